Context: an optimization exercise on an open-source flow, tuned for small area, a short achievable clock period and few clock cycles. The choices shown serve that exercise and are no tape-out recipe. RTL that was checked went through simulation tests only; none was proved equivalent to the original. The runs stand in the order in which they began. Some may have run side by side, so a run need not build on the results above it, and the first need not be the original design. Some runs may be left out. An edit can pass the tests and still lose a function that they never use. Function not checked in runs 1 to 3: the RTL went through the layout flow alone. Power figures rest on the tool's default switching activity, not on a simulated workload.

File: flow/design.v
module pcmux_rx (
    input  wire        clk,
    input  wire        rst,
    input  wire        in_valid,
    input  wire [7:0]  in_data,
    output wire        in_ready,
    input  wire [11:0] cfg_prog_en,
    input  wire [95:0] cfg_prog_code,
    output reg         tel_valid,
    output wire [7:0]  tel_data,
    output reg         evt_valid,
    output wire [7:0]  evt_data,
    output reg         ack
);
    localparam K_VER    = 4'd0;   
    localparam K_TEMP   = 4'd1;   
    localparam K_SALT   = 4'd2;   
    localparam K_STAT   = 4'd3;   
    localparam K_CBAD   = 4'd4;   
    localparam K_PBAD   = 4'd5;   
    localparam K_CKSUM  = 4'd6;   
    localparam K_OVF    = 4'd7;   
    localparam K_PSHORT = 4'd8;   
    localparam K_PSTAT  = 4'd9;   
    reg        rdy;
    reg        a_v, b_v;
    reg  [7:0] a_d, b_d;
    assign in_ready = rdy;
    wire take = in_valid & rdy;
    reg  [5:0]  len;         
    reg         typ;         
    reg         bad1;        
    reg  [7:0]  rb1;         
    reg  [2:0]  kdec;        
    reg  [7:0]  prev;        
    reg  [15:0] sum;         
    reg  [8*61-1:0] rbv;     
    reg        act_v, pend_v;
    reg  [3:0] akind, pkind;
    reg  [5:0] avlen, pvlen;
    reg  [3:0] arec;
    reg  [5:0] abp;
    reg  [7:0] aerr;
    reg  [15:0] ea;          
    function uses_ea(input [3:0] k);
        uses_ea = (k == K_CBAD) || (k == K_PBAD) || (k == K_CKSUM) ||
                  (k == K_OVF) || (k == K_PSHORT);
    endfunction
    wire [7:0] p6 = rbv[8*(9) +: 8];
    wire [7:0] p7 = rbv[8*(10) +: 8];
    reg prog_known;
    integer pi;
    always @(*) begin
        prog_known = 1'b0;
        for (pi = 0; pi < 12; pi = pi + 1)
            if (cfg_prog_en[pi] && cfg_prog_code[pi*8 +: 8] == p7)
                prog_known = 1'b1;
    end
    wire [15:0] salt_ppm = {8'd0, rbv[8*(4) +: 8]} * 16'd50;
    wire [7:0]  mx = arec[0] ? rbv[8*(22) +: 8] : rbv[8*(20) +: 8];
    wire [7:0]  my = arec[0] ? rbv[8*(23) +: 8] : rbv[8*(21) +: 8];
    wire [15:0] hm = {8'd0, mx} * 16'd60 + {8'd0, my};
    reg  [7:0] vbyte;
    integer vi;
    always @(*) begin
        vbyte = 8'h00;
        case (abp)
            6'd2:  vbyte = rbv[8*(5) +: 8];  6'd3:  vbyte = rbv[8*(6) +: 8];  6'd4:  vbyte = rbv[8*(7) +: 8];
            6'd5:  vbyte = rbv[8*(8) +: 8];  6'd6:  vbyte = rbv[8*(9) +: 8];  6'd7:  vbyte = rbv[8*(10) +: 8];
            6'd8:  vbyte = rbv[8*(11) +: 8]; 6'd9:  vbyte = rbv[8*(12) +: 8]; 6'd10: vbyte = rbv[8*(13) +: 8];
            6'd11: vbyte = rbv[8*(14) +: 8]; 6'd12: vbyte = rbv[8*(15) +: 8]; 6'd13: vbyte = rbv[8*(16) +: 8];
            6'd14: vbyte = rbv[8*(17) +: 8]; 6'd15: vbyte = rbv[8*(18) +: 8]; 6'd16: vbyte = rbv[8*(19) +: 8];
            6'd17: vbyte = rbv[8*(20) +: 8]; 6'd18: vbyte = rbv[8*(21) +: 8]; 6'd19: vbyte = rbv[8*(22) +: 8];
            6'd20: vbyte = rbv[8*(23) +: 8]; 6'd21: vbyte = rbv[8*(24) +: 8]; 6'd22: vbyte = rbv[8*(25) +: 8];
            6'd23: vbyte = rbv[8*(26) +: 8]; 6'd24: vbyte = rbv[8*(27) +: 8]; 6'd25: vbyte = rbv[8*(28) +: 8];
            6'd26: vbyte = rbv[8*(29) +: 8]; 6'd27: vbyte = rbv[8*(30) +: 8]; 6'd28: vbyte = rbv[8*(31) +: 8];
            6'd29: vbyte = rbv[8*(32) +: 8]; 6'd30: vbyte = rbv[8*(33) +: 8]; 6'd31: vbyte = rbv[8*(34) +: 8];
            6'd32: vbyte = rbv[8*(35) +: 8]; 6'd33: vbyte = rbv[8*(36) +: 8]; 6'd34: vbyte = rbv[8*(37) +: 8];
            6'd35: vbyte = rbv[8*(38) +: 8]; 6'd36: vbyte = rbv[8*(39) +: 8]; 6'd37: vbyte = rbv[8*(40) +: 8];
            6'd38: vbyte = rbv[8*(41) +: 8]; 6'd39: vbyte = rbv[8*(42) +: 8]; 6'd40: vbyte = rbv[8*(43) +: 8];
            6'd41: vbyte = rbv[8*(44) +: 8]; 6'd42: vbyte = rbv[8*(45) +: 8]; 6'd43: vbyte = rbv[8*(46) +: 8];
            6'd44: vbyte = rbv[8*(47) +: 8]; 6'd45: vbyte = rbv[8*(48) +: 8]; 6'd46: vbyte = rbv[8*(49) +: 8];
            6'd47: vbyte = rbv[8*(50) +: 8]; 6'd48: vbyte = rbv[8*(51) +: 8]; 6'd49: vbyte = rbv[8*(52) +: 8];
            6'd50: vbyte = rbv[8*(53) +: 8]; 6'd51: vbyte = rbv[8*(54) +: 8]; 6'd52: vbyte = rbv[8*(55) +: 8];
            6'd53: vbyte = rbv[8*(56) +: 8]; 6'd54: vbyte = rbv[8*(57) +: 8]; 6'd55: vbyte = rbv[8*(58) +: 8];
            6'd56: vbyte = rbv[8*(59) +: 8]; 6'd57: vbyte = rbv[8*(60) +: 8];
            default: vbyte = 8'h00;
        endcase
    end
    reg        r_evt;
    reg [7:0]  r_id;
    reg [5:0]  r_len;
    reg [31:0] r_val;
    reg        r_last;
    always @(*) begin
        r_evt  = 1'b0;
        r_id   = 8'h00;
        r_len  = 6'd1;
        r_val  = 32'd0;
        r_last = 1'b1;
        case (akind)
            K_VER: begin
                r_id  = 8'h01;
                r_len = avlen;
            end
            K_TEMP: begin
                r_id  = 8'h02;
                r_val = {rbv[8*(4) +: 8], 24'd0};
            end
            K_SALT: begin
                if (arec == 4'd0) begin
                    r_id   = 8'h03;
                    r_len  = 6'd2;
                    r_val  = {salt_ppm, 16'd0};
                    r_last = 1'b0;
                end else begin
                    r_id   = {4'h1, 1'b0, arec[2:0] - 3'd1};
                    r_val  = {7'd0, aerr[arec[2:0] - 3'd1], 24'd0};
                    r_last = (arec == 4'd8);
                end
            end
            K_STAT: begin
                r_id  = 8'h04;
                r_val = {8'h01, 24'd0};
            end
            K_CBAD: begin
                r_evt = 1'b1;
                r_id  = 8'h01;
                r_val = {ea[15:8], 24'd0};
            end
            K_PBAD: begin
                r_evt = 1'b1;
                r_id  = 8'h02;
                r_len = 6'd2;
                r_val = {ea, 16'd0};
            end
            K_CKSUM: begin
                r_evt = 1'b1;
                r_id  = 8'h03;
                r_len = 6'd4;
                r_val = {sum, ea};
            end
            K_OVF: begin
                r_evt = 1'b1;
                r_id  = 8'h04;
                r_val = {ea[15:8], 24'd0};
            end
            K_PSHORT: begin
                r_evt = 1'b1;
                r_id  = 8'h09;
                r_val = {ea[15:8], 24'd0};
            end
            K_PSTAT: begin
                r_last = (arec == 4'd7);
                case (arec[2:0])
                    3'd0: begin
                        if (p6 == 8'h0A) begin
                            r_id = 8'h20; r_val = {8'h01, 24'd0};
                        end else if (p6 == 8'h04) begin
                            r_id = 8'h20; r_val = {8'h00, 24'd0};
                        end else begin
                            r_evt = 1'b1; r_id = 8'h07; r_val = {p6, 24'd0};
                        end
                    end
                    3'd1: begin
                        r_val = {p7, 24'd0};
                        if (prog_known) r_id = 8'h21;
                        else begin r_evt = 1'b1; r_id = 8'h08; end
                    end
                    3'd2: begin r_id = 8'h22; r_len = 6'd2; r_val = {rbv[8*(12) +: 8], rbv[8*(13) +: 8], 16'd0}; end
                    3'd3: begin r_id = 8'h23; r_len = 6'd2; r_val = {rbv[8*(14) +: 8], rbv[8*(15) +: 8], 16'd0}; end
                    3'd4: begin r_id = 8'h24; r_val = {rbv[8*(16) +: 8], 24'd0}; end
                    3'd5: begin r_id = 8'h25; r_val = {rbv[8*(17) +: 8], 24'd0}; end
                    default: begin
                        r_id = {7'b0010011, arec[0]}; r_len = 6'd2; r_val = {hm, 16'd0};
                    end
                endcase
            end
            default: ;
        endcase
    end
    wire [5:0] vpos = abp - 6'd2;
    reg  [7:0] emit_byte;
    always @(*) begin
        if (abp == 6'd0)
            emit_byte = r_id;
        else if (abp == 6'd1)
            emit_byte = {2'b00, r_len};
        else if (akind == K_VER)
            emit_byte = vbyte;
        else
            emit_byte = r_val[(6'd31 - {vpos[1:0], 3'b000}) -: 8];
    end
    wire rec_done   = (abp == r_len + 6'd1);
    wire act_finish = act_v & rec_done & r_last;
    reg [6:0] fa, fp;
    always @(*) begin
        fa = 7'd64;
        case (akind)
            K_VER:   fa = (abp < 6'd2) ? 7'd5 : {1'b0, abp} + 7'd3;
            K_TEMP:  fa = 7'd4;
            K_SALT:  fa = (arec == 4'd0) ? 7'd4 : 7'd64;
            K_CKSUM: fa = 7'd3;
            K_PSTAT: begin
                case (arec[2:0])
                    3'd0: fa = 7'd9;
                    3'd1: fa = 7'd10;
                    3'd2: fa = 7'd12;
                    3'd3: fa = 7'd14;
                    3'd4: fa = 7'd16;
                    3'd5: fa = 7'd17;
                    3'd6: fa = 7'd20;
                    default: fa = 7'd22;
                endcase
            end
            default: fa = 7'd64;
        endcase
        if (!act_v) fa = 7'd64;
        fp = 7'd64;
        case (pkind)
            K_VER:   fp = 7'd5;
            K_TEMP:  fp = 7'd4;
            K_SALT:  fp = 7'd4;
            K_CKSUM: fp = 7'd3;
            K_PSTAT: fp = 7'd9;
            default: fp = 7'd64;
        endcase
        if (!pend_v) fp = 7'd64;
    end
    wire blocked_pos = (len >= 6'd3) && ({1'b0, len} >= fa || {1'b0, len} >= fp);
    wire [7:0] b = a_d;
    wire [7:0] n = rbv[8*(8) +: 8];
    wire       pos0 = (len == 6'd0);
    wire       start = pos0 && (b == 8'h10 || b == 8'hFF);
    wire [2:0] kd_b = (b == 8'h03) ? 3'd0 : (b == 8'h16) ? 3'd1 :
                      (b == 8'h12) ? 3'd2 : (b == 8'h01) ? 3'd3 : 3'd4;
    wire       c_bad   = (len >= 6'd2) && bad1;
    wire       c_done  = !c_bad && (len >= 6'd3) && (prev == 8'h10) && (b == 8'h03);
    wire [2:0] c_k     = (len == 6'd3) ? kd_b : kdec;
    reg [7:0] hdr_exp;
    always @(*) begin
        case (len[1:0])
            2'd1:    hdr_exp = 8'h00;
            2'd2:    hdr_exp = 8'hFF;
            default: hdr_exp = 8'hA5;
        endcase
    end
    wire       p_hbad  = (len >= 6'd1) && (len <= 6'd3) && (b != hdr_exp);
    wire       p_done  = (len >= 6'd10) && ({3'd0, len} == {1'b0, n} + 9'd10);
    wire       p_ckbad = (sum != {prev, b});
    wire       p_stat  = (rbv[8*(6) +: 8] == 8'h60) && (rbv[8*(7) +: 8] == 8'h07);
    wire       p_add   = (len >= 6'd4) && (len <= 6'd8 || ({3'd0, len} <= {1'b0, n} + 9'd8));
    wire       ceil    = (len == 6'd63);
    reg        f_end;        
    reg [3:0]  f_kind;
    reg        f_job;        
    reg [5:0]  f_vlen;
    reg [15:0] f_ea;
    reg        f_ack;
    always @(*) begin
        f_end  = 1'b0;
        f_kind = K_VER;
        f_job  = 1'b0;
        f_vlen = (len >= 6'd8) ? len - 6'd7 : 6'd0;
        f_ea   = {prev, b};
        f_ack  = 1'b0;
        if (!pos0) begin
            if (!typ) begin
                if (c_done) begin
                    f_end = 1'b1;
                    f_ack = 1'b1;
                    f_job = (c_k != 3'd4);
                    f_kind = {1'b0, c_k};
                end else if (ceil) begin
                    f_end  = 1'b1;
                    f_job  = 1'b1;
                    f_kind = c_bad ? K_CBAD : K_OVF;
                    f_ea   = c_bad ? {rb1, 8'h00} : {8'h10, 8'h00};
                end
            end else begin
                if (p_hbad) begin
                    f_end  = 1'b1;
                    f_job  = 1'b1;
                    f_kind = K_PBAD;
                    f_ea   = {6'd0, len[1:0], b};
                end else if (p_done) begin
                    f_end = 1'b1;
                    if (p_ckbad) begin
                        f_job  = 1'b1;
                        f_kind = K_CKSUM;
                    end else if (p_stat) begin
                        f_job  = 1'b1;
                        f_kind = (n < 8'd13) ? K_PSHORT : K_PSTAT;
                        f_ea   = {n, 8'h00};
                    end
                end else if (ceil) begin
                    f_end  = 1'b1;
                    f_job  = 1'b1;
                    f_kind = K_OVF;
                    f_ea   = {8'hFF, 8'h00};
                end
            end
        end
    end
    wire ea_busy  = (act_v && uses_ea(akind)) || (pend_v && uses_ea(pkind));
    wire can_job  = !pend_v || act_finish;
    wire blocked  = blocked_pos ||
                    (f_job && (!can_job || (uses_ea(f_kind) && ea_busy)));
    wire proc     = a_v && !blocked;
    wire wr_buf   = a_v && !blocked_pos && (len >= 6'd4) && (len <= 6'd60);
    wire new_job  = proc && f_job;
    integer wi;
    always @(posedge clk) begin
        for (wi = 4; wi <= 60; wi = wi + 1)
            if (wr_buf && len == wi) rbv[8*wi +: 8] <= b;
    end
    reg [7:0] obyte;
    assign tel_data = obyte;
    assign evt_data = obyte;
    always @(posedge clk) begin
        tel_valid <= 1'b0;
        evt_valid <= 1'b0;
        ack       <= 1'b0;
        if (rst) begin
            rdy    <= 1'b1;
            a_v    <= 1'b0;
            b_v    <= 1'b0;
            len    <= 6'd0;
            act_v  <= 1'b0;
            pend_v <= 1'b0;
        end else begin
            if (!a_v || proc) begin
                if (b_v) begin
                    a_d <= b_d;
                    a_v <= 1'b1;
                    b_v <= take;
                    b_d <= in_data;
                    rdy <= !take;
                end else begin
                    a_d <= in_data;
                    a_v <= take;
                    rdy <= 1'b1;
                end
            end else begin
                if (take) begin
                    b_d <= in_data;
                    b_v <= 1'b1;
                end
                rdy <= !(take || b_v);
            end
            if (proc) begin
                prev <= b;
                if (pos0) begin
                    if (start) begin
                        typ <= (b == 8'hFF);
                        len <= 6'd1;
                    end
                end else if (f_end) begin
                    len <= 6'd0;
                end else begin
                    len <= len + 6'd1;
                end
                if (len == 6'd1) begin
                    bad1 <= (b != 8'h02);
                    rb1  <= b;
                end
                if (len == 6'd3) begin
                    kdec <= kd_b;
                    sum  <= {8'd0, b};
                end else if (p_add) begin
                    sum  <= sum + {8'd0, b};
                end
                if (f_ack) ack <= 1'b1;
                if (f_job && uses_ea(f_kind)) ea <= f_ea;
            end
            if (act_v) begin
                if (r_evt) evt_valid <= 1'b1;
                else       tel_valid <= 1'b1;
                obyte <= emit_byte;
                if (rec_done) begin
                    abp  <= 6'd0;
                    arec <= arec + 4'd1;
                end else begin
                    abp <= abp + 6'd1;
                end
            end
            if (!act_v || act_finish) begin
                if (pend_v) begin
                    act_v <= 1'b1;
                    akind <= pkind;
                    avlen <= pvlen;
                    arec  <= 4'd0;
                    abp   <= 6'd0;
                    aerr  <= rbv[8*(5) +: 8];
                    pend_v <= new_job;
                    pkind  <= f_kind;
                    pvlen  <= f_vlen;
                end else if (new_job) begin
                    act_v <= 1'b1;
                    akind <= f_kind;
                    avlen <= f_vlen;
                    arec  <= 4'd0;
                    abp   <= 6'd0;
                    aerr  <= (len == 6'd5) ? b : rbv[8*(5) +: 8];
                end else begin
                    act_v <= 1'b0;
                end
            end else if (new_job) begin
                pend_v <= 1'b1;
                pkind  <= f_kind;
                pvlen  <= f_vlen;
            end
        end
    end
endmodule
File: flow/run.sh
#!/bin/bash
# synth_recipe.tcl (not shown) runs the flow's synth.tcl, then flattens the netlist and writes it again
# the make line also repeats each setting of config.mk as NAME=value (left out here)
make -C /OpenROAD-flow-scripts/flow DESIGN_CONFIG=/design/flow/config.mk WORK_HOME=/design/flow/orfs CLKGATE_MAP_FILE= SYNTH_SCRIPT=/design/flow/synth_recipe.tcl finish
File: flow/constraint.sdc
create_clock -name core_clock -period 10.0 [get_ports {clk}]
set_input_delay 2.0000 -clock core_clock [delete_from_list [all_inputs] [get_ports {clk}]]
set_output_delay 2.0000 -clock core_clock [all_outputs]
set_load 0.01 [all_outputs]
File: flow/config.mk
export PLATFORM = sky130hd
export DESIGN_NAME = pcmux_rx
export DESIGN_NICKNAME = pcmux_rx
export VERILOG_FILES = /design/flow/design.v
export SDC_FILE = /design/flow/constraint.sdc
export NUM_CORES = 4
export LEC_CHECK = 0
export CAP_MARGIN = 20
export CORE_MARGIN = 2
export CORE_UTILIZATION = 40
export SLEW_MARGIN = 20
==> results of run 1 <==
## worst max-delay path: cells and delay by family, from the launching register on
kind	cells	cell delay (ns)
AND/OR/NAND/NOR	3	2.03
buffers and inverters	2	0.53
flip-flops	1	0.36
adder cells (fa/ha/maj)	3	1.25
AO/OA/AOI/OAI	7	2.02
## metal layers
layer  track usage [%]  wire length [µm]  vias to the layer above
met5                 0                51                        -
met4             14.41              6261                        8
met3             8.901             15620                      276
met2             47.42             54110                     1640
met1             44.54             50870                    11760
li1                  -                 -                     9686
## state kept, by name, indices dropped and copies added, names as in the netlist, 3 cells and up
name and cells:
abp 6, rb1 8, kdec 3, b_d 8, avlen 6, pkind 4, arec 4, sum 16
len 6, ea 16, rbv 456, pvlen 6, prev 8, akind 4, aerr 8, a_d 8
obyte 8
## worst paths after layout
check / endpoint / cells after the start
worst min register to register: a_d[0] / 1
worst max-delay path: rbv[457] / 15
worst max register to register: rbv[457] / 15
worst min-delay path: a_d[0] / 1
## cell type report
class	count	share of cell area [%]
inverters	83	0.9053
flip-flops and latches	585	50.64
well taps	969	3.523
multi-input cells	1622	33.78
clock inverters	36	1.236
diodes	4	0.02908
repair buffers	202	5.406
clock buffers	74	4.483
## stage by stage
stage | total power [W] | instance area, µm²
4_1_cts | 0.005427 | 34380
3_5_place_dp | 0.003202 | 32410
5_1_grt | 0.005545 | 34410
6_report | 0.005417 | 34420
2_1_floorplan | 0.003003 | 29790
3_3_place_gp | 0.003201 | 32390
## report_power, final
group	switching, W	leakage (nW)	internal, W
sequential	0.0000118	5.26	0.00270
clock	0.000995	0.946	0.00126
combinational	0.000283	5.25	0.000169
total	0.00129	11.5	0.00413
## cell families after synthesis
group | after synthesis | share of synthesized area (%)
simple gates | 667 | 11.40
compound gates | 622 | 15.22
flops | 585 | 58.50
buf+inv | 194 | 2.650
xor+xnor | 156 | 4.633
fa+ha+maj | 113 | 5.200
mux | 64 | 2.390
## cell usage in the layout (no fill, tap or decap), types with 14 or more instances in the layout
master           instances
edfxtp_1               571
a22oi_1                200
nor2_1                 193
clkdlybuf4s50_1        138
nand2_1                133
a21oi_1                 96
ha_1                    95
inv_1                   82
xnor2_1                 82
xor2_1                  73
o21ai_0                 69
nand4_1                 63
buf_4                   61
clkbuf_16               59
nor3_1                  45
nand3_1                 44
mux2_2                  37
a221oi_1                28
nor4_1                  26
mux2i_1                 25
a22o_1                  24
nand2b_1                22
a211oi_1                20
nor2b_1                 18
fa_1                    18
o22ai_1                 17
a21o_1                  17
or3_1                   16
o21a_1                  15
and2_1                  15
a31oi_1                 14
dfxtp_1                 14
clkbuf_1                14
==> out/results.ini, run 1 <==
[routing]
remaining_drc_errors = 0
routed_via_density = 6.537
vias = 23370
wire_per_inst_um = 35.50
antenna_left = 0
wl_mm = 126.9
drt-pass1-iter-count = 8
drt-initial-drc-count = 3553

[critical_path]
cpPeakStageDelay_ns = 0.95
crit_fanout = 23
arrival_ns = 6.83
endpoint_kind = flip-flop
path_common_cell = ha_1
r2r-start = arec[0]
required_ns = 10.30
critPathKind = flip-flop to flip-flop
r2r_slack_ns = 3.47
critPathLaunch = arec[0]
worstPathCellList = buf_4 > ha_1 > ha_1 > inv_1 > nand3_1 > a21oi_1 > o41ai_1 > ha_1 > a21o_1 > a31oi_1 > o21ai_0 > a2bb2oi_1 > o2111a_1 > nand3_1 > nor2_1
cp-start-kind = flip-flop
cpMaxStageDelayCell = nor2_1

[placement]
routabilityCongestion = 1.090
dpl.cell_count = 3459
hpwl_mm = 94.28
post-place-ws_ns = 3.592
port-buffer-count = 138

[die]
die_area_um2 = 76670
std_cell_rows = 100
floorplan.initialDensity_pct = 40.21
pin_count = 139
core_um2 = 74070
dieHeight_um = 276.9
dieWidth_um = 276.9

[cts]
tritoncts = done
clk_path_buf_depth = 3
post_cts_buffers = 0
cts_num_sinks = 585
clockRootBuffer = clkbuf_16
clk_latency_ns = 0.68
ctsHoldBuffers = 0
cts_resized = 0
cts_buffers = 59
path_clk_slew_ns = 0.06
htree_levels = 2

[layout]
final_nets = 2785
nFillCells = 6594
seq_area_um2 = 17430
syn_to_final_growth_pct = 15.54
multiInputGateArea_um2 = 11630
final_core_util_pct = 46.46
instances_no_fill = 3575
drive_gt1_share_pct = 9.646

[synth]
synth-async-reset-ratio_pct = 0
synthTopCellsByArea = edfxtp_1 (58%), a22oi_1 (5.0%), ha_1 (4.0%)
syn-num-nets = 2633
yosysWarnings = 1
synth_edf_count = 571
synth.cells.most_frequent = edfxtp_1 (571), a22oi_1 (200), nor2_1 (198)
yosysSeqAreaShare_pct = 58.50
synth_top_area_share_pct = 57.56
avgSynthCellArea_um2 = 12.41
synth_seq_cells = 585
syn_inst = 2401
synth_area_um2 = 29790
post-synth-top-count-cell = edfxtp_1
yosysUniqueCellTypes = 101
synth_flop_cell = edfxtp_1
synth_area_leader_cell = edfxtp_1

[sta]
hold_viol = 0
drv_slew = 0
min_period_ns = 6.534
fmax_ghz = 0.1530
setup_tns_ns = 0
hold_slack_ns = 0.5478
finalWorstSetupSlack_ns = 3.466
rsz0062_at_grt = no
setup_violations = 0
fin_crit_sh_pct = 65.34
maxSlewHeadroom_pct = 18.81
finClkSkew_ns = 0.06379
worstMarginPinSlew_ns = 1.205

[flow_run]
maxCapViolations = 0

[worst_hold_path]
min-delay-path-class = flip-flop to flip-flop
min_from = b_d[0]

[pwr]
p_leak_nw = 11.46
ir_worst_vdd_v = 0.0001430
power_density_nw_per_um2 = 157.4

[global_routing]
grt_max_degree = 64
grt_pass1_vias = 22100
track_usage_pct = 32.26
antenna_found_initial = 7
grt-ovfl-total = 0
grt_pass1_wl_mm = 174.6

[run_status]
status = complete, no violations

==> run 2, diff against run 1 <==
--- a/flow/design.v
+++ b/flow/design.v
@@ -31,20 +31,15 @@
     reg         typ;         
     reg         bad1;        
-    reg  [7:0]  rb1;         
     reg  [2:0]  kdec;        
     reg  [7:0]  prev;        
     reg  [15:0] sum;         
+    reg  [7:0]  rb4;         
     reg  [8*61-1:0] rbv;     
-    reg        act_v, pend_v;
-    reg  [3:0] akind, pkind;
-    reg  [5:0] avlen, pvlen;
+    reg        act_v, pend_v, q1_v;
+    reg  [3:0] akind, pkind, q1kind;
+    reg  [15:0] q1dat;
     reg  [3:0] arec;
     reg  [5:0] abp;
-    reg  [7:0] aerr;
-    reg  [15:0] ea;          
-    function uses_ea(input [3:0] k);
-        uses_ea = (k == K_CBAD) || (k == K_PBAD) || (k == K_CKSUM) ||
-                  (k == K_OVF) || (k == K_PSHORT);
-    endfunction
+    reg  [15:0] adat, pdat;  
     wire [7:0] p6 = rbv[8*(9) +: 8];
     wire [7:0] p7 = rbv[8*(10) +: 8];
@@ -57,8 +52,10 @@
                 prog_known = 1'b1;
     end
-    wire [15:0] salt_ppm = {8'd0, rbv[8*(4) +: 8]} * 16'd50;
     wire [7:0]  mx = arec[0] ? rbv[8*(22) +: 8] : rbv[8*(20) +: 8];
     wire [7:0]  my = arec[0] ? rbv[8*(23) +: 8] : rbv[8*(21) +: 8];
+    wire [15:0] salt_ppm = {8'd0, adat[15:8]} * 16'd50;
     wire [15:0] hm = {8'd0, mx} * 16'd60 + {8'd0, my};
+    reg  [15:0] prod;
+    always @(posedge clk) prod <= (akind == K_SALT) ? salt_ppm : hm;
     reg  [7:0] vbyte;
     integer vi;
@@ -102,9 +99,9 @@
             K_VER: begin
                 r_id  = 8'h01;
-                r_len = avlen;
+                r_len = adat[5:0];
             end
             K_TEMP: begin
                 r_id  = 8'h02;
-                r_val = {rbv[8*(4) +: 8], 24'd0};
+                r_val = {adat[15:8], 24'd0};
             end
             K_SALT: begin
@@ -112,9 +109,9 @@
                     r_id   = 8'h03;
                     r_len  = 6'd2;
-                    r_val  = {salt_ppm, 16'd0};
+                    r_val  = {prod, 16'd0};
                     r_last = 1'b0;
                 end else begin
                     r_id   = {4'h1, 1'b0, arec[2:0] - 3'd1};
-                    r_val  = {7'd0, aerr[arec[2:0] - 3'd1], 24'd0};
+                    r_val  = {7'd0, adat[arec[2:0] - 3'd1], 24'd0};
                     r_last = (arec == 4'd8);
                 end
@@ -127,5 +124,5 @@
                 r_evt = 1'b1;
                 r_id  = 8'h01;
-                r_val = {ea[15:8], 24'd0};
+                r_val = {adat[15:8], 24'd0};
             end
             K_PBAD: begin
@@ -133,5 +130,5 @@
                 r_id  = 8'h02;
                 r_len = 6'd2;
-                r_val = {ea, 16'd0};
+                r_val = {adat, 16'd0};
             end
             K_CKSUM: begin
@@ -139,15 +136,15 @@
                 r_id  = 8'h03;
                 r_len = 6'd4;
-                r_val = {sum, ea};
+                r_val = {sum, adat};
             end
             K_OVF: begin
                 r_evt = 1'b1;
                 r_id  = 8'h04;
-                r_val = {ea[15:8], 24'd0};
+                r_val = {adat[15:8], 24'd0};
             end
             K_PSHORT: begin
                 r_evt = 1'b1;
                 r_id  = 8'h09;
-                r_val = {ea[15:8], 24'd0};
+                r_val = {adat[15:8], 24'd0};
             end
             K_PSTAT: begin
@@ -173,5 +170,5 @@
                     3'd5: begin r_id = 8'h25; r_val = {rbv[8*(17) +: 8], 24'd0}; end
                     default: begin
-                        r_id = {7'b0010011, arec[0]}; r_len = 6'd2; r_val = {hm, 16'd0};
+                        r_id = {7'b0010011, arec[0]}; r_len = 6'd2; r_val = {prod, 16'd0};
                     end
                 endcase
@@ -192,13 +189,10 @@
             emit_byte = r_val[(6'd31 - {vpos[1:0], 3'b000}) -: 8];
     end
-    wire rec_done   = (abp == r_len + 6'd1);
+    reg  rec_done;           
     wire act_finish = act_v & rec_done & r_last;
-    reg [6:0] fa, fp;
+    reg [6:0] fa;
     always @(*) begin
-        fa = 7'd64;
         case (akind)
             K_VER:   fa = (abp < 6'd2) ? 7'd5 : {1'b0, abp} + 7'd3;
-            K_TEMP:  fa = 7'd4;
-            K_SALT:  fa = (arec == 4'd0) ? 7'd4 : 7'd64;
             K_CKSUM: fa = 7'd3;
             K_PSTAT: begin
@@ -217,16 +211,10 @@
         endcase
         if (!act_v) fa = 7'd64;
-        fp = 7'd64;
-        case (pkind)
-            K_VER:   fp = 7'd5;
-            K_TEMP:  fp = 7'd4;
-            K_SALT:  fp = 7'd4;
-            K_CKSUM: fp = 7'd3;
-            K_PSTAT: fp = 7'd9;
-            default: fp = 7'd64;
-        endcase
-        if (!pend_v) fp = 7'd64;
     end
-    wire blocked_pos = (len >= 6'd3) && ({1'b0, len} >= fa || {1'b0, len} >= fp);
+    reg  [6:0] fence;        
+    reg        pf_ck, pf_ver, pf_st;    
+    wire blocked_pos = (len >= 6'd3) &&
+                       ({1'b0, len} >= fence || pf_ck ||
+                        (pf_ver && len >= 6'd5) || (pf_st && len >= 6'd9));
     wire [7:0] b = a_d;
     wire [7:0] n = rbv[8*(8) +: 8];
@@ -247,5 +235,6 @@
     end
     wire       p_hbad  = (len >= 6'd1) && (len <= 6'd3) && (b != hdr_exp);
-    wire       p_done  = (len >= 6'd10) && ({3'd0, len} == {1'b0, n} + 9'd10);
+    reg        p_last;       
+    wire       p_done  = p_last;
     wire       p_ckbad = (sum != {prev, b});
     wire       p_stat  = (rbv[8*(6) +: 8] == 8'h60) && (rbv[8*(7) +: 8] == 8'h07);
@@ -256,5 +245,5 @@
     reg        f_job;        
     reg [5:0]  f_vlen;
-    reg [15:0] f_ea;
+    reg [15:0] f_dat;
     reg        f_ack;
     always @(*) begin
@@ -263,5 +252,5 @@
         f_job  = 1'b0;
         f_vlen = (len >= 6'd8) ? len - 6'd7 : 6'd0;
-        f_ea   = {prev, b};
+        f_dat  = {prev, b};
         f_ack  = 1'b0;
         if (!pos0) begin
@@ -272,9 +261,11 @@
                     f_job = (c_k != 3'd4);
                     f_kind = {1'b0, c_k};
+                    if (c_k == 3'd0) f_dat = {10'd0, f_vlen};
+                    else             f_dat = {rb4, (len == 6'd5) ? b : rbv[8*(5) +: 8]};
                 end else if (ceil) begin
                     f_end  = 1'b1;
                     f_job  = 1'b1;
                     f_kind = c_bad ? K_CBAD : K_OVF;
-                    f_ea   = c_bad ? {rb1, 8'h00} : {8'h10, 8'h00};
+                    f_dat   = c_bad ? {rb4, 8'h00} : {8'h10, 8'h00};
                 end
             end else begin
@@ -283,5 +274,5 @@
                     f_job  = 1'b1;
                     f_kind = K_PBAD;
-                    f_ea   = {6'd0, len[1:0], b};
+                    f_dat   = {6'd0, len[1:0], b};
                 end else if (p_done) begin
                     f_end = 1'b1;
@@ -292,5 +283,5 @@
                         f_job  = 1'b1;
                         f_kind = (n < 8'd13) ? K_PSHORT : K_PSTAT;
-                        f_ea   = {n, 8'h00};
+                        f_dat   = {n, 8'h00};
                     end
                 end else if (ceil) begin
@@ -298,19 +289,17 @@
                     f_job  = 1'b1;
                     f_kind = K_OVF;
-                    f_ea   = {8'hFF, 8'h00};
+                    f_dat   = {8'hFF, 8'h00};
                 end
             end
         end
     end
-    wire ea_busy  = (act_v && uses_ea(akind)) || (pend_v && uses_ea(pkind));
-    wire can_job  = !pend_v || act_finish;
-    wire blocked  = blocked_pos ||
-                    (f_job && (!can_job || (uses_ea(f_kind) && ea_busy)));
+    wire act_free = !act_v || act_finish;
+    wire blocked  = blocked_pos || (f_end && q1_v);
     wire proc     = a_v && !blocked;
-    wire wr_buf   = a_v && !blocked_pos && (len >= 6'd4) && (len <= 6'd60);
+    wire wr_buf   = a_v && !blocked_pos && (len >= 6'd5) && (len <= 6'd60);
     wire new_job  = proc && f_job;
     integer wi;
     always @(posedge clk) begin
-        for (wi = 4; wi <= 60; wi = wi + 1)
+        for (wi = 5; wi <= 60; wi = wi + 1)
             if (wr_buf && len == wi) rbv[8*wi +: 8] <= b;
     end
@@ -327,6 +316,12 @@
             b_v    <= 1'b0;
             len    <= 6'd0;
+            fence  <= 7'd64;
+            pf_ck  <= 1'b0;
+            pf_ver <= 1'b0;
+            pf_st  <= 1'b0;
+            p_last <= 1'b0;
             act_v  <= 1'b0;
             pend_v <= 1'b0;
+            q1_v   <= 1'b0;
         end else begin
             if (!a_v || proc) begin
@@ -349,6 +344,12 @@
                 rdy <= !(take || b_v);
             end
+            fence  <= fa;
+            pf_ck  <= (pend_v && pkind == K_CKSUM) || (q1_v && q1kind == K_CKSUM);
+            pf_ver <= (pend_v && pkind == K_VER)   || (q1_v && q1kind == K_VER);
+            pf_st  <= (pend_v && pkind == K_PSTAT) || (q1_v && q1kind == K_PSTAT);
             if (proc) begin
                 prev <= b;
+                p_last <= typ && !f_end && (len >= 6'd9) &&
+                          ({3'd0, len} == {1'b0, n} + 9'd9);
                 if (pos0) begin
                     if (start) begin
@@ -361,8 +362,6 @@
                     len <= len + 6'd1;
                 end
-                if (len == 6'd1) begin
-                    bad1 <= (b != 8'h02);
-                    rb1  <= b;
-                end
+                if (len == 6'd1) bad1 <= (b != 8'h02);
+                if (len == 6'd1 || (len == 6'd4 && !bad1)) rb4 <= b;
                 if (len == 6'd3) begin
                     kdec <= kd_b;
@@ -372,5 +371,4 @@
                 end
                 if (f_ack) ack <= 1'b1;
-                if (f_job && uses_ea(f_kind)) ea <= f_ea;
             end
             if (act_v) begin
@@ -378,4 +376,5 @@
                 else       tel_valid <= 1'b1;
                 obyte <= emit_byte;
+                rec_done <= !rec_done && (abp == r_len);
                 if (rec_done) begin
                     abp  <= 6'd0;
@@ -385,29 +384,43 @@
                 end
             end
-            if (!act_v || act_finish) begin
+            if (act_free) begin
                 if (pend_v) begin
                     act_v <= 1'b1;
                     akind <= pkind;
-                    avlen <= pvlen;
                     arec  <= 4'd0;
                     abp   <= 6'd0;
-                    aerr  <= rbv[8*(5) +: 8];
-                    pend_v <= new_job;
-                    pkind  <= f_kind;
-                    pvlen  <= f_vlen;
+                    rec_done <= 1'b0;
+                    adat  <= pdat;
+                    pend_v <= q1_v | new_job;
+                    q1_v   <= q1_v & new_job;
+                    if (q1_v) begin
+                        pkind  <= q1kind;
+                        pdat   <= q1dat;
+                    end else begin
+                        pkind  <= f_kind;
+                        pdat   <= f_dat;
+                    end
+                    q1kind <= f_kind;
+                    q1dat  <= f_dat;
                 end else if (new_job) begin
                     act_v <= 1'b1;
                     akind <= f_kind;
-                    avlen <= f_vlen;
                     arec  <= 4'd0;
                     abp   <= 6'd0;
-                    aerr  <= (len == 6'd5) ? b : rbv[8*(5) +: 8];
+                    rec_done <= 1'b0;
+                    adat  <= f_dat;
                 end else begin
                     act_v <= 1'b0;
                 end
             end else if (new_job) begin
-                pend_v <= 1'b1;
-                pkind  <= f_kind;
-                pvlen  <= f_vlen;
+                if (!pend_v) begin
+                    pend_v <= 1'b1;
+                    pkind  <= f_kind;
+                    pdat   <= f_dat;
+                end else begin
+                    q1_v   <= 1'b1;
+                    q1kind <= f_kind;
+                    q1dat  <= f_dat;
+                end
             end
         end
==> out/results.ini, run 2 <==
[run_status]
status = complete, no violations

[cts]
ctsHoldBuffers = 0  ; unchanged
htree_levels = 3  ; +1
post_cts_buffers = 0  ; unchanged
tritoncts = done
cts_num_sinks = 621  ; +6.2%
cts_buffers = 67  ; +14%
clockRootBuffer = clkbuf_16
clk_path_buf_depth = 3  ; unchanged
clk_latency_ns = 0.65  ; -0.03 ns
cts_resized = 0  ; unchanged
path_clk_slew_ns = 0.07  ; about the same

[layout]
largest_register = rbv
syn_to_final_growth_pct = 16.71
layout_commonest_cell = edfxtp_1
final_area_um2 = 37410  ; +8.7%
final_cell_mix = edfxtp_1 (580), nor2_1 (179), nand2_1 (145)
insertedDiodeCount = 0  ; -4
drive_gt1_share_pct = 11.47  ; +1.8 points
largest_reg_flops = 448  ; -1.8%
instances_no_fill = 3919  ; +9.6%
final_nets = 3052  ; +9.6%

[pwr]
power_density_nw_per_um2 = 163.8  ; +4.1%
p_leak_nw = 12.80  ; +12%
ir_worst_vdd_v = 0.0001123  ; -21%

[synth]
yosysSeqAreaShare_pct = 56.90  ; -1.6 points
synth-async-reset-ratio_pct = 0  ; unchanged
syn_inst = 2660  ; +11%
post-synth-top-count-cell = edfxtp_1
synth-xor-area-share_pct = 4.235  ; -0.40 points
synth.cells.most_frequent = edfxtp_1 (580), nor2_1 (187), nand2_1 (145)
synth_fa_ha_area_share_pct = 4.988  ; -0.21 points
synthTopCellsByArea = edfxtp_1 (54%), ha_1 (3.9%), xor2_1 (2.8%)
syn-num-nets = 2896  ; +10%
synth_seq_cells = 621  ; +6.2%
yosysUniqueCellTypes = 97  ; -4.0%
avgSynthCellArea_um2 = 12.05  ; -2.9%
yosys.area_share.simple_pct = 13.06  ; +1.7 points
synth_edf_count = 580  ; +1.6%
synth.area.mux_share_pct = 3.388  ; +1.0 points
synth_comb_area_leader = compound AO/OA/AOI/OAI gates
yosysWarnings = 1  ; unchanged
synth-compound-area-share_pct = 14.59  ; -0.63 points
synth_area_um2 = 32050  ; +7.6%
synth_flop_cell = edfxtp_1
synth_area_leader_cell = edfxtp_1
synth_top_area_share_pct = 54.33  ; -3.2 points

[sta]
min_period_ns = 5.154  ; -1.380 ns
fin_crit_sh_pct = 51.54  ; -14 points
fmax_ghz = 0.1940  ; +27%
finClkSkew_ns = 0.04713  ; -0.01666 ns
setup_violations = 0  ; unchanged
maxSlewHeadroom_pct = 14.23  ; -4.6 points
hold_viol = 0  ; unchanged
setup_tns_ns = 0  ; unchanged
drv_slew = 0  ; unchanged
worstMarginPinSlew_ns = 1.282  ; +0.07660 ns
rsz0062_at_grt = no

[routing]
vias = 25940  ; +11%
drt-initial-drc-count = 4666  ; +31%
remaining_drc_errors = 0  ; unchanged
wl_mm = 134.4  ; +5.9%
drt-pass1-iter-count = 8  ; unchanged
wire_per_inst_um = 34.30  ; -3.4%
antenna_left = 0  ; unchanged
routed_via_density = 6.618  ; +1.2%

[global_routing]
grt-ovfl-total = 0  ; unchanged
grt_pass1_vias = 24720  ; +12%
track_usage_pct = 32.01  ; -0.26 points
grt_max_degree = 66  ; +3.1%
antenna_found_initial = 3  ; -4
grt_pass1_wl_mm = 186.7  ; +6.9%

[critical_path]
rr_worst_depth = 10  ; -5
endpoint_kind = flip-flop
required_ns = 10.36  ; +0.06 ns
arrival_ns = 5.51  ; -1.32 ns
crit_fanout = 31  ; +35%
critPathKind = flip-flop to flip-flop
critPathLaunch = abp[0]
cp-start-kind = flip-flop
r2r-start = abp[0]
r2r_slack_ns = 4.85  ; +1.38 ns

[worst_hold_path]
min-delay-path-class = flip-flop to flip-flop
min_from = q1dat[1]
min_path_cells = 1  ; unchanged

[die]
pin_count = 139  ; unchanged
floorplan.initialDensity_pct = 40.51  ; +0.29 points
core_um2 = 79130  ; +6.8%
std_cell_rows = 103  ; +3.0%
dieWidth_um = 287.1  ; +3.7%
dieHeight_um = 287.1  ; +3.7%
die_area_um2 = 82420  ; +7.5%

[placement]
hpwl_mm = 96.97  ; +2.9%
routabilityCongestion = 1.069  ; -1.9%
dpl.cell_count = 3797  ; +9.8%
placed_area_um2 = 35010  ; +8.0%
port-buffer-count = 138  ; unchanged

[flow_run]
maxCapViolations = 0  ; unchanged

[run 2: cell types whose count changed in the layout (fill, tap and decap cells not counted), sizes merged, moves of 20 or more]
| cell | delta |
|---|---|
| a22oi | -82 |
| and3 | +61 |
| a32oi | +57 |
| buf | +35 |
| xnor2 | -29 |
| xor2 | +29 |
| dfxtp | +27 |
| mux2 | +27 |
| a2111oi | +20 |
| o21ai | +20 |
[run 2: report_power, final]
group / switching (W) / internal (W) / total, W
sequential: 0.0000294 / 0.00288 / 0.00291
combinational: 0.000328 / 0.000182 / 0.000510
clock: 0.00110 / 0.00161 / 0.00271
total: 0.00146 / 0.00467 / 0.00613
[run 2: kinds of logic (layout without fill, tap and decap cells)]
kind of cell               after synthesis  in the layout
and+or+nand+nor                        790            790
muxes                                   98             98
adders and majority gates              117            117
DFF                                    621            621
xor gates and xnor gates               155            155
AOI/OAI and AO/OA                      646            646
buffers and inverters                  233            442
[run 2: path summary, 6_finish.rpt]
kind,endpoint
setup / recovery,obyte[5]
hold / removal,pdat[1]
setup reg to reg,obyte[5]
hold reg to reg,pdat[1]
[run 2: critical path: stages (launching register included)]
cell       delay (ns)
edfxtp_1         1.07
inv_2            0.32
ha_1             0.30
buf_4            0.28
and3b_1          0.42
and3_1           0.28
a2111oi_0        0.93
nand4_1          0.14
or4_1            0.71
a221oi_1         0.32
a211oi_1         0.09
[run 2: per-stage QoR]
step                setup slack (ns)  total power [W]  hold WS (ns)  utilization (%)
floorplan                      4.993         0.003220        0.4728                -
detailed placement             5.015         0.003453        0.5247            44.25
global route                   4.783         0.006269        0.5671            47.28
finish                         4.846         0.006128        0.5413            47.28
global placement               4.981         0.003448        0.5276            44.22
CTS                            4.941         0.006119        0.5428            47.25
[run 2: cell type report]
cell class	count	area [µm²]
inverters	83	311.5
fillers	7011	41720
clock buffers	82	1753
repair buffers	237	2128
clock inverters	40	620.6
well taps	1050	1314
multi-input cells	1806	13050
flip-flops and latches	621	18240
[run 2: routing by layer]
| layer | wire, µm | part of all wire [%] | vias up | track usage (%) |
|---|---|---|---|---|
| met1 | 52390 | 39 | 12950 | 43.55 |
| met3 | 16450 | 12 | 365 | 7.841 |
| met4 | 7118 | 5.3 | 0 | 14.95 |
| li1 | - | - | 10730 | - |
| met2 | 58450 | 43 | 1897 | 48.13 |
| met5 | 0 | 0 | - | 0 |
==> run 3, diff against run 2 <==
==> flow/flow/run.sh (new file) <==
#!/bin/bash
# Standard layout, with repair_timing aiming well below the clock period.
set -euo pipefail
bash standard.sh SETUP_SLACK_MARGIN=6.5 finish > standard_flow.log 2>&1
==> flow/standard.sh (new file) <==
#!/bin/bash
# synth_recipe.tcl (not shown) runs the flow's synth.tcl, then flattens the netlist and writes it again
# the make line also repeats each setting of config.mk as NAME=value (left out here)
make -C /OpenROAD-flow-scripts/flow DESIGN_CONFIG=/design/flow/config.mk WORK_HOME=/design/flow/orfs CLKGATE_MAP_FILE= SYNTH_SCRIPT=/design/flow/synth_recipe.tcl "${@:-finish}"
removed: flow/run.sh
==> out/results.ini, run 3 <==
[cts]
tritoncts = done
cts_buffers = 69  ; +3.0%
clk_latency_ns = 0.65  ; about the same
htree_levels = 3  ; unchanged
path_clk_slew_ns = 0.06  ; about the same
clk_path_buf_depth = 3  ; unchanged
clockRootBuffer = clkbuf_16
cts_num_sinks = 621  ; unchanged
ctsHoldBuffers = 0  ; unchanged

[critical_path]
critPathKind = flip-flop to flip-flop
required_ns = 10.51  ; +0.15 ns
cpMaxStageDelayCell = fa_2
cp-start-kind = flip-flop
crit_fanout = 6  ; -81%
rr_worst_depth = 14  ; +4
cpPeakStageDelay_ns = 0.61  ; -0.46 ns
worstPathCellList = buf_12 > mux2_4 > fa_1 > fa_2 > inv_2 > fa_2 > inv_2 > ha_4 > inv_6 > o21ai_4 > o2111ai_4 > nor4_4 > a211o_1 > nand3_1
endpoint_kind = flip-flop
r2r_slack_ns = 5.92  ; +1.07 ns
arrival_ns = 4.59  ; -0.92 ns

[flow_run]
maxCapViolations = 0  ; unchanged

[pwr]
power_density_nw_per_um2 = 157.3  ; -4.0%
p_leak_nw = 14.07  ; +9.9%
ir_worst_vdd_v = 0.0001135  ; +1.1%

[run_status]
status = complete, no violations

[synth]
synth_edf_count = 580  ; unchanged
yosysWarnings = 1  ; unchanged
avgSynthCellArea_um2 = 12.05  ; unchanged
yosysUniqueCellTypes = 97  ; unchanged
synth_top_area_share_pct = 54.33  ; unchanged
synth_flop_cell = edfxtp_1
syn_inst = 2660  ; unchanged
synthTopCellsByArea = edfxtp_1 (54%), ha_1 (3.9%), xor2_1 (2.8%)
synth-async-reset-ratio_pct = 0  ; unchanged
yosysSeqAreaShare_pct = 56.90  ; unchanged
synth_area_um2 = 32050  ; unchanged
post-synth-top-count-cell = edfxtp_1
synth.cells.most_frequent = edfxtp_1 (580), nor2_1 (187), nand2_1 (145)
syn-num-nets = 2896  ; unchanged
synth_seq_cells = 621  ; unchanged
synth_area_leader_cell = edfxtp_1

[die]
pin_count = 139  ; unchanged
std_cell_rows = 103  ; unchanged
core_um2 = 79130  ; unchanged
floorplan.initialDensity_pct = 40.51  ; unchanged
die_area_um2 = 82420  ; unchanged
dieWidth_um = 287.1  ; unchanged
dieHeight_um = 287.1  ; unchanged

[sta]
maxSlewHeadroom_pct = 17.92  ; +3.7 points
hold_slack_ns = 0.5475  ; +0.006221 ns
min_period_ns = 4.082  ; -1.072 ns
setup_tns_ns = 0  ; unchanged
fin_crit_sh_pct = 40.82  ; -11 points
drv_slew = 0  ; unchanged
hold_viol = 0  ; unchanged
finClkSkew_ns = 0.03115  ; -0.01598 ns
rsz0062_at_grt = yes
worstMarginPinSlew_ns = 1.227  ; -0.05505 ns
fmax_ghz = 0.2450  ; +26%
setup_violations = 0  ; unchanged

[routing]
remaining_drc_errors = 0  ; unchanged
wl_mm = 144.4  ; +7.4%
wire_per_inst_um = 35.61  ; +3.8%
routed_via_density = 6.688  ; +1.1%
drt-pass1-iter-count = 8  ; unchanged
antenna_left = 0  ; unchanged
drt-initial-drc-count = 4231  ; -9.3%
vias = 27110  ; +4.5%

[global_routing]
grt-ovfl-total = 0  ; unchanged
grt_pass1_wl_mm = 195.7  ; +4.9%
antenna_found_initial = 10  ; +7
track_usage_pct = 33.84  ; +1.8 points
grt_pass1_vias = 25410  ; +2.8%
grt_max_degree = 62  ; -6.1%

[layout]
largest_reg_flops = 448  ; unchanged
final_nets = 3182  ; +4.3%
layout_commonest_cell = edfxtp_1
final_cell_mix = edfxtp_1 (580), buf_4 (174), nor2_1 (144)
drive_gt1_share_pct = 21.81  ; +10 points
final_core_util_pct = 51.27  ; +4.0 points
largest_register = rbv
syn_to_final_growth_pct = 26.57

[placement]
hpwl_mm = 99.49  ; +2.6%
routabilityCongestion = 1.116  ; +4.4%
port-buffer-count = 138  ; unchanged

[worst_hold_path]
min_path_cells = 1  ; unchanged
min-delay-path-class = flip-flop to flip-flop

[run 3: path summary, 6_finish.rpt]
path,endpoint,from
hold reg to reg,pdat[10],q1dat[10]
hold / removal,pdat[10],q1dat[10]
setup / recovery,prod[13],arec[0]
setup reg to reg,prod[13],arec[0]
[run 3: timing repair]
action	CTS	global route
pin swaps	44	66
gates cloned	9	3
gates resized for setup	216	133
setup buffers	69	46
endpoints found under the setup margin	642	218
[run 3: stage by stage]
stage          total power (W)  worst slack, ns  area, µm²  instances
4_1_cts               0.006301            5.916      39460       4002
2_1_floorplan         0.003247            5.981      32390       2660
3_3_place_gp          0.003479            5.180      35260       3794
6_report              0.006381            5.918      40570       4054
3_5_place_dp          0.003485            5.138      35320       3796
5_1_grt               0.006511            5.762      40570       4053
[run 3: critical path, delay by kind of cell (launching register included)]
family | cells | cell delay, ns
buffers and inverters | 4 | 0.30
muxes | 1 | 0.34
and+or+nand+nor | 2 | 0.41
DFF | 1 | 0.44
AOI/OAI and AO/OA | 3 | 0.48
adders and majority gates | 4 | 1.96
[run 3: report_power, final]
part,internal (W),total [W],switching (W)
logic,0.000282,0.000691,0.000409
clock network,0.00164,0.00279,0.00115
registers,0.00288,0.00290,0.0000206
[run 3: final cells by class]
type | count | area [µm²]
clock inverters | 45 | 658.1
diodes | 1 | 2.502
repair buffers | 362 | 3606
fillers | 6776 | 38560
multi-input cells | 1809 | 14570
well taps | 1050 | 1314
clock buffers | 83 | 1819
inverters | 83 | 355.3
flip-flops and latches | 621 | 18250
[run 3: cells by family after synthesis]
logic type	after synthesis	share of synthesized area, %
AO/OA/AOI/OAI	646	14.59
XOR/XNOR	155	4.235
adder cells (fa/ha/maj)	117	4.989
buffers and inverters	233	2.838
flip-flops	621	56.90
multiplexers	98	3.388
AND/OR/NAND/NOR	790	13.06
[run 3: metal layers]
| metal | global-route usage (%) | part of all wire, % | wire (µm) |
|---|---|---|---|
| met2 | 49.57 | 42 | 61200 |
| met4 | 17.60 | 6.6 | 9599 |
| met5 | 0.7558 | 0.13 | 192 |
| met1 | 44.70 | 37 | 53580 |
| met3 | 10.94 | 14 | 19800 |
==> run 4, diff against run 3 <==
--- a/flow/design.v
+++ b/flow/design.v
@@ -52,37 +52,42 @@
                 prog_known = 1'b1;
     end
-    wire [7:0]  mx = arec[0] ? rbv[8*(22) +: 8] : rbv[8*(20) +: 8];
+    wire        is_salt = (akind == K_SALT);
+    wire [7:0]  mx = is_salt ? adat[15:8] : arec[0] ? rbv[8*(22) +: 8] : rbv[8*(20) +: 8];
     wire [7:0]  my = arec[0] ? rbv[8*(23) +: 8] : rbv[8*(21) +: 8];
-    wire [15:0] salt_ppm = {8'd0, adat[15:8]} * 16'd50;
-    wire [15:0] hm = {8'd0, mx} * 16'd60 + {8'd0, my};
     reg  [15:0] prod;
-    always @(posedge clk) prod <= (akind == K_SALT) ? salt_ppm : hm;
-    reg  [7:0] vbyte;
-    integer vi;
+    always @(posedge clk) begin
+        if (abp == 6'd0)
+            prod <= is_salt ? {3'd0, mx, 5'd0} + {4'd0, mx, 4'd0}
+                            : {2'd0, mx, 6'd0} + {8'd0, my};
+        else if (abp == 6'd1)
+            prod <= is_salt ? prod + {7'd0, mx, 1'b0}
+                            : prod - {6'd0, mx, 2'd0};
+    end
+    reg  [7:0] vnext, vbyte;
     always @(*) begin
-        vbyte = 8'h00;
         case (abp)
-            6'd2:  vbyte = rbv[8*(5) +: 8];  6'd3:  vbyte = rbv[8*(6) +: 8];  6'd4:  vbyte = rbv[8*(7) +: 8];
-            6'd5:  vbyte = rbv[8*(8) +: 8];  6'd6:  vbyte = rbv[8*(9) +: 8];  6'd7:  vbyte = rbv[8*(10) +: 8];
-            6'd8:  vbyte = rbv[8*(11) +: 8]; 6'd9:  vbyte = rbv[8*(12) +: 8]; 6'd10: vbyte = rbv[8*(13) +: 8];
-            6'd11: vbyte = rbv[8*(14) +: 8]; 6'd12: vbyte = rbv[8*(15) +: 8]; 6'd13: vbyte = rbv[8*(16) +: 8];
-            6'd14: vbyte = rbv[8*(17) +: 8]; 6'd15: vbyte = rbv[8*(18) +: 8]; 6'd16: vbyte = rbv[8*(19) +: 8];
-            6'd17: vbyte = rbv[8*(20) +: 8]; 6'd18: vbyte = rbv[8*(21) +: 8]; 6'd19: vbyte = rbv[8*(22) +: 8];
-            6'd20: vbyte = rbv[8*(23) +: 8]; 6'd21: vbyte = rbv[8*(24) +: 8]; 6'd22: vbyte = rbv[8*(25) +: 8];
-            6'd23: vbyte = rbv[8*(26) +: 8]; 6'd24: vbyte = rbv[8*(27) +: 8]; 6'd25: vbyte = rbv[8*(28) +: 8];
-            6'd26: vbyte = rbv[8*(29) +: 8]; 6'd27: vbyte = rbv[8*(30) +: 8]; 6'd28: vbyte = rbv[8*(31) +: 8];
-            6'd29: vbyte = rbv[8*(32) +: 8]; 6'd30: vbyte = rbv[8*(33) +: 8]; 6'd31: vbyte = rbv[8*(34) +: 8];
-            6'd32: vbyte = rbv[8*(35) +: 8]; 6'd33: vbyte = rbv[8*(36) +: 8]; 6'd34: vbyte = rbv[8*(37) +: 8];
-            6'd35: vbyte = rbv[8*(38) +: 8]; 6'd36: vbyte = rbv[8*(39) +: 8]; 6'd37: vbyte = rbv[8*(40) +: 8];
-            6'd38: vbyte = rbv[8*(41) +: 8]; 6'd39: vbyte = rbv[8*(42) +: 8]; 6'd40: vbyte = rbv[8*(43) +: 8];
-            6'd41: vbyte = rbv[8*(44) +: 8]; 6'd42: vbyte = rbv[8*(45) +: 8]; 6'd43: vbyte = rbv[8*(46) +: 8];
-            6'd44: vbyte = rbv[8*(47) +: 8]; 6'd45: vbyte = rbv[8*(48) +: 8]; 6'd46: vbyte = rbv[8*(49) +: 8];
-            6'd47: vbyte = rbv[8*(50) +: 8]; 6'd48: vbyte = rbv[8*(51) +: 8]; 6'd49: vbyte = rbv[8*(52) +: 8];
-            6'd50: vbyte = rbv[8*(53) +: 8]; 6'd51: vbyte = rbv[8*(54) +: 8]; 6'd52: vbyte = rbv[8*(55) +: 8];
-            6'd53: vbyte = rbv[8*(56) +: 8]; 6'd54: vbyte = rbv[8*(57) +: 8]; 6'd55: vbyte = rbv[8*(58) +: 8];
-            6'd56: vbyte = rbv[8*(59) +: 8]; 6'd57: vbyte = rbv[8*(60) +: 8];
-            default: vbyte = 8'h00;
+            6'd1: vnext = rbv[8*(5) +: 8]; 6'd2: vnext = rbv[8*(6) +: 8]; 6'd3: vnext = rbv[8*(7) +: 8];
+            6'd4: vnext = rbv[8*(8) +: 8]; 6'd5: vnext = rbv[8*(9) +: 8]; 6'd6: vnext = rbv[8*(10) +: 8];
+            6'd7: vnext = rbv[8*(11) +: 8]; 6'd8: vnext = rbv[8*(12) +: 8]; 6'd9: vnext = rbv[8*(13) +: 8];
+            6'd10: vnext = rbv[8*(14) +: 8]; 6'd11: vnext = rbv[8*(15) +: 8]; 6'd12: vnext = rbv[8*(16) +: 8];
+            6'd13: vnext = rbv[8*(17) +: 8]; 6'd14: vnext = rbv[8*(18) +: 8]; 6'd15: vnext = rbv[8*(19) +: 8];
+            6'd16: vnext = rbv[8*(20) +: 8]; 6'd17: vnext = rbv[8*(21) +: 8]; 6'd18: vnext = rbv[8*(22) +: 8];
+            6'd19: vnext = rbv[8*(23) +: 8]; 6'd20: vnext = rbv[8*(24) +: 8]; 6'd21: vnext = rbv[8*(25) +: 8];
+            6'd22: vnext = rbv[8*(26) +: 8]; 6'd23: vnext = rbv[8*(27) +: 8]; 6'd24: vnext = rbv[8*(28) +: 8];
+            6'd25: vnext = rbv[8*(29) +: 8]; 6'd26: vnext = rbv[8*(30) +: 8]; 6'd27: vnext = rbv[8*(31) +: 8];
+            6'd28: vnext = rbv[8*(32) +: 8]; 6'd29: vnext = rbv[8*(33) +: 8]; 6'd30: vnext = rbv[8*(34) +: 8];
+            6'd31: vnext = rbv[8*(35) +: 8]; 6'd32: vnext = rbv[8*(36) +: 8]; 6'd33: vnext = rbv[8*(37) +: 8];
+            6'd34: vnext = rbv[8*(38) +: 8]; 6'd35: vnext = rbv[8*(39) +: 8]; 6'd36: vnext = rbv[8*(40) +: 8];
+            6'd37: vnext = rbv[8*(41) +: 8]; 6'd38: vnext = rbv[8*(42) +: 8]; 6'd39: vnext = rbv[8*(43) +: 8];
+            6'd40: vnext = rbv[8*(44) +: 8]; 6'd41: vnext = rbv[8*(45) +: 8]; 6'd42: vnext = rbv[8*(46) +: 8];
+            6'd43: vnext = rbv[8*(47) +: 8]; 6'd44: vnext = rbv[8*(48) +: 8]; 6'd45: vnext = rbv[8*(49) +: 8];
+            6'd46: vnext = rbv[8*(50) +: 8]; 6'd47: vnext = rbv[8*(51) +: 8]; 6'd48: vnext = rbv[8*(52) +: 8];
+            6'd49: vnext = rbv[8*(53) +: 8]; 6'd50: vnext = rbv[8*(54) +: 8]; 6'd51: vnext = rbv[8*(55) +: 8];
+            6'd52: vnext = rbv[8*(56) +: 8]; 6'd53: vnext = rbv[8*(57) +: 8]; 6'd54: vnext = rbv[8*(58) +: 8];
+            6'd55: vnext = rbv[8*(59) +: 8]; 6'd56: vnext = rbv[8*(60) +: 8];
+            default: vnext = 8'h00;
         endcase
     end
+    always @(posedge clk) vbyte <= vnext;
     reg        r_evt;
     reg [7:0]  r_id;
==> flow/flow/run.sh (replaced) <==
#!/bin/bash
# The standard layout (standard.sh, standard synthesis), with two
# changes to how it is made:
#  - repair_timing aims at 6.5 ns of setup slack, well inside the period;
#  - the port buffers are plain sky130_fd_sc_hd__buf_2 cells.
# Everything else (SDC, period, floorplan, CTS, routing) is the standard flow.
set -euo pipefail
bash standard.sh SETUP_SLACK_MARGIN=6.5 \
    "BUFFER_PORTS_ARGS=-buffer_cell sky130_fd_sc_hd__buf_2" \
    finish > standard_flow.log 2>&1
==> out/results.ini, run 4 <==
[run_status]
status = complete, no violations

[worst_hold_path]
min_path_cells = 1  ; unchanged
min_from = b_d[3]
holdPathEnd = a_d[3]
min-delay-path-class = flip-flop to flip-flop

[synth]
synth_fa_ha_area_share_pct = 3.190  ; -1.8 points
synth-compound-area-share_pct = 14.91  ; +0.32 points
post-synth-top-count-cell = edfxtp_1
synth_edf_count = 596  ; +2.8%
synth_flop_cell = edfxtp_1
syn-num-nets = 2706  ; -6.6%
yosys.area_share.simple_pct = 11.47  ; -1.6 points
synth_area_leader_cell = edfxtp_1
yosysSeqAreaShare_pct = 60.10  ; +3.2 points
synth_area_um2 = 30910  ; -3.6%
synth_top_area_share_pct = 57.90  ; +3.6 points
avgSynthCellArea_um2 = 12.31  ; +2.1%
synth_comb_area_leader = compound AO/OA/AOI/OAI gates
yosysUniqueCellTypes = 94  ; -3.1%
synthTopCellsByArea = edfxtp_1 (58%), a22oi_1 (4.6%), xor2_1 (3.1%)
syn_inst = 2512  ; -5.6%
synth-async-reset-ratio_pct = 0  ; unchanged
synth_seq_cells = 630  ; +1.4%
synth.area.mux_share_pct = 3.279  ; -0.11 points
synth.cells.most_frequent = edfxtp_1 (596), nor2_1 (213), a22oi_1 (189)
synth-xor-area-share_pct = 4.477  ; +0.24 points
yosysWarnings = 1  ; unchanged

[critical_path]
endpoint_kind = flip-flop
required_ns = 10.36  ; -0.15 ns
reg2reg_to = q1kind[3]
cp-start-kind = flip-flop
arrival_ns = 3.94  ; -0.65 ns
rr_worst_depth = 10  ; -4
crit_fanout = 5  ; -1
critPathKind = flip-flop to flip-flop
r2r_slack_ns = 6.42  ; +0.50 ns
r2r-start = a_d[7]

[placement]
port-buffer-count = 138  ; unchanged
post-place-ws_ns = 5.383  ; +0.2451 ns
hpwl_mm = 90.04  ; -9.5%
routabilityCongestion = 1.003  ; -10%

[layout]
syn_to_final_growth_pct = 22.57
final_cell_mix = edfxtp_1 (596), a22oi_1 (187), nor2_1 (163)
layout_commonest_cell = edfxtp_1
final_nets = 2993  ; -5.9%
insertedDiodeCount = 0  ; -1
largest_reg_flops = 448  ; unchanged
nFillCells = 6615  ; -2.4%
largest_register = rbv
drive_gt1_share_pct = 24.29  ; +2.5 points

[global_routing]
grt-ovfl-total = 0  ; unchanged
antenna_found_initial = 3  ; -7
track_usage_pct = 32.87  ; -0.97 points
grt_max_degree = 70  ; +13%
grt_pass1_vias = 23730  ; -6.6%
grt_pass1_wl_mm = 181.9  ; -7.1%

[routing]
antenna_left = 0  ; unchanged
vias = 25250  ; -6.9%
wire_per_inst_um = 34.51  ; -3.1%
drt-pass1-iter-count = 6  ; -2
routed_via_density = 6.497  ; -2.9%
remaining_drc_errors = 0  ; unchanged
drt-initial-drc-count = 3866  ; -8.6%
wl_mm = 134.1  ; -7.1%

[sta]
min_period_ns = 3.584  ; -0.4978 ns
finalWorstSetupSlack_ns = 6.416  ; +0.4978 ns
fin_crit_sh_pct = 35.84  ; -5.0 points
drv_slew = 0  ; unchanged
finClkSkew_ns = 0.02550  ; -0.005653 ns
setup_violations = 0  ; unchanged
worstMarginPinSlew_ns = 1.180  ; -0.04693 ns
rsz0062_at_grt = yes
fmax_ghz = 0.2790  ; +14%
setup_tns_ns = 0  ; unchanged
maxSlewHeadroom_pct = 21.06  ; +3.1 points
hold_viol = 0  ; unchanged

[cts]
cts_num_sinks = 630  ; +1.4%
tritoncts = done
clk_path_buf_depth = 3  ; unchanged
path_clk_slew_ns = 0.06  ; about the same
ctsHoldBuffers = 0  ; unchanged
clockRootBuffer = clkbuf_16
clk_latency_ns = 0.65  ; about the same
cts_buffers = 70  ; +1.4%
htree_levels = 3  ; unchanged

[die]
std_cell_rows = 101  ; -1.9%
die_area_um2 = 79520  ; -3.5%
floorplan.initialDensity_pct = 40.57  ; +0.057 points
dieHeight_um = 282.0  ; -1.8%
dieWidth_um = 282.0  ; -1.8%
pin_count = 139  ; unchanged
core_um2 = 76200  ; -3.7%

[pwr]
totalPowerFinal_w = 0.005878  ; -7.9%
p_leak_nw = 12.92  ; -8.2%
ir_worst_vdd_v = 0.0001333  ; +17%
power_density_nw_per_um2 = 155.1  ; -1.4%

[flow_run]
maxCapViolations = 0  ; unchanged

-- run 4: cell count changes in the layout (fill, tap and decap cells not counted), moves of 17 or more --
| cell | delta |
|---|---|
| a221oi_1 | +17 |
| a22oi_1 | +75 |
| a32oi_1 | -47 |
| and3_1 | -63 |
| buf_2 | +137 |
| buf_4 | -19 |
| clkdlybuf4s50_1 | -113 |
| dlygate4sd2_1 | -21 |
| ha_1 | -24 |
| nand2_1 | -21 |
| nand3_1 | +25 |
| nor2_1 | +19 |
-- run 4: how the worst max path moves through the flow --
stage | cells after the start | slack, ns | end | startpoint
after floorplan | 9 | 5.87 | q1dat[0] | a_d[7]
after global placement | 8 | 5.50 | q1dat[2] | len[1]
after detailed placement | 7 | 5.38 | q1dat[3] | len[1]
after CTS | 11 | 6.45 | q1kind[3] | len[1]
after global routing | 12 | 6.36 | prod[11] | akind[3]
final | 10 | 6.42 | q1kind[3] | a_d[7]
-- run 4: metal layers --
layer / track usage (%) / vias to the layer above / routed length, µm
li1: - / 10420 / -
met4: 15.34 / 4 / 7408
met1: 44.15 / 12660 / 51760
met2: 50.65 / 1833 / 59550
met5: 0 / - / 24
met3: 7.367 / 335 / 15390
-- run 4: critical path, stage by stage, from the launching register on --
cell      delay [ns]
edfxtp_1        0.43
buf_12          0.17
or4_4           0.53
or4_4           0.48
o31ai_4         0.31
o41a_1          0.22
nor2_2          0.07
or3_4           0.47
buf_6           0.15
a211oi_4        0.29
buf_6           0.17
-- run 4: per-stage QoR --
| step | hold WS (ns) | cell area, µm² | cells | utilization, % |
|---|---|---|---|---|
| after CTS | 0.5486 | 37080 | 3834 | 48.66 |
| after detailed placement | 0.5348 | 33190 | 3638 | 43.55 |
| after global placement | 0.5282 | 33150 | 3636 | 43.50 |
| after floorplan | 0.5151 | 31030 | 2512 | - |
| final | 0.5446 | 37890 | 3887 | 49.72 |
| after global routing | 0.5658 | 37890 | 3887 | 49.72 |
-- run 4: power by group --
group          internal (W)  switching, W  total, W
registers           0.00289     0.0000129   0.00291
clock network       0.00147       0.00113   0.00260
logic              0.000136      0.000230  0.000366
-- run 4: logic make-up (layout without fill, tap and decap cells) --
| group | after synthesis | in the layout |
|---|---|---|
| compound gates | 652 | 654 |
| xor+xnor | 158 | 158 |
| fa+ha+maj | 76 | 76 |
| buf+inv | 195 | 537 |
| flops | 630 | 630 |
| mux | 91 | 91 |
| simple gates | 710 | 711 |
-- run 4: area by class of cell --
class / instances / area [µm²] / area share (%)
inverter: 65 / 260.3 / 0.6869
tap: 1030 / 1289 / 3.401
clock buffer: 90 / 1909 / 5.039
multi-input combinational: 1690 / 12610 / 33.29
sequential: 630 / 18590 / 49.06
timing repair buffer: 342 / 2856 / 7.539
clock inverter: 40 / 375.4 / 0.9907
-- run 4: what timing repair did --
action | CTS | global route
gates cloned | 15 | 3
setup buffers | 51 | 50
gates resized for setup | 181 | 74
hold endpoints to repair | 0 | 0
pin swaps | 24 | 36
setup endpoints to repair | 641 | 486
Testbench counts for the RTL of run 4, summed over its fixed seeds: cycles 50,288.
==> run 5, diff against run 4 <==
--- a/flow/design.v
+++ b/flow/design.v
@@ -13,14 +13,11 @@
     output reg         ack
 );
-    localparam K_VER    = 4'd0;   
-    localparam K_TEMP   = 4'd1;   
-    localparam K_SALT   = 4'd2;   
-    localparam K_STAT   = 4'd3;   
-    localparam K_CBAD   = 4'd4;   
-    localparam K_PBAD   = 4'd5;   
-    localparam K_CKSUM  = 4'd6;   
-    localparam K_OVF    = 4'd7;   
-    localparam K_PSHORT = 4'd8;   
-    localparam K_PSTAT  = 4'd9;   
+    localparam K_VER    = 3'd0;   
+    localparam K_SALT   = 3'd1;   
+    localparam K_PSTAT  = 3'd2;   
+    localparam K_CKSUM  = 3'd3;   
+    localparam K_TEL1   = 3'd4;   
+    localparam K_EVT1   = 3'd5;   
+    localparam K_PBAD   = 3'd6;   
     reg        rdy;
     reg        a_v, b_v;
@@ -37,9 +34,10 @@
     reg  [8*61-1:0] rbv;     
     reg        act_v, pend_v, q1_v;
-    reg  [3:0] akind, pkind, q1kind;
+    reg  [2:0] akind, pkind, q1kind;
     reg  [15:0] q1dat;
     reg  [3:0] arec;
     reg  [5:0] abp;
     reg  [15:0] adat, pdat;  
+    reg        lastrec;      
     wire [7:0] p6 = rbv[8*(9) +: 8];
     wire [7:0] p7 = rbv[8*(10) +: 8];
@@ -94,5 +92,4 @@
     reg [5:0]  r_len;
     reg [31:0] r_val;
-    reg        r_last;
     always @(*) begin
         r_evt  = 1'b0;
@@ -100,5 +97,4 @@
         r_len  = 6'd1;
         r_val  = 32'd0;
-        r_last = 1'b1;
         case (akind)
             K_VER: begin
@@ -106,8 +102,4 @@
                 r_len = adat[5:0];
             end
-            K_TEMP: begin
-                r_id  = 8'h02;
-                r_val = {adat[15:8], 24'd0};
-            end
             K_SALT: begin
                 if (arec == 4'd0) begin
@@ -115,19 +107,17 @@
                     r_len  = 6'd2;
                     r_val  = {prod, 16'd0};
-                    r_last = 1'b0;
                 end else begin
                     r_id   = {4'h1, 1'b0, arec[2:0] - 3'd1};
                     r_val  = {7'd0, adat[arec[2:0] - 3'd1], 24'd0};
-                    r_last = (arec == 4'd8);
                 end
             end
-            K_STAT: begin
-                r_id  = 8'h04;
-                r_val = {8'h01, 24'd0};
+            K_TEL1: begin
+                r_id  = adat[15:8];
+                r_val = {adat[7:0], 24'd0};
             end
-            K_CBAD: begin
+            K_EVT1: begin
                 r_evt = 1'b1;
-                r_id  = 8'h01;
-                r_val = {adat[15:8], 24'd0};
+                r_id  = adat[15:8];
+                r_val = {adat[7:0], 24'd0};
             end
             K_PBAD: begin
@@ -143,16 +133,5 @@
                 r_val = {sum, adat};
             end
-            K_OVF: begin
-                r_evt = 1'b1;
-                r_id  = 8'h04;
-                r_val = {adat[15:8], 24'd0};
-            end
-            K_PSHORT: begin
-                r_evt = 1'b1;
-                r_id  = 8'h09;
-                r_val = {adat[15:8], 24'd0};
-            end
             K_PSTAT: begin
-                r_last = (arec == 4'd7);
                 case (arec[2:0])
                     3'd0: begin
@@ -195,5 +174,5 @@
     end
     reg  rec_done;           
-    wire act_finish = act_v & rec_done & r_last;
+    wire act_finish = act_v & rec_done & lastrec;
     reg [6:0] fa;
     always @(*) begin
@@ -230,5 +209,5 @@
     wire       c_bad   = (len >= 6'd2) && bad1;
     wire       c_done  = !c_bad && (len >= 6'd3) && (prev == 8'h10) && (b == 8'h03);
-    wire [2:0] c_k     = (len == 6'd3) ? kd_b : kdec;
+    wire [2:0] c_k     = (len == 6'd3) ? 3'd0 : kdec;
     reg [7:0] hdr_exp;
     always @(*) begin
@@ -242,10 +221,11 @@
     reg        p_last;       
     wire       p_done  = p_last;
-    wire       p_ckbad = (sum != {prev, b});
+    reg        ck_hi;        
+    wire       p_ckbad = !ck_hi || (sum[7:0] != b);
     wire       p_stat  = (rbv[8*(6) +: 8] == 8'h60) && (rbv[8*(7) +: 8] == 8'h07);
     wire       p_add   = (len >= 6'd4) && (len <= 6'd8 || ({3'd0, len} <= {1'b0, n} + 9'd8));
     wire       ceil    = (len == 6'd63);
     reg        f_end;        
-    reg [3:0]  f_kind;
+    reg [2:0]  f_kind;
     reg        f_job;        
     reg [5:0]  f_vlen;
@@ -265,12 +245,15 @@
                     f_ack = 1'b1;
                     f_job = (c_k != 3'd4);
-                    f_kind = {1'b0, c_k};
-                    if (c_k == 3'd0) f_dat = {10'd0, f_vlen};
-                    else             f_dat = {rb4, (len == 6'd5) ? b : rbv[8*(5) +: 8]};
+                    case (c_k)
+                        3'd0: begin f_kind = K_VER;  f_dat = {10'd0, f_vlen}; end
+                        3'd1: begin f_kind = K_TEL1; f_dat = {8'h02, rb4}; end
+                        3'd2: begin f_kind = K_SALT; f_dat = {rb4, (len == 6'd5) ? b : rbv[8*(5) +: 8]}; end
+                        default: begin f_kind = K_TEL1; f_dat = {8'h04, 8'h01}; end
+                    endcase
                 end else if (ceil) begin
                     f_end  = 1'b1;
                     f_job  = 1'b1;
-                    f_kind = c_bad ? K_CBAD : K_OVF;
-                    f_dat   = c_bad ? {rb4, 8'h00} : {8'h10, 8'h00};
+                    f_kind = K_EVT1;
+                    f_dat  = c_bad ? {8'h01, rb4} : {8'h04, 8'h10};
                 end
             end else begin
@@ -287,12 +270,12 @@
                     end else if (p_stat) begin
                         f_job  = 1'b1;
-                        f_kind = (n < 8'd13) ? K_PSHORT : K_PSTAT;
-                        f_dat   = {n, 8'h00};
+                        f_kind = (n < 8'd13) ? K_EVT1 : K_PSTAT;
+                        f_dat  = {8'h09, n};
                     end
                 end else if (ceil) begin
                     f_end  = 1'b1;
                     f_job  = 1'b1;
-                    f_kind = K_OVF;
-                    f_dat   = {8'hFF, 8'h00};
+                    f_kind = K_EVT1;
+                    f_dat  = {8'h04, 8'hFF};
                 end
             end
@@ -355,4 +338,5 @@
             if (proc) begin
                 prev <= b;
+                ck_hi <= (sum[15:8] == b);
                 p_last <= typ && !f_end && (len >= 6'd9) &&
                           ({3'd0, len} == {1'b0, n} + 9'd9);
@@ -385,4 +369,6 @@
                     abp  <= 6'd0;
                     arec <= arec + 4'd1;
+                    lastrec <= (akind == K_SALT && arec == 4'd7) ||
+                               (akind == K_PSTAT && arec == 4'd6);
                 end else begin
                     abp <= abp + 6'd1;
@@ -393,4 +379,5 @@
                     act_v <= 1'b1;
                     akind <= pkind;
+                    lastrec <= (pkind != K_SALT) && (pkind != K_PSTAT);
                     arec  <= 4'd0;
                     abp   <= 6'd0;
@@ -411,4 +398,5 @@
                     act_v <= 1'b1;
                     akind <= f_kind;
+                    lastrec <= (f_kind != K_SALT) && (f_kind != K_PSTAT);
                     arec  <= 4'd0;
                     abp   <= 6'd0;
--- a/flow/config.mk
+++ b/flow/config.mk
@@ -8,4 +8,7 @@
 export CAP_MARGIN = 20
 export CORE_MARGIN = 2
-export CORE_UTILIZATION = 40
+export CORE_UTILIZATION = 55
+export CTS_BUF_LIST = sky130_fd_sc_hd__clkbuf_16
+export CTS_CLUSTER_DIAMETER = 60
+export CTS_CLUSTER_SIZE = 20
 export SLEW_MARGIN = 20
==> out/results.ini, run 5 <==
[global_routing]
track_usage_pct = 41.33  ; +8.5 points
grt_max_degree = 61  ; -13%
grt_busiest_layer = met2
global_route.usage.met1_pct = 56.24  ; +12 points
grtUsageMet2_pct = 60.46  ; +9.8 points
grt-ovfl-total = 0  ; unchanged
grt_pass1_vias = 22900  ; -3.5%
met3_usage_pct = 12.50  ; +5.1 points
antenna_found_initial = 5  ; +2
grt_pass1_wl_mm = 166.9  ; -8.2%

[layout]
drive_gt1_share_pct = 21.83  ; -2.5 points
layout_commonest_cell = edfxtp_1
largest_reg_flops = 448  ; unchanged
syn_to_final_growth_pct = 18.96
final_nets = 2980  ; -0.43%
final_cell_mix = edfxtp_1 (595), nor2_1 (196), nand2_1 (168)
nFillCells = 4109  ; -38%
final_area_um2 = 36420  ; -3.9%
largest_register = rbv

[die]
std_cell_rows = 86  ; -15%
core_um2 = 55090  ; -28%
dieHeight_um = 239.9  ; -15%
pin_count = 139  ; unchanged
dieWidth_um = 239.9  ; -15%
die_area_um2 = 57570  ; -28%
floorplan.initialDensity_pct = 55.57  ; +15 points

[cts]
cts_buffers = 45  ; -36%
cts_num_sinks = 629  ; -0.16%
clk_path_buf_depth = 3  ; unchanged
path_clk_slew_ns = 0.08  ; +0.02 ns
htree_levels = 2  ; -1
clockRootBuffer = clkbuf_16
clk_latency_ns = 0.65  ; about the same
tritoncts = done

[sta]
min_period_ns = 3.754  ; +0.1699 ns
fmax_ghz = 0.2664  ; -4.5%
finalWorstSetupSlack_ns = 6.246  ; -0.1699 ns
rsz0062_at_grt = yes
maxSlewHeadroom_pct = 20.68  ; -0.38 points
setup_violations = 0  ; unchanged
drv_slew = 0  ; unchanged
finClkSkew_ns = 0.03352  ; +0.008029 ns
fin_crit_sh_pct = 37.54  ; +1.7 points
hold_viol = 0  ; unchanged
setup_tns_ns = 0  ; unchanged
worstMarginPinSlew_ns = 1.189  ; +0.008770 ns

[worst_hold_path]
holdPathEnd = pdat[3]
min_path_cells = 2  ; +1
min_from = q1dat[3]
min-delay-path-class = flip-flop to flip-flop

[synth]
synth_top_area_share_pct = 58.36  ; +0.46 points
synth.cells.most_frequent = edfxtp_1 (595), nor2_1 (262), nand2_1 (171)
syn_inst = 2539  ; +1.1%
synth-async-reset-ratio_pct = 0  ; unchanged
synth_seq_cells = 629  ; -0.16%
synth_area_leader_cell = edfxtp_1
synth_edf_count = 595  ; -0.17%
synth_area_um2 = 30620  ; -0.96%
yosys.area_share.simple_pct = 11.53  ; +0.058 points
synth.area.mux_share_pct = 2.615  ; -0.66 points
synth-compound-area-share_pct = 14.61  ; -0.30 points
synth_flop_cell = edfxtp_1
avgSynthCellArea_um2 = 12.06  ; -2.0%
synth-xor-area-share_pct = 4.777  ; +0.30 points
synthTopCellsByArea = edfxtp_1 (58%), a22oi_1 (4.0%), nor2_1 (3.2%)
yosysUniqueCellTypes = 78  ; -17%
synth_fa_ha_area_share_pct = 3.261  ; +0.072 points
post-synth-top-count-cell = edfxtp_1
yosysSeqAreaShare_pct = 60.58  ; +0.48 points
synth_comb_area_leader = compound AO/OA/AOI/OAI gates
yosysWarnings = 1  ; unchanged
syn-num-nets = 2734  ; +1.0%

[routing]
wl_mm = 123.9  ; -7.6%
remaining_drc_errors = 0  ; unchanged
vias = 25320  ; +0.25%
drt-pass1-iter-count = 7  ; +1
drt-initial-drc-count = 4253  ; +10%
wire_per_inst_um = 34.80  ; +0.84%
antenna_left = 0  ; unchanged
routed_via_density = 7.109  ; +9.4%

[placement]
hpwl_mm = 83.93  ; -6.8%
post-place-ws_ns = 5.333  ; -0.05006 ns
routabilityCongestion = 1.052  ; +4.8%
placed_area_um2 = 32310  ; -2.6%
port-buffer-count = 138  ; unchanged

[pwr]
power_frac_comb_pct = 6.5  ; +0.3 points
power_density_nw_per_um2 = 140.7  ; -9.3%
ir_worst_vdd_v = 0.0001720  ; +29%
power.share.clock_pct = 37.0  ; -7.3 points
seq_power_share_pct = 56.5  ; +7.0 points
p_sw_share_pct = 24.06  ; +0.66 points
p_int_w = 0.003893  ; -14%
p_switching_w = 0.001233  ; -10%
p_leak_nw = 12.36  ; -4.3%

[critical_path]
required_ns = 10.44  ; +0.08 ns
rr_worst_depth = 9  ; -1
endpoint_kind = flip-flop
r2r-start = abp[0]
cp-start-kind = flip-flop
reg2reg_to = vbyte[0]
arrival_ns = 4.19  ; +0.25 ns
critPathKind = flip-flop to flip-flop
crit_fanout = 32  ; +27
r2r_slack_ns = 6.25  ; -0.17 ns

[run_status]
status = complete, no violations

[flow_run]
maxCapViolations = 0  ; unchanged

## run 5: cell count changes after synthesis, moves of 10 or more
cell      before  now
a221oi_1      37   47
a22o_1        29   48
a22oi_1      189  165
inv_1         62   73
mux2_2        52   36
nand2_1      127  171
nand3_1       79   59
nand3b_1      15    4
nor2_1       213  262
o21ai_0       94  112
o22ai_1        5   17
xnor2_1       49   71
xor2_1       109   96
## run 5: final cells by class
class | count | area [µm²] | area share (%)
Sequential cell | 629 | 18560 | 50.97
Inverter | 76 | 290.3 | 0.7970
Multi-Input combinational cell | 1716 | 12310 | 33.81
Clock inverter | 29 | 322.8 | 0.8863
Timing Repair Buffer | 317 | 2868 | 7.874
Clock buffer | 45 | 1126 | 3.092
Tap cell | 748 | 935.9 | 2.570
Antenna cell | 1 | 2.502 | 0.006870
## run 5: what timing repair did
item,CTS,global route
hold buffers,0,0
gates cloned,3,11
setup buffers,86,26
setup endpoints to repair,668,622
resized for setup,177,104
pin swaps,54,28
## run 5: worst max-delay path: stages, from the launching register on
cell,delay (ns)
edfxtp_1,0.34
buf_6,0.28
inv_1,0.22
ha_1,0.33
nand2_1,0.21
nor2_1,0.28
a22oi_1,0.66
nand4_1,0.39
nor3_1,0.56
nand2_1,0.29
## run 5: metrics by stage
step                hold slack, ns  std cells  utilization [%]  total power (W)
finish                      0.5183       3561            66.11         0.005126
global route                0.5637       3560            66.11         0.005224
CTS                         0.5209       3523            64.50         0.005081
detailed placement          0.5039       3360            58.65         0.003241
global placement            0.4862       3360            58.60         0.003235
floorplan                   0.4836       2539                -         0.003112
## run 5: worst max path at each step
stage	from	to	slack, ns	cells after the start
after detailed placement	len[1]	adat[2]	5.33	9
after global placement	len[1]	rbv[298]	5.38	9
after floorplan	a_d[5]	adat[0]	6.28	9
after CTS	len[2]	lastrec	6.50	9
final	abp[0]	vbyte[0]	6.25	9
after global routing	abp[0]	vbyte[0]	6.39	9
## run 5: cell families after synthesis
kind of cell / count (synthesis)
simple gates: 750
compound gates: 644
flops: 629
buf+inv: 199
xor+xnor: 167
fa+ha+maj: 77
mux: 73
## run 5: power groups by stage
stage | sequential [W] | combinational, W | clock [W]
after floorplan | 0.00297 | 0.000144 | 0
final | 0.00290 | 0.000334 | 0.00190
after global placement | 0.00296 | 0.000277 | 0
after CTS | 0.00290 | 0.000296 | 0.00189
after detailed placement | 0.00296 | 0.000282 | 0
after global routing | 0.00290 | 0.000347 | 0.00198
## run 5: metal layers
| layer | share of wire, % | up-vias |
|---|---|---|
| met3 | 16 | 446 |
| met5 | 0.020 | - |
| li1 | - | 10280 |
| met2 | 42 | 2300 |
| met4 | 6.7 | 4 |
| met1 | 35 | 12280 |
Testbench counts for the RTL of run 5, summed over its fixed seeds: cycles 50,288.
==> run 6, diff against run 5 <==
--- a/flow/design.v
+++ b/flow/design.v
@@ -15,9 +15,10 @@
     localparam K_VER    = 3'd0;   
     localparam K_SALT   = 3'd1;   
-    localparam K_PSTAT  = 3'd2;   
-    localparam K_CKSUM  = 3'd3;   
+    localparam K_PSTA   = 3'd2;   
+    localparam K_PSTB   = 3'd3;   
     localparam K_TEL1   = 3'd4;   
     localparam K_EVT1   = 3'd5;   
     localparam K_PBAD   = 3'd6;   
+    localparam K_CKSUM  = 3'd7;   
     reg        rdy;
     reg        a_v, b_v;
@@ -27,4 +28,5 @@
     reg  [5:0]  len;         
     reg         typ;         
+    reg         pbank;       
     reg         bad1;        
     reg  [2:0]  kdec;        
@@ -33,33 +35,12 @@
     reg  [7:0]  rb4;         
     reg  [8*61-1:0] rbv;     
-    reg        act_v, pend_v, q1_v;
-    reg  [2:0] akind, pkind, q1kind;
-    reg  [15:0] q1dat;
-    reg  [3:0] arec;
-    reg  [5:0] abp;
-    reg  [15:0] adat, pdat;  
-    reg        lastrec;      
-    wire [7:0] p6 = rbv[8*(9) +: 8];
-    wire [7:0] p7 = rbv[8*(10) +: 8];
-    reg prog_known;
-    integer pi;
-    always @(*) begin
-        prog_known = 1'b0;
-        for (pi = 0; pi < 12; pi = pi + 1)
-            if (cfg_prog_en[pi] && cfg_prog_code[pi*8 +: 8] == p7)
-                prog_known = 1'b1;
-    end
-    wire        is_salt = (akind == K_SALT);
-    wire [7:0]  mx = is_salt ? adat[15:8] : arec[0] ? rbv[8*(22) +: 8] : rbv[8*(20) +: 8];
-    wire [7:0]  my = arec[0] ? rbv[8*(23) +: 8] : rbv[8*(21) +: 8];
-    reg  [15:0] prod;
-    always @(posedge clk) begin
-        if (abp == 6'd0)
-            prod <= is_salt ? {3'd0, mx, 5'd0} + {4'd0, mx, 4'd0}
-                            : {2'd0, mx, 6'd0} + {8'd0, my};
-        else if (abp == 6'd1)
-            prod <= is_salt ? prod + {7'd0, mx, 1'b0}
-                            : prod - {6'd0, mx, 2'd0};
-    end
+    reg         act_v, pend_v, q1_v;
+    reg  [2:0]  akind, pkind, q1kind;
+    reg  [15:0] adat, pdat, q1dat;   
+    reg  [3:0]  arec;
+    reg  [5:0]  abp;
+    reg         lastrec;     
+    reg         rec_done;    
+    wire a_pst = (akind == K_PSTA) || (akind == K_PSTB);
     reg  [7:0] vnext, vbyte;
     always @(*) begin
@@ -88,8 +69,32 @@
     end
     always @(posedge clk) vbyte <= vnext;
+    wire       fbank = akind[0];
+    wire [7:0] p6 = adat[15:8];
+    wire [7:0] p7 = adat[7:0];
+    reg prog_known;
+    integer pi;
+    always @(*) begin
+        prog_known = 1'b0;
+        for (pi = 0; pi < 12; pi = pi + 1)
+            if (cfg_prog_en[pi] && cfg_prog_code[pi*8 +: 8] == p7)
+                prog_known = 1'b1;
+    end
+    wire        is_salt = (akind == K_SALT);
+    wire [7:0]  mx = is_salt ? adat[15:8] : arec[0] ? (fbank ? rbv[8*((22) + 12) +: 8] : rbv[8*(22) +: 8]) : (fbank ? rbv[8*((20) + 12) +: 8] : rbv[8*(20) +: 8]);
+    wire [7:0]  my = arec[0] ? (fbank ? rbv[8*((23) + 12) +: 8] : rbv[8*(23) +: 8]) : (fbank ? rbv[8*((21) + 12) +: 8] : rbv[8*(21) +: 8]);
+    reg  [15:0] prod;
+    always @(posedge clk) begin
+        if (abp == 6'd0)
+            prod <= is_salt ? {3'd0, mx, 5'd0} + {4'd0, mx, 4'd0}
+                            : {2'd0, mx, 6'd0} + {8'd0, my};
+        else if (abp == 6'd1)
+            prod <= is_salt ? prod + {7'd0, mx, 1'b0}
+                            : prod - {6'd0, mx, 2'd0};
+    end
     reg        r_evt;
     reg [7:0]  r_id;
     reg [5:0]  r_len;
     reg [31:0] r_val;
+    reg        r_vb;         
     always @(*) begin
         r_evt  = 1'b0;
@@ -97,8 +102,10 @@
         r_len  = 6'd1;
         r_val  = 32'd0;
+        r_vb   = 1'b0;
         case (akind)
             K_VER: begin
                 r_id  = 8'h01;
                 r_len = adat[5:0];
+                r_vb  = 1'b1;
             end
             K_SALT: begin
@@ -133,5 +140,5 @@
                 r_val = {sum, adat};
             end
-            K_PSTAT: begin
+            default: begin   
                 case (arec[2:0])
                     3'd0: begin
@@ -149,8 +156,8 @@
                         else begin r_evt = 1'b1; r_id = 8'h08; end
                     end
-                    3'd2: begin r_id = 8'h22; r_len = 6'd2; r_val = {rbv[8*(12) +: 8], rbv[8*(13) +: 8], 16'd0}; end
-                    3'd3: begin r_id = 8'h23; r_len = 6'd2; r_val = {rbv[8*(14) +: 8], rbv[8*(15) +: 8], 16'd0}; end
-                    3'd4: begin r_id = 8'h24; r_val = {rbv[8*(16) +: 8], 24'd0}; end
-                    3'd5: begin r_id = 8'h25; r_val = {rbv[8*(17) +: 8], 24'd0}; end
+                    3'd2: begin r_id = 8'h22; r_len = 6'd2; r_val = {(fbank ? rbv[8*((12) + 12) +: 8] : rbv[8*(12) +: 8]), (fbank ? rbv[8*((13) + 12) +: 8] : rbv[8*(13) +: 8]), 16'd0}; end
+                    3'd3: begin r_id = 8'h23; r_len = 6'd2; r_val = {(fbank ? rbv[8*((14) + 12) +: 8] : rbv[8*(14) +: 8]), (fbank ? rbv[8*((15) + 12) +: 8] : rbv[8*(15) +: 8]), 16'd0}; end
+                    3'd4: begin r_id = 8'h24; r_val = {(fbank ? rbv[8*((16) + 12) +: 8] : rbv[8*(16) +: 8]), 24'd0}; end
+                    3'd5: begin r_id = 8'h25; r_val = {(fbank ? rbv[8*((17) + 12) +: 8] : rbv[8*(17) +: 8]), 24'd0}; end
                     default: begin
                         r_id = {7'b0010011, arec[0]}; r_len = 6'd2; r_val = {prod, 16'd0};
@@ -158,5 +165,4 @@
                 endcase
             end
-            default: ;
         endcase
     end
@@ -168,39 +174,53 @@
         else if (abp == 6'd1)
             emit_byte = {2'b00, r_len};
-        else if (akind == K_VER)
+        else if (r_vb)
             emit_byte = vbyte;
         else
             emit_byte = r_val[(6'd31 - {vpos[1:0], 3'b000}) -: 8];
     end
-    reg  rec_done;           
     wire act_finish = act_v & rec_done & lastrec;
     reg [6:0] fa;
+    reg [5:0] fb;
     always @(*) begin
+        fb = 6'd23;
+        case (arec[2:0])
+            3'd0, 3'd1, 3'd2: fa = 7'd12;
+            3'd3:    fa = 7'd14;
+            3'd4:    fa = 7'd16;
+            3'd5:    fa = 7'd17;
+            3'd6:    fa = 7'd20;
+            default: fa = 7'd22;
+        endcase
         case (akind)
-            K_VER:   fa = (abp < 6'd2) ? 7'd5 : {1'b0, abp} + 7'd3;
-            K_CKSUM: fa = 7'd3;
-            K_PSTAT: begin
-                case (arec[2:0])
-                    3'd0: fa = 7'd9;
-                    3'd1: fa = 7'd10;
-                    3'd2: fa = 7'd12;
-                    3'd3: fa = 7'd14;
-                    3'd4: fa = 7'd16;
-                    3'd5: fa = 7'd17;
-                    3'd6: fa = 7'd20;
-                    default: fa = 7'd22;
-                endcase
+            K_VER: begin
+                fa = (abp < 6'd2) ? 7'd5 : {1'b0, abp} + 7'd3;
+                fb = 6'd60;
+            end
+            K_PSTA: ;
+            K_PSTB: begin
+                fa = fa + 7'd12;
+                fb = 6'd35;
             end
+            K_CKSUM: fa = 7'd0;
             default: fa = 7'd64;
         endcase
         if (!act_v) fa = 7'd64;
     end
-    reg  [6:0] fence;        
-    reg        pf_ck, pf_ver, pf_st;    
-    wire blocked_pos = (len >= 6'd3) &&
-                       ({1'b0, len} >= fence || pf_ck ||
-                        (pf_ver && len >= 6'd5) || (pf_st && len >= 6'd9));
+    reg  [6:0] flo;
+    reg  [5:0] fhi;
+    reg        pf_ck, pf_ver, pf_sa, pf_sb;
+    reg        p_wr;         
+    reg  [5:0] wslot;        
+    reg        w_sa, w_sb;   
+    wire blocked_pos =
+        ((len >= 6'd3) && (flo == 7'd0 || pf_ck)) ||
+        (p_wr && (({1'b0, wslot} >= flo && wslot <= fhi) || pf_ver ||
+                  (pf_sa && w_sa) || (pf_sb && w_sb)));
     wire [7:0] b = a_d;
-    wire [7:0] n = rbv[8*(8) +: 8];
+    wire [7:0] n   = rbv[8*(8) +: 8];
+    wire [7:0] r6  = rbv[8*(6) +: 8];
+    wire [7:0] r7  = rbv[8*(7) +: 8];
+    wire [7:0] r9  = rbv[8*(9) +: 8];
+    wire [7:0] r10 = rbv[8*(10) +: 8];
     wire       pos0 = (len == 6'd0);
     wire       start = pos0 && (b == 8'h10 || b == 8'hFF);
@@ -223,5 +243,5 @@
     reg        ck_hi;        
     wire       p_ckbad = !ck_hi || (sum[7:0] != b);
-    wire       p_stat  = (rbv[8*(6) +: 8] == 8'h60) && (rbv[8*(7) +: 8] == 8'h07);
+    wire       p_stat  = (r6 == 8'h60) && (r7 == 8'h07);
     wire       p_add   = (len >= 6'd4) && (len <= 6'd8 || ({3'd0, len} <= {1'b0, n} + 9'd8));
     wire       ceil    = (len == 6'd63);
@@ -262,5 +282,5 @@
                     f_job  = 1'b1;
                     f_kind = K_PBAD;
-                    f_dat   = {6'd0, len[1:0], b};
+                    f_dat  = {6'd0, len[1:0], b};
                 end else if (p_done) begin
                     f_end = 1'b1;
@@ -270,6 +290,11 @@
                     end else if (p_stat) begin
                         f_job  = 1'b1;
-                        f_kind = (n < 8'd13) ? K_EVT1 : K_PSTAT;
-                        f_dat  = {8'h09, n};
+                        if (n < 8'd13) begin
+                            f_kind = K_EVT1;
+                            f_dat  = {8'h09, n};
+                        end else begin
+                            f_kind = pbank ? K_PSTB : K_PSTA;
+                            f_dat  = {r9, r10};
+                        end
                     end
                 end else if (ceil) begin
@@ -285,14 +310,22 @@
     wire blocked  = blocked_pos || (f_end && q1_v);
     wire proc     = a_v && !blocked;
-    wire wr_buf   = a_v && !blocked_pos && (len >= 6'd5) && (len <= 6'd60);
+    wire wr_buf   = a_v && !blocked_pos && p_wr;
+    wire [5:0] len1   = len + 6'd1;
+    wire [5:0] wslot1 = (typ && pbank && len1 >= 6'd12) ? len1 + 6'd12 : len1;
     wire new_job  = proc && f_job;
     integer wi;
     always @(posedge clk) begin
         for (wi = 5; wi <= 60; wi = wi + 1)
-            if (wr_buf && len == wi) rbv[8*wi +: 8] <= b;
+            if (wr_buf && wslot == wi) rbv[8*wi +: 8] <= b;
     end
     reg [7:0] obyte;
     assign tel_data = obyte;
     assign evt_data = obyte;
+    function fst_a(input v, input [2:0] k);
+        fst_a = v && (k == K_PSTA);
+    endfunction
+    function fst_b(input v, input [2:0] k);
+        fst_b = v && (k == K_PSTB);
+    endfunction
     always @(posedge clk) begin
         tel_valid <= 1'b0;
@@ -304,8 +337,15 @@
             b_v    <= 1'b0;
             len    <= 6'd0;
-            fence  <= 7'd64;
+            p_wr   <= 1'b0;
+            wslot  <= 6'd0;
+            w_sa   <= 1'b0;
+            w_sb   <= 1'b0;
+            pbank  <= 1'b0;
+            flo    <= 7'd64;
+            fhi    <= 6'd60;
             pf_ck  <= 1'b0;
             pf_ver <= 1'b0;
-            pf_st  <= 1'b0;
+            pf_sa  <= 1'b0;
+            pf_sb  <= 1'b0;
             p_last <= 1'b0;
             act_v  <= 1'b0;
@@ -332,10 +372,12 @@
                 rdy <= !(take || b_v);
             end
-            fence  <= fa;
+            flo    <= fa;
+            fhi    <= fb;
             pf_ck  <= (pend_v && pkind == K_CKSUM) || (q1_v && q1kind == K_CKSUM);
             pf_ver <= (pend_v && pkind == K_VER)   || (q1_v && q1kind == K_VER);
-            pf_st  <= (pend_v && pkind == K_PSTAT) || (q1_v && q1kind == K_PSTAT);
+            pf_sa  <= fst_a(pend_v, pkind) || fst_a(q1_v, q1kind);
+            pf_sb  <= fst_b(pend_v, pkind) || fst_b(q1_v, q1kind);
             if (proc) begin
-                prev <= b;
+                prev  <= b;
                 ck_hi <= (sum[15:8] == b);
                 p_last <= typ && !f_end && (len >= 6'd9) &&
@@ -344,10 +386,20 @@
                     if (start) begin
                         typ <= (b == 8'hFF);
-                        len <= 6'd1;
+                        if (b == 8'hFF) pbank <= !pbank;
+                        len   <= 6'd1;
+                        wslot <= 6'd1;
                     end
                 end else if (f_end) begin
-                    len <= 6'd0;
+                    len   <= 6'd0;
+                    p_wr  <= 1'b0;
+                    wslot <= 6'd0;
+                    w_sa  <= 1'b0;
+                    w_sb  <= 1'b0;
                 end else begin
-                    len <= len + 6'd1;
+                    len   <= len1;
+                    p_wr  <= (len1 >= 6'd5) && (!typ || len1 <= 6'd23) && (len1 <= 6'd60);
+                    wslot <= wslot1;
+                    w_sa  <= (wslot1 >= 6'd12) && (wslot1 <= 6'd23);
+                    w_sb  <= (wslot1 >= 6'd24) && (wslot1 <= 6'd35);
                 end
                 if (len == 6'd1) bad1 <= (b != 8'h02);
@@ -370,5 +422,5 @@
                     arec <= arec + 4'd1;
                     lastrec <= (akind == K_SALT && arec == 4'd7) ||
-                               (akind == K_PSTAT && arec == 4'd6);
+                               (a_pst && arec == 4'd6);
                 end else begin
                     abp <= abp + 6'd1;
@@ -377,30 +429,30 @@
             if (act_free) begin
                 if (pend_v) begin
-                    act_v <= 1'b1;
-                    akind <= pkind;
-                    lastrec <= (pkind != K_SALT) && (pkind != K_PSTAT);
-                    arec  <= 4'd0;
-                    abp   <= 6'd0;
+                    act_v   <= 1'b1;
+                    akind   <= pkind;
+                    lastrec <= (pkind == K_VER) || pkind[2];
+                    arec    <= 4'd0;
+                    abp     <= 6'd0;
                     rec_done <= 1'b0;
-                    adat  <= pdat;
-                    pend_v <= q1_v | new_job;
-                    q1_v   <= q1_v & new_job;
+                    adat    <= pdat;
+                    pend_v  <= q1_v | new_job;
+                    q1_v    <= q1_v & new_job;
                     if (q1_v) begin
-                        pkind  <= q1kind;
-                        pdat   <= q1dat;
+                        pkind <= q1kind;
+                        pdat  <= q1dat;
                     end else begin
-                        pkind  <= f_kind;
-                        pdat   <= f_dat;
+                        pkind <= f_kind;
+                        pdat  <= f_dat;
                     end
                     q1kind <= f_kind;
                     q1dat  <= f_dat;
                 end else if (new_job) begin
-                    act_v <= 1'b1;
-                    akind <= f_kind;
-                    lastrec <= (f_kind != K_SALT) && (f_kind != K_PSTAT);
-                    arec  <= 4'd0;
-                    abp   <= 6'd0;
+                    act_v   <= 1'b1;
+                    akind   <= f_kind;
+                    lastrec <= (f_kind == K_VER) || f_kind[2];
+                    arec    <= 4'd0;
+                    abp     <= 6'd0;
                     rec_done <= 1'b0;
-                    adat  <= f_dat;
+                    adat    <= f_dat;
                 end else begin
                     act_v <= 1'b0;
==> out/results.ini, run 6 <==
[routing]
drt-pass1-iter-count = 7  ; unchanged
drt-initial-drc-count = 5407  ; +27%
routed_via_density = 7.351  ; +3.4%
antenna_left = 0  ; unchanged
remaining_drc_errors = 0  ; unchanged
vias = 27700  ; +9.4%
wl_mm = 137.7  ; +11%
wire_per_inst_um = 36.55  ; +5.0%

[critical_path]
cp-start-kind = flip-flop
crit_fanout = 14  ; -56%
endpoint_kind = flip-flop
critPathKind = flip-flop to flip-flop
required_ns = 10.53  ; +0.09 ns
r2r_slack_ns = 6.33  ; +0.09 ns
arrival_ns = 4.20  ; about the same

[cts]
cts_num_sinks = 642  ; +2.1%
htree_levels = 2  ; unchanged
clockRootBuffer = clkbuf_16
clk_latency_ns = 0.65  ; about the same
cts_buffers = 49  ; +8.9%
path_clk_slew_ns = 0.08  ; about the same
tritoncts = done
clk_path_buf_depth = 3  ; unchanged

[sta]
maxSlewHeadroom_pct = 13.37  ; -7.3 points
worstMarginPinSlew_ns = 1.295  ; +0.1061 ns
setup_tns_ns = 0  ; unchanged
finClkSkew_ns = 0.04449  ; +0.01097 ns
setup_violations = 0  ; unchanged
hold_slack_ns = 0.5271  ; +0.008765 ns
fin_crit_sh_pct = 36.68  ; -0.86 points
drv_slew = 0  ; unchanged
rsz0062_at_grt = yes
fmax_ghz = 0.2726  ; +2.3%
finalWorstSetupSlack_ns = 6.332  ; +0.08585 ns
hold_viol = 0  ; unchanged
min_period_ns = 3.668  ; -0.08585 ns

[synth]
synth_seq_cells = 642  ; +2.1%
yosysSeqAreaShare_pct = 57.53  ; -3.1 points
synth_flop_cell = edfxtp_1
post-synth-top-count-cell = edfxtp_1
avgSynthCellArea_um2 = 11.88  ; -1.5%
synth_area_um2 = 32690  ; +6.8%
synthTopCellsByArea = edfxtp_1 (55%), a22oi_1 (3.8%), ha_1 (3.1%)
synth_area_leader_cell = edfxtp_1
synth_top_area_share_pct = 54.65  ; -3.7 points
syn_inst = 2752  ; +8.4%
yosysWarnings = 1  ; unchanged
yosysUniqueCellTypes = 83  ; +6.4%
synth.cells.most_frequent = edfxtp_1 (595), nor2_1 (245), a22oi_1 (166), nand2_1 (166), o21ai_0 (127)
synth_edf_count = 595  ; unchanged
syn-num-nets = 2957  ; +8.2%
synth-async-reset-ratio_pct = 0  ; unchanged

[pwr]
p_leak_nw = 13.02  ; +5.4%
ir_worst_vdd_v = 0.0001738  ; +1.0%
power_density_nw_per_um2 = 141.3  ; +0.40%

[global_routing]
track_usage_pct = 43.35  ; +2.0 points
grt_max_degree = 60  ; -1.6%
grt_pass1_vias = 25050  ; +9.4%
antenna_found_initial = 9  ; +4
grt_pass1_wl_mm = 186.2  ; +12%
grt-ovfl-total = 0  ; unchanged

[layout]
syn_to_final_growth_pct = 16.20
final_nets = 3159  ; +6.0%
layout_commonest_cell = edfxtp_1
largest_register = rbv
largest_reg_flops = 448  ; unchanged
instances_no_fill = 3768  ; +5.8%
final_cell_mix = edfxtp_1 (595), nor2_1 (186), a22oi_1 (165)
drive_gt1_share_pct = 21.33  ; -0.51 points
final_core_util_pct = 64.49  ; -1.6 points

[run_status]
status = complete, no violations

[die]
core_um2 = 58910  ; +6.9%
dieHeight_um = 247.8  ; +3.3%
pin_count = 139  ; unchanged
std_cell_rows = 89  ; +3.5%
die_area_um2 = 61410  ; +6.7%
dieWidth_um = 247.8  ; +3.3%
floorplan.initialDensity_pct = 55.50  ; -0.073 points

[flow_run]
maxCapViolations = 0  ; unchanged

[placement]
hpwl_mm = 96.26  ; +15%
routabilityCongestion = 1.118  ; +6.3%
dpl.cell_count = 3574  ; +6.4%
port-buffer-count = 138  ; unchanged
post-place-ws_ns = 5.483  ; +0.1505 ns

[worst_hold_path]
min-delay-path-class = flip-flop to flip-flop

==> run 6: cell types whose count changed in the layout (fill, tap and decap cells not counted), moves of 17 or more <==
cell,before,now
and3_1,12,33
nor2_2,7,33
mux2i_1,34,57
o21ai_0,92,110
buf_12,44,12
mux2_2,36,60
nor2_4,61,26
nand3_1,54,71
==> run 6: cell families after synthesis <==
group | after synthesis | synth area share [%]
xor+xnor | 165 | 4.420
compound gates | 712 | 15.21
buf+inv | 228 | 2.732
fa+ha+maj | 87 | 3.437
flops | 642 | 57.53
simple gates | 779 | 11.57
mux | 139 | 5.098
==> run 6: repair_timing <==
| item | CTS | global route |
|---|---|---|
| endpoints found under the hold margin | 0 | 0 |
| pin swaps | 17 | 23 |
| hold buffers | 0 | 0 |
| setup buffers | 42 | 43 |
| resized for setup | 184 | 95 |
| gates cloned | 8 | 9 |
| endpoints found under the setup margin | 690 | 363 |
==> run 6: area by class of cell <==
| type | count | area [µm²] |
|---|---|---|
| tap | 773 | 967.2 |
| inverter | 78 | 319.1 |
| sequential | 642 | 18820 |
| antenna | 8 | 20.02 |
| clock buffer | 50 | 1251 |
| clock inverter | 34 | 364.1 |
| multi-input combinational | 1888 | 13950 |
| timing repair inverter | 1 | 5.005 |
| fill | 4474 | 20920 |
| timing repair buffer | 294 | 2290 |
==> run 6: worst max-delay path, stage by stage, from the launching register on <==
cell and delay [ns]:
edfxtp_1 0.70, nor2_1 0.67, nand2_1 0.24, nor2_1 0.99, a22oi_1 0.44, nand4_1 0.28, nor3_1 0.08, nand2_1 0.18
==> run 6: report_power, final <==
| group | internal [W] | switching (W) | total (W) |
|---|---|---|---|
| clock | 0.000985 | 0.00106 | 0.00205 |
| combinational | 0.000129 | 0.000235 | 0.000364 |
| sequential | 0.00294 | 0.0000150 | 0.00295 |
==> run 6: metrics by stage <==
step / instance area [µm²] / total power, W
3_3_place_gp: 34290 / 0.003313
4_1_cts: 37060 / 0.005325
5_1_grt: 37970 / 0.005465
6_report: 37990 / 0.005368
2_1_floorplan: 32840 / 0.003180
3_5_place_dp: 34290 / 0.003317
==> run 6: final timing paths <==
kind | from | to | cells past startpoint
max | abp[3] | vbyte[5] | 7
min | q1dat[3] | pdat[3] | 2
max reg2reg | abp[3] | vbyte[5] | 7
min reg2reg | q1dat[3] | pdat[3] | 2
==> run 6: routing by layer <==
layer  routed length (µm)  GRT usage, %  up-vias
met5                  288         2.146        -
met4                 9859         22.42        8
met3                21280         14.90      575
met2                56830         62.32     2528
met1                49470         58.05    13470
li1                     -             -    11120
Testbench counts for the RTL of run 6, summed over its fixed seeds: cycles 47,810.
==> run 7, diff against run 6 <==
--- a/flow/design.v
+++ b/flow/design.v
@@ -26,4 +26,9 @@
     assign in_ready = rdy;
     wire take = in_valid & rdy;
+    function [5:0] bcls(input [7:0] x);
+        bcls = {x == 8'h03, x == 8'h10, x == 8'hFF, x == 8'h02, x == 8'h00, x == 8'hA5};
+    endfunction
+    reg  [5:0] a_c;
+    wire a_03 = a_c[5], a_10 = a_c[4], a_ff = a_c[3], a_02 = a_c[2], a_00 = a_c[1], a_a5 = a_c[0];
     reg  [5:0]  len;         
     reg         typ;         
@@ -44,25 +49,27 @@
     wire a_pst = (akind == K_PSTA) || (akind == K_PSTB);
     reg  [7:0] vnext, vbyte;
+    reg  [5:0] vidx;
+    always @(posedge clk) vidx <= abp + 6'd5;
     always @(*) begin
-        case (abp)
-            6'd1: vnext = rbv[8*(5) +: 8]; 6'd2: vnext = rbv[8*(6) +: 8]; 6'd3: vnext = rbv[8*(7) +: 8];
-            6'd4: vnext = rbv[8*(8) +: 8]; 6'd5: vnext = rbv[8*(9) +: 8]; 6'd6: vnext = rbv[8*(10) +: 8];
-            6'd7: vnext = rbv[8*(11) +: 8]; 6'd8: vnext = rbv[8*(12) +: 8]; 6'd9: vnext = rbv[8*(13) +: 8];
-            6'd10: vnext = rbv[8*(14) +: 8]; 6'd11: vnext = rbv[8*(15) +: 8]; 6'd12: vnext = rbv[8*(16) +: 8];
-            6'd13: vnext = rbv[8*(17) +: 8]; 6'd14: vnext = rbv[8*(18) +: 8]; 6'd15: vnext = rbv[8*(19) +: 8];
-            6'd16: vnext = rbv[8*(20) +: 8]; 6'd17: vnext = rbv[8*(21) +: 8]; 6'd18: vnext = rbv[8*(22) +: 8];
-            6'd19: vnext = rbv[8*(23) +: 8]; 6'd20: vnext = rbv[8*(24) +: 8]; 6'd21: vnext = rbv[8*(25) +: 8];
-            6'd22: vnext = rbv[8*(26) +: 8]; 6'd23: vnext = rbv[8*(27) +: 8]; 6'd24: vnext = rbv[8*(28) +: 8];
-            6'd25: vnext = rbv[8*(29) +: 8]; 6'd26: vnext = rbv[8*(30) +: 8]; 6'd27: vnext = rbv[8*(31) +: 8];
-            6'd28: vnext = rbv[8*(32) +: 8]; 6'd29: vnext = rbv[8*(33) +: 8]; 6'd30: vnext = rbv[8*(34) +: 8];
-            6'd31: vnext = rbv[8*(35) +: 8]; 6'd32: vnext = rbv[8*(36) +: 8]; 6'd33: vnext = rbv[8*(37) +: 8];
-            6'd34: vnext = rbv[8*(38) +: 8]; 6'd35: vnext = rbv[8*(39) +: 8]; 6'd36: vnext = rbv[8*(40) +: 8];
-            6'd37: vnext = rbv[8*(41) +: 8]; 6'd38: vnext = rbv[8*(42) +: 8]; 6'd39: vnext = rbv[8*(43) +: 8];
-            6'd40: vnext = rbv[8*(44) +: 8]; 6'd41: vnext = rbv[8*(45) +: 8]; 6'd42: vnext = rbv[8*(46) +: 8];
-            6'd43: vnext = rbv[8*(47) +: 8]; 6'd44: vnext = rbv[8*(48) +: 8]; 6'd45: vnext = rbv[8*(49) +: 8];
-            6'd46: vnext = rbv[8*(50) +: 8]; 6'd47: vnext = rbv[8*(51) +: 8]; 6'd48: vnext = rbv[8*(52) +: 8];
-            6'd49: vnext = rbv[8*(53) +: 8]; 6'd50: vnext = rbv[8*(54) +: 8]; 6'd51: vnext = rbv[8*(55) +: 8];
-            6'd52: vnext = rbv[8*(56) +: 8]; 6'd53: vnext = rbv[8*(57) +: 8]; 6'd54: vnext = rbv[8*(58) +: 8];
-            6'd55: vnext = rbv[8*(59) +: 8]; 6'd56: vnext = rbv[8*(60) +: 8];
+        case (vidx)
+            6'd5: vnext = rbv[8*(5) +: 8]; 6'd6: vnext = rbv[8*(6) +: 8]; 6'd7: vnext = rbv[8*(7) +: 8];
+            6'd8: vnext = rbv[8*(8) +: 8]; 6'd9: vnext = rbv[8*(9) +: 8]; 6'd10: vnext = rbv[8*(10) +: 8];
+            6'd11: vnext = rbv[8*(11) +: 8]; 6'd12: vnext = rbv[8*(12) +: 8]; 6'd13: vnext = rbv[8*(13) +: 8];
+            6'd14: vnext = rbv[8*(14) +: 8]; 6'd15: vnext = rbv[8*(15) +: 8]; 6'd16: vnext = rbv[8*(16) +: 8];
+            6'd17: vnext = rbv[8*(17) +: 8]; 6'd18: vnext = rbv[8*(18) +: 8]; 6'd19: vnext = rbv[8*(19) +: 8];
+            6'd20: vnext = rbv[8*(20) +: 8]; 6'd21: vnext = rbv[8*(21) +: 8]; 6'd22: vnext = rbv[8*(22) +: 8];
+            6'd23: vnext = rbv[8*(23) +: 8]; 6'd24: vnext = rbv[8*(24) +: 8]; 6'd25: vnext = rbv[8*(25) +: 8];
+            6'd26: vnext = rbv[8*(26) +: 8]; 6'd27: vnext = rbv[8*(27) +: 8]; 6'd28: vnext = rbv[8*(28) +: 8];
+            6'd29: vnext = rbv[8*(29) +: 8]; 6'd30: vnext = rbv[8*(30) +: 8]; 6'd31: vnext = rbv[8*(31) +: 8];
+            6'd32: vnext = rbv[8*(32) +: 8]; 6'd33: vnext = rbv[8*(33) +: 8]; 6'd34: vnext = rbv[8*(34) +: 8];
+            6'd35: vnext = rbv[8*(35) +: 8]; 6'd36: vnext = rbv[8*(36) +: 8]; 6'd37: vnext = rbv[8*(37) +: 8];
+            6'd38: vnext = rbv[8*(38) +: 8]; 6'd39: vnext = rbv[8*(39) +: 8]; 6'd40: vnext = rbv[8*(40) +: 8];
+            6'd41: vnext = rbv[8*(41) +: 8]; 6'd42: vnext = rbv[8*(42) +: 8]; 6'd43: vnext = rbv[8*(43) +: 8];
+            6'd44: vnext = rbv[8*(44) +: 8]; 6'd45: vnext = rbv[8*(45) +: 8]; 6'd46: vnext = rbv[8*(46) +: 8];
+            6'd47: vnext = rbv[8*(47) +: 8]; 6'd48: vnext = rbv[8*(48) +: 8]; 6'd49: vnext = rbv[8*(49) +: 8];
+            6'd50: vnext = rbv[8*(50) +: 8]; 6'd51: vnext = rbv[8*(51) +: 8]; 6'd52: vnext = rbv[8*(52) +: 8];
+            6'd53: vnext = rbv[8*(53) +: 8]; 6'd54: vnext = rbv[8*(54) +: 8]; 6'd55: vnext = rbv[8*(55) +: 8];
+            6'd56: vnext = rbv[8*(56) +: 8]; 6'd57: vnext = rbv[8*(57) +: 8]; 6'd58: vnext = rbv[8*(58) +: 8];
+            6'd59: vnext = rbv[8*(59) +: 8]; 6'd60: vnext = rbv[8*(60) +: 8];
             default: vnext = 8'h00;
         endcase
@@ -224,19 +231,13 @@
     wire [7:0] r10 = rbv[8*(10) +: 8];
     wire       pos0 = (len == 6'd0);
-    wire       start = pos0 && (b == 8'h10 || b == 8'hFF);
+    wire       start = pos0 && (a_10 || a_ff);
     wire [2:0] kd_b = (b == 8'h03) ? 3'd0 : (b == 8'h16) ? 3'd1 :
                       (b == 8'h12) ? 3'd2 : (b == 8'h01) ? 3'd3 : 3'd4;
     wire       c_bad   = (len >= 6'd2) && bad1;
-    wire       c_done  = !c_bad && (len >= 6'd3) && (prev == 8'h10) && (b == 8'h03);
+    reg        pv10;         
+    wire       c_done  = !c_bad && (len >= 6'd3) && pv10 && a_03;
     wire [2:0] c_k     = (len == 6'd3) ? 3'd0 : kdec;
-    reg [7:0] hdr_exp;
-    always @(*) begin
-        case (len[1:0])
-            2'd1:    hdr_exp = 8'h00;
-            2'd2:    hdr_exp = 8'hFF;
-            default: hdr_exp = 8'hA5;
-        endcase
-    end
-    wire       p_hbad  = (len >= 6'd1) && (len <= 6'd3) && (b != hdr_exp);
+    wire       p_hbad  = (len == 6'd1 && !a_00) || (len == 6'd2 && !a_ff) ||
+                         (len == 6'd3 && !a_a5);
     reg        p_last;       
     wire       p_done  = p_last;
@@ -356,4 +357,5 @@
                 if (b_v) begin
                     a_d <= b_d;
+                    a_c <= bcls(b_d);
                     a_v <= 1'b1;
                     b_v <= take;
@@ -362,4 +364,5 @@
                 end else begin
                     a_d <= in_data;
+                    a_c <= bcls(in_data);
                     a_v <= take;
                     rdy <= 1'b1;
@@ -380,4 +383,5 @@
             if (proc) begin
                 prev  <= b;
+                pv10  <= a_10;
                 ck_hi <= (sum[15:8] == b);
                 p_last <= typ && !f_end && (len >= 6'd9) &&
@@ -385,6 +389,6 @@
                 if (pos0) begin
                     if (start) begin
-                        typ <= (b == 8'hFF);
-                        if (b == 8'hFF) pbank <= !pbank;
+                        typ <= a_ff;
+                        if (a_ff) pbank <= !pbank;
                         len   <= 6'd1;
                         wslot <= 6'd1;
@@ -403,5 +407,5 @@
                     w_sb  <= (wslot1 >= 6'd24) && (wslot1 <= 6'd35);
                 end
-                if (len == 6'd1) bad1 <= (b != 8'h02);
+                if (len == 6'd1) bad1 <= !a_02;
                 if (len == 6'd1 || (len == 6'd4 && !bad1)) rb4 <= b;
                 if (len == 6'd3) begin
==> out/results.ini, run 7 <==
[sta]
worstMarginPinSlew_ns = 1.266  ; -0.02837 ns
hold_viol = 0  ; unchanged
fin_crit_sh_pct = 35.81  ; -0.88 points
drv_slew = 0  ; unchanged
setup_tns_ns = 0  ; unchanged
hold_slack_ns = 0.5366  ; +0.009479 ns
finClkSkew_ns = 0.04652  ; +0.002025 ns
maxSlewHeadroom_pct = 15.27  ; +1.9 points
fmax_ghz = 0.2793  ; +2.4%
min_period_ns = 3.581  ; -0.08753 ns
rsz0062_at_grt = yes
setup_violations = 0  ; unchanged

[routing]
vias = 27980  ; +1.0%
drt-initial-drc-count = 4808  ; -11%
wire_per_inst_um = 35.82  ; -2.0%
antenna_left = 0  ; unchanged
remaining_drc_errors = 0  ; unchanged
wl_mm = 137.9  ; +0.14%
drt-pass1-iter-count = 10  ; +3
routed_via_density = 7.267  ; -1.1%

[cts]
path_clk_slew_ns = 0.08  ; about the same
cts_num_sinks = 655  ; +2.0%
cts_buffers = 48  ; -2.0%
clk_latency_ns = 0.64  ; about the same
tritoncts = done
clk_path_buf_depth = 3  ; unchanged
clockRootBuffer = clkbuf_16
htree_levels = 2  ; unchanged

[placement]
routabilityCongestion = 1.048  ; -6.2%
dpl.cell_count = 3677  ; +2.9%
placed_area_um2 = 35170  ; +2.6%
port-buffer-count = 138  ; unchanged
hpwl_mm = 98.31  ; +2.1%

[synth]
synth_top_area_share_pct = 54.16  ; -0.49 points
syn-num-nets = 3017  ; +2.0%
synth_flop_cell = edfxtp_1
avgSynthCellArea_um2 = 11.87  ; -0.12%
synth_area_um2 = 33380  ; +2.1%
yosysWarnings = 1  ; unchanged
synth-async-reset-ratio_pct = 0  ; unchanged
synth.cells.most_frequent = edfxtp_1 (602), nor2_1 (271), nand2_1 (148)
yosysUniqueCellTypes = 93  ; +12%
yosysSeqAreaShare_pct = 57.34  ; -0.19 points
syn_inst = 2813  ; +2.2%
synth_seq_cells = 655  ; +2.0%
synth_edf_count = 602  ; +1.2%
synthTopCellsByArea = edfxtp_1 (54%), a22oi_1 (3.3%), dfxtp_1 (3.2%)
synth_area_leader_cell = edfxtp_1
post-synth-top-count-cell = edfxtp_1

[critical_path]
cp-start-kind = flip-flop
r2r-start = vidx[3]
required_ns = 10.50  ; -0.03 ns
endpoint_kind = flip-flop
arrival_ns = 4.08  ; -0.12 ns
critPathLaunch = vidx[3]
crit_fanout = 10  ; -4
critPathKind = flip-flop to flip-flop

[layout]
final_nets = 3231  ; +2.3%
nFillCells = 4662  ; +4.2%
largest_register = rbv
instances_no_fill = 3850  ; +2.2%
final_core_util_pct = 64.01  ; -0.49 points
layout_commonest_cell = edfxtp_1
drive_gt1_share_pct = 19.75  ; -1.6 points
final_cell_mix = edfxtp_1 (602), nor2_1 (218), a22oi_1 (146), buf_4 (146), nand2_1 (140)
largest_reg_flops = 448  ; unchanged
final_area_um2 = 38490  ; +1.3%
syn_to_final_growth_pct = 15.31

[die]
floorplan.initialDensity_pct = 55.51  ; about the same
die_area_um2 = 62680  ; +2.1%
dieHeight_um = 250.4  ; +1.0%
dieWidth_um = 250.4  ; +1.0%
pin_count = 139  ; unchanged
std_cell_rows = 90  ; +1.1%
core_um2 = 60130  ; +2.1%

[global_routing]
grt_max_degree = 62  ; +3.3%
grt_pass1_vias = 25900  ; +3.4%
grt-ovfl-total = 0  ; unchanged
grt_pass1_wl_mm = 191.6  ; +2.9%
antenna_found_initial = 8  ; -1
track_usage_pct = 43.03  ; -0.31 points

[worst_hold_path]
min-delay-path-class = flip-flop to flip-flop
min_from = q1dat[10]

[flow_run]
maxCapViolations = 0  ; unchanged

[pwr]
p_leak_nw = 13.30  ; +2.1%
ir_worst_vdd_v = 0.0001663  ; -4.3%
power_density_nw_per_um2 = 144.8  ; +2.5%

[run_status]
status = complete, no violations

[run 7: final timing paths]
path	to	slack (ns)	depth (start not counted)
min	pdat[10]	0.54	2
max	vbyte[2]	6.42	7
max reg2reg	vbyte[2]	6.42	7
min reg2reg	pdat[10]	0.54	2
[run 7: worst max-delay path, stage by stage, from the launching register on]
cell and delay (ns):
dfxtp_1 0.68, nor2b_1 0.40, nand3_1 0.21, nor2_1 0.93, a22oi_1 0.60, nand4_1 0.26, nor2_1 0.10, nand4_1 0.25
[run 7: repair_timing]
| item | in CTS | in global routing |
|---|---|---|
| pin swaps | 13 | 16 |
| setup buffers | 35 | 38 |
| hold buffers | 0 | 0 |
| endpoints found under the setup margin | 667 | 540 |
| gates resized for setup | 166 | 57 |
| cloned | 4 | 4 |
[run 7: through the flow]
stage               setup WS [ns]  power (W)
detailed placement          5.089   0.003527
global placement            5.233   0.003522
finish                      6.419   0.005572
floorplan                   6.433   0.003325
CTS                         6.454   0.005521
global route                6.344   0.005668
[run 7: layout make-up]
class | count | area, µm² | share of cell area, %
flip-flops and latches | 655 | 19150 | 49.75
well taps | 782 | 978.4 | 2.542
clock inverters | 36 | 341.6 | 0.8875
inverters | 89 | 345.3 | 0.8972
clock buffers | 50 | 1251 | 3.251
multi-input cells | 1923 | 14030 | 36.46
repair buffers | 310 | 2377 | 6.177
diodes | 5 | 12.51 | 0.03251
[run 7: power by group]
part / internal [W] / switching [W] / leakage (nW)
sequential: 0.00301 / 0.0000321 / 5.88
clock: 0.000977 / 0.00107 / 0.819
combinational: 0.000159 / 0.000321 / 6.60
total: 0.00415 / 0.00142 / 13.3
[run 7: logic make-up after synthesis]
logic type / Yosys count / synth area share, %
simple gates: 800 / 11.63
compound gates: 734 / 15.67
flops: 655 / 57.34
buf+inv: 235 / 2.853
xor+xnor: 176 / 4.641
mux: 128 / 4.573
fa+ha+maj: 85 / 3.299
[run 7: per-layer routing]
layer	global-route usage, %	share of wire [%]	up-vias
met2	62.21	42	2442
met4	21.20	6.4	4
met3	13.63	15	450
li1	-	-	11370
met5	0	0.020	-
met1	58.81	37	13710
Testbench counts for the RTL of run 7, summed over its fixed seeds: cycles 47,810.
==> run 8, diff against run 7 <==
==> flow/design.v (replaced) <==
module pcmux_rx (
    input  wire        clk,
    input  wire        rst,
    input  wire        in_valid,
    input  wire [7:0]  in_data,
    output wire        in_ready,
    input  wire [11:0] cfg_prog_en,
    input  wire [95:0] cfg_prog_code,
    output reg         tel_valid,
    output wire [7:0]  tel_data,
    output reg         evt_valid,
    output wire [7:0]  evt_data,
    output reg         ack
);
    localparam K_VER    = 3'd0;   
    localparam K_SALT   = 3'd1;   
    localparam K_PSTAT  = 3'd2;   
    localparam K_CKSUM  = 3'd3;   
    localparam K_TEL1   = 3'd4;   
    localparam K_EVT1   = 3'd5;   
    localparam K_PBAD   = 3'd6;   
    reg        rdy;
    reg        a_v, b_v;
    reg  [7:0] a_d, b_d;
    assign in_ready = rdy;
    wire take = in_valid & rdy;
    function [5:0] bcls(input [7:0] x);
        bcls = {x == 8'h03, x == 8'h10, x == 8'hFF, x == 8'h02, x == 8'h00, x == 8'hA5};
    endfunction
    reg  [5:0] a_c;
    wire a_03 = a_c[5], a_10 = a_c[4], a_ff = a_c[3], a_02 = a_c[2], a_00 = a_c[1], a_a5 = a_c[0];
    reg  [5:0]  len;         
    reg         typ;         
    reg         bad1;        
    reg  [2:0]  kdec;        
    reg  [7:0]  prev;        
    reg  [15:0] sum;         
    reg  [7:0]  rb4;         
    reg  [8*61-1:0] rbv;     
    reg        act_v, pend_v, q1_v;
    reg  [2:0] akind, pkind, q1kind;
    reg  [15:0] q1dat;
    reg  [3:0] arec;
    reg  [5:0] abp;
    reg  [15:0] adat, pdat;  
    reg        lastrec;      
    wire [7:0] p6 = rbv[8*(9) +: 8];
    wire [7:0] p7 = rbv[8*(10) +: 8];
    reg prog_known;
    integer pi;
    always @(*) begin
        prog_known = 1'b0;
        for (pi = 0; pi < 12; pi = pi + 1)
            if (cfg_prog_en[pi] && cfg_prog_code[pi*8 +: 8] == p7)
                prog_known = 1'b1;
    end
    wire        is_salt = (akind == K_SALT);
    wire [7:0]  mx = is_salt ? adat[15:8] : arec[0] ? rbv[8*(22) +: 8] : rbv[8*(20) +: 8];
    wire [7:0]  my = arec[0] ? rbv[8*(23) +: 8] : rbv[8*(21) +: 8];
    reg  [15:0] prod;
    always @(posedge clk) begin
        if (abp == 6'd0)
            prod <= is_salt ? {3'd0, mx, 5'd0} + {4'd0, mx, 4'd0}
                            : {2'd0, mx, 6'd0} + {8'd0, my};
        else if (abp == 6'd1)
            prod <= is_salt ? prod + {7'd0, mx, 1'b0}
                            : prod - {6'd0, mx, 2'd0};
    end
    reg  [7:0] vnext, vbyte;
    always @(*) begin
        case (abp)
            6'd1: vnext = rbv[8*(5) +: 8]; 6'd2: vnext = rbv[8*(6) +: 8]; 6'd3: vnext = rbv[8*(7) +: 8];
            6'd4: vnext = rbv[8*(8) +: 8]; 6'd5: vnext = rbv[8*(9) +: 8]; 6'd6: vnext = rbv[8*(10) +: 8];
            6'd7: vnext = rbv[8*(11) +: 8]; 6'd8: vnext = rbv[8*(12) +: 8]; 6'd9: vnext = rbv[8*(13) +: 8];
            6'd10: vnext = rbv[8*(14) +: 8]; 6'd11: vnext = rbv[8*(15) +: 8]; 6'd12: vnext = rbv[8*(16) +: 8];
            6'd13: vnext = rbv[8*(17) +: 8]; 6'd14: vnext = rbv[8*(18) +: 8]; 6'd15: vnext = rbv[8*(19) +: 8];
            6'd16: vnext = rbv[8*(20) +: 8]; 6'd17: vnext = rbv[8*(21) +: 8]; 6'd18: vnext = rbv[8*(22) +: 8];
            6'd19: vnext = rbv[8*(23) +: 8]; 6'd20: vnext = rbv[8*(24) +: 8]; 6'd21: vnext = rbv[8*(25) +: 8];
            6'd22: vnext = rbv[8*(26) +: 8]; 6'd23: vnext = rbv[8*(27) +: 8]; 6'd24: vnext = rbv[8*(28) +: 8];
            6'd25: vnext = rbv[8*(29) +: 8]; 6'd26: vnext = rbv[8*(30) +: 8]; 6'd27: vnext = rbv[8*(31) +: 8];
            6'd28: vnext = rbv[8*(32) +: 8]; 6'd29: vnext = rbv[8*(33) +: 8]; 6'd30: vnext = rbv[8*(34) +: 8];
            6'd31: vnext = rbv[8*(35) +: 8]; 6'd32: vnext = rbv[8*(36) +: 8]; 6'd33: vnext = rbv[8*(37) +: 8];
            6'd34: vnext = rbv[8*(38) +: 8]; 6'd35: vnext = rbv[8*(39) +: 8]; 6'd36: vnext = rbv[8*(40) +: 8];
            6'd37: vnext = rbv[8*(41) +: 8]; 6'd38: vnext = rbv[8*(42) +: 8]; 6'd39: vnext = rbv[8*(43) +: 8];
            6'd40: vnext = rbv[8*(44) +: 8]; 6'd41: vnext = rbv[8*(45) +: 8]; 6'd42: vnext = rbv[8*(46) +: 8];
            6'd43: vnext = rbv[8*(47) +: 8]; 6'd44: vnext = rbv[8*(48) +: 8]; 6'd45: vnext = rbv[8*(49) +: 8];
            6'd46: vnext = rbv[8*(50) +: 8]; 6'd47: vnext = rbv[8*(51) +: 8]; 6'd48: vnext = rbv[8*(52) +: 8];
            6'd49: vnext = rbv[8*(53) +: 8]; 6'd50: vnext = rbv[8*(54) +: 8]; 6'd51: vnext = rbv[8*(55) +: 8];
            6'd52: vnext = rbv[8*(56) +: 8]; 6'd53: vnext = rbv[8*(57) +: 8]; 6'd54: vnext = rbv[8*(58) +: 8];
            6'd55: vnext = rbv[8*(59) +: 8]; 6'd56: vnext = rbv[8*(60) +: 8];
            default: vnext = 8'h00;
        endcase
    end
    always @(posedge clk) vbyte <= vnext;
    reg        r_evt;
    reg [7:0]  r_id;
    reg [5:0]  r_len;
    reg [31:0] r_val;
    always @(*) begin
        r_evt  = 1'b0;
        r_id   = 8'h00;
        r_len  = 6'd1;
        r_val  = 32'd0;
        case (akind)
            K_VER: begin
                r_id  = 8'h01;
                r_len = adat[5:0];
            end
            K_SALT: begin
                if (arec == 4'd0) begin
                    r_id   = 8'h03;
                    r_len  = 6'd2;
                    r_val  = {prod, 16'd0};
                end else begin
                    r_id   = {4'h1, 1'b0, arec[2:0] - 3'd1};
                    r_val  = {7'd0, adat[arec[2:0] - 3'd1], 24'd0};
                end
            end
            K_TEL1: begin
                r_id  = adat[15:8];
                r_val = {adat[7:0], 24'd0};
            end
            K_EVT1: begin
                r_evt = 1'b1;
                r_id  = adat[15:8];
                r_val = {adat[7:0], 24'd0};
            end
            K_PBAD: begin
                r_evt = 1'b1;
                r_id  = 8'h02;
                r_len = 6'd2;
                r_val = {adat, 16'd0};
            end
            K_CKSUM: begin
                r_evt = 1'b1;
                r_id  = 8'h03;
                r_len = 6'd4;
                r_val = {sum, adat};
            end
            K_PSTAT: begin
                case (arec[2:0])
                    3'd0: begin
                        if (p6 == 8'h0A) begin
                            r_id = 8'h20; r_val = {8'h01, 24'd0};
                        end else if (p6 == 8'h04) begin
                            r_id = 8'h20; r_val = {8'h00, 24'd0};
                        end else begin
                            r_evt = 1'b1; r_id = 8'h07; r_val = {p6, 24'd0};
                        end
                    end
                    3'd1: begin
                        r_val = {p7, 24'd0};
                        if (prog_known) r_id = 8'h21;
                        else begin r_evt = 1'b1; r_id = 8'h08; end
                    end
                    3'd2: begin r_id = 8'h22; r_len = 6'd2; r_val = {rbv[8*(12) +: 8], rbv[8*(13) +: 8], 16'd0}; end
                    3'd3: begin r_id = 8'h23; r_len = 6'd2; r_val = {rbv[8*(14) +: 8], rbv[8*(15) +: 8], 16'd0}; end
                    3'd4: begin r_id = 8'h24; r_val = {rbv[8*(16) +: 8], 24'd0}; end
                    3'd5: begin r_id = 8'h25; r_val = {rbv[8*(17) +: 8], 24'd0}; end
                    default: begin
                        r_id = {7'b0010011, arec[0]}; r_len = 6'd2; r_val = {prod, 16'd0};
                    end
                endcase
            end
            default: ;
        endcase
    end
    wire [5:0] vpos = abp - 6'd2;
    reg  [7:0] emit_byte;
    always @(*) begin
        if (abp == 6'd0)
            emit_byte = r_id;
        else if (abp == 6'd1)
            emit_byte = {2'b00, r_len};
        else if (akind == K_VER)
            emit_byte = vbyte;
        else
            emit_byte = r_val[(6'd31 - {vpos[1:0], 3'b000}) -: 8];
    end
    reg  rec_done;           
    wire act_finish = act_v & rec_done & lastrec;
    reg [6:0] fa;
    always @(*) begin
        case (akind)
            K_VER:   fa = (abp < 6'd2) ? 7'd5 : {1'b0, abp} + 7'd3;
            K_CKSUM: fa = 7'd3;
            K_PSTAT: begin
                case (arec[2:0])
                    3'd0: fa = 7'd9;
                    3'd1: fa = 7'd10;
                    3'd2: fa = 7'd12;
                    3'd3: fa = 7'd14;
                    3'd4: fa = 7'd16;
                    3'd5: fa = 7'd17;
                    3'd6: fa = 7'd20;
                    default: fa = 7'd22;
                endcase
            end
            default: fa = 7'd64;
        endcase
        if (!act_v) fa = 7'd64;
    end
    reg  [6:0] fence;        
    reg        pf_ck, pf_ver, pf_st;    
    wire blocked_pos = (len >= 6'd3) &&
                       ({1'b0, len} >= fence || pf_ck ||
                        (pf_ver && len >= 6'd5) || (pf_st && len >= 6'd9));
    wire [7:0] b = a_d;
    wire [7:0] n = rbv[8*(8) +: 8];
    wire       pos0 = (len == 6'd0);
    wire       start = pos0 && (a_10 || a_ff);
    wire [2:0] kd_b = (b == 8'h03) ? 3'd0 : (b == 8'h16) ? 3'd1 :
                      (b == 8'h12) ? 3'd2 : (b == 8'h01) ? 3'd3 : 3'd4;
    wire       c_bad   = (len >= 6'd2) && bad1;
    reg        pv10;         
    wire       c_done  = !c_bad && (len >= 6'd3) && pv10 && a_03;
    wire [2:0] c_k     = (len == 6'd3) ? 3'd0 : kdec;
    wire       p_hbad  = (len == 6'd1 && !a_00) || (len == 6'd2 && !a_ff) ||
                         (len == 6'd3 && !a_a5);
    reg        p_last;       
    wire       p_done  = p_last;
    reg        ck_hi;        
    wire       p_ckbad = !ck_hi || (sum[7:0] != b);
    wire       p_stat  = (rbv[8*(6) +: 8] == 8'h60) && (rbv[8*(7) +: 8] == 8'h07);
    wire       p_add   = (len >= 6'd4) && (len <= 6'd8 || ({3'd0, len} <= {1'b0, n} + 9'd8));
    wire       ceil    = (len == 6'd63);
    reg        f_end;        
    reg [2:0]  f_kind;
    reg        f_job;        
    reg [5:0]  f_vlen;
    reg [15:0] f_dat;
    reg        f_ack;
    always @(*) begin
        f_end  = 1'b0;
        f_kind = K_VER;
        f_job  = 1'b0;
        f_vlen = (len >= 6'd8) ? len - 6'd7 : 6'd0;
        f_dat  = {prev, b};
        f_ack  = 1'b0;
        if (!pos0) begin
            if (!typ) begin
                if (c_done) begin
                    f_end = 1'b1;
                    f_ack = 1'b1;
                    f_job = (c_k != 3'd4);
                    case (c_k)
                        3'd0: begin f_kind = K_VER;  f_dat = {10'd0, f_vlen}; end
                        3'd1: begin f_kind = K_TEL1; f_dat = {8'h02, rb4}; end
                        3'd2: begin f_kind = K_SALT; f_dat = {rb4, (len == 6'd5) ? b : rbv[8*(5) +: 8]}; end
                        default: begin f_kind = K_TEL1; f_dat = {8'h04, 8'h01}; end
                    endcase
                end else if (ceil) begin
                    f_end  = 1'b1;
                    f_job  = 1'b1;
                    f_kind = K_EVT1;
                    f_dat  = c_bad ? {8'h01, rb4} : {8'h04, 8'h10};
                end
            end else begin
                if (p_hbad) begin
                    f_end  = 1'b1;
                    f_job  = 1'b1;
                    f_kind = K_PBAD;
                    f_dat   = {6'd0, len[1:0], b};
                end else if (p_done) begin
                    f_end = 1'b1;
                    if (p_ckbad) begin
                        f_job  = 1'b1;
                        f_kind = K_CKSUM;
                    end else if (p_stat) begin
                        f_job  = 1'b1;
                        f_kind = (n < 8'd13) ? K_EVT1 : K_PSTAT;
                        f_dat  = {8'h09, n};
                    end
                end else if (ceil) begin
                    f_end  = 1'b1;
                    f_job  = 1'b1;
                    f_kind = K_EVT1;
                    f_dat  = {8'h04, 8'hFF};
                end
            end
        end
    end
    wire act_free = !act_v || act_finish;
    wire blocked  = blocked_pos || (f_end && q1_v);
    wire proc     = a_v && !blocked;
    wire wr_buf   = a_v && !blocked_pos && (len >= 6'd5) && (len <= 6'd60);
    wire new_job  = proc && f_job;
    integer wi;
    always @(posedge clk) begin
        for (wi = 5; wi <= 60; wi = wi + 1)
            if (wr_buf && len == wi) rbv[8*wi +: 8] <= b;
    end
    reg [7:0] obyte;
    assign tel_data = obyte;
    assign evt_data = obyte;
    always @(posedge clk) begin
        tel_valid <= 1'b0;
        evt_valid <= 1'b0;
        ack       <= 1'b0;
        if (rst) begin
            rdy    <= 1'b1;
            a_v    <= 1'b0;
            b_v    <= 1'b0;
            len    <= 6'd0;
            fence  <= 7'd64;
            pf_ck  <= 1'b0;
            pf_ver <= 1'b0;
            pf_st  <= 1'b0;
            p_last <= 1'b0;
            act_v  <= 1'b0;
            pend_v <= 1'b0;
            q1_v   <= 1'b0;
        end else begin
            if (!a_v || proc) begin
                if (b_v) begin
                    a_d <= b_d;
                    a_c <= bcls(b_d);
                    a_v <= 1'b1;
                    b_v <= take;
                    b_d <= in_data;
                    rdy <= !take;
                end else begin
                    a_d <= in_data;
                    a_c <= bcls(in_data);
                    a_v <= take;
                    rdy <= 1'b1;
                end
            end else begin
                if (take) begin
                    b_d <= in_data;
                    b_v <= 1'b1;
                end
                rdy <= !(take || b_v);
            end
            fence  <= fa;
            pf_ck  <= (pend_v && pkind == K_CKSUM) || (q1_v && q1kind == K_CKSUM);
            pf_ver <= (pend_v && pkind == K_VER)   || (q1_v && q1kind == K_VER);
            pf_st  <= (pend_v && pkind == K_PSTAT) || (q1_v && q1kind == K_PSTAT);
            if (proc) begin
                prev <= b;
                pv10 <= a_10;
                ck_hi <= (sum[15:8] == b);
                p_last <= typ && !f_end && (len >= 6'd9) &&
                          ({3'd0, len} == {1'b0, n} + 9'd9);
                if (pos0) begin
                    if (start) begin
                        typ <= a_ff;
                        len <= 6'd1;
                    end
                end else if (f_end) begin
                    len <= 6'd0;
                end else begin
                    len <= len + 6'd1;
                end
                if (len == 6'd1) bad1 <= !a_02;
                if (len == 6'd1 || (len == 6'd4 && !bad1)) rb4 <= b;
                if (len == 6'd3) begin
                    kdec <= kd_b;
                    sum  <= {8'd0, b};
                end else if (p_add) begin
                    sum  <= sum + {8'd0, b};
                end
                if (f_ack) ack <= 1'b1;
            end
            if (act_v) begin
                if (r_evt) evt_valid <= 1'b1;
                else       tel_valid <= 1'b1;
                obyte <= emit_byte;
                rec_done <= !rec_done && (abp == r_len);
                if (rec_done) begin
                    abp  <= 6'd0;
                    arec <= arec + 4'd1;
                    lastrec <= (akind == K_SALT && arec == 4'd7) ||
                               (akind == K_PSTAT && arec == 4'd6);
                end else begin
                    abp <= abp + 6'd1;
                end
            end
            if (act_free) begin
                if (pend_v) begin
                    act_v <= 1'b1;
                    akind <= pkind;
                    lastrec <= (pkind != K_SALT) && (pkind != K_PSTAT);
                    arec  <= 4'd0;
                    abp   <= 6'd0;
                    rec_done <= 1'b0;
                    adat  <= pdat;
                    pend_v <= q1_v | new_job;
                    q1_v   <= q1_v & new_job;
                    if (q1_v) begin
                        pkind  <= q1kind;
                        pdat   <= q1dat;
                    end else begin
                        pkind  <= f_kind;
                        pdat   <= f_dat;
                    end
                    q1kind <= f_kind;
                    q1dat  <= f_dat;
                end else if (new_job) begin
                    act_v <= 1'b1;
                    akind <= f_kind;
                    lastrec <= (f_kind != K_SALT) && (f_kind != K_PSTAT);
                    arec  <= 4'd0;
                    abp   <= 6'd0;
                    rec_done <= 1'b0;
                    adat  <= f_dat;
                end else begin
                    act_v <= 1'b0;
                end
            end else if (new_job) begin
                if (!pend_v) begin
                    pend_v <= 1'b1;
                    pkind  <= f_kind;
                    pdat   <= f_dat;
                end else begin
                    q1_v   <= 1'b1;
                    q1kind <= f_kind;
                    q1dat  <= f_dat;
                end
            end
        end
    end
endmodule
==> out/results.ini, run 8 <==
[run_status]
status = complete, no violations

[critical_path]
r2r_slack_ns = 6.49  ; +0.07 ns
reg2reg_to = vbyte[5]
cp-endpoint = vbyte[5]
rr_worst_depth = 9  ; +2
crit_fanout = 20  ; +10
arrival_ns = 3.94  ; -0.14 ns
worstPathCellList = buf_4 > and2_0 > nand2_1 > nor2_1 > buf_4 > a22oi_1 > nand2_1 > or4_1 > or4_1
r2r-start = abp[3]
cpPeakStageDelay_ns = 0.59  ; -0.34 ns
cp_top_family = simple AND/OR/NAND/NOR gates
path_depth = 9  ; +2
cp_num_buf_inv = 2  ; +2
required_ns = 10.43  ; -0.07 ns
critPathLaunch = abp[3]
critPathKind = flip-flop to flip-flop
cp-start-kind = flip-flop
cpMaxStageDelayCell = or4_1
endpoint_kind = flip-flop

[routing]
wl_mm = 124.1  ; -10%
drt-pass1-iter-count = 9  ; -1
antenna_left = 0  ; unchanged
remaining_drc_errors = 0  ; unchanged
routed_via_density = 7.212  ; -0.75%
wire_per_inst_um = 35.26  ; -1.6%
drt-initial-drc-count = 4558  ; -5.2%
vias = 25390  ; -9.3%

[synth]
synth_area_um2 = 31290  ; -6.3%
avgSynthCellArea_um2 = 12.32  ; +3.8%
synth_top_area_share_pct = 57.78  ; +3.6 points
synth_edf_count = 602  ; unchanged
post-synth-top-count-cell = edfxtp_1
syn_inst = 2539  ; -9.7%
synth_area_leader_cell = edfxtp_1
yosysWarnings = 1  ; unchanged
synth_fa_ha_area_share_pct = 3.000  ; -0.30 points
synth_flop_cell = edfxtp_1
yosys.area_share.simple_pct = 11.36  ; -0.27 points
synthTopCellsByArea = edfxtp_1 (58%), a22oi_1 (3.3%), ha_1 (2.7%)
yosysUniqueCellTypes = 89  ; -4.3%
synth-compound-area-share_pct = 15.74  ; +0.072 points
yosysSeqAreaShare_pct = 59.96  ; +2.6 points
synth-xor-area-share_pct = 4.535  ; -0.11 points
synth.area.mux_share_pct = 2.752  ; -1.8 points
synth-async-reset-ratio_pct = 0  ; unchanged
syn-num-nets = 2730  ; -9.5%
synth_comb_area_leader = compound AO/OA/AOI/OAI gates
synth.cells.most_frequent = edfxtp_1 (602), nor2_1 (221), nand2_1 (138)
synth_seq_cells = 636  ; -2.9%

[die]
floorplan.initialDensity_pct = 55.59  ; +0.083 points
die_area_um2 = 58810  ; -6.2%
std_cell_rows = 87  ; -3.3%
dieWidth_um = 242.5  ; -3.1%
core_um2 = 56280  ; -6.4%
pin_count = 139  ; unchanged
dieHeight_um = 242.5  ; -3.1%

[cts]
cts_buffers = 47  ; -2.1%
cts_num_sinks = 636  ; -2.9%
path_clk_slew_ns = 0.08  ; about the same
clockRootBuffer = clkbuf_16
tritoncts = done
clk_path_buf_depth = 3  ; unchanged
htree_levels = 2  ; unchanged
clk_latency_ns = 0.65  ; about the same
ctsHoldBuffers = 0  ; unchanged

[sta]
fin_crit_sh_pct = 35.13  ; -0.68 points
finClkSkew_ns = 0.04938  ; +0.002863 ns
rsz0062_at_grt = no
drv_slew = 0  ; unchanged
hold_viol = 0  ; unchanged
worstMarginPinSlew_ns = 1.195  ; -0.07152 ns
min_period_ns = 3.513  ; -0.06831 ns
finalWorstSetupSlack_ns = 6.487  ; +0.06831 ns
fmax_ghz = 0.2847  ; +1.9%
maxSlewHeadroom_pct = 20.05  ; +4.8 points
setup_violations = 0  ; unchanged
setup_tns_ns = 0  ; unchanged

[worst_hold_path]
min_path_cells = 1  ; -1
min-delay-path-class = flip-flop to flip-flop

[placement]
dpl.cell_count = 3375  ; -8.2%
post-place-ws_ns = 5.444  ; +0.3550 ns
placed_area_um2 = 33040  ; -6.0%
routabilityCongestion = 1.037  ; -1.1%
port-buffer-count = 138  ; unchanged
hpwl_mm = 87.85  ; -11%

[global_routing]
grt_pass1_wl_mm = 172.1  ; -10%
grt-ovfl-total = 0  ; unchanged
track_usage_pct = 41.17  ; -1.9 points
grt_pass1_vias = 23230  ; -10%
grt_max_degree = 64  ; +3.2%
antenna_found_initial = 4  ; -4

[layout]
final_cell_mix = edfxtp_1 (602), nor2_1 (163), buf_2 (139)
syn_to_final_growth_pct = 14.74
multiInputGateArea_um2 = 12510  ; -11%
final_area_um2 = 35900  ; -6.7%
instances_no_fill = 3520  ; -8.6%
largest_register = rbv
seq_area_um2 = 18770  ; -2.0%
layout_commonest_cell = edfxtp_1
largest_reg_flops = 448  ; unchanged
nFillCells = 4359  ; -6.5%
final_nets = 2913  ; -9.8%
drive_gt1_share_pct = 19.74  ; about the same

[flow_run]
maxCapViolations = 0  ; unchanged

[pwr]
p_leak_nw = 11.99  ; -9.9%
totalPowerFinal_w = 0.005312  ; -4.7%
ir_worst_vdd_v = 0.0001588  ; -4.5%
power_density_nw_per_um2 = 148.0  ; +2.2%

run 8: cell types whose count changed in the layout (fill, tap and decap cells not counted), sizes merged, moves of 11 or more:
cell    previous run  this run
nor2             273       222
a221oi            71        60
nor3              66        53
nand4             71        60
mux4              15         2
o21ai            114        93
nand2            150       139
mux2i             67        23
dfxtp             53        34
a21oi            138        97
ha                80        67
nor4              42        31
xor2             108        87
buf              302       255
run 8: worst reg2reg max path: stages (launching register included):
cell	delay (ns)
edfxtp_1	0.36
buf_4	0.23
and2_0	0.32
nand2_1	0.21
nor2_1	0.13
buf_4	0.24
a22oi_1	0.45
nand2_1	0.20
or4_1	0.56
or4_1	0.59
run 8: report_power, final:
| group | internal [W] | total (W) | switching (W) |
|---|---|---|---|
| logic | 0.000127 | 0.000367 | 0.000240 |
| clock network | 0.000970 | 0.00200 | 0.00103 |
| registers | 0.00292 | 0.00295 | 0.0000253 |
| total | 0.00402 | 0.00531 | 0.00129 |
run 8: per-layer routing:
metal / part of all wire, % / global-route usage [%] / wire [µm]
met5: 0.0097 / 0 / 12
met4: 4.9 / 16.72 / 6089
met3: 15 / 12.88 / 18830
met2: 42 / 59.08 / 52320
met1: 38 / 58.27 / 46870
run 8: how the worst min path moves through the flow:
stage	start	endpoint	slack (ns)
6_report	a_c[2]	bad1	0.53
5_1_grt	a_c[2]	bad1	0.57
4_1_cts	a_c[2]	bad1	0.54
3_5_place_dp	q1dat[4]	pdat[4]	0.52
3_3_place_gp	q1dat[4]	pdat[4]	0.51
2_1_floorplan	a_c[4]	pv10	0.45
run 8: through the flow:
step | hold slack (ns) | utilization (%)
final | 0.5342 | 63.78
after CTS | 0.5353 | 62.66
after floorplan | 0.4456 | -
after detailed placement | 0.5186 | 58.72
after global routing | 0.5677 | 63.77
after global placement | 0.5143 | 58.65
run 8: logic make-up after synthesis:
logic type | count (synthesis)
buf+inv | 207
xor+xnor | 162
flops | 636
simple gates | 712
compound gates | 673
mux | 77
fa+ha+maj | 72
run 8: repair_timing:
| action | 4_1_cts | 5_1_grt |
|---|---|---|
| resized for setup | 120 | 67 |
| pin swaps | 7 | 12 |
| endpoints found under the setup margin | 628 | 490 |
| gates cloned | 2 | 2 |
| setup buffers | 23 | 26 |
run 8: layout make-up:
type | count | area share (%)
sequential | 636 | 52.29
multi-input combinational | 1698 | 34.86
inverter | 83 | 0.8714
timing repair buffer | 256 | 4.925
tap | 756 | 2.635
clock buffer | 48 | 3.346
clock inverter | 40 | 1.053
antenna | 3 | 0.02091
Testbench counts for the RTL of run 8, summed over its fixed seeds: cycles 50,288.
==> run 9, diff against run 8 <==
--- a/flow/design.v
+++ b/flow/design.v
@@ -68,25 +68,27 @@
     end
     reg  [7:0] vnext, vbyte;
+    reg  [5:0] vidx;
+    always @(posedge clk) vidx <= abp + 6'd5;
     always @(*) begin
-        case (abp)
-            6'd1: vnext = rbv[8*(5) +: 8]; 6'd2: vnext = rbv[8*(6) +: 8]; 6'd3: vnext = rbv[8*(7) +: 8];
-            6'd4: vnext = rbv[8*(8) +: 8]; 6'd5: vnext = rbv[8*(9) +: 8]; 6'd6: vnext = rbv[8*(10) +: 8];
-            6'd7: vnext = rbv[8*(11) +: 8]; 6'd8: vnext = rbv[8*(12) +: 8]; 6'd9: vnext = rbv[8*(13) +: 8];
-            6'd10: vnext = rbv[8*(14) +: 8]; 6'd11: vnext = rbv[8*(15) +: 8]; 6'd12: vnext = rbv[8*(16) +: 8];
-            6'd13: vnext = rbv[8*(17) +: 8]; 6'd14: vnext = rbv[8*(18) +: 8]; 6'd15: vnext = rbv[8*(19) +: 8];
-            6'd16: vnext = rbv[8*(20) +: 8]; 6'd17: vnext = rbv[8*(21) +: 8]; 6'd18: vnext = rbv[8*(22) +: 8];
-            6'd19: vnext = rbv[8*(23) +: 8]; 6'd20: vnext = rbv[8*(24) +: 8]; 6'd21: vnext = rbv[8*(25) +: 8];
-            6'd22: vnext = rbv[8*(26) +: 8]; 6'd23: vnext = rbv[8*(27) +: 8]; 6'd24: vnext = rbv[8*(28) +: 8];
-            6'd25: vnext = rbv[8*(29) +: 8]; 6'd26: vnext = rbv[8*(30) +: 8]; 6'd27: vnext = rbv[8*(31) +: 8];
-            6'd28: vnext = rbv[8*(32) +: 8]; 6'd29: vnext = rbv[8*(33) +: 8]; 6'd30: vnext = rbv[8*(34) +: 8];
-            6'd31: vnext = rbv[8*(35) +: 8]; 6'd32: vnext = rbv[8*(36) +: 8]; 6'd33: vnext = rbv[8*(37) +: 8];
-            6'd34: vnext = rbv[8*(38) +: 8]; 6'd35: vnext = rbv[8*(39) +: 8]; 6'd36: vnext = rbv[8*(40) +: 8];
-            6'd37: vnext = rbv[8*(41) +: 8]; 6'd38: vnext = rbv[8*(42) +: 8]; 6'd39: vnext = rbv[8*(43) +: 8];
-            6'd40: vnext = rbv[8*(44) +: 8]; 6'd41: vnext = rbv[8*(45) +: 8]; 6'd42: vnext = rbv[8*(46) +: 8];
-            6'd43: vnext = rbv[8*(47) +: 8]; 6'd44: vnext = rbv[8*(48) +: 8]; 6'd45: vnext = rbv[8*(49) +: 8];
-            6'd46: vnext = rbv[8*(50) +: 8]; 6'd47: vnext = rbv[8*(51) +: 8]; 6'd48: vnext = rbv[8*(52) +: 8];
-            6'd49: vnext = rbv[8*(53) +: 8]; 6'd50: vnext = rbv[8*(54) +: 8]; 6'd51: vnext = rbv[8*(55) +: 8];
-            6'd52: vnext = rbv[8*(56) +: 8]; 6'd53: vnext = rbv[8*(57) +: 8]; 6'd54: vnext = rbv[8*(58) +: 8];
-            6'd55: vnext = rbv[8*(59) +: 8]; 6'd56: vnext = rbv[8*(60) +: 8];
+        case (vidx)
+            6'd5: vnext = rbv[8*(5) +: 8]; 6'd6: vnext = rbv[8*(6) +: 8]; 6'd7: vnext = rbv[8*(7) +: 8];
+            6'd8: vnext = rbv[8*(8) +: 8]; 6'd9: vnext = rbv[8*(9) +: 8]; 6'd10: vnext = rbv[8*(10) +: 8];
+            6'd11: vnext = rbv[8*(11) +: 8]; 6'd12: vnext = rbv[8*(12) +: 8]; 6'd13: vnext = rbv[8*(13) +: 8];
+            6'd14: vnext = rbv[8*(14) +: 8]; 6'd15: vnext = rbv[8*(15) +: 8]; 6'd16: vnext = rbv[8*(16) +: 8];
+            6'd17: vnext = rbv[8*(17) +: 8]; 6'd18: vnext = rbv[8*(18) +: 8]; 6'd19: vnext = rbv[8*(19) +: 8];
+            6'd20: vnext = rbv[8*(20) +: 8]; 6'd21: vnext = rbv[8*(21) +: 8]; 6'd22: vnext = rbv[8*(22) +: 8];
+            6'd23: vnext = rbv[8*(23) +: 8]; 6'd24: vnext = rbv[8*(24) +: 8]; 6'd25: vnext = rbv[8*(25) +: 8];
+            6'd26: vnext = rbv[8*(26) +: 8]; 6'd27: vnext = rbv[8*(27) +: 8]; 6'd28: vnext = rbv[8*(28) +: 8];
+            6'd29: vnext = rbv[8*(29) +: 8]; 6'd30: vnext = rbv[8*(30) +: 8]; 6'd31: vnext = rbv[8*(31) +: 8];
+            6'd32: vnext = rbv[8*(32) +: 8]; 6'd33: vnext = rbv[8*(33) +: 8]; 6'd34: vnext = rbv[8*(34) +: 8];
+            6'd35: vnext = rbv[8*(35) +: 8]; 6'd36: vnext = rbv[8*(36) +: 8]; 6'd37: vnext = rbv[8*(37) +: 8];
+            6'd38: vnext = rbv[8*(38) +: 8]; 6'd39: vnext = rbv[8*(39) +: 8]; 6'd40: vnext = rbv[8*(40) +: 8];
+            6'd41: vnext = rbv[8*(41) +: 8]; 6'd42: vnext = rbv[8*(42) +: 8]; 6'd43: vnext = rbv[8*(43) +: 8];
+            6'd44: vnext = rbv[8*(44) +: 8]; 6'd45: vnext = rbv[8*(45) +: 8]; 6'd46: vnext = rbv[8*(46) +: 8];
+            6'd47: vnext = rbv[8*(47) +: 8]; 6'd48: vnext = rbv[8*(48) +: 8]; 6'd49: vnext = rbv[8*(49) +: 8];
+            6'd50: vnext = rbv[8*(50) +: 8]; 6'd51: vnext = rbv[8*(51) +: 8]; 6'd52: vnext = rbv[8*(52) +: 8];
+            6'd53: vnext = rbv[8*(53) +: 8]; 6'd54: vnext = rbv[8*(54) +: 8]; 6'd55: vnext = rbv[8*(55) +: 8];
+            6'd56: vnext = rbv[8*(56) +: 8]; 6'd57: vnext = rbv[8*(57) +: 8]; 6'd58: vnext = rbv[8*(58) +: 8];
+            6'd59: vnext = rbv[8*(59) +: 8]; 6'd60: vnext = rbv[8*(60) +: 8];
             default: vnext = 8'h00;
         endcase
==> out/results.ini, run 9 <==
[die]
floorplan.initialDensity_pct = 55.90  ; +0.31 points
dieHeight_um = 243.9  ; +0.56%
core_um2 = 56600  ; +0.58%
die_area_um2 = 59470  ; +1.1%
dieWidth_um = 243.9  ; +0.56%
std_cell_rows = 87  ; unchanged
pin_count = 139  ; unchanged

[critical_path]
r2r-start = vidx[2]
cp-endpoint = vbyte[0]
critPathKind = flip-flop to flip-flop
endpoint_kind = flip-flop
crit_fanout = 17  ; -15%
critPathLaunch = vidx[2]
reg2reg_to = vbyte[0]
rr_worst_depth = 6  ; -3
arrival_ns = 3.98  ; +0.04 ns
r2r_slack_ns = 6.45  ; -0.04 ns
required_ns = 10.43  ; about the same
cp-start-kind = flip-flop

[cts]
tritoncts = done
cts_buffers = 48  ; +2.1%
clockRootBuffer = clkbuf_16
htree_levels = 2  ; unchanged
clk_latency_ns = 0.64  ; about the same
ctsHoldBuffers = 0  ; unchanged
clk_path_buf_depth = 3  ; unchanged
path_clk_slew_ns = 0.08  ; about the same
cts_num_sinks = 642  ; +0.94%

[synth]
yosysSeqAreaShare_pct = 59.66  ; -0.30 points
synthTopCellsByArea = edfxtp_1 (57%), xnor2_1 (4.0%), a22oi_1 (2.8%)
synth-compound-area-share_pct = 15.41  ; -0.33 points
synth_seq_cells = 642  ; +0.94%
synth_area_um2 = 31640  ; +1.1%
post-synth-top-count-cell = edfxtp_1
synth-xor-area-share_pct = 4.595  ; +0.059 points
synth_flop_cell = edfxtp_1
syn_inst = 2603  ; +2.5%
synth_area_leader_cell = edfxtp_1
yosysUniqueCellTypes = 93  ; +4.5%
yosys.area_share.simple_pct = 12.16  ; +0.80 points
avgSynthCellArea_um2 = 12.16  ; -1.3%
synth_comb_area_leader = compound AO/OA/AOI/OAI gates
synth.cells.most_frequent = edfxtp_1 (602), nor2_1 (233), nand2_1 (159)
yosysWarnings = 1  ; unchanged
syn-num-nets = 2794  ; +2.3%
synth.area.mux_share_pct = 2.736  ; -0.015 points
synth_fa_ha_area_share_pct = 2.997  ; about the same
synth-async-reset-ratio_pct = 0  ; unchanged
synth_top_area_share_pct = 57.13  ; -0.65 points
synth_edf_count = 602  ; unchanged

[layout]
drive_gt1_share_pct = 19.46  ; -0.28 points
instances_no_fill = 3585  ; +1.8%
multiInputGateArea_um2 = 12960  ; +3.6%
layout_commonest_cell = edfxtp_1
final_cell_mix = edfxtp_1 (602), nor2_1 (175), nand2_1 (156)
final_nets = 2983  ; +2.4%
seq_area_um2 = 18890  ; +0.63%
largest_register = rbv
largest_reg_flops = 448  ; unchanged
nFillCells = 4278  ; -1.9%
syn_to_final_growth_pct = 15.34

[routing]
drt-initial-drc-count = 4574  ; +0.35%
remaining_drc_errors = 0  ; unchanged
wl_mm = 128.4  ; +3.5%
drt-pass1-iter-count = 8  ; -1
routed_via_density = 7.250  ; +0.53%
antenna_left = 0  ; unchanged
wire_per_inst_um = 35.83  ; +1.6%
vias = 25990  ; +2.4%

[global_routing]
grt_pass1_vias = 24350  ; +4.8%
antenna_found_initial = 6  ; +2
grt_busiest_layer = met2
track_usage_pct = 42.54  ; +1.4 points
grt_pass1_wl_mm = 179.6  ; +4.4%
grtUsageMet2_pct = 61.01  ; +1.9 points
grt-ovfl-total = 0  ; unchanged
met3_usage_pct = 14.29  ; +1.4 points
global_route.usage.met1_pct = 57.39  ; -0.88 points
grt_max_degree = 59  ; -7.8%

[flow_run]
maxCapViolations = 0  ; unchanged

[pwr]
power_frac_comb_pct = 8.3  ; +1.4 points
p_int_w = 0.004059  ; +0.94%
totalPowerFinal_w = 0.005443  ; +2.5%
power_density_nw_per_um2 = 149.1  ; +0.79%
ir_worst_vdd_v = 0.0001886  ; +19%
p_leak_nw = 12.01  ; +0.14%
power.share.clock_pct = 36.6  ; -1.0 points
seq_power_share_pct = 55.1  ; -0.4 points
p_sw_share_pct = 25.43  ; +1.1 points
p_switching_w = 0.001384  ; +7.3%

[sta]
hold_viol = 0  ; unchanged
setup_violations = 0  ; unchanged
setup_tns_ns = 0  ; unchanged
rsz0062_at_grt = no
maxSlewHeadroom_pct = 14.88  ; -5.2 points
fmax_ghz = 0.2816  ; -1.1%
finalWorstSetupSlack_ns = 6.449  ; -0.03871 ns
finClkSkew_ns = 0.04922  ; -0.0001566 ns
min_period_ns = 3.551  ; +0.03871 ns
drv_slew = 0  ; unchanged
fin_crit_sh_pct = 35.51  ; +0.39 points
worstMarginPinSlew_ns = 1.272  ; +0.07733 ns

[worst_hold_path]
min-delay-path-class = flip-flop to flip-flop
min_path_cells = 0  ; -1

[placement]
port-buffer-count = 138  ; unchanged
post-place-ws_ns = 5.337  ; -0.1066 ns
routabilityCongestion = 1.078  ; +4.0%
hpwl_mm = 92.13  ; +4.9%
dpl.cell_count = 3423  ; +1.4%

[run_status]
status = complete, no violations

==> run 9: cell count changes after synthesis, sizes merged, moves of 10 or more <==
cell | before | now
a21oi | 97 | 129
a221o | 15 | 3
a221oi | 60 | 75
a22o | 56 | 68
a22oi | 136 | 118
inv | 81 | 69
mux2 | 52 | 40
mux2i | 23 | 37
nand2 | 139 | 160
nor2 | 222 | 233
nor3 | 53 | 75
or4 | 18 | 8
xnor2 | 75 | 144
xor2 | 87 | 22
==> run 9: cells by family after synthesis <==
group / after synthesis
AND/OR/NAND/NOR: 775
AO/OA/AOI/OAI: 674
flip-flops: 642
buffers and inverters: 194
XOR/XNOR: 166
multiplexers: 79
adder cells (fa/ha/maj): 73
==> run 9: what timing repair did <==
action | in CTS | in global routing
pin swaps | 27 | 22
setup buffers | 48 | 21
gates resized for setup | 162 | 64
gates cloned | 2 | 3
setup endpoints to repair | 602 | 602
==> run 9: final cells by class <==
| type | instances | area share [%] |
|---|---|---|
| sequential | 642 | 51.76 |
| inverter | 73 | 0.7885 |
| timing repair buffer | 257 | 5.053 |
| multi-input combinational | 1770 | 35.51 |
| tap | 756 | 2.592 |
| clock buffer | 50 | 3.428 |
| antenna | 3 | 0.02057 |
| clock inverter | 34 | 0.8502 |
==> run 9: through the flow <==
stage                     instance area [µm²]  utilization (%)  hold WS, ns
after floorplan                         31710                -       0.4275
after global placement                  33250            58.74       0.4440
after detailed placement                33260            58.75       0.4691
after CTS                               36010            63.62       0.4885
after global routing                    36490            64.46       0.5026
final                                   36500            64.48       0.4855
==> run 9: critical path, cell delays in order, from the launching register on <==
cell and delay (ns):
dfxtp_1 0.78, nor2_1 0.19, and3b_1 0.44, a22o_1 0.44
a221oi_1 0.42, nand4_1 0.33, or4_1 0.74
==> run 9: worst min-delay path by stage <==
stage | startpoint | endpoint | slack (ns)
3_3_place_gp | a_c[4] | pv10 | 0.44
5_1_grt | a_c[4] | pv10 | 0.50
3_5_place_dp | a_c[4] | pv10 | 0.47
4_1_cts | a_c[4] | pv10 | 0.49
6_report | a_c[4] | pv10 | 0.49
2_1_floorplan | a_c[4] | pv10 | 0.43
==> run 9: power by group through the flow <==
stage / combinational [W] / sequential, W / clock (W)
2_1_floorplan: 0.000221 / 0.00304 / 0
3_3_place_gp: 0.000401 / 0.00306 / 0
3_5_place_dp: 0.000406 / 0.00306 / 0
4_1_cts: 0.000419 / 0.00300 / 0.00199
5_1_grt: 0.000468 / 0.00300 / 0.00208
6_report: 0.000451 / 0.00300 / 0.00199
==> run 9: layer usage <==
| layer | part of all wire (%) | routed length (µm) |
|---|---|---|
| met5 | 0.010 | 13 |
| met2 | 42 | 54370 |
| met4 | 6.8 | 8770 |
| met1 | 36 | 46480 |
| met3 | 15 | 18810 |
Testbench counts for the RTL of run 9, summed over its fixed seeds: cycles 50,288.
==> run 10, diff against run 9 <==
==> flow/design.v: back to that of run 8 <==
--- a/flow/config.mk
+++ b/flow/config.mk
@@ -8,5 +8,5 @@
 export CAP_MARGIN = 20
 export CORE_MARGIN = 2
-export CORE_UTILIZATION = 55
+export CORE_UTILIZATION = 65
 export CTS_BUF_LIST = sky130_fd_sc_hd__clkbuf_16
 export CTS_CLUSTER_DIAMETER = 60
==> out/results.ini, run 10 <==
[pwr]
power_density_nw_per_um2 = 145.6  ; -2.4%
seq_power_share_pct = 56.9  ; +1.8 points
p_leak_nw = 11.88  ; -1.0%
p_sw_share_pct = 23.79  ; -1.6 points
power_frac_comb_pct = 7.3  ; -1.0 points
p_switching_w = 0.001231  ; -11%
power.share.clock_pct = 35.7  ; -0.9 points
p_int_w = 0.003943  ; -2.9%
ir_worst_vdd_v = 0.0001593  ; -16%

[layout]
final_cell_mix = edfxtp_1 (602), nor2_1 (167), buf_2 (140)
largest_reg_flops = 448  ; unchanged
syn_to_final_growth_pct = 13.61
final_nets = 2912  ; -2.4%
layout_commonest_cell = edfxtp_1
largest_register = rbv
final_area_um2 = 35540  ; -2.6%
drive_gt1_share_pct = 19.55  ; +0.086 points

[routing]
drt-initial-drc-count = 5290  ; +16%
wire_per_inst_um = 35.91  ; +0.23%
drt-pass1-iter-count = 17  ; +9
antenna_left = 0  ; unchanged
remaining_drc_errors = 0  ; unchanged
routed_via_density = 7.797  ; +7.5%
vias = 26250  ; +1.0%
wl_mm = 120.9  ; -5.9%

[critical_path]
required_ns = 10.40  ; -0.03 ns
cp_num_buf_inv = 1  ; +1
cpMaxStageDelayCell = or4_1
rr_worst_depth = 8  ; +2
cp_top_family = simple AND/OR/NAND/NOR gates
reg2reg_to = vbyte[1]
critPathKind = flip-flop to flip-flop
cp-start-kind = flip-flop
endpoint_kind = flip-flop
arrival_ns = 4.07  ; +0.09 ns
cpPeakStageDelay_ns = 0.83  ; +0.05 ns
r2r_slack_ns = 6.32  ; -0.13 ns
r2r-start = abp[0]
crit_fanout = 24  ; +7
worstPathCellList = buf_4 > ha_1 > nand3b_1 > nor2_1 > a22o_1 > a221oi_1 > nand4_1 > or4_1

[global_routing]
grt_pass1_vias = 23920  ; -1.8%
grt_pass1_wl_mm = 168.6  ; -6.1%
track_usage_pct = 47.66  ; +5.1 points
antenna_found_initial = 10  ; +4
grt_max_degree = 66  ; +12%
grt-ovfl-total = 0  ; unchanged

[worst_hold_path]
min_from = q1dat[7]
holdPathEnd = pdat[7]
min_path_cells = 2  ; +2
min-delay-path-class = flip-flop to flip-flop

[synth]
yosysSeqAreaShare_pct = 59.96  ; +0.30 points
synthTopCellsByArea = edfxtp_1 (58%), a22oi_1 (3.3%), ha_1 (2.7%)
synth_area_um2 = 31290  ; -1.1%
synth_flop_cell = edfxtp_1
synth-async-reset-ratio_pct = 0  ; unchanged
yosysUniqueCellTypes = 89  ; -4.3%
synth.cells.most_frequent = edfxtp_1 (602), nor2_1 (221), nand2_1 (138)
syn_inst = 2539  ; -2.5%
syn-num-nets = 2730  ; -2.3%
synth_edf_count = 602  ; unchanged
synth_top_area_share_pct = 57.78  ; +0.65 points
avgSynthCellArea_um2 = 12.32  ; +1.4%
yosysWarnings = 1  ; unchanged
synth_area_leader_cell = edfxtp_1
post-synth-top-count-cell = edfxtp_1
synth_seq_cells = 636  ; -0.93%

[sta]
min_period_ns = 3.678  ; +0.1266 ns
drv_slew = 0  ; unchanged
rsz0062_at_grt = yes
worstMarginPinSlew_ns = 1.296  ; +0.02392 ns
setup_tns_ns = 0  ; unchanged
fmax_ghz = 0.2719  ; -3.4%
fin_crit_sh_pct = 36.78  ; +1.3 points
hold_viol = 0  ; unchanged
finClkSkew_ns = 0.02507  ; -0.02415 ns
maxSlewHeadroom_pct = 13.28  ; -1.6 points
setup_violations = 0  ; unchanged

[flow_run]
maxCapViolations = 0  ; unchanged

[placement]
port-buffer-count = 138  ; unchanged
hpwl_mm = 84.83  ; -7.9%
routabilityCongestion = 1.075  ; -0.32%
placed_area_um2 = 32800  ; -1.4%

[die]
std_cell_rows = 80  ; -8.0%
pin_count = 139  ; unchanged
die_area_um2 = 49900  ; -16%
dieWidth_um = 223.4  ; -8.4%
floorplan.initialDensity_pct = 65.66  ; +9.8 points
dieHeight_um = 223.4  ; -8.4%
core_um2 = 47650  ; -16%

[cts]
tritoncts = done
cts_buffers = 44  ; -8.3%
clk_path_buf_depth = 3  ; unchanged
clk_latency_ns = 0.62  ; -0.02 ns
ctsHoldBuffers = 0  ; unchanged
path_clk_slew_ns = 0.08  ; about the same
htree_levels = 2  ; unchanged
cts_num_sinks = 636  ; -0.93%
clockRootBuffer = clkbuf_16

[run_status]
status = complete, no violations

==> run 10: cell count changes after synthesis, sizes merged, moves of 14 or more <==
cell,before,now
a21oi,129,97
a221oi,75,60
a22oi,118,136
mux2i,37,23
nand2,160,139
nor3,75,53
xnor2,144,75
xor2,22,87
==> run 10: metrics by stage <==
| step | instances | power, W | setup WS (ns) | hold WS (ns) | utilization, % |
|---|---|---|---|---|---|
| floorplan | 2539 | 0.003189 | 6.500 | 0.4456 | - |
| global placement | 3228 | 0.003332 | 5.530 | 0.5083 | 68.82 |
| detailed placement | 3229 | 0.003340 | 5.404 | 0.5133 | 68.85 |
| CTS | 3328 | 0.005112 | 6.449 | 0.5289 | 73.25 |
| global route | 3363 | 0.005245 | 6.429 | 0.5558 | 74.58 |
| finish | 3367 | 0.005174 | 6.322 | 0.5324 | 74.60 |
==> run 10: kinds of logic (layout without fill, tap and decap cells) <==
kind of cell | count (synthesis) | in the layout | share of synthesized area (%)
AND/OR/NAND/NOR | 712 | 713 | 11.36
AO/OA/AOI/OAI | 673 | 673 | 15.74
flip-flops | 636 | 636 | 59.96
buffers and inverters | 207 | 414 | 2.660
XOR/XNOR | 162 | 162 | 4.535
multiplexers | 77 | 77 | 2.752
adder cells (fa/ha/maj) | 72 | 72 | 3.000
other | 0 | 5 | 0
==> run 10: worst max-delay path by stage <==
stage	start	depth (start not counted)	endpoint	slack, ns
2_1_floorplan	cfg_prog_code[51]	7	obyte[3]	6.50
3_3_place_gp	len[1]	8	adat[12]	5.53
3_5_place_dp	len[1]	8	adat[14]	5.40
4_1_cts	len[0]	10	rbv[395]	6.45
5_1_grt	akind[1]	13	prod[9]	6.43
6_report	abp[0]	8	vbyte[1]	6.32
==> run 10: worst reg2reg max path, stage by stage, from the launching register on <==
cell	delay (ns)
edfxtp_1	0.42
buf_4	0.26
ha_1	0.33
nand3b_1	0.25
nor2_1	0.26
a22o_1	0.27
a221oi_1	0.47
nand4_1	0.37
or4_1	0.83
==> run 10: area by class of cell <==
type / instances / area, µm²
repair buffers: 258 / 1763
multi-input cells: 1697 / 12500
repair inverters: 1 / 5.005
well taps: 615 / 769.5
clock inverters: 26 / 255.2
clock buffers: 46 / 1151
diodes: 5 / 12.51
flip-flops and latches: 636 / 18770
inverters: 83 / 316.6
fillers: 2987 / 12100
==> run 10: routing by layer <==
metal	part of all wire, %	wire length, µm	GRT usage, %
met5	0.29	351	0
met4	6.0	7240	20.15
met3	18	22030	22.01
met2	41	50130	68.46
met1	34	41160	62.77
==> run 10: power groups by stage <==
stage	clock, W	sequential, W	combinational, W
after floorplan	0	0.00301	0.000180
after global placement	0	0.00301	0.000323
final	0.00185	0.00295	0.000380
after CTS	0.00182	0.00295	0.000344
after detailed placement	0	0.00301	0.000330
after global routing	0.00191	0.00295	0.000392
==> run 10: timing repair <==
| action | in CTS | in global routing |
|---|---|---|
| setup buffers | 24 | 32 |
| gates resized for setup | 125 | 71 |
| cloned | 3 | 2 |
| pin swaps | 9 | 16 |
| endpoints found under the setup margin | 638 | 345 |
Testbench counts for the RTL of run 10, summed over its fixed seeds: cycles 50,288.
==> run 11, diff against run 10 <==
==> flow/flow/run.sh (replaced) <==
#!/bin/bash
# The standard layout (standard.sh, standard synthesis), with two
# changes to how it is made:
#  - repair_timing aims at 6.5 ns of setup slack, well inside the period;
#  - the port buffers are plain sky130_fd_sc_hd__buf_1 cells.
# Everything else (SDC, period, floorplan, CTS, routing) is the standard flow.
set -euo pipefail
bash standard.sh SETUP_SLACK_MARGIN=6.5 \
    "BUFFER_PORTS_ARGS=-buffer_cell sky130_fd_sc_hd__buf_1" \
    finish > standard_flow.log 2>&1
--- a/flow/config.mk
+++ b/flow/config.mk
@@ -8,7 +8,7 @@
 export CAP_MARGIN = 20
 export CORE_MARGIN = 2
-export CORE_UTILIZATION = 65
+export CORE_UTILIZATION = 55
 export CTS_BUF_LIST = sky130_fd_sc_hd__clkbuf_16
-export CTS_CLUSTER_DIAMETER = 60
-export CTS_CLUSTER_SIZE = 20
+export CTS_CLUSTER_DIAMETER = 80
+export CTS_CLUSTER_SIZE = 25
 export SLEW_MARGIN = 20
==> out/results.ini, run 11 <==
[synth]
synth_top_area_share_pct = 57.78  ; unchanged
synth_edf_count = 602  ; unchanged
yosysSeqAreaShare_pct = 59.96  ; unchanged
syn-num-nets = 2730  ; unchanged
yosysWarnings = 1  ; unchanged
synth_area_um2 = 31290  ; unchanged
synth.cells.most_frequent = edfxtp_1 (602), nor2_1 (221), nand2_1 (138)
synth-async-reset-ratio_pct = 0  ; unchanged
synthTopCellsByArea = edfxtp_1 (58%), a22oi_1 (3.3%), ha_1 (2.7%)
synth_flop_cell = edfxtp_1
synth_area_leader_cell = edfxtp_1
yosysUniqueCellTypes = 89  ; unchanged
syn_inst = 2539  ; unchanged
post-synth-top-count-cell = edfxtp_1
avgSynthCellArea_um2 = 12.32  ; unchanged
synth_seq_cells = 636  ; unchanged

[layout]
largest_register = rbv
layout_commonest_cell = edfxtp_1
final_nets = 2887  ; -0.86%
final_cell_mix = edfxtp_1 (602), nor2_1 (161), nand2_1 (138), buf_1 (138), a22oi_1 (136)
nFillCells = 4459  ; +49%
syn_to_final_growth_pct = 11.55
drive_gt1_share_pct = 13.07  ; -6.5 points
final_core_util_pct = 62.01  ; -13 points
largest_reg_flops = 448  ; unchanged

[pwr]
ir_worst_vdd_v = 0.0001406  ; -12%
power_density_nw_per_um2 = 141.9  ; -2.5%
p_leak_nw = 11.23  ; -5.5%
totalPowerFinal_w = 0.004951  ; -4.3%

[cts]
clk_latency_ns = 0.63  ; about the same
ctsHoldBuffers = 0  ; unchanged
cts_num_sinks = 636  ; unchanged
clockRootBuffer = clkbuf_16
htree_levels = 2  ; unchanged
path_clk_slew_ns = 0.10  ; +0.02 ns
cts_buffers = 36  ; -18%
tritoncts = done
clk_path_buf_depth = 3  ; unchanged

[die]
pin_count = 139  ; unchanged
floorplan.initialDensity_pct = 55.59  ; -10 points
std_cell_rows = 87  ; +8.8%
dieWidth_um = 242.5  ; +8.6%
core_um2 = 56280  ; +18%
die_area_um2 = 58810  ; +18%
dieHeight_um = 242.5  ; +8.6%

[sta]
worstMarginPinSlew_ns = 1.315  ; +0.01899 ns
setup_tns_ns = 0  ; unchanged
finClkSkew_ns = 0.03697  ; +0.01190 ns
rsz0062_at_grt = yes
hold_viol = 0  ; unchanged
fin_crit_sh_pct = 35.71  ; -1.1 points
fmax_ghz = 0.2800  ; +3.0%
maxSlewHeadroom_pct = 12.01  ; -1.3 points
setup_violations = 0  ; unchanged
drv_slew = 0  ; unchanged
min_period_ns = 3.571  ; -0.1069 ns
finalWorstSetupSlack_ns = 6.429  ; +0.1069 ns
hold_slack_ns = 0.5394  ; +0.006982 ns

[placement]
hpwl_mm = 88.50  ; +4.3%
port-buffer-count = 138  ; unchanged
routabilityCongestion = 1.116  ; +3.8%
post-place-ws_ns = 5.451  ; +0.04683 ns

[routing]
wl_mm = 125.0  ; +3.4%
wire_per_inst_um = 35.97  ; +0.15%
vias = 25440  ; -3.1%
routed_via_density = 7.321  ; -6.1%
drt-initial-drc-count = 4884  ; -7.7%
drt-pass1-iter-count = 8  ; -9
remaining_drc_errors = 0  ; unchanged
antenna_left = 0  ; unchanged

[critical_path]
crit_fanout = 16  ; -33%
cp-start-kind = flip-flop
required_ns = 10.49  ; +0.09 ns
endpoint_kind = flip-flop
arrival_ns = 4.06  ; about the same
critPathKind = flip-flop to flip-flop

[global_routing]
grt_pass1_vias = 23240  ; -2.8%
antenna_found_initial = 7  ; -3
grt_max_degree = 64  ; -3.0%
grt-ovfl-total = 0  ; unchanged
track_usage_pct = 41.59  ; -6.1 points
grt_pass1_wl_mm = 174.3  ; +3.4%

[run_status]
status = complete, no violations

[worst_hold_path]
min-delay-path-class = flip-flop to flip-flop

[flow_run]
maxCapViolations = 0  ; unchanged

## run 11: changes by cell type in the layout (fill, tap and decap cells not counted), moves of 4 or more
cell       before  now
nor2_2         19   28
a221oi_2        8    3
buf_4         104   92
buf_2         140    1
buf_12         11    5
a221oi_1       52   57
buf_1           0  138
clkbuf_16      48   37
clkinv_8        6    2
nor2_1        167  161
a21oi_2         5    1
## run 11: critical path: stages, from the launching register on
cell	delay [ns]
edfxtp_1	0.43
buf_4	0.23
ha_1	0.29
nand2_1	0.27
nor2_1	0.20
buf_4	0.23
a222oi_1	0.86
nand4_1	0.36
or4_1	0.56
## run 11: cell type report
type,instances,area [µm²],share of cell area [%]
Clock inverter,22,216.5,0.6202
Clock buffer,36,900.9,2.581
Antenna cell,3,7.507,0.02151
Timing Repair Buffer,241,1384,3.965
Tap cell,756,945.9,2.710
Inverter,83,312.8,0.8963
Sequential cell,636,18770,53.78
Multi-Input combinational cell,1698,12360,35.43
## run 11: repair_timing
item                       in CTS  in global routing
resized for setup             111                 45
gates cloned                    2                  2
setup buffers                  23                 16
pin swaps                       7                  9
setup endpoints to repair     613                233
## run 11: path summary, 6_finish.rpt
check | slack (ns) | depth (start not counted) | startpoint | end
hold reg to reg | 0.54 | 1 | a_c[2] | bad1
setup reg to reg | 6.43 | 8 | abp[1] | vbyte[4]
hold / removal | 0.54 | 1 | a_c[2] | bad1
setup / recovery | 6.43 | 8 | abp[1] | vbyte[4]
## run 11: cell families (layout without fill, tap and decap cells)
group	count (synthesis)	count (layout)	synth area share (%)
buf+inv	207	382	2.660
xor+xnor	162	162	4.535
flops	636	636	59.96
compound gates	673	673	15.74
mux	77	77	2.752
other cells	0	3	0
fa+ha+maj	72	72	3.000
simple gates	712	714	11.36
## run 11: power breakdown
group | total [W] | internal, W | leakage [nW] | switching [W]
clock | 0.00164 | 0.000697 | 0.566 | 0.000946
combinational | 0.000353 | 0.000120 | 4.94 | 0.000233
sequential | 0.00296 | 0.00292 | 5.72 | 0.0000308
## run 11: routing by layer
| layer | global-route usage [%] | part of all wire (%) |
|---|---|---|
| met1 | 58.01 | 37 |
| met2 | 59.16 | 41 |
| met3 | 14.10 | 16 |
| met4 | 18.30 | 5.5 |
| met5 | 0 | 0.052 |
## run 11: through the flow
step	area, µm²	cells
2_1_floorplan	31400	2539
3_3_place_gp	32790	3370
3_5_place_dp	32830	3371
4_1_cts	34540	3454
5_1_grt	34890	3472
6_report	34900	3475
==> run 12, diff against run 11 <==
==> flow/flow/run.sh (replaced) <==
#!/bin/bash
# The standard layout (standard.sh, standard synthesis), with two
# changes to how it is made:
#  - repair_timing aims at 6.6 ns of setup slack, well inside the period;
#  - the port buffers are plain sky130_fd_sc_hd__buf_2 cells.
# Everything else (SDC, period, floorplan, CTS, routing) is the standard flow.
set -euo pipefail
bash standard.sh SETUP_SLACK_MARGIN=6.6 \
    "BUFFER_PORTS_ARGS=-buffer_cell sky130_fd_sc_hd__buf_2" \
    finish > standard_flow.log 2>&1
--- a/flow/config.mk
+++ b/flow/config.mk
@@ -10,5 +10,5 @@
 export CORE_UTILIZATION = 55
 export CTS_BUF_LIST = sky130_fd_sc_hd__clkbuf_16
-export CTS_CLUSTER_DIAMETER = 80
-export CTS_CLUSTER_SIZE = 25
+export CTS_CLUSTER_DIAMETER = 60
+export CTS_CLUSTER_SIZE = 20
 export SLEW_MARGIN = 20
==> out/results.ini, run 12 <==
[sta]
setup_tns_ns = 0  ; unchanged
fin_crit_sh_pct = 35.30  ; -0.41 points
hold_slack_ns = 0.5349  ; -0.004515 ns
worstMarginPinSlew_ns = 1.252  ; -0.06296 ns
min_period_ns = 3.530  ; -0.04095 ns
finClkSkew_ns = 0.04971  ; +0.01274 ns
rsz0062_at_grt = yes
drv_slew = 0  ; unchanged
setup_violations = 0  ; unchanged
hold_viol = 0  ; unchanged
maxSlewHeadroom_pct = 16.22  ; +4.2 points
fmax_ghz = 0.2833  ; +1.2%

[synth]
yosysSeqAreaShare_pct = 59.96  ; unchanged
synth.cells.most_frequent = edfxtp_1 (602), nor2_1 (221), nand2_1 (138)
post-synth-top-count-cell = edfxtp_1
synth_flop_cell = edfxtp_1
avgSynthCellArea_um2 = 12.32  ; unchanged
synth_area_leader_cell = edfxtp_1
synth_seq_cells = 636  ; unchanged
syn_inst = 2539  ; unchanged
synth_area_um2 = 31290  ; unchanged
yosysWarnings = 1  ; unchanged
synth_top_area_share_pct = 57.78  ; unchanged
synth-async-reset-ratio_pct = 0  ; unchanged
synthTopCellsByArea = edfxtp_1 (58%), a22oi_1 (3.3%), ha_1 (2.7%)
yosysUniqueCellTypes = 89  ; unchanged
synth_edf_count = 602  ; unchanged
syn-num-nets = 2730  ; unchanged

[critical_path]
required_ns = 10.44  ; -0.05 ns
cp-start-kind = flip-flop
arrival_ns = 3.97  ; -0.09 ns
critPathKind = flip-flop to flip-flop
critPathLaunch = abp[0]
endpoint_kind = flip-flop
rr_worst_depth = 10  ; +2
r2r-start = abp[0]
crit_fanout = 12  ; -4

[flow_run]
maxCapViolations = 0  ; unchanged

[placement]
port-buffer-count = 138  ; unchanged
hpwl_mm = 86.84  ; -1.9%
dpl.cell_count = 3368  ; -0.089%
routabilityCongestion = 1.091  ; -2.2%

[layout]
seq_area_um2 = 18770  ; unchanged
final_nets = 2926  ; +1.4%
final_cell_mix = edfxtp_1 (602), nor2_1 (157), buf_2 (139)
instances_no_fill = 3524  ; +1.4%
largest_register = rbv
layout_commonest_cell = edfxtp_1
multiInputGateArea_um2 = 12700  ; +2.7%
nFillCells = 4377  ; -1.8%
largest_reg_flops = 448  ; unchanged
syn_to_final_growth_pct = 15.63
drive_gt1_share_pct = 21.05  ; +8.0 points

[die]
floorplan.initialDensity_pct = 55.59  ; unchanged
dieWidth_um = 242.5  ; unchanged
pin_count = 139  ; unchanged
core_um2 = 56280  ; unchanged
dieHeight_um = 242.5  ; unchanged
die_area_um2 = 58810  ; unchanged
std_cell_rows = 87  ; unchanged

[routing]
wl_mm = 123.5  ; -1.1%
wire_per_inst_um = 35.06  ; -2.5%
remaining_drc_errors = 0  ; unchanged
drt-initial-drc-count = 4727  ; -3.2%
antenna_left = 0  ; unchanged
routed_via_density = 7.247  ; -1.0%
vias = 25540  ; +0.39%
drt-pass1-iter-count = 8  ; unchanged

[worst_hold_path]
min-delay-path-class = flip-flop to flip-flop
min_path_cells = 2  ; +1
min_from = q1dat[6]

[global_routing]
track_usage_pct = 41.25  ; -0.34 points
grt_max_degree = 63  ; -1.6%
grtUsageMet2_pct = 57.32  ; -1.8 points
met3_usage_pct = 14.79  ; +0.69 points
grt_busiest_layer = met1
grt_pass1_vias = 23540  ; +1.3%
antenna_found_initial = 8  ; +1
global_route.usage.met1_pct = 58.11  ; +0.099 points
grt-ovfl-total = 0  ; unchanged
grt_pass1_wl_mm = 173.4  ; -0.49%

[pwr]
ir_worst_vdd_v = 0.0001390  ; -1.2%
p_leak_nw = 12.05  ; +7.4%
power_density_nw_per_um2 = 145.9  ; +2.8%

[cts]
clockRootBuffer = clkbuf_16
tritoncts = done
clk_latency_ns = 0.66  ; +0.03 ns
clk_path_buf_depth = 3  ; unchanged
htree_levels = 2  ; unchanged
cts_num_sinks = 636  ; unchanged
path_clk_slew_ns = 0.08  ; -0.02 ns
cts_buffers = 45  ; +25%

[run_status]
status = complete, no violations

==> run 12: cell counts after synthesis <==
No cell type changed its count.
==> run 12: logic make-up (layout without fill, tap and decap cells) <==
group / count (synthesis) / after routing / synth area share (%)
AND/OR/NAND/NOR: 712 / 714 / 11.36
AO/OA/AOI/OAI: 673 / 673 / 15.74
flip-flops: 636 / 636 / 59.96
buffers and inverters: 207 / 431 / 2.660
XOR/XNOR: 162 / 162 / 4.535
multiplexers: 77 / 77 / 2.752
adder cells (fa/ha/maj): 72 / 72 / 3.000
other: 0 / 3 / 0
==> run 12: area by class of cell <==
| type | instances | area share (%) |
|---|---|---|
| diodes | 3 | 0.02075 |
| clock buffers | 45 | 3.113 |
| clock inverters | 32 | 1.038 |
| inverters | 83 | 0.8785 |
| multi-input cells | 1698 | 35.09 |
| flip-flops and latches | 636 | 51.88 |
| well taps | 756 | 2.615 |
| repair buffers | 271 | 5.361 |
==> run 12: through the flow <==
| step | utilization (%) | setup WS [ns] | power (W) | area [µm²] |
|---|---|---|---|---|
| detailed placement | 58.65 | 5.548 | 0.003340 | 33010 |
| global placement | 58.62 | 5.625 | 0.003336 | 32990 |
| global route | 64.27 | 6.511 | 0.005385 | 36170 |
| finish | 64.28 | 6.470 | 0.005277 | 36180 |
| CTS | 63.15 | 6.598 | 0.005246 | 35540 |
| floorplan | - | 6.500 | 0.003190 | 31480 |
==> run 12: layer usage <==
metal  wire length [µm]  vias to the layer above
met5                 39                        -
met4               6762                        8
met3              19580                      396
met2              51120                     2182
met1              46030                    12560
li1                   -                    10390
==> run 12: worst paths after layout <==
kind	slack, ns	end
hold reg to reg	0.53	pdat[6]
setup / recovery	6.47	vbyte[1]
hold / removal	0.53	pdat[6]
setup reg to reg	6.47	vbyte[1]
==> run 12: report_power, final <==
group	switching, W	leakage, nW	total (W)	internal, W
Combinational	0.000245	5.57	0.000375	0.000131
Sequential	0.0000209	5.72	0.00295	0.00292
Clock	0.000998	0.758	0.00196	0.000958
Total	0.00126	12.1	0.00528	0.00401
==> run 12: what timing repair did <==
item / 4_1_cts / 5_1_grt
resized for setup: 146 / 83
hold buffers: 0 / 0
gates cloned: 4 / 0
pin swaps: 18 / 40
setup buffers: 45 / 27
endpoints found under the setup margin: 662 / 450
==> run 12: worst max-delay path, stage by stage (launching register included) <==
cell      delay, ns
edfxtp_1       0.36
inv_2          0.15
ha_1           0.37
nand3b_1       0.33
nor2_1         0.23
buf_4          0.24
a22o_1         0.28
a221oi_2       0.32
and3_1         0.24
nand4_1        0.19
or4_1          0.62

==> re-timing with driven ports <==
In the flow no input, the clock included, has a driving cell. The finished layouts below were timed again as built, in two steps. Step 1: set_driving_cell puts a clkbuf_16 on clk and a buf_2 on each other input, an assumption about the parent block. Step 2 also shifts input and output timing later by t, the mid clock arrival at the registers, as if the neighbouring blocks saw the same clock. Slacks: ideal / step 1 / step 2; pairs: ideal / step 1.
run | t (ns) | slack for setup (ns) | worst hold slack (ns) | cell pins on the clock port's net
run 1 | 0.706 | 3.466 / 3.466 / 3.466 | 0.548 / 0.548 / 0.548 | 1
run 2 | 0.691 | 4.846 / 4.846 / 4.846 | 0.541 / 0.541 / 0.541 | 1
run 3 | 0.704 | 5.918 / 5.918 / 5.884 | 0.548 / 0.548 / 0.548 | 1
run 4 | 0.702 | 6.416 / 6.416 / 5.963 | 0.545 / 0.545 / 0.545 | 1
run 5 | 0.691 | 6.246 / 6.246 / 5.975 | 0.518 / 0.518 / 0.518 | 1
run 6 | 0.692 | 6.332 / 6.332 / 5.988 | 0.527 / 0.527 / 0.527 | 1
run 7 | 0.682 | 6.419 / 6.419 / 6.037 | 0.537 / 0.537 / 0.537 | 1
run 8 | 0.685 | 6.487 / 6.487 / 5.970 | 0.534 / 0.534 / 0.534 | 1
run 9 | 0.678 | 6.449 / 6.449 / 6.041 | 0.485 / 0.485 / 0.485 | 1
run 10 | 0.674 | 6.322 / 6.322 / 6.012 | 0.532 / 0.532 / 0.532 | 1
run 11 | 0.680 | 6.429 / 6.429 / 6.038 | 0.539 / 0.539 / 0.539 | 1
run 12 | 0.701 | 6.470 / 6.470 / 6.125 | 0.535 / 0.535 / 0.535 | 1
After both steps setup and hold are still met in every run listed. The setup slack of run 8, which loses most, moves by 0.000 ns with the drivers and by -0.517 ns with both steps.
